Context: an optimization exercise on an open-source flow, tuned for small area, a short achievable clock period and few clock cycles per item. The choices shown serve that exercise and are no tape-out recipe. Where RTL was checked, it was by simulation tests only, not by an equivalence proof against the original. Runs are listed by start time; runs that overlapped did not see each other's results, and the first one shown may already differ from the original design. Not every run is shown, and edits may drop behaviour that the tests do not exercise. Function not checked in run 4: the RTL went through the layout flow alone. Power figures rest on the tool's default switching activity, not on a simulated workload.

==> run.sh <==
#!/bin/bash
# synth_recipe.tcl (not shown) runs the flow's synth.tcl, then flattens the netlist and writes it again
# the make line also repeats each setting of config.mk as NAME=value (left out here)
make -C /OpenROAD-flow-scripts/flow DESIGN_CONFIG=/design/flow/config.mk WORK_HOME=/design/flow/orfs CLKGATE_MAP_FILE= SYNTH_SCRIPT=/design/flow/synth_recipe.tcl finish
==> config.mk <==
export PLATFORM = sky130hd
export DESIGN_NAME = crsf_encoder
export DESIGN_NICKNAME = crsf_encoder
export VERILOG_FILES = /design/flow/design.v
export SDC_FILE = /design/flow/constraint.sdc
export NUM_CORES = 4
export LEC_CHECK = 0
export CAP_MARGIN = 20
export CORE_MARGIN = 2
export CORE_UTILIZATION = 40
export SLEW_MARGIN = 20
==> constraint.sdc <==
create_clock -name core_clock -period 22.0 [get_ports {clk}]
set_input_delay 4.4000 -clock core_clock [delete_from_list [all_inputs] [get_ports {clk}]]
set_output_delay 4.4000 -clock core_clock [all_outputs]
set_load 0.01 [all_outputs]
==> design.v <==
module crsf_encoder (
    input  wire         clk,
    input  wire         rst,         
    input  wire         in_valid,
    output wire         in_ready,
    input  wire [255:0] in_ch,       
    output wire         out_valid,
    input  wire         out_ready,
    output wire [207:0] out_frame    
);
    localparam [1:0] S_IDLE  = 2'd0,
                     S_SCALE = 2'd1,
                     S_CRC   = 2'd2,
                     S_DONE  = 2'd3;
    reg [1:0]   state;
    reg [4:0]   idx;         
    reg [255:0] ch;          
    reg [175:0] payload;     
    reg [7:0]   crc;
    wire [15:0] v   = ch[idx[3:0]*16 +: 16];
    wire [15:0] n   = {~v[15], v[14:0]};                  
    wire [27:0] num = n * 28'd3278 + 28'd65535;
    wire [27:0] quo = num / 28'd131070;
    wire [10:0] u   = 11'd172 + quo[10:0];
    wire [7:0] crc_in = (idx == 5'd0) ? 8'h16 : payload[(idx - 5'd1)*8 +: 8];
    reg [7:0] crc_next;
    integer k;
    always @* begin
        crc_next = crc ^ crc_in;
        for (k = 0; k < 8; k = k + 1)
            crc_next = crc_next[7] ? ((crc_next << 1) ^ 8'hD5) : (crc_next << 1);
    end
    always @(posedge clk) begin
        if (rst) begin
            state <= S_IDLE;
            idx   <= 5'd0;
        end else begin
            case (state)
                S_IDLE: if (in_valid) begin
                    ch    <= in_ch;
                    idx   <= 5'd0;
                    state <= S_SCALE;
                end
                S_SCALE: begin
                    payload[idx[3:0]*11 +: 11] <= u;
                    if (idx == 5'd15) begin
                        idx   <= 5'd0;
                        crc   <= 8'h00;
                        state <= S_CRC;
                    end else begin
                        idx <= idx + 5'd1;
                    end
                end
                S_CRC: begin
                    crc <= crc_next;
                    if (idx == 5'd22) begin
                        idx   <= 5'd0;
                        state <= S_DONE;
                    end else begin
                        idx <= idx + 5'd1;
                    end
                end
                S_DONE: if (out_ready) state <= S_IDLE;
            endcase
        end
    end
    assign in_ready  = (state == S_IDLE);
    assign out_valid = (state == S_DONE);
    assign out_frame = {crc, payload, 8'h16, 8'h18, 8'hEE};
endmodule
==> out/metrics.yaml, run 1 <==
yosysMostFrequentCell: "edfxtp_1"
postSynthRegisterBits: 447
routed_via_density: 5.95
grt_pass1_wl_microns: 174000
drive_gt1_frac: 0.131
area_delta_synth_final_pct: 22.9
status: "no timing/DRC/antenna violations"
fin_crit_sh: 0.964
wl_met2_microns: 56800
ant_nets: 0
wirelength_microns: 117000
dp_hpwl_microns: 90900
gr-usage-all-layers: 0.266
crit_path_end: "payload[77]"
netlist.area_leader.share: 0.399
netlist_instances: 3120
finalSetupViolations: 0
hold_path_class: "flop to flop"
period_needed_ps: 21200
finalCoreUtilization: 0.496
critical_path_class: "flop to flop"
synth_edf_count: 440
drt_drc_violations_left: 0
nets: 3993
worstSkewPairLatency_ps: 560
cts_root_buf: "clkbuf_16"
grt_antenna_before_repair: 14
htree_levels: 2
fill_cells: 7440
syn_avg_cell_area_sq_um: 10.6
critical_path_arrival_ps: 21620
slowest_stage: "mux4_2"
wl_met3_microns: 9260
die_w_microns: 292
dieArea_sq_mm: 0.0852
grt_max_degree: 191
skew_ps: 33.2
synth.largest_area_cell: "edfxtp_1"
numPortBuffers: 445
final-max-slew-violation-count: 0
maxCapViolations: 0
ys_warn_count: 1
startpoint: "idx[0]"
crit_path_start_kind: "flop"
clockBufferDepth: 3
tritoncts: "done"
die_h_microns: 292
num_io_pins: 470
hold_buffers: 0
first_pass_iters: 6
wl_met1_microns: 48300
synthTopCellsByCount: "edfxtp_1, nand2_1, nor2_1"
crit_top_cell: "buf_4"
crit_required_ps: 22420
dr.max_layer_used: "met5"
placementRows: 105
postSynth.asyncResetShare: 0
multi_input_area_sq_mm: 0.0187
ys_types: 138
r2r_start: "idx[0]"
cp_slowest_stage_delay_ps: 650
grt-ovfl-total: 0
worstHoldStart: "payload[103]"
regArea_sq_mm: 0.0134
syn_area_sq_mm: 0.0331
numCtsBuffers: 44
rr_endpoint: "payload[77]"
synth.area.top_cells: "edfxtp_1, mux4_2, ha_1"
routabilityCongestion: 0.945
slew_headroom: 0.170
hold_viol: 0
clkSinkCount: 447
core_area_sq_mm: 0.0821
tightest_slew_ps: 1240
yosysSeqAreaShare: 0.403
start_util: 0.404
dr.first_iter.drc_count: 2878
synthFlopType: "edfxtp_1"
dr_total_vias: 27800
critPathCaptureType: "flop"
routedWlPerCell_microns: 25.1
grt_pass1_vias: 27000
largest_reg_flops: 256
clkSlewWorstSetupHoldPaths_ps: 60
ff2ff_setup_slack_ps: 800
path_max_fanout: 16
fmax_mhz: 47.2
r2r_cells: 67
==> routing by layer <==
layer | vias up | track usage
li1 | 12700 | -
met3 | 184 | 0.0457
met2 | 1268 | 0.449
met1 | 13600 | 0.355
met4 | 10 | 0.0674
met5 | - | 0
==> worst max-delay path: cells and delay by family (launching register included) <==
kind                       cells  cell delay [ps]
DFF                            1              460
AOI/OAI and AO/OA             16             4580
xor gates and xnor gates       3              600
adders and majority gates      6             2660
muxes                          8             3510
buffers and inverters         13             2080
and+or+nand+nor               21             7090
==> placed cells by master (no fill, tap or decap), types with 37 or more instances in the layout <==
cell type and n:
xnor2_1 108, a21oi_1 131, edfxtp_1 440, fa_1 59
a22o_1 37, clkbuf_16 46, mux2i_1 58, and3_1 37
buf_4 99, clkdlybuf4s50_1 445, xor2_1 70, inv_1 150
and2_1 54, mux4_2 106, nor3_1 88, nand4_1 39
nand2_1 324, o21ai_0 181, nor2_1 186, nand3_1 73
ha_1 104
==> worst min path at each step <==
stage	endpoint	slack, ps	cells past startpoint
finish	payload[103]	580	2
detailed placement	state[0]	570	2
global placement	payload[100]	560	2
CTS	state[0]	580	2
floorplan	state[1]	540	2
global route	payload[107]	610	2
==> cell families after synthesis <==
| kind of cell | synth area share |
|---|---|
| XOR/XNOR | 0.0493 |
| AO/OA/AOI/OAI | 0.158 |
| AND/OR/NAND/NOR | 0.164 |
| buffers and inverters | 0.0435 |
| adder cells (fa/ha/maj) | 0.0757 |
| flip-flops | 0.403 |
| multiplexers | 0.106 |
| other | 0.000227 |
==> area by class of cell <==
type	instances	area share
antenna	8	0.000491
clock buffer	54	0.0292
clock inverter	20	0.00408
inverter	153	0.0141
multi-input combinational	2369	0.460
sequential	447	0.328
tap	1070	0.0329
timing repair buffer	553	0.131
==> what timing repair did <==
item | 4_1_cts | 5_1_grt
setup endpoints to repair | 4 | 137
pin swaps | 0 | 8
endpoints found under the hold margin | 0 | 0
setup buffers | 0 | 15
resized for setup | 1 | 44
==> stage by stage <==
| step | TNS, ps | cell area [sq um] | setup WS, ps | std cells | hold slack, ps |
|---|---|---|---|---|---|
| after floorplan | 0 | 33200 | 105 | 3142 | 536 |
| after global placement | 0 | 38900 | 160 | 4577 | 559 |
| after detailed placement | 0 | 38900 | 58.1 | 4577 | 570 |
| after CTS | 0 | 40300 | 63.0 | 4651 | 579 |
| after global routing | -83.3 | 40700 | -24.6 | 4672 | 610 |
| final | 0 | 40800 | 800 | 4674 | 584 |
Testbench counts, summed over its fixed seeds: cycles 83,968, frames 2,048.
Power of run 1 is left out: the tool's default activity adds up to more than one toggle a clock period on the data nets, which glitch-free logic cannot reach.
==> run 2, diff against run 1 <==
==> design.v (replaced) <==
module crsf_scale (
    input  wire [15:0] v,
    output wire [10:0] u
);
    wire [15:0] n = {~v[15], v[14:0]};
    wire [17:0] mp = n[15:3] * 5'd25 + 18'd12;
    wire [4:0]  m  = mp[17:13];
    wire [2:0] d_r [0:13];
    wire [12:0] q;
    assign d_r[0] = 3'd0;
    genvar d_g;
    generate for (d_g = 0; d_g < 13; d_g = d_g + 1) begin : d_s
        wire [2:0] r = d_r[d_g];
        wire       b = n[15-d_g];
        assign q[12-d_g] = r[2] | (r[1] & r[0]) | (r[1] & b);
        assign d_r[d_g+1] = {(r[1] & ~r[0] & ~b) | (r[2] & b),
                                 (~r[1] & r[0]) | (r[1] & r[0] & b) | (r[2] & ~b),
                                 (~r[2] & ~r[1] & b) | (r[1] & r[0] & ~b) | (r[2] & ~b)};
    end endgenerate
    wire [5:0] R = {d_r[13], n[2:0]};
    wire [6:0] s = R + m;
    wire [1:0] c = (s >= 7'd60) ? 2'd2 : (s >= 7'd20) ? 2'd1 : 2'd0;
    assign u = q[10:0] + 11'd172 + c;
endmodule
module crsf_encoder (
    input  wire         clk,
    input  wire         rst,         
    input  wire         in_valid,
    output wire         in_ready,
    input  wire [255:0] in_ch,       
    output wire         out_valid,
    input  wire         out_ready,
    output wire [207:0] out_frame    
);
    reg         valid;
    reg [175:0] payload;
    wire [175:0] p_next;
    genvar i;
    generate for (i = 0; i < 16; i = i + 1) begin : ch
        crsf_scale sc (.v(in_ch[16*i +: 16]), .u(p_next[11*i +: 11]));
    end endgenerate
    assign in_ready = ~valid | out_ready;
    wire   take     = in_valid & in_ready;
    always @(posedge clk) begin
        if (rst)
            valid <= 1'b0;
        else if (take)
            valid <= 1'b1;
        else if (out_ready)
            valid <= 1'b0;
        if (take)
            payload <= p_next;
    end
    reg [7:0] crc;
    integer j, k;
    always @* begin
        crc = 8'h00;
        for (j = 0; j < 23; j = j + 1) begin
            crc = crc ^ ((j == 0) ? 8'h16 : payload[8*(j-1) +: 8]);
            for (k = 0; k < 8; k = k + 1)
                crc = crc[7] ? ((crc << 1) ^ 8'hD5) : (crc << 1);
        end
    end
    assign out_valid = valid;
    assign out_frame = {crc, payload, 8'h16, 8'h18, 8'hEE};
endmodule
==> run 2 against run 1 <==
Still clean. Final area rose by 54%. Fmax rose by 32%. Non-clock buffer count fell by 66. Worst setup slack improved by 5200 ps. Critical endpoint is now out_frame[202]. Largest cell class unchanged.
==> out/metrics.yaml, run 2 <==
status: "no timing/DRC/antenna violations"
dr_total_vias: 51200  # +84%
finalSetupTns_ps: 0  # unchanged
grt-ovfl-total: 0  # unchanged
min_delay_path_depth: 2  # unchanged
die_h_microns: 379  # +30%
rsz0062_at_grt: "false"
cts_root_buf: "clkbuf_16"
skew_ps: 31.6  # -1.63 ps
gr-usage-all-layers: 0.220  # -0.0458
r2r_start: "valid"
post_cts_buffers: 0  # unchanged
routabilityCongestion: 0.921  # -2.6%
synth.area.top_cells: "ha_1, edfxtp_1, xnor2_1"
finalCoreUtilization: 0.449  # -0.0470
rr_endpoint: "payload[80]"
postSynthRegisterBits: 177  # -60%
hold_buffers: 0  # unchanged
synthTopCellsByCount: "ha_1, inv_1, nor2_1"
dieArea_sq_mm: 0.143  # +68%
placementRows: 137  # +30%
clkSinkCount: 177  # -60%
postSynth.asyncResetShare: 0  # unchanged
synth.largest_area_cell: "ha_1"
yosysMostFrequentCell: "ha_1"
netlist_instances: 7178  # +130%
synthFlopType: "edfxtp_1"
final_common_cell: "ha_1"
cp_slowest_stage_delay_ps: 570  # -80 ps
crit_required_ps: 17600  # -4820 ps
die_w_microns: 379  # +30%
nets: 8588  # +120%
grt_pass1_vias: 46900  # +74%
routedWlPerCell_microns: 17.6  # -30%
ant_nets: 0  # unchanged
critical_path_arrival_ps: 11650  # -9970 ps
worstHoldStart: "valid"
numPortBuffers: 445  # unchanged
htree_levels: 4  # +2
tightest_slew_ps: 1190  # -57.4 ps
critical_path_class: "flop to output port"
grt_max_degree: 73  # -62%
finalSetupViolations: 0  # unchanged
area_delta_synth_final_pct: 11.5
most-common-layout-cells: "ha_1, inv_1, nor2_1"
core_area_sq_mm: 0.139  # +70%
fmax_mhz: 62.3  # +32%
dp_hpwl_microns: 133000  # +46%
num_io_pins: 470  # unchanged
r2r_cells: 3  # -96%
numCtsBuffers: 17  # -61%
ff2ff_setup_slack_ps: 19540  # +18740 ps
syn_area_sq_mm: 0.0561  # +69%
synth_edf_count: 176  # -60%
critPathCaptureType: "output port"
syn_avg_cell_area_sq_um: 7.82  # -26%
period_needed_ps: 16050  # -5150 ps
largest_reg_flops: 176  # -31%
cp_cell_sequence: "xnor2_2 -> xnor3_1 -> xnor3_4 -> xnor3_1 -> xnor2_2 -> xnor3_2 -> xnor2_2 -> xnor3_2 -> xnor2_4 -> xnor3_2 -> xor3_1 -> xor3_1 -> xnor3_2 -> xnor2_2 -> xor3_2 -> xnor3_2 -> xor3_1 -> xor3_1 -> xnor3_1 -> xnor3_1 -> xor3_2 -> xnor3_2 -> xnor3_1 -> clkdlybuf4s50_1"
crit_path_start_kind: "flop"
slowest_stage: "xnor3_4"
drive_gt1_frac: 0.0265  # -0.104
final_area_sq_mm: 0.0626  # +54%
final-max-slew-violation-count: 0  # unchanged
routed_via_density: 5.53  # -7.0%
crit_top_cell: "xnor3_2"
wirelength_microns: 163000  # +39%
clockBufferDepth: 2  # -1
yosysSeqAreaShare: 0.0945  # -0.308
path_max_fanout: 7  # -9
ys_warn_count: 2  # +1
grt_antenna_before_repair: 10  # -4
grt_pass1_wl_microns: 256000  # +47%
ys_types: 87  # -37%
min_to: "valid"
maxCapViolations: 0  # unchanged
netlist.area_leader.share: 0.182  # -0.217
hold_path_class: "flop to flop"
cts_resized: 0  # -1
clkSlewWorstSetupHoldPaths_ps: 100  # +40 ps
fin_crit_sh: 0.730  # -0.234
tritoncts: "done"
drt_drc_violations_left: 0  # unchanged
start_util: 0.403  # -0.000833
worstSkewPairLatency_ps: 520  # -40 ps
dr.first_iter.drc_count: 3619  # +26%
hold_viol: 0  # unchanged
slew_headroom: 0.206  # +0.0358
post_dp_cell_area_sq_mm: 0.0619  # +59%
first_pass_iters: 6  # unchanged
[run 2: how the worst max path moves through the flow]
stage	from	slack, ps	depth (start not counted)	to
after floorplan	payload[6]	7690	23	out_frame[202]
after global placement	payload[6]	6550	24	out_frame[202]
after detailed placement	payload[6]	6490	24	out_frame[202]
after CTS	payload[6]	5860	24	out_frame[202]
after global routing	payload[0]	5490	24	out_frame[202]
final	payload[6]	5950	24	out_frame[202]
[run 2: per-stage QoR]
step                      worst slack (ps)  instances  hold WS, ps
after floorplan                       7690       7200          593
after global placement                6550       9210          513
after detailed placement              6490       9210          532
after CTS                             5860       9242          551
after global routing                  5490       9245          579
final                                 5950       9246          550
[run 2: kinds of logic (layout without fill, tap and decap cells)]
group,Yosys count,count (layout),synth area share
compound gates,1986,1986,0.224
simple gates,1873,1873,0.152
buf+inv,1173,1339,0.0801
fa+ha+maj,1009,1009,0.245
xor+xnor,917,917,0.197
flops,177,177,0.0945
mux,41,41,0.00764
other cells,2,28,0.000134
[run 2: routing by layer]
layer	vias up	track usage	routed length (microns)	part of all wire
li1	25600	-	-	-
met1	24200	0.289	71300	0.44
met2	1270	0.371	76800	0.47
met3	127	0.0482	11400	0.070
met4	8	0.0434	2920	0.018
met5	-	0	51	0.00031
[run 2: cell type report]
| class | instances | area (sq um) |
|---|---|---|
| fillers | 13800 | 76800 |
| repair buffers | 487 | 4770 |
| multi-input cells | 5850 | 46500 |
| well taps | 1876 | 2350 |
| inverters | 820 | 3080 |
| diodes | 4 | 10.0 |
| clock buffers | 17 | 425 |
| clock inverters | 15 | 213 |
| flip-flops and latches | 177 | 5310 |
[run 2: critical path, delay by kind of cell (launching register included)]
kind	cells	cell delay (ps)
xor gates and xnor gates	23	10050
buffers and inverters	1	570
DFF	1	500
Testbench counts for the RTL of run 2, summed over its fixed seeds: cycles 2,056, frames 2,048.
Power of run 2 is left out for the same reason.
==> run 3, diff against run 2 <==
--- a/config.mk
+++ b/config.mk
@@ -5,6 +5,7 @@
 export SDC_FILE = /design/flow/constraint.sdc
 export NUM_CORES = 4
 export LEC_CHECK = 0
+export ABC_AREA = 1
 export CAP_MARGIN = 20
 export CORE_MARGIN = 2
 export CORE_UTILIZATION = 40
==> run 3 against run 2 <==
Now fails the layout checks on setup timing. Worst setup slack worse by 9600 ps. Largest cell class unchanged. Die area is 7.0% lower. Non-clock buffer count grew 292. Hold slack got worse by 11 ps. Synthesized area shrank 7.1%. Critical path depth rose by 181. Cell count increased by 11%.
==> out/metrics.yaml, run 3 <==
numPortBuffers: 445  # unchanged
postSynthRegisterBits: 177  # unchanged
ys_types: 63  # -28%
die_w_microns: 365  # -3.6%
postSynth.asyncResetShare: 0  # unchanged
drive_gt1_frac: 0.194  # +0.167
multi_input_area_sq_mm: 0.0447  # -3.8%
clkSinkCount: 177  # unchanged
nets: 9735  # +13%
clkSlewWorstSetupHoldPaths_ps: 80  # -20 ps
synthFlopType: "edfxtp_1"
fin_ws_ps: -3650  # -9600 ps
path_max_fanout: 7  # unchanged
finalSetupViolations: 8  # +8
tightest_slew_ps: 927  # -261 ps
grt_max_degree: 64  # -12%
synth.largest_area_cell: "ha_1"
fin_crit_sh: 1.17  # +0.436
cp_slowest_stage_delay_ps: 470  # -100 ps
dr_total_vias: 49700  # -2.9%
netlist_instances: 7707  # +7.4%
critical_path_class: "flop to output port"
grt_pass1_wl_microns: 224000  # -12%
finalSetupTns_ps: -28310  # -28310 ps
fill_cells: 12600  # -8.7%
clockBufferDepth: 2  # unchanged
netlist.area_leader.share: 0.195  # +0.0138
critPathCaptureType: "output port"
routed_via_density: 4.84  # -13%
crit_required_ps: 17600  # about the same
yosysSeqAreaShare: 0.102  # +0.00720
hold_viol: 0  # unchanged
grt-ovfl-total: 0  # unchanged
die_h_microns: 365  # -3.6%
drt_drc_violations_left: 0  # unchanged
first_pass_iters: 6  # unchanged
num_io_pins: 470  # unchanged
most-common-layout-cells: "inv_1, nand2_1, ha_1"
grt_pass1_vias: 47000  # +0.25%
ant_nets: 0  # unchanged
violations: "setup timing"
gr-usage-all-layers: 0.205  # -0.0159
rsz0062_at_grt: "true"
synth_edf_count: 176  # unchanged
final_common_cell: "inv_1"
post-place-ws_ps: -3010  # -9500 ps
dr.first_iter.drc_count: 1944  # -46%
largest_reg_flops: 176  # unchanged
synth.area.top_cells: "ha_1, inv_1, nand2_1"
finalCoreUtilization: 0.512  # +0.0631
numCtsBuffers: 17  # unchanged
crit_path_start_kind: "flop"
start_util: 0.403  # about the same
dp_hpwl_microns: 120000  # -9.6%
yosysMostFrequentCell: "inv_1"
syn_area_sq_mm: 0.0522  # -7.1%
tritoncts: "done"
wirelength_microns: 142000  # -13%
slowest_stage: "edfxtp_1"
hold_buffers: 0  # unchanged
routedWlPerCell_microns: 13.8  # -21%
place_inst: 10200  # +10%
status: "finished with violations"
core_area_sq_mm: 0.129  # -7.1%
hold_path_class: "flop to flop"
htree_levels: 4  # unchanged
dieArea_sq_mm: 0.133  # -7.0%
crit_top_cell: "nand2_4"
ys_warn_count: 2  # unchanged
synthTopCellsByCount: "inv_1, nand2_1, ha_1"
critical_path_arrival_ps: 21250  # +9600 ps
fin_cells: 10300  # +11%
maxCapViolations: 0  # unchanged
cts_root_buf: "clkbuf_16"
period_needed_ps: 25650  # +9600 ps
grt_antenna_before_repair: 24  # +14
syn_avg_cell_area_sq_um: 6.77  # -13%
final-max-slew-violation-count: 0  # unchanged
area_delta_synth_final_pct: 27.2
fmax_mhz: 39.0  # -37%
routabilityCongestion: 0.871  # -5.5%
placementRows: 132  # -3.6%
skew_ps: 16.6  # -15.0 ps
slew_headroom: 0.382  # +0.176
worstSkewPairLatency_ps: 540  # +20 ps
regArea_sq_mm: 0.00531  # unchanged
-- run 3: final timing paths --
path	from	endpoint	slack [ps]	depth (start not counted)
max	payload[4]	out_frame[202]	-3650	205
min	valid	valid	540	2
max reg2reg	valid	payload[38]	19530	3
min reg2reg	valid	valid	540	2
-- run 3: timing repair --
| action | 4_1_cts | 5_1_grt |
|---|---|---|
| setup buffers | 25 | 46 |
| pin swaps | 47 | 303 |
| setup endpoints to repair | 8 | 8 |
| gates resized for setup | 199 | 724 |
-- run 3: through the flow --
step | area (sq um) | hold WS [ps]
after floorplan | 52500 | 577
after global placement | 61000 | 526
after detailed placement | 61000 | 532
after CTS | 62700 | 545
after global routing | 66300 | 575
final | 66300 | 540
-- run 3: worst max-delay path, delay by kind of cell, from the launching register on --
| kind | cells | cell delay [ps] |
|---|---|---|
| buffers and inverters | 24 | 1940 |
| XOR/XNOR | 5 | 1310 |
| AND/OR/NAND/NOR | 176 | 16840 |
| flip-flops | 1 | 470 |
-- run 3: per-layer routing --
layer  vias up  GRT usage  part of all wire
li1      26100          -                 -
met1     22800      0.256              0.45
met2       652      0.358              0.48
met3       140     0.0404             0.048
met4        12     0.0512             0.021
met5         -          0           0.00054
-- run 3: cell type report --
type                    count  share of cell area
multi-input cells        5795               0.673
repair buffers            779               0.105
inverters                1730              0.0990
flip-flops and latches    177              0.0800
well taps                1742              0.0329
clock buffers              17             0.00641
clock inverters            15             0.00260
diodes                     13            0.000490
-- run 3: cells by family (layout without fill, tap and decap cells) --
| kind of cell | Yosys count | count (layout) | share of synthesized area |
|---|---|---|---|
| other cells | 2 | 37 | 0.000144 |
| simple gates | 3490 | 3490 | 0.334 |
| xor+xnor | 487 | 487 | 0.0889 |
| compound gates | 819 | 819 | 0.0893 |
| buf+inv | 1757 | 2541 | 0.129 |
| fa+ha+maj | 975 | 975 | 0.257 |
| flops | 177 | 177 | 0.102 |
Power of run 3 is left out for the same reason.
==> run 4, diff against run 3 <==
==> design.v (replaced) <==
module crsf_st(input [2:0] r, input b, output reg [3:0] o);
  always @* begin
    case ({r,b})
      4'b0000: o = 4'b0000;
      4'b0001: o = 4'b0001;
      4'b0010: o = 4'b0010;
      4'b0011: o = 4'b0011;
      4'b0100: o = 4'b0111;
      4'b0101: o = 4'b1000;
      4'b0110: o = 4'b1001;
      4'b0111: o = 4'b1010;
      4'b1110: o = 4'b1011;
      4'b1111: o = 4'b1111;
      default: o = 4'bxxxx;
    endcase
  end
endmodule
module crsf_scale(input [15:0] v, output [10:0] u);
  wire [15:0] n = {~v[15], v[14:0]};
  wire [2:0] r [0:13];
  wire [12:0] q;
  assign r[0] = 3'b000;
  genvar g;
  generate for (g=0; g<13; g=g+1) begin : s
    wire [3:0] o; crsf_st u(.r(r[g]), .b(n[15-g]), .o(o));
    assign q[12-g] = o[3]; assign r[g+1] = o[2:0];
  end endgenerate
  reg [2:0] rb;
  always @* begin
    case (r[13])
      3'b000: rb = 3'd0;
      3'b001: rb = 3'd1;
      3'b010: rb = 3'd2;
      3'b011: rb = 3'd3;
      3'b111: rb = 3'd4;
      default: rb = 3'bxxx;
    endcase
  end
  wire [10:0] Q = q[10:0];
  wire [4:0] h = Q[10:6];
  reg [5:0] th;
  always @* begin
    case (h)
      5'd0: th = 6'd0;
      5'd1: th = 6'd2;
      5'd2: th = 6'd3;
      5'd3: th = 6'd5;
      5'd4: th = 6'd6;
      5'd5: th = 6'd8;
      5'd6: th = 6'd9;
      5'd7: th = 6'd11;
      5'd8: th = 6'd12;
      5'd9: th = 6'd14;
      5'd10: th = 6'd16;
      5'd11: th = 6'd17;
      5'd12: th = 6'd19;
      5'd13: th = 6'd20;
      5'd14: th = 6'd22;
      5'd15: th = 6'd23;
      5'd16: th = 6'd25;
      5'd17: th = 6'd27;
      5'd18: th = 6'd28;
      5'd19: th = 6'd30;
      5'd20: th = 6'd31;
      5'd21: th = 6'd32;
      5'd22: th = 6'd33;
      5'd23: th = 6'd35;
      5'd24: th = 6'd36;
      5'd25: th = 6'd38;
      default: th = 6'bxxxxxx;
    endcase
  end
  wire d = Q[5:0] < th;
  wire [6:0] S = {rb, n[2:0]} + h;
  wire c1 = d ? (S >= 7'd21) : (S >= 7'd20);
  wire c2 = d ? (S >= 7'd61) : (S >= 7'd60);
  assign u = Q + {9'd43, c2, c1 & ~c2};
endmodule
module crsf_encoder (
    input  wire         clk,
    input  wire         rst,         
    input  wire         in_valid,
    output wire         in_ready,
    input  wire [255:0] in_ch,       
    output wire         out_valid,
    input  wire         out_ready,
    output wire [207:0] out_frame    
);
    reg         valid;
    reg [175:0] payload;
    wire [175:0] p_next;
    genvar i;
    generate for (i = 0; i < 16; i = i + 1) begin : ch
        crsf_scale sc (.v(in_ch[16*i +: 16]), .u(p_next[11*i +: 11]));
    end endgenerate
    assign in_ready = ~valid | out_ready;
    wire   take     = in_valid & in_ready;
    always @(posedge clk) begin
        if (rst)
            valid <= 1'b0;
        else if (take)
            valid <= 1'b1;
        else if (out_ready)
            valid <= 1'b0;
        if (take)
            payload <= p_next;
    end
    wire [7:0] crc;
    assign crc[0] = ~^(payload & 176'hcbe117ed3e46e6ada94e286039fca2ddc7c8bc35d509);
    assign crc[1] = ~^(payload & 176'h96c32fda7d8ccc5b539d50c072f845bb8f91796baa13);
    assign crc[2] = ~^(payload & 176'he7664859c55e7f1a0f7489e0dc0c29abd8eb4fe3812e);
    assign crc[3] = ~^(payload & 176'hcecd90b28abdfe341ee812c1b9195256b1d79fc6035d);
    assign crc[4] = ^(payload & 176'h577a36882b3d1bc4959e0de24acf0671a56783b8d2b3);
    assign crc[5] = ~^(payload & 176'haef46c10577a36882b3d1bc4959e0de24acf0671a567);
    assign crc[6] = ~^(payload & 176'h9708cecd90b28abdfe341ee812c1b9195256b1d79fc6);
    assign crc[7] = ~^(payload & 176'he5f08b761f23f3d6542714b01c7ed1ee6364de9aea84);
    assign out_valid = valid;
    assign out_frame = {crc, payload, 8'h16, 8'h18, 8'hEE};
endmodule
==> flow/run.sh (new file) <==
#!/bin/bash
# Standard layout, run whole.
bash standard.sh > standard.log 2>&1
==> standard.sh (new file) <==
#!/bin/bash
# synth_recipe.tcl (not shown) runs the flow's synth.tcl, then flattens the netlist and writes it again
# the make line also repeats each setting of config.mk as NAME=value (left out here)
make -C /OpenROAD-flow-scripts/flow DESIGN_CONFIG=/design/flow/config.mk WORK_HOME=/design/flow/orfs CLKGATE_MAP_FILE= SYNTH_SCRIPT=/design/flow/synth_recipe.tcl "${@:-finish}"
removed: run.sh
==> run 4 against run 3 <==
The run now finishes clean. Final area is 30% lower. Worst setup slack better by 13000 ps. Clock skew is 7.6 ps lower. Via count is 23% lower. Hold slack better by 20 ps. Die area is 23% lower. Critical path depth is 148 lower. Sequential share of layout area is 3.4 points higher. Register-to-register slack better by 160 ps. Synthesized area is 23% lower.
==> out/metrics.yaml, run 4 <==
status: "no timing/DRC/antenna violations"
post_cts_buffers: 0  # -100%
synth.largest_area_cell: "ha_1"
rsz0062_at_grt: "false"
grt_pass1_vias: 35300  # -25%
cts_resized: 0  # -100%
numCtsBuffers: 17  # unchanged
ff2ff_setup_slack_ps: 19690  # +160 ps
largest_reg_flops: 176  # unchanged
wl_met1_microns: 50800  # -20%
routed_via_density: 4.89  # +1.1%
final_common_cell: "nand2_1"
ys_warn_count: 3  # +1
netlist.area_leader.share: 0.156  # -0.0392
tritoncts: "done"
fin_crit_sh: 0.554  # -0.612
grt_antenna_before_repair: 16  # -33%
postSynthRegisterBits: 177  # unchanged
maxCapViolations: 0  # unchanged
dr.first_iter.drc_count: 1921  # -1.2%
routabilityCongestion: 0.912  # +4.7%
grt_pass1_wl_microns: 178000  # -21%
fill_cells: 10100  # -20%
critical_path_class: "input port to flop"
hold_buffers: 0  # unchanged
clkSlewWorstSetupHoldPaths_ps: 80  # about the same
clkSinkCount: 177  # unchanged
cp_slowest_stage_delay_ps: 520  # +50 ps
skew_ps: 8.94  # -7.65 ps
slew_headroom: 0.356  # -0.0257
slowest_stage: "clkdlybuf4s50_1"
synthFlopType: "edfxtp_1"
synthTopCellsByCount: "nand2_1, inv_1, nor2_1"
core_area_sq_mm: 0.0987  # -24%
fmax_mhz: 82.0  # +110%
path_max_fanout: 4  # -3
die_w_microns: 320  # -12%
numPortBuffers: 445  # unchanged
syn_area_sq_mm: 0.0399  # -23%
drive_gt1_frac: 0.0875  # -0.106
num_io_pins: 470  # unchanged
htree_levels: 4  # unchanged
clockBufferDepth: 2  # unchanged
syn_avg_cell_area_sq_um: 6.66  # -1.7%
worstSkewPairLatency_ps: 490  # -50 ps
ant_nets: 0  # unchanged
synth.area.top_cells: "ha_1, edfxtp_1, nand2_1"
crit_required_ps: 22220  # +4620 ps
crit_family: "simple AND/OR/NAND/NOR gates"
period_needed_ps: 12190  # -13460 ps
tightest_slew_ps: 966  # +38.6 ps
grt-ovfl-total: 0  # unchanged
hold_viol: 0  # unchanged
netlist_instances: 6002  # -22%
critPathCaptureType: "flop"
crit_top_cell: "nand2_1"
routedWlPerCell_microns: 14.4  # +3.9%
yosysMostFrequentCell: "nand2_1"
dieArea_sq_mm: 0.102  # -23%
yosysSeqAreaShare: 0.133  # +0.0311
most-common-layout-cells: "nand2_1, inv_1, nor2_1"
dp_hpwl_microns: 96500  # -20%
placementRows: 115  # -13%
hold_path_class: "flop to flop"
wl_met3_microns: 5320  # -22%
wirelength_microns: 112000  # -21%
crit_path_start_kind: "input port"
path_buf_inv: 7  # -71%
synth_edf_count: 176  # unchanged
critical_path_arrival_ps: 12410  # -8840 ps
dr.max_layer_used: "met5"
finalSetupTns_ps: 0  # +28310 ps
nets: 7256  # -25%
drt_drc_violations_left: 0  # unchanged
finalSetupViolations: 0  # -8
dr_total_vias: 38000  # -23%
gr-usage-all-layers: 0.213  # +0.00851
grt_max_degree: 73  # +14%
first_pass_iters: 6  # unchanged
final-max-slew-violation-count: 0  # unchanged
die_h_microns: 320  # -12%
cts_root_buf: "clkbuf_16"
postSynth.asyncResetShare: 0  # unchanged
start_util: 0.405  # +0.00183
wl_met2_microns: 53200  # -22%
ys_types: 60  # -4.8%
area_delta_synth_final_pct: 16.6
## run 4: cells by family after synthesis
family	share of synthesized area
other	0.000188
xor gates and xnor gates	0.161
buffers and inverters	0.103
DFF	0.133
and+or+nand+nor	0.320
AOI/OAI and AO/OA	0.110
adders and majority gates	0.172
## run 4: final cells by class
type                       count  area (sq um)  share of cell area
multi-input combinational   4772         30600               0.657
sequential                   177          5310               0.114
timing repair buffer         458          4550              0.0978
inverter                    1039          3900              0.0838
tap                         1287          1610              0.0346
clock buffer                  17           425             0.00914
clock inverter                14           140             0.00301
antenna                       12          30.0            0.000645
## run 4: path summary, 6_finish.rpt
| check | startpoint | endpoint | cells past startpoint |
|---|---|---|---|
| setup reg to reg | valid | payload[111] | 3 |
| hold reg to reg | valid | valid | 2 |
| hold / removal | valid | valid | 2 |
| setup / recovery | in_ch[174] | payload[120] | 57 |
## run 4: routing by layer
metal | vias up | track usage
met2 | 675 | 0.377
li1 | 20200 | -
met3 | 100 | 0.0310
met5 | - | 0
met4 | 10 | 0.0498
met1 | 17100 | 0.271
## run 4: tightest hold or removal path: stages, from the launching register on
cell,delay (ps)
dfxtp_1,350
nand2_1,100
a21oi_1,70
## run 4: through the flow
step / setup WS [ps] / cells / hold slack [ps] / utilization / instance area [sq um]
2_1_floorplan: 8330 / 6024 / 577 / - / 40000
3_3_place_gp: 9560 / 7733 / 536 / 0.466 / 46000
3_5_place_dp: 9390 / 7733 / 550 / 0.466 / 46000
4_1_cts: 9900 / 7764 / 561 / 0.471 / 46500
5_1_grt: 9040 / 7770 / 580 / 0.472 / 46500
6_report: 9810 / 7776 / 560 / 0.472 / 46600
Power of run 4 is left out for the same reason.
==> run 5, diff against run 4 <==
--- a/design.v
+++ b/design.v
@@ -106,14 +106,44 @@
             payload <= p_next;
     end
     wire [7:0] crc;
-    assign crc[0] = ~^(payload & 176'hcbe117ed3e46e6ada94e286039fca2ddc7c8bc35d509);
-    assign crc[1] = ~^(payload & 176'h96c32fda7d8ccc5b539d50c072f845bb8f91796baa13);
-    assign crc[2] = ~^(payload & 176'he7664859c55e7f1a0f7489e0dc0c29abd8eb4fe3812e);
-    assign crc[3] = ~^(payload & 176'hcecd90b28abdfe341ee812c1b9195256b1d79fc6035d);
-    assign crc[4] = ^(payload & 176'h577a36882b3d1bc4959e0de24acf0671a56783b8d2b3);
-    assign crc[5] = ~^(payload & 176'haef46c10577a36882b3d1bc4959e0de24acf0671a567);
-    assign crc[6] = ~^(payload & 176'h9708cecd90b28abdfe341ee812c1b9195256b1d79fc6);
-    assign crc[7] = ~^(payload & 176'he5f08b761f23f3d6542714b01c7ed1ee6364de9aea84);
+    wire s0_1 = payload[10] ^ payload[12] ^ payload[14] ^ payload[20] ^ payload[63] ^ payload[93] ^ payload[97] ^ payload[109] ^ payload[111] ^ payload[119] ^ payload[146];
+    wire s0_2 = payload[11] ^ payload[13] ^ payload[19] ^ payload[58] ^ payload[73] ^ payload[94] ^ payload[96] ^ payload[110] ^ payload[118] ^ payload[157] ^ payload[172];
+    wire s0_3 = payload[29] ^ payload[41] ^ payload[42] ^ payload[69] ^ payload[70] ^ payload[71] ^ payload[112] ^ payload[140] ^ payload[141] ^ payload[152] ^ payload[153] ^ payload[154];
+    wire s0_4 = payload[5] ^ payload[37] ^ payload[59] ^ payload[74] ^ payload[88] ^ payload[95] ^ payload[120] ^ payload[158] ^ payload[173];
+    wire s0_5 = payload[35] ^ payload[46] ^ payload[61] ^ payload[66] ^ payload[85] ^ payload[91] ^ payload[129] ^ payload[134] ^ payload[144] ^ payload[165] ^ payload[168];
+    wire s0_6 = payload[1] ^ payload[30] ^ payload[43] ^ payload[53] ^ payload[56] ^ payload[78] ^ payload[100] ^ payload[113] ^ payload[136] ^ payload[142] ^ payload[155] ^ payload[161];
+    wire s0_7 = payload[15] ^ payload[16] ^ payload[21] ^ payload[48] ^ payload[51] ^ payload[55] ^ payload[98] ^ payload[104] ^ payload[115] ^ payload[138] ^ payload[147] ^ payload[150];
+    wire s0_8 = payload[6] ^ payload[34] ^ payload[45] ^ payload[60] ^ payload[64] ^ payload[80] ^ payload[89] ^ payload[128] ^ payload[133] ^ payload[159] ^ payload[163];
+    wire s0_9 = payload[18] ^ payload[31] ^ payload[50] ^ payload[54] ^ payload[57] ^ payload[72] ^ payload[114] ^ payload[117] ^ payload[137] ^ payload[149] ^ payload[156] ^ payload[171];
+    wire s0_10 = payload[4] ^ payload[9] ^ payload[36] ^ payload[62] ^ payload[92] ^ payload[103] ^ payload[108] ^ payload[135] ^ payload[145];
+    wire s0_11 = payload[0] ^ payload[28] ^ payload[40] ^ payload[52] ^ payload[68] ^ payload[77] ^ payload[99] ^ payload[127] ^ payload[139] ^ payload[151] ^ payload[160] ^ payload[167];
+    wire s0_12 = payload[2] ^ payload[23] ^ payload[25] ^ payload[33] ^ payload[44] ^ payload[79] ^ payload[101] ^ payload[106] ^ payload[124] ^ payload[132] ^ payload[143] ^ payload[162];
+    wire s0_13 = payload[3] ^ payload[8] ^ payload[26] ^ payload[38] ^ payload[75] ^ payload[102] ^ payload[107] ^ payload[121] ^ payload[125] ^ payload[174];
+    wire s0_14 = payload[17] ^ payload[22] ^ payload[24] ^ payload[32] ^ payload[49] ^ payload[87] ^ payload[105] ^ payload[116] ^ payload[123] ^ payload[131] ^ payload[148] ^ payload[170];
+    wire s0_15 = payload[27] ^ payload[39] ^ payload[47] ^ payload[67] ^ payload[76] ^ payload[86] ^ payload[122] ^ payload[126] ^ payload[130] ^ payload[166] ^ payload[169] ^ payload[175];
+    assign crc[0] = ~(s0_1 ^ s0_3 ^ s0_5 ^ s0_7 ^ s0_9 ^ s0_11 ^ s0_13 ^ s0_15);
+    assign crc[1] = ~(s0_2 ^ s0_3 ^ s0_6 ^ s0_7 ^ s0_10 ^ s0_11 ^ s0_14 ^ s0_15);
+    assign crc[2] = ~(s0_4 ^ s0_5 ^ s0_6 ^ s0_7 ^ s0_12 ^ s0_13 ^ s0_14 ^ s0_15);
+    assign crc[3] = ~(s0_8 ^ s0_9 ^ s0_10 ^ s0_11 ^ s0_12 ^ s0_13 ^ s0_14 ^ s0_15);
+    wire s1_1 = payload[4] ^ payload[42] ^ payload[47] ^ payload[57] ^ payload[78] ^ payload[81] ^ payload[103] ^ payload[130] ^ payload[141] ^ payload[156] ^ payload[161];
+    wire s1_2 = payload[35] ^ payload[39] ^ payload[43] ^ payload[72] ^ payload[79] ^ payload[82] ^ payload[122] ^ payload[134] ^ payload[142] ^ payload[162] ^ payload[171];
+    wire s1_3 = payload[0] ^ payload[5] ^ payload[21] ^ payload[32] ^ payload[58] ^ payload[88] ^ payload[99] ^ payload[104] ^ payload[131] ^ payload[157];
+    wire s1_4 = payload[18] ^ payload[29] ^ payload[36] ^ payload[44] ^ payload[61] ^ payload[83] ^ payload[112] ^ payload[117] ^ payload[135] ^ payload[143] ^ payload[144];
+    wire s1_5 = payload[12] ^ payload[24] ^ payload[48] ^ payload[52] ^ payload[64] ^ payload[73] ^ payload[111] ^ payload[123] ^ payload[147] ^ payload[151] ^ payload[163] ^ payload[172];
+    wire s1_6 = payload[6] ^ payload[8] ^ payload[10] ^ payload[16] ^ payload[22] ^ payload[59] ^ payload[89] ^ payload[105] ^ payload[107] ^ payload[109] ^ payload[115] ^ payload[158];
+    wire s1_7 = payload[1] ^ payload[33] ^ payload[71] ^ payload[86] ^ payload[91] ^ payload[100] ^ payload[132] ^ payload[154] ^ payload[169];
+    wire s1_8 = payload[27] ^ payload[30] ^ payload[50] ^ payload[62] ^ payload[69] ^ payload[84] ^ payload[113] ^ payload[126] ^ payload[145] ^ payload[149] ^ payload[152];
+    wire s1_9 = payload[14] ^ payload[19] ^ payload[37] ^ payload[40] ^ payload[45] ^ payload[75] ^ payload[97] ^ payload[118] ^ payload[120] ^ payload[128] ^ payload[139] ^ payload[174];
+    wire s1_10 = payload[13] ^ payload[26] ^ payload[49] ^ payload[55] ^ payload[68] ^ payload[74] ^ payload[96] ^ payload[125] ^ payload[138] ^ payload[148] ^ payload[167] ^ payload[173];
+    wire s1_11 = payload[25] ^ payload[53] ^ payload[54] ^ payload[65] ^ payload[66] ^ payload[67] ^ payload[124] ^ payload[136] ^ payload[137] ^ payload[164] ^ payload[165] ^ payload[166];
+    wire s1_12 = payload[11] ^ payload[17] ^ payload[28] ^ payload[51] ^ payload[60] ^ payload[63] ^ payload[110] ^ payload[116] ^ payload[127] ^ payload[146] ^ payload[150] ^ payload[159];
+    wire s1_13 = payload[7] ^ payload[9] ^ payload[23] ^ payload[31] ^ payload[70] ^ payload[85] ^ payload[90] ^ payload[106] ^ payload[108] ^ payload[114] ^ payload[153] ^ payload[168];
+    wire s1_14 = payload[2] ^ payload[41] ^ payload[46] ^ payload[56] ^ payload[76] ^ payload[92] ^ payload[101] ^ payload[129] ^ payload[140] ^ payload[155] ^ payload[175];
+    wire s1_15 = payload[15] ^ payload[20] ^ payload[34] ^ payload[38] ^ payload[87] ^ payload[98] ^ payload[119] ^ payload[121] ^ payload[133] ^ payload[170];
+    assign crc[4] = (s1_1 ^ s1_3 ^ s1_5 ^ s1_7 ^ s1_9 ^ s1_11 ^ s1_13 ^ s1_15);
+    assign crc[5] = ~(s1_2 ^ s1_3 ^ s1_6 ^ s1_7 ^ s1_10 ^ s1_11 ^ s1_14 ^ s1_15);
+    assign crc[6] = ~(s1_4 ^ s1_5 ^ s1_6 ^ s1_7 ^ s1_12 ^ s1_13 ^ s1_14 ^ s1_15);
+    assign crc[7] = ~(s1_8 ^ s1_9 ^ s1_10 ^ s1_11 ^ s1_12 ^ s1_13 ^ s1_14 ^ s1_15);
     assign out_valid = valid;
     assign out_frame = {crc, payload, 8'h16, 8'h18, 8'hEE};
 endmodule
==> flow/run.sh (replaced) <==
#!/bin/bash
# Standard ORFS layout (standard.sh) with these changes:
#  - synthesis: no full/half-adder extraction (ADDER_MAP_FILE empty) and
#    yosys's default abc mapping script (flow/synth.tcl);
#  - port buffers are buf_1 cells instead of the default clkdlybuf4s50_1.
# The output of every tool goes to standard.log here.
set -o pipefail
bash standard.sh ADDER_MAP_FILE= SYNTH_SCRIPT=$PWD/flow/synth.tcl \
  "BUFFER_PORTS_ARGS=-buffer_cell sky130_fd_sc_hd__buf_1" finish > standard.log 2>&1
==> flow/synth.tcl (new file) <==
# synth_recipe.tcl with one change: the technology-mapping abc call runs
# yosys's default abc script for liberty mapping instead of ORFS's
# abc_area/abc_speed script. Registers are mapped by dfflibmap before
# abc and keep the standard synthesis's names and cell types.
proc synth {args} { yosys synth -nofsm -noshare {*}$args }
proc abc {args} {
  set i [lsearch $args -script]
  if {$i >= 0} { set args [lreplace $args $i [expr {$i+1}]] }
  yosys abc {*}$args
}
source $::env(SCRIPTS_DIR)/synth.tcl
# left out here: clear keep_hierarchy, flatten, clean up, hide names made inside functions, write 1_2_yosys.v
--- a/config.mk
+++ b/config.mk
@@ -5,7 +5,6 @@
 export SDC_FILE = /design/flow/constraint.sdc
 export NUM_CORES = 4
 export LEC_CHECK = 0
-export ABC_AREA = 1
 export CAP_MARGIN = 20
 export CORE_MARGIN = 2
 export CORE_UTILIZATION = 40
==> run 5 against run 4 <==
Cell count shrank 34%. Hold slack lost 25 ps. Synthesized area shrank 28%. Final area shrank 32%. Non-clock buffer count shrank 5. Critical endpoint is now payload[107]. Die area shrank 28%. Sequential share of layout area grew 5.3 points. First-iteration DRC count grew 16%.
==> out/metrics.yaml, run 5 <==
htree_levels: 4  # unchanged
hold_viol: 0  # unchanged
netlist.area_leader.share: 0.184  # +0.0279
grt_pass1_vias: 26000  # -26%
grt_pass1_wl_microns: 147000  # -17%
path_max_fanout: 15  # +11
tightest_slew_ps: 1010  # +45.5 ps
slowest_stage: "nor4_1"
synth.largest_area_cell: "edfxtp_1"
critical_path_class: "input port to flop"
yosysSeqAreaShare: 0.185  # +0.0520
cp_slowest_stage_delay_ps: 530  # about the same
finalSetupTns_ps: 0  # unchanged
num_io_pins: 470  # unchanged
clkSlewWorstSetupHoldPaths_ps: 80  # about the same
clkSinkCount: 177  # unchanged
dr_total_vias: 29600  # -22%
ys_warn_count: 3  # unchanged
critPathCaptureType: "flop"
hold_path_class: "flop to flop"
postSynth.asyncResetShare: 0  # unchanged
maxCapViolations: 0  # unchanged
crit_path_start_kind: "input port"
grt-ovfl-total: 0  # unchanged
die_h_microns: 272  # -15%
placementRows: 98  # -15%
path_buf_inv: 1  # -6
ff2ff_setup_slack_ps: 18860  # -830 ps
worstSkewPairLatency_ps: 500  # about the same
ant_nets: 0  # unchanged
rsz0062_at_grt: "false"
largest_reg_flops: 176  # unchanged
worstHoldStart: "valid"
skew_ps: 12.8  # +3.84 ps
yosysMostFrequentCell: "xnor2_1"
crit_family: "compound AO/OA/AOI/OAI gates"
crit_required_ps: 22210  # about the same
final-max-slew-violation-count: 0  # unchanged
grt_max_degree: 68  # -6.8%
area_delta_synth_final_pct: 11.0
hold_buffers: 0  # unchanged
postSynthRegisterBits: 177  # unchanged
drive_gt1_frac: 0.0653  # -0.0222
startpoint: "in_ch[159]"
tritoncts: "done"
post_cts_buffers: 0  # unchanged
fmax_mhz: 87.5  # +6.6%
crit_top_cell: "a211oi_1"
start_util: 0.403  # -0.00184
period_needed_ps: 11430  # -759 ps
slew_headroom: 0.317  # -0.0392
routabilityCongestion: 0.947  # +3.9%
most-common-layout-cells: "xnor2_1, buf_1, nand2_1"
drt_drc_violations_left: 0  # unchanged
numPortBuffers: 445  # unchanged
ys_types: 128  # +110%
grt_antenna_before_repair: 5  # -11
core_area_sq_mm: 0.0712  # -28%
die_w_microns: 272  # -15%
dieArea_sq_mm: 0.0739  # -28%
dr.first_iter.drc_count: 2226  # +16%
gr-usage-all-layers: 0.255  # +0.0421
netlist_instances: 3771  # -37%
clockBufferDepth: 2  # unchanged
syn_avg_cell_area_sq_um: 7.61  # +14%
dp_hpwl_microns: 83300  # -14%
status: "no timing/DRC/antenna violations"
routed_via_density: 5.76  # +18%
numCtsBuffers: 17  # unchanged
cts_root_buf: "clkbuf_16"
synthTopCellsByCount: "xnor2_1, nand2_1, a21oi_1"
final_common_cell: "xnor2_1"
fin_crit_sh: 0.520  # -0.0345
wirelength_microns: 98400  # -12%
synthFlopType: "edfxtp_1"
first_pass_iters: 6  # unchanged
nets: 4441  # -39%
critical_path_arrival_ps: 11650  # -760 ps
synth.area.top_cells: "edfxtp_1, xnor2_1, a21oi_1"
r2r_start: "valid"
syn_area_sq_mm: 0.0287  # -28%
cts_resized: 0  # unchanged
synth_edf_count: 176  # unchanged
routedWlPerCell_microns: 19.1  # +33%
finalSetupViolations: 0  # unchanged
[run 5: cell count changes after synthesis, sizes merged, moves of 102 or more]
cell / delta
nand2: -1118
inv: -910
ha: -499
nand3: -357
nor2: -340
xor2: -262
xnor2: +214
a21oi: +111
a21o: +102
[run 5: logic make-up after synthesis]
kind of cell               Yosys count  share of synthesized area
buffers and inverters              207                     0.0319
adders and majority gates           37                     0.0132
muxes                               12                    0.00432
other                                2                   0.000262
xor gates and xnor gates           692                      0.215
AOI/OAI and AO/OA                 1358                      0.328
DFF                                177                      0.185
and+or+nand+nor                   1286                      0.222
[run 5: layer usage]
| metal | GRT usage | part of all wire | vias to the layer above |
|---|---|---|---|
| li1 | - | - | 14800 |
| met1 | 0.343 | 0.45 | 13800 |
| met2 | 0.413 | 0.45 | 863 |
| met3 | 0.0456 | 0.073 | 141 |
| met4 | 0.0829 | 0.030 | 0 |
| met5 | 0 | 0 | - |
[run 5: layout make-up]
cell class | instances | area (sq um)
Inverter | 123 | 462
Clock inverter | 14 | 176
Tap cell | 950 | 1190
Clock buffer | 18 | 429
Sequential cell | 177 | 5310
Multi-Input combinational cell | 3409 | 22600
Fill cell | 7420 | 39400
Antenna cell | 2 | 5.00
Timing Repair Buffer | 453 | 1730
[run 5: tightest hold or removal path: stages (launching register included)]
cell and delay [ps]:
dfxtp_1 320, nand2b_1 110, a21oi_1 70
[run 5: final timing paths]
| kind | to | depth (start not counted) |
|---|---|---|
| max | payload[107] | 28 |
| min | valid | 2 |
| max reg2reg | payload[69] | 4 |
| min reg2reg | valid | 2 |
[run 5: per-stage QoR]
stage	std cells	area (sq um)	worst slack (ps)	hold WS, ps	utilization
after floorplan	3793	28800	11070	593	-
after global placement	5111	31200	10300	524	0.439
after detailed placement	5111	31200	10190	523	0.439
after CTS	5143	31800	10700	535	0.447
after global routing	5145	31900	9850	574	0.447
final	5146	31900	10570	535	0.447
Testbench counts for the RTL of run 5, summed over its fixed seeds: cycles 2,056, frames 2,048.
Power of run 5 is not shown: the default activity estimate is doubtful for this run.
==> run 6, diff against run 5 <==
--- a/design.v
+++ b/design.v
@@ -15,7 +15,7 @@
     endcase
   end
 endmodule
-module crsf_scale(input [15:0] v, output [10:0] u);
+module crsf_scale(input [15:0] v, output [10:0] Q, output [1:0] c);
   wire [15:0] n = {~v[15], v[14:0]};
   wire [2:0] r [0:13];
   wire [12:0] q;
@@ -36,7 +36,7 @@
       default: rb = 3'bxxx;
     endcase
   end
-  wire [10:0] Q = q[10:0];
+  assign Q = q[10:0];
   wire [4:0] h = Q[10:6];
   reg [5:0] th;
   always @* begin
@@ -74,7 +74,7 @@
   wire [6:0] S = {rb, n[2:0]} + h;
   wire c1 = d ? (S >= 7'd21) : (S >= 7'd20);
   wire c2 = d ? (S >= 7'd61) : (S >= 7'd60);
-  assign u = Q + {9'd43, c2, c1 & ~c2};
+  assign c = {c2, c1 & ~c2};
 endmodule
 module crsf_encoder (
     input  wire         clk,
@@ -87,11 +87,15 @@
     output wire [207:0] out_frame    
 );
     reg         valid;
-    reg [175:0] payload;
-    wire [175:0] p_next;
+    reg [175:0] q_reg;       
+    reg [31:0]  c_reg;       
+    wire [175:0] q_next;
+    wire [31:0]  c_next;
+    wire [175:0] payload;    
     genvar i;
     generate for (i = 0; i < 16; i = i + 1) begin : ch
-        crsf_scale sc (.v(in_ch[16*i +: 16]), .u(p_next[11*i +: 11]));
+        crsf_scale sc (.v(in_ch[16*i +: 16]), .Q(q_next[11*i +: 11]), .c(c_next[2*i +: 2]));
+        assign payload[11*i +: 11] = q_reg[11*i +: 11] + {9'd43, c_reg[2*i +: 2]};
     end endgenerate
     assign in_ready = ~valid | out_ready;
     wire   take     = in_valid & in_ready;
@@ -102,8 +106,10 @@
             valid <= 1'b1;
         else if (out_ready)
             valid <= 1'b0;
-        if (take)
-            payload <= p_next;
+        if (take) begin
+            q_reg <= q_next;
+            c_reg <= c_next;
+        end
     end
     wire [7:0] crc;
     wire s0_1 = payload[10] ^ payload[12] ^ payload[14] ^ payload[20] ^ payload[63] ^ payload[93] ^ payload[97] ^ payload[109] ^ payload[111] ^ payload[119] ^ payload[146];
--- a/flow/run.sh
+++ b/flow/run.sh
@@ -1,7 +1,7 @@
 #!/bin/bash
 # Standard ORFS layout (standard.sh) with these changes:
 #  - synthesis: no full/half-adder extraction (ADDER_MAP_FILE empty) and
-#    yosys's default abc mapping script (flow/synth.tcl);
+#    an area-oriented abc mapping script (flow/synth.tcl, flow/abc.script);
 #  - port buffers are buf_1 cells instead of the default clkdlybuf4s50_1.
 # The output of every tool goes to standard.log here.
 set -o pipefail
==> flow/abc.script (new file) <==
strash; dc2; strash; dch -f; amap
==> flow/synth.tcl (replaced) <==
# synth_recipe.tcl with one change: the technology-mapping abc call runs
# flow/abc.script (area-oriented mapping) instead of ORFS's abc_area or
# abc_speed script. Registers are mapped by dfflibmap before abc and keep
# the standard synthesis's names and cell types.
set my_abc_script [file join [file dirname [file normalize [info script]]] abc.script]
proc synth {args} { yosys synth -nofsm -noshare {*}$args }
proc abc {args} {
  set i [lsearch $args -script]
  if {$i >= 0} { lset args [expr {$i+1}] $::my_abc_script }
  yosys abc {*}$args
}
source $::env(SCRIPTS_DIR)/synth.tcl
# left out here: clear keep_hierarchy, flatten, clean up, hide names made inside functions, write 1_2_yosys.v
==> run 6 against run 5 <==
Still clean on timing, DRC and antenna. Synthesized area shrank 12%. Wire length decreased by 7.0%. Utilization rose by 1.4 points. Non-clock buffer count rose by 18. Critical endpoint is now c_reg[8]. Highest routed layer unchanged.
==> out/metrics.yaml, run 6 <==
status: "no timing/DRC/antenna violations"
start_util: 0.403  # about the same
cts_root_buf: "clkbuf_16"
ant_nets: 0  # unchanged
fill_cells: 6707  # -9.6%
power_frac_seq: 0.140
num_io_pins: 470  # unchanged
swShare: 0.582
placementRows: 92  # -6.1%
numCtsBuffers: 27  # +10
postSynth.asyncResetShare: 0  # unchanged
routedWlPerCell_microns: 16.6  # -13%
dr_total_vias: 29400  # -0.66%
multi_input_area_sq_mm: 0.0163  # -28%
drt_drc_violations_left: 0  # unchanged
syn_avg_cell_area_sq_um: 6.12  # -20%
antenna_cells: 0  # -2
crit_required_ps: 22390  # +180 ps
internal-power_uw: 1910
cp_slowest_stage_delay_ps: 660  # +130 ps
fmax_mhz: 87.1  # -0.38%
numPortBuffers: 445  # unchanged
ys_warn_count: 3  # unchanged
crit_path_start_kind: "input port"
maxCapViolations: 0  # unchanged
fin_ws_ps: 10520  # -43.5 ps
post_cts_buffers: 0  # unchanged
rsz0062_at_grt: "false"
post-place-ws_ps: 9830  # -363 ps
slew_headroom: 0.190  # -0.127
worstSkewPairLatency_ps: 550  # +50 ps
grt_pass1_wl_microns: 138000  # -6.6%
regArea_sq_mm: 0.00627  # +18%
dr.first_iter.drc_count: 2198  # -1.3%
routabilityCongestion: 0.931  # -1.8%
first_pass_iters: 6  # unchanged
netlist.area_leader.share: 0.247  # +0.0626
hold_path_class: "flop to flop"
peakVddDrop_mv: 0.113
synth.area.top_cells: "edfxtp_1, o21ai_0, nor2_1"
clockBufferDepth: 3  # +1
most-common-layout-cells: "nor2_1, clkinv_1, o21ai_0"
htree_levels: 1  # -3
final_common_cell: "nor2_1"
grt_pass1_vias: 25100  # -3.3%
syn_area_sq_mm: 0.0253  # -12%
grt_max_degree: 77  # +13%
finalSetupTns_ps: 0  # unchanged
critPathCaptureType: "flop"
synth.largest_area_cell: "edfxtp_1"
crit_top_cell: "o21ai_0"
final-max-slew-violation-count: 0  # unchanged
power.density_mw_per_mm2: 157
period_needed_ps: 11480  # +43.5 ps
power.switching_uw: 2660
ys_types: 56  # -56%
grt_antenna_before_repair: 0  # -5
drive_gt1_frac: 0.0153  # -0.0501
tightest_slew_ps: 1200  # +192 ps
wirelength_microns: 91500  # -7.0%
clkPwrFrac: 0.095
routed_via_density: 5.35  # -7.1%
clkSinkCount: 209  # +18%
pwr-share-comb: 0.766
hold_buffers: 0  # unchanged
slowest_stage: "o21ai_0"
skew_ps: 13.8  # +1.06 ps
synthTopCellsByCount: "nor2_1, clkinv_1, o21ai_0"
clkSlewWorstSetupHoldPaths_ps: 50  # -30 ps
grt-ovfl-total: 0  # unchanged
fin_crit_sh: 0.522  # +0.00198
path_max_fanout: 9  # -6
die_w_microns: 256  # -6.0%
finalSetupViolations: 0  # unchanged
yosysMostFrequentCell: "nor2_1"
dieArea_sq_mm: 0.0653  # -12%
core_area_sq_mm: 0.0629  # -12%
p_leak_uw: 0.00996
synthFlopType: "edfxtp_1"
die_h_microns: 256  # -6.0%
critical_path_class: "input port to flop"
hold_viol: 0  # unchanged
tritoncts: "done"
area_delta_synth_final_pct: 14.6
cts_resized: 0  # unchanged
yosysSeqAreaShare: 0.248  # +0.0627
critical_path_arrival_ps: 11870  # +220 ps
netlist_instances: 4138  # +9.7%
largest_reg_flops: 176  # unchanged
nets: 4896  # +10%
gr-usage-all-layers: 0.268  # +0.0131
synth_edf_count: 208  # +18%
dp_hpwl_microns: 79400  # -4.7%
postSynthRegisterBits: 209  # +18%
## run 6: cell count changes after synthesis, sizes merged, moves of 126 or more
cell    change
xor2      -139
nor2      +475
a21oi     +193
xnor2     -514
o21ai     +318
clkinv    +694
nand3     -126
o22ai     +160
## run 6: cells by family after synthesis
kind of cell,count (synthesis),share of synthesized area
AOI/OAI and AO/OA,1737,0.400
xor gates and xnor gates,32,0.0111
buffers and inverters,718,0.110
DFF,209,0.248
other,2,0.000297
and+or+nand+nor,1440,0.231
## run 6: metrics by stage
step | hold WS [ps] | power, uW | cell area, sq um | instances | util
after floorplan | 629 | 2990 | 25400 | 4160 | -
after global placement | 643 | 4040 | 28100 | 5453 | 0.448
after detailed placement | 646 | 4080 | 28100 | 5453 | 0.448
after CTS | 658 | 4520 | 29000 | 5501 | 0.461
after global routing | 701 | 5000 | 29000 | 5501 | 0.461
final | 653 | 4570 | 29000 | 5501 | 0.461
## run 6: critical path: cells and delay by family
| family | cells | cell delay (ps) |
|---|---|---|
| AO/OA/AOI/OAI | 19 | 4410 |
| buffers and inverters | 3 | 670 |
| AND/OR/NAND/NOR | 17 | 2390 |
## run 6: power groups by stage
stage                     Combinational (uW)  Sequential [uW]  Clock (uW)
after global routing                    3890              650         455
after CTS                               3450              639         438
after global placement                  3390              644           0
after detailed placement                3430              646           0
final                                   3500              638         432
after floorplan                         2360              639           0
## run 6: per-layer routing
metal,track usage,routed length (microns),vias to the layer above
li1,-,-,15700
met1,0.359,41800,12800
met2,0.437,40300,779
met3,0.0455,5940,119
met4,0.0919,3490,0
met5,0,0,-
## run 6: worst paths after layout
check                  from       end  slack, ps  depth (start not counted)
setup reg to reg      valid  c_reg[8]      19410                          4
hold reg to reg       valid     valid        650                          3
hold / removal        valid     valid        650                          3
setup / recovery  in_ch[77]  c_reg[8]      10520                         39
## run 6: final cells by class
class	count	share of cell area
Timing Repair Buffer	471	0.0643
Sequential cell	209	0.216
Clock inverter	18	0.00595
Multi-Input combinational cell	3233	0.564
Tap cell	846	0.0365
Clock buffer	30	0.0237
Inverter	694	0.0898
Testbench counts for the RTL of run 6, summed over its fixed seeds: cycles 2,056, frames 2,048.
==> run 7, diff against run 6 <==
--- a/config.mk
+++ b/config.mk
@@ -7,5 +7,5 @@
 export LEC_CHECK = 0
 export CAP_MARGIN = 20
 export CORE_MARGIN = 2
-export CORE_UTILIZATION = 40
+export CORE_UTILIZATION = 65
 export SLEW_MARGIN = 20
==> run 7 against run 6 <==
Final area decreased by 2.1%. Synthesized cell count unchanged. Sequential share of layout area increased by 0.47 points. Critical path type unchanged. Clock-buffer cell count decreased by 2. Worst setup slack got worse by 66 ps. Die area decreased by 38%. Critical endpoint is now c_reg[28]. Critical path depth increased by 1. Fmax decreased by 0.57%.
==> out/metrics.yaml, run 7 <==
status: "no timing/DRC/antenna violations"
cts_resized: 0  # unchanged
grt_util_met1: 0.502  # +0.143
die_w_microns: 201  # -21%
nets: 4875  # -0.43%
syn_area_sq_mm: 0.0253  # unchanged
ant_nets: 0  # unchanged
rsz0062_at_grt: "false"
slowest_stage: "o21ai_0"
die_h_microns: 201  # -21%
num_io_pins: 470  # unchanged
multi_input_area_sq_mm: 0.0163  # unchanged
cp_slowest_stage_delay_ps: 500  # -160 ps
routedWlPerCell_microns: 16.0  # -3.8%
grt_pass1_vias: 25300  # +0.81%
first_pass_iters: 9  # +3
drt_drc_violations_left: 0  # unchanged
worstSkewPairLatency_ps: 530  # -20 ps
postSynthRegisterBits: 209  # unchanged
hold_buffers: 0  # unchanged
finalSetupViolations: 0  # unchanged
period_needed_ps: 11540  # +66.0 ps
ys_types: 56  # unchanged
netlist_instances: 4138  # unchanged
slew_headroom: 0.186  # -0.00396
routed_via_density: 5.89  # +10%
area_delta_synth_final_pct: 12.2
dp_hpwl_microns: 68900  # -13%
critical_path_arrival_ps: 11810  # -60 ps
dr_total_vias: 30400  # +3.1%
crit_family: "compound AO/OA/AOI/OAI gates"
fin_crit_sh: 0.525  # +0.00300
maxCapViolations: 0  # unchanged
grt_antenna_before_repair: 0  # unchanged
numCtsBuffers: 23  # -15%
r2r_cells: 3  # -1
synthFlopType: "edfxtp_1"
most-common-layout-cells: "nor2_1, clkinv_1, o21ai_0"
clockBufferDepth: 3  # unchanged
grt_busiest_layer: "met2"
placementRows: 72  # -22%
critical_path_class: "input port to flop"
clkSlewWorstSetupHoldPaths_ps: 60  # about the same
grt-ovfl-total: 0  # unchanged
drive_gt1_frac: 0.00950  # -0.00575
fill_cells: 3392  # -49%
synthTopCellsByCount: "nor2_1, clkinv_1, o21ai_0"
regArea_sq_mm: 0.00627  # unchanged
numPortBuffers: 445  # unchanged
gr-usage-all-layers: 0.389  # +0.121
synth.largest_area_cell: "edfxtp_1"
start_util: 0.656  # +0.254
synth_edf_count: 208  # unchanged
yosysSeqAreaShare: 0.248  # unchanged
htree_levels: 1  # unchanged
post_cts_buffers: 0  # unchanged
postSynth.asyncResetShare: 0  # unchanged
crit_path_start_kind: "input port"
dieArea_sq_mm: 0.0405  # -38%
grt_pass1_wl_microns: 127000  # -8.0%
path_buf_inv: 4  # +1
hold_path_class: "flop to flop"
grt_use_met2: 0.606  # +0.169
largest_reg_flops: 176  # unchanged
clkSinkCount: 209  # unchanged
yosysMostFrequentCell: "nor2_1"
critPathCaptureType: "flop"
routabilityCongestion: 1.02  # +9.7%
hold_viol: 0  # unchanged
ys_warn_count: 3  # unchanged
final_common_cell: "nor2_1"
p_leak_uw: 0.00985  # -1.1%
final-max-slew-violation-count: 0  # unchanged
grt_use_met3: 0.0760  # +0.0305
tightest_slew_ps: 1220  # +18.7 ps
crit_top_cell: "o21ai_0"
tritoncts: "done"
peakVddDrop_mv: 0.119  # +5.8%
netlist.area_leader.share: 0.247  # unchanged
grt_max_degree: 196  # +150%
synth.area.top_cells: "edfxtp_1, o21ai_0, nor2_1"
skew_ps: 6.96  # -6.89 ps
crit_required_ps: 22270  # -120 ps
finalSetupTns_ps: 0  # unchanged
path_max_fanout: 11  # +2
path_depth: 40  # +2.6%
syn_avg_cell_area_sq_um: 6.12  # unchanged
fin_hold_ws_ps: 701  # +48.1 ps
min_delay_path_depth: 3  # unchanged
dr.first_iter.drc_count: 2808  # +28%
fmax_mhz: 86.6  # -0.57%
core_area_sq_mm: 0.0386  # -39%
wirelength_microns: 82400  # -10%
power.density_mw_per_mm2: 157  # -0.27%
cts_root_buf: "clkbuf_16"
==> run 7: worst min-delay path, cell delays in order, from the launching register on <==
cell     delay [ps]
dfxtp_1         310
nor2b_1         180
nor2_1          120
nor2_1           60
==> run 7: cell type report <==
cell class / count / share of cell area
diodes: 1 / 0.0000881
clock buffers: 28 / 0.0209
clock inverters: 13 / 0.00621
inverters: 694 / 0.0918
multi-input cells: 3233 / 0.576
flip-flops and latches: 209 / 0.221
well taps: 518 / 0.0228
repair buffers: 454 / 0.0617
==> run 7: per-layer routing <==
metal  share of wire  vias to the layer above
li1                -                    15700
met1            0.40                    13000
met2            0.42                     1406
met3            0.11                      252
met4           0.072                        0
met5               0                        -
==> run 7: kinds of logic after synthesis <==
| kind of cell | count (synthesis) | share of synthesized area |
|---|---|---|
| buffers and inverters | 718 | 0.110 |
| other | 2 | 0.000297 |
| and+or+nand+nor | 1440 | 0.231 |
| xor gates and xnor gates | 32 | 0.0111 |
| AOI/OAI and AO/OA | 1737 | 0.400 |
| DFF | 209 | 0.248 |
==> run 7: where the power goes <==
group | total [uW] | switching [uW] | internal [uW]
Combinational | 3410 | 2360 | 1050
Clock | 405 | 164 | 240
Sequential | 641 | 46.3 | 594
Total | 4460 | 2570 | 1880
==> run 7: through the flow <==
step	total power (uW)	worst slack [ps]	area [sq um]	util	instances
2_1_floorplan	2990	7540	25400	-	4160
3_3_place_gp	3860	10510	27600	0.716	5108
3_5_place_dp	3930	10110	27600	0.716	5108
4_1_cts	4350	10650	28400	0.736	5149
5_1_grt	4830	9300	28400	0.736	5149
6_report	4460	10460	28400	0.736	5150
==> run 7: worst paths after layout <==
| path | slack (ps) | to | from |
|---|---|---|---|
| hold reg to reg | 700 | valid | valid |
| setup / recovery | 10460 | c_reg[28] | in_ch[237] |
| hold / removal | 700 | valid | valid |
| setup reg to reg | 19680 | c_reg[8] | valid |
==> run 8, diff against run 7 <==
==> flow/run.sh (replaced) <==
#!/bin/bash
# Standard ORFS layout (standard.sh) with these changes:
#  - synthesis: no full/half-adder extraction (ADDER_MAP_FILE empty) and
#    an area-oriented abc mapping script (flow/synth.tcl, flow/abc.script);
#  - port buffers are buf_1 cells instead of the default clkdlybuf4s50_1;
#  - repair_timing aims for 11.5 ns of setup slack (SETUP_SLACK_MARGIN),
#    so the resizer shortens the critical paths below the 22 ns period.
# The output of every tool goes to standard.log here.
set -o pipefail
bash standard.sh ADDER_MAP_FILE= SYNTH_SCRIPT=$PWD/flow/synth.tcl \
  "BUFFER_PORTS_ARGS=-buffer_cell sky130_fd_sc_hd__buf_1" SETUP_SLACK_MARGIN=11.5 finish > standard.log 2>&1
--- a/config.mk
+++ b/config.mk
@@ -7,5 +7,5 @@
 export LEC_CHECK = 0
 export CAP_MARGIN = 20
 export CORE_MARGIN = 2
-export CORE_UTILIZATION = 65
+export CORE_UTILIZATION = 40
 export SLEW_MARGIN = 20
==> run 8 against run 7 <==
Still clean on timing, DRC and antenna. Wire length is 13% higher. Highest routed layer unchanged. Hold slack worse by 44 ps. Clock-buffer cell count is 2 higher. Worst setup slack better by 1500 ps. Global-route usage is 12 points lower.
==> out/metrics.yaml, run 8 <==
netlist.area_leader.share: 0.247  # unchanged
synth_compound_area_frac: 0.400  # unchanged
synth.largest_area_cell: "edfxtp_1"
maxCapViolations: 0  # unchanged
power.density_mw_per_mm2: 157  # -0.31%
synthAdderAreaFrac: 0  # unchanged
ant_nets: 0  # unchanged
routedWlPerCell_microns: 16.8  # +5.1%
routabilityCongestion: 0.948  # -7.2%
grt_max_degree: 80  # -59%
die_h_microns: 256  # +27%
yosysSeqAreaShare: 0.248  # unchanged
gr-usage-all-layers: 0.266  # -0.123
ys_types: 56  # unchanged
synthFlopType: "edfxtp_1"
die_w_microns: 256  # +27%
htree_levels: 1  # unchanged
grt-ovfl-total: 0  # unchanged
tightest_slew_ps: 1210  # -16.1 ps
synth.area.top_cells: "edfxtp_1, o21ai_0, nor2_1"
period_needed_ps: 10090  # -1450 ps
dr_total_vias: 29700  # -2.1%
nets: 4925  # +1.0%
slowest_stage: "a211o_1"
fin_crit_sh: 0.459  # -0.0660
status: "no timing/DRC/antenna violations"
core_area_sq_mm: 0.0629  # +63%
dieArea_sq_mm: 0.0653  # +61%
drt_drc_violations_left: 0  # unchanged
largest_reg_flops: 176  # unchanged
finalSetupTns_ps: 0  # unchanged
worstSkewPairLatency_ps: 530  # about the same
syn_area_sq_mm: 0.0253  # unchanged
muxShareOfSynthArea: 0  # unchanged
slew_headroom: 0.188  # +0.00227
crit_path_start_kind: "input port"
synth_comb_area_leader: "compound AO/OA/AOI/OAI gates"
synthTopCellsByCount: "nor2_1, clkinv_1, o21ai_0"
fmax_mhz: 99.1  # +14%
area_delta_synth_final_pct: 20.0
fill_cells: 6669  # +97%
cts_root_buf: "clkbuf_16"
dr.max_layer_used: "met4"
hold_path_class: "flop to flop"
placementRows: 92  # +28%
tritoncts: "done"
clkSinkCount: 209  # unchanged
path_max_fanout: 11  # unchanged
final-max-slew-violation-count: 0  # unchanged
most-common-layout-cells: "nor2_1, clkinv_1, a21oi_1"
syn_avg_cell_area_sq_um: 6.12  # unchanged
wl_met1_microns: 42100  # +28%
skew_ps: 7.60  # +0.643 ps
synth-xor-area-share: 0.0111  # unchanged
cp_slowest_stage_delay_ps: 340  # -160 ps
startpoint: "in_ch[237]"
antenna_cells: 0  # -1
wirelength_microns: 93000  # +13%
synthSimpleGateAreaFrac: 0.231  # unchanged
start_util: 0.403  # -0.254
r2r_start: "valid"
wl_met2_microns: 41200  # +19%
grt_antenna_before_repair: 0  # unchanged
p_leak_uw: 0.0104  # +5.7%
worstHoldStart: "valid"
dp_hpwl_microns: 78700  # +14%
critical_path_arrival_ps: 10350  # -1460 ps
clockBufferDepth: 3  # unchanged
dr.first_iter.drc_count: 1867  # -34%
numCtsBuffers: 24  # +4.3%
ys_warn_count: 3  # unchanged
numPortBuffers: 445  # unchanged
final_common_cell: "nor2_1"
postSynth.asyncResetShare: 0  # unchanged
wl_met3_microns: 5850  # -36%
first_pass_iters: 6  # -3
synth_edf_count: 208  # unchanged
peakVddDrop_mv: 0.0977  # -18%
clkSlewWorstSetupHoldPaths_ps: 60  # about the same
routed_via_density: 5.38  # -8.8%
rsz0062_at_grt: "true"
drive_gt1_frac: 0.0820  # +0.0725
critPathCaptureType: "flop"
finalSetupViolations: 0  # unchanged
grt_pass1_vias: 24700  # -2.6%
yosysMostFrequentCell: "nor2_1"
hold_viol: 0  # unchanged
num_io_pins: 470  # unchanged
netlist_instances: 4138  # unchanged
postSynthRegisterBits: 209  # unchanged
crit_required_ps: 22270  # about the same
p_total_uw: 4760  # +6.7%
critical_path_class: "input port to flop"
grt_pass1_wl_microns: 136000  # +7.6%
## run 8: area by class of cell
type                    count  area [sq um]  area share
multi-input cells        3233         17500       0.578
flip-flops and latches    209          6270       0.206
inverters                 694          2620      0.0861
well taps                 846          1060      0.0348
clock buffers              30           644      0.0212
repair buffers            503          2110      0.0696
clock inverters            12           135     0.00445
## run 8: what timing repair did
item / 4_1_cts / 5_1_grt
gates resized for setup: 31 / 462
setup endpoints to repair: 15 / 35
hold buffers: 0 / 0
pin swaps: 3 / 59
setup buffers: 3 / 32
## run 8: critical path, delay by kind of cell
family	cells	cell delay, ps
AO/OA/AOI/OAI	24	4130
buffers and inverters	4	490
AND/OR/NAND/NOR	9	1280
## run 8: power by group
group | total, uW | internal, uW | switching [uW]
registers | 636 | 594 | 42.6
clock network | 403 | 241 | 162
logic | 3720 | 1170 | 2550
## run 8: stage by stage
step | hold WS, ps | util | cells | cell area [sq um] | setup slack (ps)
final | 657 | 0.483 | 5527 | 30400 | 11910
after global routing | 727 | 0.483 | 5527 | 30400 | 11320
after CTS | 671 | 0.462 | 5495 | 29000 | 11500
after detailed placement | 660 | 0.447 | 5450 | 28100 | 10280
after global placement | 660 | 0.447 | 5450 | 28100 | 10510
after floorplan | 639 | - | 4160 | 25400 | 11500
## run 8: kinds of logic after synthesis
logic type,count (synthesis)
xor gates and xnor gates,32
AOI/OAI and AO/OA,1737
buffers and inverters,718
and+or+nand+nor,1440
other,2
DFF,209
## run 8: final timing paths
kind                                   end  slack (ps)  depth (start not counted)
worst max-delay path             c_reg[28]       11910                         37
worst min-delay path                 valid         660                          3
worst max register to register  q_reg[163]       19430                          4
worst min register to register       valid         660                          3
## run 8: layer usage
metal	track usage	vias to the layer above
met3	0.0411	137
met1	0.361	13100
met2	0.430	775
met5	0	-
met4	0.0944	0
li1	-	15700
==> run 9, diff against run 8 <==
--- a/design.v
+++ b/design.v
@@ -19,10 +19,32 @@
   wire [15:0] n = {~v[15], v[14:0]};
   wire [2:0] r [0:13];
   wire [12:0] q;
+  reg [2:0] rk0;
+  always @* begin
+    case (n[15:12])
+      4'd0: rk0 = 3'b000;
+      4'd1: rk0 = 3'b001;
+      4'd2: rk0 = 3'b010;
+      4'd3: rk0 = 3'b011;
+      4'd4: rk0 = 3'b111;
+      4'd5: rk0 = 3'b000;
+      4'd6: rk0 = 3'b001;
+      4'd7: rk0 = 3'b010;
+      4'd8: rk0 = 3'b011;
+      4'd9: rk0 = 3'b111;
+      4'd10: rk0 = 3'b000;
+      4'd11: rk0 = 3'b001;
+      4'd12: rk0 = 3'b010;
+      4'd13: rk0 = 3'b011;
+      4'd14: rk0 = 3'b111;
+      4'd15: rk0 = 3'b000;
+      default: rk0 = 3'bxxx;
+    endcase
+  end
   assign r[0] = 3'b000;
   genvar g;
   generate for (g=0; g<13; g=g+1) begin : s
-    wire [3:0] o; crsf_st u(.r(r[g]), .b(n[15-g]), .o(o));
+    wire [3:0] o; crsf_st u(.r(g == 4 ? rk0 : r[g]), .b(n[15-g]), .o(o));
     assign q[12-g] = o[3]; assign r[g+1] = o[2:0];
   end endgenerate
   reg [2:0] rb;
==> flow/run.sh (replaced) <==
#!/bin/bash
# Standard ORFS layout (standard.sh) with these changes:
#  - synthesis: no full/half-adder extraction (ADDER_MAP_FILE empty) and
#    an area-oriented abc mapping script (flow/synth.tcl, flow/abc.script);
#  - port buffers are buf_1 cells instead of the default clkdlybuf4s50_1;
#  - repair_timing aims for 12.5 ns of setup slack (SETUP_SLACK_MARGIN),
#    so the resizer shortens the critical paths below the 22 ns period.
# The output of every tool goes to standard.log here.
set -o pipefail
bash standard.sh ADDER_MAP_FILE= SYNTH_SCRIPT=$PWD/flow/synth.tcl \
  "BUFFER_PORTS_ARGS=-buffer_cell sky130_fd_sc_hd__buf_1" SETUP_SLACK_MARGIN=12.5 finish > standard.log 2>&1
==> run 9 against run 8 <==
Still clean. Clock-buffer cell count grew 1. Utilization grew 8.4 points. Die area grew 0.13%. Worst setup slack gained 430 ps. Sequential power is essentially flat. Flip-flop and latch count is the same. Synthesized cell count grew 0.72%. First-iteration DRC count is essentially flat. Cell count grew 4.8%. Hold slack gained 6.5 ps.
==> out/metrics.yaml, run 9 <==
routed_via_density: 5.44  # +1.2%
core_area_sq_mm: 0.0629  # unchanged
ant_nets: 0  # unchanged
syn_area_sq_mm: 0.0253  # +0.13%
critical_path_arrival_ps: 9940  # -410 ps
dr_total_vias: 31500  # +6.1%
final_common_cell: "nor2_1"
dp_hpwl_microns: 78200  # -0.58%
p_leak_uw: 0.0128  # +23%
skew_ps: 14.4  # +6.81 ps
clkSlewWorstSetupHoldPaths_ps: 60  # about the same
power.density_mw_per_mm2: 154  # -1.5%
critPathCaptureType: "flop"
grt-ovfl-total: 0  # unchanged
fin_crit_sh: 0.439  # -0.0194
path_max_fanout: 4  # -7
fin_hold_ws_ps: 664  # +6.51 ps
clkPwrFrac: 0.088  # +0.003
period_needed_ps: 9660  # -426 ps
clkSinkCount: 209  # unchanged
netlist_instances: 4168  # +0.72%
largest_reg_flops: 176  # unchanged
cp_slowest_stage_delay_ps: 360  # +20 ps
fmax_mhz: 103  # +4.4%
hold_buffers: 0  # unchanged
final_area_sq_mm: 0.0357  # +17%
finalCoreUtilization: 0.567  # +0.0840
ys_warn_count: 3  # unchanged
power_frac_seq: 0.115  # -0.019
postSynthRegisterBits: 209  # unchanged
yosysMostFrequentCell: "nor2_1"
clockBufferDepth: 3  # unchanged
internal-power_uw: 2460  # +23%
dieArea_sq_mm: 0.0654  # +0.13%
postSynth.asyncResetShare: 0  # unchanged
placementRows: 92  # unchanged
area_delta_synth_final_pct: 40.7
wirelength_microns: 101000  # +8.4%
synth.area.top_cells: "edfxtp_1, o21ai_0, nor2_1"
synth_edf_count: 208  # unchanged
crit_required_ps: 22280  # about the same
die_w_microns: 256  # about the same
fill_cells: 6113  # -8.3%
syn_avg_cell_area_sq_um: 6.08  # -0.59%
start_util: 0.403  # +0.000518
grt_pass1_vias: 26100  # +5.8%
finalSetupViolations: 0  # unchanged
antenna_cells: 0  # unchanged
first_pass_iters: 7  # +1
numPortBuffers: 445  # unchanged
tritoncts: "done"
final-max-slew-violation-count: 0  # unchanged
pwr-share-comb: 0.797  # +0.016
ys_types: 54  # -3.6%
maxCapViolations: 0  # unchanged
grt_pass1_wl_microns: 140000  # +2.8%
numCtsBuffers: 26  # +8.3%
hold_path_class: "flop to flop"
synthTopCellsByCount: "nor2_1, clkinv_1, o21ai_0"
drive_gt1_frac: 0.254  # +0.172
die_h_microns: 256  # about the same
most-common-layout-cells: "nor2_1, clkinv_1, nand2_1"
netlist.area_leader.share: 0.246  # -0.000317
num_io_pins: 470  # unchanged
status: "no timing/DRC/antenna violations"
tightest_slew_ps: 1210  # +1.27 ps
slew_headroom: 0.187  # -0.000854
finalSetupTns_ps: 0  # unchanged
crit_top_cell: "a21oi_4"
grt_antenna_before_repair: 0  # unchanged
yosysSeqAreaShare: 0.247  # -0.000318
drt_drc_violations_left: 0  # unchanged
nets: 5189  # +5.4%
swShare: 0.552  # -0.0263
synthFlopType: "edfxtp_1"
power.switching_uw: 3040  # +10%
worstSkewPairLatency_ps: 550  # +20 ps
cts_root_buf: "clkbuf_16"
gr-usage-all-layers: 0.270  # +0.00399
post_dp_cell_area_sq_mm: 0.0287  # +2.0%
hold_viol: 0  # unchanged
grt_max_degree: 74  # -7.5%
routabilityCongestion: 0.923  # -2.6%
crit_path_start_kind: "input port"
slowest_stage: "a211o_4"
synth.largest_area_cell: "edfxtp_1"
peakVddDrop_mv: 0.142  # +45%
rsz0062_at_grt: "true"
critical_path_class: "input port to flop"
htree_levels: 1  # unchanged
dr.first_iter.drc_count: 1868  # +0.054%
routedWlPerCell_microns: 17.4  # +3.4%
run 9: changes by cell type after synthesis, moves of 7 or more:
cell and change:
a21o_1 +17, o21bai_1 -15, nor2b_1 -13, o21ai_0 +27, a21oi_1 -41, nand2_1 +43
a22oi_1 +7, o22ai_1 -13, nor2_1 +36, clkinv_1 -12
run 9: metrics by stage:
| stage | setup slack [ps] | cells | total power, uW |
|---|---|---|---|
| 2_1_floorplan | 12320 | 4190 | 2980 |
| 3_3_place_gp | 11570 | 5486 | 3990 |
| 3_5_place_dp | 11440 | 5486 | 4030 |
| 4_1_cts | 12500 | 5614 | 4710 |
| 5_1_grt | 12000 | 5795 | 5930 |
| 6_report | 12340 | 5795 | 5500 |
run 9: critical path, delay by kind of cell:
family                 cells  cell delay, ps
buffers and inverters      8             750
AND/OR/NAND/NOR            8            1180
AO/OA/AOI/OAI             22            3620
run 9: area by class of cell:
cell class	instances	area [sq um]	area share
clock inverters	17	264	0.00740
well taps	846	1060	0.0297
multi-input cells	3275	20700	0.580
flip-flops and latches	209	6270	0.176
repair buffers	735	4100	0.115
inverters	682	2600	0.0728
clock buffers	31	691	0.0194
run 9: timing repair:
| item | 4_1_cts | 5_1_grt |
|---|---|---|
| setup endpoints to repair | 40 | 41 |
| resized for setup | 302 | 996 |
| pin swaps | 109 | 413 |
| cloned | 0 | 0 |
| setup buffers | 80 | 181 |
run 9: layer usage:
layer  part of all wire  wire [microns]  up-vias  track usage
met5                  0               0        -            0
met4              0.045            4510        0       0.0965
met3              0.075            7540      188       0.0547
met2               0.46           46500      876        0.444
met1               0.42           42200    14200        0.352
li1                   -               -    16300            -
run 9: path summary, 6_finish.rpt:
check,from,to,slack [ps],cells past startpoint
max,in_ch[141],c_reg[16],12340,38
min,valid,valid,660,3
min reg2reg,valid,valid,660,3
max reg2reg,valid,q_reg[4],19350,4
run 9: kinds of logic (layout without fill, tap and decap cells):
group,Yosys count,in the layout,share of synthesized area
AOI/OAI and AO/OA,1724,1724,0.397
and+or+nand+nor,1498,1498,0.237
buffers and inverters,706,1465,0.108
DFF,209,209,0.247
xor gates and xnor gates,29,29,0.0100
other,2,24,0.000296
run 9: power groups by stage:
| stage | Combinational (uW) | Clock (uW) | Sequential [uW] |
|---|---|---|---|
| final | 4380 | 482 | 635 |
| after global routing | 4780 | 505 | 647 |
| after CTS | 3580 | 492 | 633 |
| after detailed placement | 3390 | 0 | 640 |
| after global placement | 3360 | 0 | 638 |
| after floorplan | 2350 | 0 | 628 |
Testbench counts for the RTL of run 9, summed over its fixed seeds: cycles 2,056, frames 2,048.
==> run 10, diff against run 9 <==
==> flow/run.sh (replaced) <==
#!/bin/bash
# Standard ORFS layout (standard.sh) with these changes:
#  - synthesis: no full/half-adder extraction (ADDER_MAP_FILE empty) and
#    an area-oriented abc mapping script (flow/synth.tcl, flow/abc.script);
#  - port buffers are buf_1 cells instead of the default clkdlybuf4s50_1;
#  - repair_timing aims for 11.8 ns of setup slack (SETUP_SLACK_MARGIN),
#    so the resizer shortens the critical paths below the 22 ns period.
# The output of every tool goes to standard.log here.
set -o pipefail
bash standard.sh ADDER_MAP_FILE= SYNTH_SCRIPT=$PWD/flow/synth.tcl \
  "BUFFER_PORTS_ARGS=-buffer_cell sky130_fd_sc_hd__buf_1" SETUP_SLACK_MARGIN=11.8 finish > standard.log 2>&1
--- a/config.mk
+++ b/config.mk
@@ -8,4 +8,5 @@
 export CAP_MARGIN = 20
 export CORE_MARGIN = 2
 export CORE_UTILIZATION = 40
+export CTS_BUF_LIST = sky130_fd_sc_hd__clkbuf_4
 export SLEW_MARGIN = 20
==> run 10 against run 9 <==
Sequential power is essentially flat. Synthesized area is the same. Final area shrank 15%. Wire length shrank 8.1%. Sequential share of layout area grew 3.2 points. Flip-flop and latch count is the same. Utilization shrank 8.7 points. Clock skew grew 40 ps. Largest cell class unchanged.
==> out/metrics.yaml, run 10 <==
status: "no timing/DRC/antenna violations"
maxCapViolations: 0  # unchanged
crit_path_start_kind: "flop"
post_dp_cell_area_sq_mm: 0.0282  # -1.6%
syn_area_sq_mm: 0.0253  # unchanged
rr_endpoint: "q_reg[9]"
postSynthRegisterBits: 209  # unchanged
period_needed_ps: 9770  # +112 ps
dr_total_vias: 29900  # -5.1%
drt_drc_violations_left: 0  # unchanged
worstSkewPairLatency_ps: 800  # +250 ps
gr-usage-all-layers: 0.267  # -0.00284
clockBufferDepth: 3  # unchanged
start_util: 0.403  # unchanged
grt_pass1_wl_microns: 138000  # -1.8%
startpoint: "q_reg[23]"
largest_reg_flops: 176  # unchanged
tightest_slew_ps: 1170  # -40.2 ps
nets: 4981  # -4.0%
core_area_sq_mm: 0.0629  # unchanged
pwr-share-comb: 0.784  # -0.013
die_h_microns: 256  # unchanged
ff2ff_setup_slack_ps: 18880  # -470 ps
r2r_cells: 4  # unchanged
yosysSeqAreaShare: 0.247  # unchanged
path_max_fanout: 4  # unchanged
synth_edf_count: 208  # unchanged
dieArea_sq_mm: 0.0654  # unchanged
clkPwrFrac: 0.078  # -0.010
grt_max_degree: 70  # -5.4%
grt_pass1_vias: 25700  # -1.7%
die_w_microns: 256  # unchanged
routed_via_density: 5.33  # -2.1%
yosysMostFrequentCell: "nor2_1"
area_delta_synth_final_pct: 19.1
routabilityCongestion: 0.930  # +0.75%
synth.largest_area_cell: "edfxtp_1"
final_common_cell: "nor2_1"
power.switching_uw: 2690  # -11%
syn_avg_cell_area_sq_um: 6.08  # unchanged
placementRows: 92  # unchanged
fin_cells: 5615  # -3.1%
fin_crit_sh: 0.444  # +0.00508
final_area_sq_mm: 0.0302  # -15%
r2r_start: "valid"
critPathCaptureType: "output port"
crit_path_end: "out_frame[201]"
hold_path_class: "flop to flop"
grt-ovfl-total: 0  # unchanged
swShare: 0.586  # +0.0339
finalSetupTns_ps: 0  # unchanged
netlist_instances: 4168  # unchanged
htree_levels: 2  # +1
routedWlPerCell_microns: 16.5  # -5.2%
skew_ps: 53.9  # +39.5 ps
fmax_mhz: 102  # -1.1%
place_inst: 5489  # +0.055%
cts_root_buf: "clkbuf_4"
numPortBuffers: 445  # unchanged
slew_headroom: 0.214  # +0.0271
numCtsBuffers: 58  # +120%
ant_nets: 0  # unchanged
ys_types: 54  # unchanged
synthTopCellsByCount: "nor2_1, clkinv_1, o21ai_0"
most-common-layout-cells: "nor2_1, clkinv_1, nand2_1"
crit_required_ps: 17600  # -4680 ps
grt_antenna_before_repair: 1  # +1
final-max-slew-violation-count: 0  # unchanged
netlist.area_leader.share: 0.246  # unchanged
critical_path_arrival_ps: 5370  # -4570 ps
synth.area.top_cells: "edfxtp_1, o21ai_0, nor2_1"
postSynth.asyncResetShare: 0  # unchanged
hold_viol: 0  # unchanged
ys_warn_count: 3  # unchanged
power.density_mw_per_mm2: 152  # -1.4%
power_frac_seq: 0.138  # +0.023
finalCoreUtilization: 0.480  # -0.0872
synthFlopType: "edfxtp_1"
finalSetupViolations: 0  # unchanged
first_pass_iters: 6  # -1
tritoncts: "done"
dp_hpwl_microns: 78200  # about the same
drive_gt1_frac: 0.0883  # -0.166
wirelength_microns: 92500  # -8.1%
rsz0062_at_grt: "true"
internal-power_uw: 1900  # -23%
critical_path_class: "flop to output port"
dr.first_iter.drc_count: 2018  # +8.0%
peakVddDrop_mv: 0.122  # -14%
p_leak_uw: 0.0105  # -18%
clkSinkCount: 209  # unchanged
clkSlewWorstSetupHoldPaths_ps: 70  # about the same
num_io_pins: 470  # unchanged
## run 10: cell type report
cell class / count / area (sq um)
inverters: 682 / 2560
multi-input cells: 3275 / 17500
well taps: 846 / 1060
fillers: 6768 / 32700
repair buffers: 495 / 2050
flip-flops and latches: 209 / 6270
clock buffers: 87 / 653
diodes: 3 / 7.51
clock inverters: 18 / 76.3
## run 10: how the worst min path moves through the flow
stage          start  endpoint  slack (ps)  cells past startpoint
4_1_cts        valid     valid         670                      3
2_1_floorplan  valid     valid         660                      3
6_report       valid     valid         670                      3
3_5_place_dp   valid     valid         660                      3
5_1_grt        valid     valid         720                      3
3_3_place_gp   valid     valid         670                      3
## run 10: worst max-delay path, stage by stage (launching register included)
cell	delay, ps
edfxtp_1	370
clkinv_1	90
a22oi_1	180
nand2_1	90
o21ai_0	120
nor2_1	90
clkinv_1	60
nor2_1	50
clkinv_1	50
nand2_1	60
o21ai_0	900
clkinv_1	230
o22ai_1	210
xor2_1	230
xnor2_1	160
xor2_1	260
nor2_1	90
a21oi_2	210
clkinv_1	170
o22ai_1	230
nand2_1	70
o21ai_0	140
nor2_1	100
nor2b_2	260
buf_1	190
## run 10: logic make-up after synthesis
logic type,synth area share
AOI/OAI and AO/OA,0.397
xor gates and xnor gates,0.0100
buffers and inverters,0.108
DFF,0.247
other,0.000296
and+or+nand+nor,0.237
## run 10: power groups by stage
stage	clock, uW	sequential (uW)	combinational [uW]
4_1_cts	366	631	3350
3_3_place_gp	0	638	3300
5_1_grt	387	644	4020
2_1_floorplan	0	628	2290
3_5_place_dp	0	639	3330
6_report	358	632	3600
## run 10: per-stage QoR
step	worst slack, ps	total power [uW]	hold slack (ps)
6_report	12230	4590	668
5_1_grt	11690	5050	718
4_1_cts	11800	4340	670
3_5_place_dp	10970	3970	660
3_3_place_gp	11070	3940	668
2_1_floorplan	11870	2920	661
## run 10: what timing repair did
action | CTS | global route
hold buffers | 0 | 0
pin swaps | 0 | 39
setup buffers | 0 | 18
gates resized for setup | 4 | 466
setup endpoints to repair | 5 | 40
## run 10: per-layer routing
metal | vias to the layer above | track usage | routed length [microns]
met1 | 13100 | 0.345 | 40500
met4 | 0 | 0.108 | 3920
met2 | 751 | 0.426 | 40700
met3 | 155 | 0.0692 | 7400
met5 | - | 0 | 0
li1 | 15900 | - | -
==> run 11, diff against run 10 <==
==> flow/run.sh (replaced) <==
#!/bin/bash
# Standard ORFS layout (standard.sh) with these changes:
#  - synthesis: no full/half-adder extraction (ADDER_MAP_FILE empty) and
#    an area-oriented abc mapping script (flow/synth.tcl, flow/abc.script);
#  - port buffers are buf_1 cells instead of the default clkdlybuf4s50_1;
#  - repair_timing aims for 11.3 ns of setup slack (SETUP_SLACK_MARGIN),
#    so the resizer shortens the critical paths below the 22 ns period.
# The output of every tool goes to standard.log here.
set -o pipefail
bash standard.sh ADDER_MAP_FILE= SYNTH_SCRIPT=$PWD/flow/synth.tcl \
  "BUFFER_PORTS_ARGS=-buffer_cell sky130_fd_sc_hd__buf_1" SETUP_SLACK_MARGIN=11.3 finish > standard.log 2>&1
==> run 11 against run 10 <==
Sequential share of layout area rose by 0.62 points. Critical path depth fell by 3. Global-route usage fell by 0.21 points. Power fell by 3.6%. Largest cell class unchanged. Still clean. Non-clock buffer count fell by 18. Wire length fell by 1.9%. Synthesized area did not move. Fmax fell by 3.8%.
==> out/metrics.yaml, run 11 <==
critical_path_class: "flop to output port"
r2r_cells: 4  # unchanged
clkSinkCount: 209  # unchanged
hold_path_class: "flop to flop"
slew_headroom: 0.205  # -0.00892
grt_pass1_vias: 25300  # -1.6%
rsz0062_at_grt: "true"
postSynthRegisterBits: 209  # unchanged
largest_reg_flops: 176  # unchanged
min_to: "valid"
final-max-slew-violation-count: 0  # unchanged
worstHoldStart: "valid"
tritoncts: "done"
routabilityCongestion: 0.919  # -1.2%
dieArea_sq_mm: 0.0654  # unchanged
dr.first_iter.drc_count: 1962  # -2.8%
clockBufferDepth: 3  # unchanged
first_pass_iters: 5  # -1
postSynth.asyncResetShare: 0  # unchanged
most-common-layout-cells: "nor2_1, clkinv_1, o21ai_0"
grt_antenna_before_repair: 1  # unchanged
critical_path_arrival_ps: 5760  # +390 ps
p_total_uw: 4420  # -3.6%
wirelength_microns: 90700  # -1.9%
numPortBuffers: 445  # unchanged
finalSetupTns_ps: 0  # unchanged
grt_pass1_wl_microns: 136000  # -1.1%
die_w_microns: 256  # unchanged
start_util: 0.403  # unchanged
netlist.area_leader.share: 0.246  # unchanged
crit_required_ps: 17600  # about the same
numCtsBuffers: 58  # unchanged
ant_nets: 0  # unchanged
p_leak_uw: 0.0102  # -2.8%
peakVddDrop_mv: 0.106  # -14%
grt-ovfl-total: 0  # unchanged
routed_via_density: 5.29  # -0.80%
htree_levels: 2  # unchanged
maxCapViolations: 0  # unchanged
skew_ps: 32.1  # -21.9 ps
cts_root_buf: "clkbuf_4"
crit_path_start_kind: "flop"
placementRows: 92  # unchanged
num_io_pins: 470  # unchanged
r2r_start: "valid"
dp_hpwl_microns: 78000  # -0.26%
ff2ff_setup_slack_ps: 19590  # +710 ps
worstSkewPairLatency_ps: 780  # -20 ps
power.density_mw_per_mm2: 151  # -0.76%
fin_crit_sh: 0.462  # +0.0175
hold_buffers: 0  # unchanged
synth.area.top_cells: "edfxtp_1, o21ai_0, nor2_1"
syn_avg_cell_area_sq_um: 6.08  # unchanged
dr_total_vias: 29600  # -1.2%
nets: 4963  # -0.36%
fill_cells: 6816  # +0.71%
yosysMostFrequentCell: "nor2_1"
gr-usage-all-layers: 0.265  # -0.00212
area_delta_synth_final_pct: 15.6
synthFlopType: "edfxtp_1"
critPathCaptureType: "output port"
rr_endpoint: "q_reg[106]"
die_h_microns: 256  # unchanged
period_needed_ps: 10160  # +386 ps
drive_gt1_frac: 0.0443  # -0.0441
min_delay_path_depth: 3  # unchanged
routedWlPerCell_microns: 16.2  # -1.5%
tightest_slew_ps: 1180  # +13.2 ps
synth_edf_count: 208  # unchanged
syn_area_sq_mm: 0.0253  # unchanged
status: "no timing/DRC/antenna violations"
hold_viol: 0  # unchanged
core_area_sq_mm: 0.0629  # unchanged
fmax_mhz: 98.4  # -3.8%
clkSlewWorstSetupHoldPaths_ps: 70  # about the same
yosysSeqAreaShare: 0.247  # unchanged
ys_types: 54  # unchanged
drt_drc_violations_left: 0  # unchanged
synth.largest_area_cell: "edfxtp_1"
final_common_cell: "nor2_1"
netlist_instances: 4168  # unchanged
path_max_fanout: 4  # unchanged
synthTopCellsByCount: "nor2_1, clkinv_1, o21ai_0"
grt_max_degree: 152  # +120%
ys_warn_count: 3  # unchanged
finalSetupViolations: 0  # unchanged
[run 11: cell counts after synthesis]
Identical to the previous run, type by type.
[run 11: routing by layer]
metal  up-vias  GRT usage  share of wire
li1      15900          -              -
met1     12800      0.340           0.44
met2       742      0.425           0.44
met3       141     0.0676          0.082
met4         0      0.108          0.042
met5         -          0              0
[run 11: final cells by class]
class / count / area, sq um / area share
timing repair buffer: 477 / 1920 / 0.0656
clock inverter: 14 / 55.1 / 0.00188
multi-input combinational: 3275 / 16800 / 0.573
sequential: 209 / 6270 / 0.214
antenna: 1 / 2.50 / 0.0000854
inverter: 682 / 2560 / 0.0874
tap: 846 / 1060 / 0.0361
clock buffer: 87 / 653 / 0.0223
[run 11: power by group]
group / leakage (uW) / switching (uW) / internal [uW]
Combinational: 0.00775 / 2380 / 1060
Sequential: 0.00203 / 42.1 / 589
Clock: 0.000427 / 174 / 178
Total: 0.0102 / 2600 / 1830
[run 11: stage by stage]
step	instance area (sq um)	util	instances	setup WS (ps)	hold WS (ps)
after floorplan	25400	-	4190	11650	639
after global placement	28200	0.449	5484	11090	687
after detailed placement	28200	0.449	5484	10930	682
after CTS	28900	0.460	5585	11720	691
after global routing	29300	0.466	5591	11250	749
final	29300	0.466	5591	11840	689
[run 11: what timing repair did]
action                     in CTS  in global routing
setup endpoints to repair       0                 36
setup buffers                   0                  4
resized for setup               0                166
[run 11: how the worst max path moves through the flow]
stage	startpoint	endpoint	slack, ps
floorplan	out_ready	c_reg[0]	11650
global placement	in_ch[141]	c_reg[16]	11090
detailed placement	in_ch[141]	c_reg[16]	10930
CTS	c_reg[4]	out_frame[207]	11720
global route	in_ch[222]	c_reg[26]	11250
finish	q_reg[23]	out_frame[203]	11840
[run 11: cell families (layout without fill, tap and decap cells)]
group,after synthesis,count (layout),share of synthesized area
compound gates,1724,1724,0.397
xor+xnor,29,29,0.0100
buf+inv,706,1260,0.108
flops,209,209,0.247
other cells,2,25,0.000296
simple gates,1498,1498,0.237
[run 11: worst max-delay path, cell delays in order, from the launching register on]
cell      delay, ps
edfxtp_1        410
a22oi_1         210
nand2_1          90
o21ai_0         130
nor2_1           90
clkinv_1         60
nor2_1           50
clkinv_1         50
nand2_1          70
o21ai_0         920
clkinv_1        230
o22ai_1         210
xor2_1          240
xnor2_1         160
xor2_1          200
nor2_1           60
a21oi_1         320
clkinv_1        180
a21oi_1         350
a21oi_1         140
o21ai_0         560
buf_1           230
==> run 12, diff against run 11 <==
==> flow/run.sh (replaced) <==
#!/bin/bash
# Standard ORFS layout (standard.sh) with these changes:
#  - synthesis: no full/half-adder extraction (ADDER_MAP_FILE empty) and
#    an area-oriented abc mapping script (flow/synth.tcl, flow/abc.script);
#  - port buffers are buf_1 cells instead of the default clkdlybuf4s50_1;
#  - repair_timing aims for 12.1 ns of setup slack (SETUP_SLACK_MARGIN),
#    so the resizer shortens the critical paths below the 22 ns period.
# The output of every tool goes to standard.log here.
set -o pipefail
bash standard.sh ADDER_MAP_FILE= SYNTH_SCRIPT=$PWD/flow/synth.tcl \
  "BUFFER_PORTS_ARGS=-buffer_cell sky130_fd_sc_hd__buf_1" SETUP_SLACK_MARGIN=12.1 finish > standard.log 2>&1
==> run 12 against run 11 <==
Fmax grew 6.8%. Utilization grew 3.7 points. Wire length grew 4.1%. Flip-flop and latch count is the same. Clock power grew 1%. First-iteration DRC count shrank 5.7%. Final area grew 7.9%. Synthesized area is the same. Worst setup slack gained 640 ps. Register-to-register slack lost 230 ps. Power grew 12%. Clock-buffer cell count grew 3.
==> out/metrics.yaml, run 12 <==
crit_required_ps: 22500  # +4900 ps
die_h_microns: 256  # unchanged
post_dp_cell_area_sq_mm: 0.0282  # +0.18%
synth_edf_count: 208  # unchanged
grt_pass1_wl_microns: 138000  # +1.3%
finalSetupTns_ps: 0  # unchanged
start_util: 0.403  # unchanged
numCtsBuffers: 60  # +3.4%
numPortBuffers: 445  # unchanged
peakVddDrop_mv: 0.117  # +11%
critPathCaptureType: "flop"
syn_avg_cell_area_sq_um: 6.08  # unchanged
slowest_stage: "or2_4"
post-place-ws_ps: 11070  # +148 ps
dr_total_vias: 30400  # +2.9%
maxCapViolations: 0  # unchanged
htree_levels: 2  # unchanged
core_area_sq_mm: 0.0629  # unchanged
final_area_sq_mm: 0.0316  # +7.9%
yosysMostFrequentCell: "nor2_1"
synth-xor-area-share: 0.0100  # unchanged
synth_compound_area_frac: 0.397  # unchanged
netlist_instances: 4168  # unchanged
crit_family: "simple AND/OR/NAND/NOR gates"
gr-usage-all-layers: 0.268  # +0.00233
synthFlopType: "edfxtp_1"
syn_area_sq_mm: 0.0253  # unchanged
worstSkewPairLatency_ps: 770  # about the same
dr.first_iter.drc_count: 1851  # -5.7%
yosysSeqAreaShare: 0.247  # unchanged
muxShareOfSynthArea: 0  # unchanged
skew_ps: 32.5  # +0.493 ps
routabilityCongestion: 0.939  # +2.2%
cp_slowest_stage_delay_ps: 240  # -680 ps
first_pass_iters: 8  # +3
power.switching_uw: 2850  # +9.8%
area_delta_synth_final_pct: 24.8
hold_buffers: 0  # unchanged
nets: 5048  # +1.7%
clkSlewWorstSetupHoldPaths_ps: 70  # about the same
grt-ovfl-total: 0  # unchanged
tightest_slew_ps: 1130  # -45.1 ps
wirelength_microns: 94500  # +4.1%
clockBufferDepth: 3  # unchanged
slew_headroom: 0.236  # +0.0304
path_max_fanout: 4  # unchanged
synthTopCellsByCount: "nor2_1, clkinv_1, o21ai_0"
placementRows: 92  # unchanged
fill_cells: 6742  # -1.1%
die_w_microns: 256  # unchanged
drive_gt1_frac: 0.151  # +0.106
clkSinkCount: 209  # unchanged
rsz0062_at_grt: "true"
fmax_mhz: 105  # +6.8%
ys_warn_count: 3  # unchanged
grt_max_degree: 77  # -49%
routed_via_density: 5.36  # +1.4%
synth.area.top_cells: "edfxtp_1, o21ai_0, nor2_1"
power_frac_seq: 0.128  # -0.015
crit_path_start_kind: "input port"
grt_antenna_before_repair: 1  # unchanged
postSynth.asyncResetShare: 0  # unchanged
hold_path_class: "flop to flop"
dieArea_sq_mm: 0.0654  # unchanged
final-max-slew-violation-count: 0  # unchanged
routedWlPerCell_microns: 16.7  # +2.6%
p_leak_uw: 0.0111  # +8.8%
status: "no timing/DRC/antenna violations"
synthAdderAreaFrac: 0  # unchanged
largest_reg_flops: 176  # unchanged
ys_types: 54  # unchanged
period_needed_ps: 9520  # -643 ps
synthSimpleGateAreaFrac: 0.237  # unchanged
grt_pass1_vias: 25800  # +2.2%
cts_root_buf: "clkbuf_4"
path_buf_inv: 5  # unchanged
synth_comb_area_leader: "compound AO/OA/AOI/OAI gates"
fin_ws_ps: 12480  # +643 ps
critical_path_class: "input port to flop"
crit_top_cell: "nor2_2"
internal-power_uw: 2090  # +14%
power.density_mw_per_mm2: 156  # +3.5%
netlist.area_leader.share: 0.246  # unchanged
hold_viol: 0  # unchanged
postSynthRegisterBits: 209  # unchanged
tritoncts: "done"
dp_hpwl_microns: 78100  # +0.14%
fin_crit_sh: 0.433  # -0.0292
finalSetupViolations: 0  # unchanged
ant_nets: 0  # unchanged
drt_drc_violations_left: 0  # unchanged
synth.largest_area_cell: "edfxtp_1"
num_io_pins: 470  # unchanged
swShare: 0.577  # -0.00993
most-common-layout-cells: "nor2_1, clkinv_1, nand2_1"
clkPwrFrac: 0.072  # -0.008
final_common_cell: "nor2_1"
pwr-share-comb: 0.800  # +0.022
critical_path_arrival_ps: 10010  # +4250 ps
==> run 12: cell counts after synthesis <==
No cell type changed its count.
==> run 12: kinds of logic after synthesis <==
kind of cell / after synthesis
buf+inv: 706
other cells: 2
simple gates: 1498
compound gates: 1724
xor+xnor: 29
flops: 209
==> run 12: what timing repair did <==
action	in CTS	in global routing
setup endpoints to repair	22	40
pin swaps	2	113
setup buffers	6	79
gates resized for setup	52	741
==> run 12: worst min-delay path, delay by kind of cell (launching register included) <==
family        cells  cell delay (ps)
flops             1              310
simple gates      3              310
==> run 12: power groups by stage <==
stage | Combinational (uW) | Clock, uW | Sequential, uW
floorplan | 2290 | 0 | 628
global placement | 3310 | 0 | 637
detailed placement | 3350 | 0 | 638
CTS | 3390 | 368 | 631
global route | 4370 | 386 | 645
finish | 3950 | 356 | 633
==> run 12: per-stage QoR <==
step	util	total power, uW	std cells	hold slack, ps
after floorplan	-	2920	4190	661
after global placement	0.449	3950	5486	642
after detailed placement	0.449	3980	5487	661
after CTS	0.463	4390	5594	673
after global routing	0.503	5400	5675	698
final	0.503	4940	5675	669
==> run 12: routing by layer <==
layer  GRT usage  wire (microns)
met5           0               0
met4      0.0981            3500
met3      0.0668            7090
met2       0.436           42900
met1       0.342           41000
==> run 12: path summary, 6_finish.rpt <==
kind                                  from  slack (ps)         to  cells past startpoint
worst max-delay path            in_ch[125]       12480  c_reg[14]                     41
worst min-delay path                 valid         670      valid                      3
worst max register to register       valid       19360  q_reg[38]                      4
worst min register to register       valid         670      valid                      3
==> run 12: layout make-up <==
cell class	count	area, sq um	area share
diodes	2	5.00	0.000158
clock buffers	90	676	0.0214
clock inverters	11	43.8	0.00138
inverters	682	2560	0.0811
multi-input cells	3275	18500	0.584
flip-flops and latches	209	6270	0.198
well taps	846	1060	0.0335
repair buffers	560	2550	0.0806
==> run 13, diff against run 12 <==
==> flow/run.sh (replaced) <==
#!/bin/bash
# Standard ORFS layout (standard.sh) with these changes:
#  - synthesis: no full/half-adder extraction (ADDER_MAP_FILE empty) and
#    an area-oriented abc mapping script (flow/synth.tcl, flow/abc.script);
#  - port buffers are buf_1 cells instead of the default clkdlybuf4s50_1;
#  - repair_timing aims for 11.8 ns of setup slack (SETUP_SLACK_MARGIN),
#    so the resizer shortens the critical paths below the 22 ns period.
# The output of every tool goes to standard.log here.
set -o pipefail
bash standard.sh ADDER_MAP_FILE= SYNTH_SCRIPT=$PWD/flow/synth.tcl \
  "BUFFER_PORTS_ARGS=-buffer_cell sky130_fd_sc_hd__buf_1" SETUP_SLACK_MARGIN=11.8 finish > standard.log 2>&1
--- a/config.mk
+++ b/config.mk
@@ -7,6 +7,8 @@
 export LEC_CHECK = 0
 export CAP_MARGIN = 20
 export CORE_MARGIN = 2
-export CORE_UTILIZATION = 40
-export CTS_BUF_LIST = sky130_fd_sc_hd__clkbuf_4
+export CORE_UTILIZATION = 55
+export CTS_BUF_LIST = sky130_fd_sc_hd__clkbuf_8
+export CTS_CLUSTER_DIAMETER = 60
+export CTS_CLUSTER_SIZE = 20
 export SLEW_MARGIN = 20
==> run 13 against run 12 <==
Non-clock buffer count fell by 60. Combinational power decreased by 11%. Clock power decreased by 18%. Flip-flop and latch count unchanged. Largest cell class unchanged. Critical endpoint is now out_frame[202]. Clock skew rose by 2.9 ps. Final area fell by 5.8%. Sequential power about the same. Critical path type is now flop to output port.
==> out/metrics.yaml, run 13 <==
hold_viol: 0  # unchanged
yosysMostFrequentCell: "nor2_1"
finalSetupTns_ps: 0  # unchanged
slew_headroom: 0.187  # -0.0490
cts_root_buf: "clkbuf_8"
critPathCaptureType: "output port"
r2r_cells: 3  # -1
dp_hpwl_microns: 71500  # -8.4%
place_inst: 5231  # -4.7%
grt_antenna_before_repair: 0  # -1
clockBufferDepth: 3  # unchanged
maxCapViolations: 0  # unchanged
clkPwrFrac: 0.066  # -0.006
fin_cells: 5303  # -6.6%
synthTopCellsByCount: "nor2_1, clkinv_1, o21ai_0"
internal-power_uw: 1830  # -13%
synth_edf_count: 208  # unchanged
ys_types: 54  # unchanged
power.density_mw_per_mm2: 150  # -4.2%
finalCoreUtilization: 0.656  # +0.153
synthFlopType: "edfxtp_1"
crit_required_ps: 17600  # -4900 ps
crit_family: "compound AO/OA/AOI/OAI gates"
finalSetupViolations: 0  # unchanged
ff2ff_setup_slack_ps: 19760  # +400 ps
dr_total_vias: 30100  # -0.98%
die_h_microns: 219  # -14%
p_leak_uw: 0.0104  # -6.7%
routed_via_density: 5.68  # +6.0%
grt-ovfl-total: 0  # unchanged
fmax_mhz: 102  # -3.0%
slowest_stage: "edfxtp_1"
path_buf_inv: 5  # unchanged
fin_crit_sh: 0.446  # +0.0133
antenna_cells: 0  # -2
yosysSeqAreaShare: 0.247  # unchanged
worstSkewPairLatency_ps: 610  # -160 ps
largest_reg_flops: 176  # unchanged
min_delay_path_depth: 3  # unchanged
syn_avg_cell_area_sq_um: 6.08  # unchanged
tritoncts: "done"
min_to: "valid"
routedWlPerCell_microns: 16.3  # -2.2%
numCtsBuffers: 22  # -63%
worstHoldStart: "valid"
syn_area_sq_mm: 0.0253  # unchanged
area_delta_synth_final_pct: 17.5
p_total_uw: 4450  # -9.8%
synth.largest_area_cell: "edfxtp_1"
final-max-slew-violation-count: 0  # unchanged
clkSinkCount: 209  # unchanged
tightest_slew_ps: 1210  # +72.7 ps
hold_path_class: "flop to flop"
grt_pass1_wl_microns: 126000  # -8.6%
final_common_cell: "nor2_1"
most-common-layout-cells: "nor2_1, clkinv_1, nand2_1"
htree_levels: 1  # -1
skew_ps: 35.4  # +2.87 ps
die_w_microns: 219  # -14%
fin_hold_ws_ps: 657  # -11.1 ps
power.switching_uw: 2630  # -7.8%
power_frac_seq: 0.142  # +0.014
critical_path_arrival_ps: 5410  # -4600 ps
synth.area.top_cells: "edfxtp_1, o21ai_0, nor2_1"
postSynth.asyncResetShare: 0  # unchanged
status: "no timing/DRC/antenna violations"
rr_endpoint: "q_reg[72]"
pwr-share-comb: 0.793  # -0.007
netlist.area_leader.share: 0.246  # unchanged
grt_pass1_vias: 24700  # -4.2%
placementRows: 78  # -15%
drt_drc_violations_left: 0  # unchanged
grt_max_degree: 194  # +150%
routabilityCongestion: 1.00  # +6.5%
numPortBuffers: 445  # unchanged
clkSlewWorstSetupHoldPaths_ps: 110  # +40 ps
gr-usage-all-layers: 0.336  # +0.0683
peakVddDrop_mv: 0.176  # +50%
path_max_fanout: 4  # unchanged
drive_gt1_frac: 0.0855  # -0.0651
period_needed_ps: 9810  # +292 ps
hold_buffers: 0  # unchanged
postSynthRegisterBits: 209  # unchanged
nets: 4950  # -1.9%
ant_nets: 0  # unchanged
netlist_instances: 4168  # unchanged
start_util: 0.558  # +0.155
cp_slowest_stage_delay_ps: 410  # +170 ps
num_io_pins: 470  # unchanged
crit_path_start_kind: "flop"
wirelength_microns: 86400  # -8.6%
r2r_start: "valid"
ys_warn_count: 3  # unchanged
swShare: 0.590  # +0.0131
rsz0062_at_grt: "true"
critical_path_class: "flop to output port"
first_pass_iters: 5  # -3
core_area_sq_mm: 0.0454  # -28%
dr.first_iter.drc_count: 2395  # +29%
dieArea_sq_mm: 0.0478  # -27%
==> run 13: changes by cell type in the layout (fill, tap and decap cells not counted), sizes merged <==
cell / previous run / this run
buf: 549 / 496
diode: 2 / 0
clkinvlp: 1 / 2
clkbuf: 101 / 27
inv: 35 / 22
clkinv: 657 / 672
==> run 13: stage by stage <==
step	worst slack, ps	cell area [sq um]
final	12190	29800
after CTS	11780	28400
after global routing	11640	29800
after detailed placement	10910	27800
after floorplan	11870	25400
after global placement	11090	27800
==> run 13: worst max-delay path by stage <==
stage | depth (start not counted) | endpoint | start
after detailed placement | 42 | c_reg[12] | in_ch[111]
after global placement | 42 | c_reg[12] | in_ch[111]
final | 28 | out_frame[202] | q_reg[144]
after floorplan | 41 | c_reg[14] | in_ch[127]
after global routing | 43 | c_reg[26] | in_ch[222]
after CTS | 42 | c_reg[12] | in_ch[111]
==> run 13: cell type report <==
type / count / area [sq um]
multi-input combinational: 3275 / 17600
clock inverter: 14 / 189
inverter: 682 / 2560
sequential: 209 / 6270
tap: 600 / 751
clock buffer: 23 / 317
fill: 4380 / 15600
timing repair buffer: 500 / 2100
==> run 13: worst reg2reg max path, delay by kind of cell, from the launching register on <==
family                 cells  cell delay (ps)
buffers and inverters      1              730
AND/OR/NAND/NOR            2              620
flip-flops                 1              320
==> run 13: timing repair <==
item                       4_1_cts  5_1_grt
pin swaps                        1       55
gates resized for setup         23      489
hold endpoints to repair         0        0
setup endpoints to repair       13       39
setup buffers                    2       33
==> run 13: power by group through the flow <==
| stage | clock, uW | combinational [uW] | sequential, uW |
|---|---|---|---|
| 2_1_floorplan | 0 | 2290 | 628 |
| 3_3_place_gp | 0 | 3190 | 637 |
| 3_5_place_dp | 0 | 3230 | 640 |
| 4_1_cts | 296 | 3250 | 631 |
| 5_1_grt | 308 | 3890 | 643 |
| 6_report | 292 | 3530 | 631 |
==> run 13: cells by family (layout without fill, tap and decap cells) <==
family                 after synthesis  count (layout)  share of synthesized area
XOR/XNOR                            29              29                     0.0100
AO/OA/AOI/OAI                     1724            1724                      0.397
buffers and inverters              706            1219                      0.108
AND/OR/NAND/NOR                   1498            1498                      0.237
other                                2              24                   0.000296
flip-flops                         209             209                      0.247
==> run 13: routing by layer <==
layer  GRT usage  share of wire
met1       0.424           0.41
met2       0.549           0.44
met3      0.0824          0.095
met4       0.137          0.050
met5           0              0
==> run 14, diff against run 13 <==
==> design.v (replaced) <==
module crsf_st(input [2:0] r, input b, output [3:0] o);
  function [3:0] f_st;
    input [3:0] s;
    case (s)
      4'b0000: f_st = 4'b0000;
      4'b0001: f_st = 4'b0001;
      4'b0010: f_st = 4'b0010;
      4'b0011: f_st = 4'b0011;
      4'b0100: f_st = 4'b0111;
      4'b0101: f_st = 4'b1000;
      4'b0110: f_st = 4'b1001;
      4'b0111: f_st = 4'b1010;
      4'b1110: f_st = 4'b1011;
      4'b1111: f_st = 4'b1111;
      default: f_st = 4'bxxxx;
    endcase
  endfunction
  assign o = f_st({r, b});
endmodule
module crsf_scale(input [15:0] v, output [10:0] Q, output [1:0] c);
  wire [15:0] n = {~v[15], v[14:0]};
  wire [2:0] r [0:13];
  wire [12:0] q;
  function [2:0] f_rk0;
    input [3:0] s;
    case (s)
      4'd0: f_rk0 = 3'b000;
      4'd1: f_rk0 = 3'b001;
      4'd2: f_rk0 = 3'b010;
      4'd3: f_rk0 = 3'b011;
      4'd4: f_rk0 = 3'b111;
      4'd5: f_rk0 = 3'b000;
      4'd6: f_rk0 = 3'b001;
      4'd7: f_rk0 = 3'b010;
      4'd8: f_rk0 = 3'b011;
      4'd9: f_rk0 = 3'b111;
      4'd10: f_rk0 = 3'b000;
      4'd11: f_rk0 = 3'b001;
      4'd12: f_rk0 = 3'b010;
      4'd13: f_rk0 = 3'b011;
      4'd14: f_rk0 = 3'b111;
      4'd15: f_rk0 = 3'b000;
      default: f_rk0 = 3'bxxx;
    endcase
  endfunction
  wire [2:0] rk0 = f_rk0(n[15:12]);
  assign r[0] = 3'b000;
  genvar g;
  generate for (g=0; g<13; g=g+1) begin : s
    wire [3:0] o; crsf_st u(.r(g == 4 ? rk0 : r[g]), .b(n[15-g]), .o(o));
    assign q[12-g] = o[3]; assign r[g+1] = o[2:0];
  end endgenerate
  function [2:0] f_rb;
    input [2:0] s;
    case (s)
      3'b000: f_rb = 3'd0;
      3'b001: f_rb = 3'd1;
      3'b010: f_rb = 3'd2;
      3'b011: f_rb = 3'd3;
      3'b111: f_rb = 3'd4;
      default: f_rb = 3'bxxx;
    endcase
  endfunction
  wire [2:0] rb = f_rb(r[13]);
  assign Q = q[10:0];
  wire [4:0] h = Q[10:6];
  function [5:0] f_th;
    input [4:0] s;
    case (s)
      5'd0: f_th = 6'd0;
      5'd1: f_th = 6'd2;
      5'd2: f_th = 6'd3;
      5'd3: f_th = 6'd5;
      5'd4: f_th = 6'd6;
      5'd5: f_th = 6'd8;
      5'd6: f_th = 6'd9;
      5'd7: f_th = 6'd11;
      5'd8: f_th = 6'd12;
      5'd9: f_th = 6'd14;
      5'd10: f_th = 6'd16;
      5'd11: f_th = 6'd17;
      5'd12: f_th = 6'd19;
      5'd13: f_th = 6'd20;
      5'd14: f_th = 6'd22;
      5'd15: f_th = 6'd23;
      5'd16: f_th = 6'd25;
      5'd17: f_th = 6'd27;
      5'd18: f_th = 6'd28;
      5'd19: f_th = 6'd30;
      5'd20: f_th = 6'd31;
      5'd21: f_th = 6'd32;
      5'd22: f_th = 6'd33;
      5'd23: f_th = 6'd35;
      5'd24: f_th = 6'd36;
      5'd25: f_th = 6'd38;
      default: f_th = 6'bxxxxxx;
    endcase
  endfunction
  wire [5:0] th = f_th(h);
  wire d = Q[5:0] < th;
  wire [6:0] S = {rb, n[2:0]} + h;
  wire c1 = d ? (S >= 7'd21) : (S >= 7'd20);
  wire c2 = d ? (S >= 7'd61) : (S >= 7'd60);
  assign c = {c2, c1 & ~c2};
endmodule
module crsf_encoder (
    input  wire         clk,
    input  wire         rst,         
    input  wire         in_valid,
    output wire         in_ready,
    input  wire [255:0] in_ch,       
    output wire         out_valid,
    input  wire         out_ready,
    output wire [207:0] out_frame    
);
    reg         valid;
    reg [175:0] q_reg;       
    reg [31:0]  c_reg;       
    wire [175:0] q_next;
    wire [31:0]  c_next;
    wire [175:0] payload;    
    genvar i;
    generate for (i = 0; i < 16; i = i + 1) begin : ch
        crsf_scale sc (.v(in_ch[16*i +: 16]), .Q(q_next[11*i +: 11]), .c(c_next[2*i +: 2]));
        assign payload[11*i +: 11] = q_reg[11*i +: 11] + {9'd43, c_reg[2*i +: 2]};
    end endgenerate
    assign in_ready = ~valid | out_ready;
    wire   take     = in_valid & in_ready;
    always @(posedge clk) begin
        if (rst)
            valid <= 1'b0;
        else if (take)
            valid <= 1'b1;
        else if (out_ready)
            valid <= 1'b0;
        if (take) begin
            q_reg <= q_next;
            c_reg <= c_next;
        end
    end
    wire [7:0] crc;
    wire x176 = payload[15] ^ payload[98];
    wire x177 = payload[38] ^ payload[121];
    wire x178 = payload[67] ^ payload[166];
    wire x179 = payload[86] ^ payload[169];
    wire x180 = payload[76] ^ payload[175];
    wire x181 = payload[87] ^ payload[170];
    wire x182 = x177 ^ x178;
    wire x183 = x179 ^ x181;
    wire x184 = x176 ^ x180;
    wire x185 = payload[20] ^ payload[119];
    wire x186 = payload[52] ^ payload[151];
    wire x187 = payload[100] ^ x183;
    wire x188 = payload[174] ^ x182;
    wire x189 = payload[71] ^ payload[154];
    wire x190 = payload[33] ^ payload[132];
    wire x191 = payload[1] ^ x187;
    wire x192 = payload[68] ^ payload[167];
    wire x193 = payload[24] ^ payload[123];
    wire x194 = payload[138] ^ x184;
    wire x195 = payload[66] ^ payload[165];
    wire x196 = payload[23] ^ payload[106];
    wire x197 = payload[8] ^ payload[107];
    wire x198 = payload[25] ^ payload[124];
    wire x199 = payload[0] ^ payload[99];
    wire x200 = payload[48] ^ payload[147];
    wire x201 = payload[70] ^ payload[153];
    wire x202 = payload[47] ^ payload[130];
    wire x203 = payload[55] ^ x194;
    wire x204 = payload[85] ^ payload[168];
    wire x205 = payload[32] ^ payload[131];
    wire x206 = payload[31] ^ payload[114];
    wire x207 = payload[56] ^ payload[155];
    wire x208 = payload[39] ^ payload[122];
    wire x209 = payload[46] ^ payload[129];
    wire x210 = payload[51] ^ payload[150];
    wire x211 = payload[16] ^ payload[115];
    wire x212 = payload[27] ^ payload[126];
    wire x213 = payload[54] ^ payload[137];
    wire x214 = payload[28] ^ payload[127];
    wire x215 = payload[40] ^ payload[139];
    wire x216 = payload[53] ^ payload[136];
    wire x217 = payload[2] ^ payload[101];
    wire x218 = payload[17] ^ payload[116];
    wire x219 = payload[41] ^ payload[140];
    wire x220 = payload[9] ^ payload[108];
    wire x221 = payload[22] ^ payload[105];
    wire x222 = payload[34] ^ payload[133];
    wire x223 = payload[75] ^ x188;
    wire x224 = payload[49] ^ payload[148];
    wire x225 = payload[26] ^ payload[125];
    wire x226 = payload[21] ^ payload[104];
    wire x227 = x220 ^ x222;
    wire x228 = payload[92] ^ x192;
    wire x229 = x197 ^ x225;
    wire x230 = x191 ^ x221;
    wire x231 = x212 ^ x218;
    wire x232 = x196 ^ x227;
    wire x233 = x204 ^ x206;
    wire x234 = x209 ^ x219;
    wire x235 = x200 ^ x210;
    wire x236 = x207 ^ x224;
    wire x237 = x190 ^ x198;
    wire x238 = x213 ^ x215;
    wire x239 = x199 ^ x205;
    wire x240 = x208 ^ x226;
    wire x241 = x211 ^ x230;
    wire x242 = x186 ^ x214;
    wire x243 = x216 ^ x236;
    wire x244 = x223 ^ x238;
    wire x245 = x185 ^ x234;
    wire x246 = x195 ^ x203;
    wire x247 = x201 ^ x233;
    wire x248 = payload[91] ^ x189;
    wire x249 = x193 ^ x202;
    wire x250 = payload[74] ^ payload[173];
    wire x251 = payload[43] ^ x240;
    wire x252 = payload[62] ^ x231;
    wire x253 = payload[6] ^ x217;
    wire x254 = payload[7] ^ x247;
    wire x255 = payload[58] ^ x239;
    wire x256 = payload[5] ^ payload[88];
    wire x257 = x228 ^ x252;
    wire x258 = x241 ^ x243;
    wire x259 = payload[4] ^ x249;
    wire x260 = payload[134] ^ x229;
    wire x261 = payload[77] ^ payload[160];
    wire x262 = payload[162] ^ x237;
    wire x263 = payload[60] ^ payload[159];
    wire x264 = payload[36] ^ payload[135];
    wire x265 = payload[18] ^ x242;
    wire x266 = payload[142] ^ x251;
    wire x267 = payload[10] ^ payload[109];
    wire x268 = x232 ^ x263;
    wire x269 = payload[128] ^ x244;
    wire x270 = payload[61] ^ x235;
    wire x271 = payload[35] ^ x260;
    wire x272 = payload[14] ^ payload[97];
    wire x273 = payload[64] ^ payload[163];
    wire x274 = payload[29] ^ payload[112];
    wire x275 = x246 ^ x271;
    wire x276 = x245 ^ x248;
    wire x277 = payload[37] ^ payload[120];
    wire x278 = payload[50] ^ payload[149];
    wire x279 = payload[89] ^ x253;
    wire x280 = payload[103] ^ x259;
    wire x281 = payload[63] ^ payload[146];
    wire x282 = x267 ^ x276;
    wire x283 = payload[144] ^ x270;
    wire x284 = payload[117] ^ x265;
    wire x285 = payload[12] ^ payload[111];
    wire x286 = x258 ^ x266;
    wire x287 = payload[42] ^ payload[141];
    wire x288 = payload[57] ^ payload[156];
    wire x289 = payload[44] ^ payload[143];
    wire x290 = payload[59] ^ payload[158];
    wire x291 = payload[72] ^ payload[171];
    wire x292 = payload[13] ^ payload[96];
    wire x293 = payload[45] ^ x269;
    wire x294 = payload[3] ^ payload[102];
    wire x295 = payload[11] ^ payload[110];
    wire x296 = payload[19] ^ payload[118];
    wire x297 = payload[30] ^ payload[113];
    wire x298 = payload[69] ^ payload[152];
    wire x299 = payload[73] ^ payload[172];
    wire x300 = payload[90] ^ x254;
    wire x301 = payload[78] ^ payload[161];
    wire x302 = payload[79] ^ x262;
    wire x303 = payload[157] ^ x255;
    wire x304 = payload[145] ^ x257;
    wire x305 = payload[65] ^ payload[164];
    wire x306 = x279 ^ x282;
    wire x307 = x261 ^ x264;
    wire x308 = x272 ^ x293;
    wire x309 = x274 ^ x281;
    wire x310 = x268 ^ x289;
    wire x311 = x256 ^ x275;
    wire x312 = x283 ^ x284;
    wire x313 = x292 ^ x297;
    wire x314 = x280 ^ x304;
    wire x315 = x285 ^ x287;
    wire x316 = x278 ^ x288;
    wire x317 = x250 ^ x277;
    wire x318 = x305 ^ x308;
    wire x319 = x295 ^ x298;
    wire x320 = x286 ^ x302;
    wire x321 = x299 ^ x303;
    wire x322 = x273 ^ x310;
    wire x323 = x291 ^ x294;
    wire x324 = x217 ^ x317;
    wire x325 = x300 ^ x318;
    wire x326 = x313 ^ x319;
    wire x327 = x311 ^ x320;
    wire x328 = x309 ^ x312;
    wire x329 = x301 ^ x321;
    wire x330 = x290 ^ x306;
    wire x331 = x307 ^ x314;
    wire x332 = x296 ^ x326;
    wire x333 = x316 ^ x323;
    assign crc[0] = ~(payload[93] ^ x179 ^ x192 ^ x199 ^ x202 ^ x211 ^ x212 ^ x240 ^ x244 ^ x247 ^ x261 ^ x272 ^ x275 ^ x282 ^ x298 ^ x315 ^ x328 ^ x333);
    assign crc[1] = ~(payload[94] ^ x178 ^ x189 ^ x201 ^ x203 ^ x215 ^ x219 ^ x220 ^ x235 ^ x242 ^ x274 ^ x286 ^ x287 ^ x329 ^ x331 ^ x332);
    assign crc[2] = ~(payload[91] ^ payload[95] ^ x196 ^ x204 ^ x205 ^ x209 ^ x223 ^ x231 ^ x249 ^ x283 ^ x289 ^ x290 ^ x294 ^ x297 ^ x301 ^ x324 ^ x327);
    assign crc[3] = ~(payload[80] ^ x180 ^ x183 ^ x206 ^ x208 ^ x221 ^ x224 ^ x229 ^ x239 ^ x279 ^ x284 ^ x293 ^ x302 ^ x322 ^ x331 ^ x333);
    assign crc[4] = (payload[81] ^ x176 ^ x185 ^ x186 ^ x191 ^ x195 ^ x200 ^ x216 ^ x226 ^ x232 ^ x237 ^ x248 ^ x256 ^ x273 ^ x277 ^ x280 ^ x288 ^ x296 ^ x315 ^ x325 ^ x329);
    assign crc[5] = ~(payload[82] ^ x182 ^ x213 ^ x222 ^ x228 ^ x250 ^ x291 ^ x292 ^ x303 ^ x305 ^ x327 ^ x330);
    assign crc[6] = ~(payload[83] ^ payload[92] ^ x177 ^ x184 ^ x190 ^ x193 ^ x197 ^ x207 ^ x218 ^ x241 ^ x264 ^ x285 ^ x295 ^ x299 ^ x300 ^ x322 ^ x328 ^ x330);
    assign crc[7] = ~(payload[84] ^ x181 ^ x198 ^ x210 ^ x214 ^ x225 ^ x243 ^ x245 ^ x246 ^ x268 ^ x278 ^ x281 ^ x304 ^ x324 ^ x325 ^ x332);
    assign out_valid = valid;
    assign out_frame = {crc, payload, 8'h16, 8'h18, 8'hEE};
endmodule
--- a/config.mk
+++ b/config.mk
@@ -7,8 +7,6 @@
 export LEC_CHECK = 0
 export CAP_MARGIN = 20
 export CORE_MARGIN = 2
-export CORE_UTILIZATION = 55
-export CTS_BUF_LIST = sky130_fd_sc_hd__clkbuf_8
-export CTS_CLUSTER_DIAMETER = 60
-export CTS_CLUSTER_SIZE = 20
+export CORE_UTILIZATION = 40
+export CTS_BUF_LIST = sky130_fd_sc_hd__clkbuf_4
 export SLEW_MARGIN = 20
==> run 14 against run 13 <==
Wire length rose by 0.17%. Critical endpoint is now out_frame[200]. Clock power rose by 35%. Hold slack got worse by 1.0 ps. Final area rose by 2.5%. Synthesized cell count fell by 1.9%. First-iteration DRC count fell by 35%. Combinational power rose by 1%. Power rose by 3.6%. Critical path depth did not move. Non-clock buffer count rose by 1.
==> out/metrics.yaml, run 14 <==
final-max-slew-violation-count: 0  # unchanged
yosysSeqAreaShare: 0.251  # +0.00406
htree_levels: 3  # +2
status: "no timing/DRC/antenna violations"
crit_path_start_kind: "flop"
fill_cells: 6529  # +49%
synthFlopType: "edfxtp_1"
syn_area_sq_mm: 0.0249  # -1.6%
critical_path_arrival_ps: 5410  # about the same
clkSinkCount: 209  # unchanged
largest_reg_flops: 176  # unchanged
synth.largest_area_cell: "edfxtp_1"
postSynthRegisterBits: 209  # unchanged
start_util: 0.404  # -0.154
syn_avg_cell_area_sq_um: 6.10  # +0.34%
numPortBuffers: 445  # unchanged
dieArea_sq_mm: 0.0643  # +35%
hold_viol: 0  # unchanged
core_area_sq_mm: 0.0617  # +36%
tritoncts: "done"
ys_warn_count: 3  # unchanged
p_leak_uw: 0.0106  # +2.5%
hold_path_class: "flop to flop"
period_needed_ps: 9810  # +1.20 ps
grt_busiest_layer: "met2"
grt_util_met1: 0.324  # -0.0992
power.density_mw_per_mm2: 151  # +1.0%
slowest_stage: "o21ai_1"
grt_use_met3: 0.0543  # -0.0281
grt-ovfl-total: 0  # unchanged
cts_root_buf: "clkbuf_4"
synth.area.top_cells: "edfxtp_1, o21ai_0, nor2_1"
drt_drc_violations_left: 0  # unchanged
netlist_instances: 4087  # -1.9%
grt_pass1_wl_microns: 127000  # +0.65%
path_max_fanout: 4  # unchanged
final_area_sq_mm: 0.0305  # +2.5%
dp_hpwl_microns: 70900  # -0.84%
hold_buffers: 0  # unchanged
area_delta_synth_final_pct: 22.4
post_dp_cell_area_sq_mm: 0.0276  # -0.69%
ant_nets: 0  # unchanged
numCtsBuffers: 66  # +200%
dr_total_vias: 29300  # -2.7%
drive_gt1_frac: 0.117  # +0.0317
maxCapViolations: 0  # unchanged
fin_crit_sh: 0.446  # about the same
cp_slowest_stage_delay_ps: 440  # +30 ps
r2r_cells: 4  # +1
wirelength_microns: 86500  # +0.17%
grt_max_degree: 77  # -60%
first_pass_iters: 6  # +1
skew_ps: 35.1  # -0.329 ps
ys_types: 56  # +3.7%
synthTopCellsByCount: "nor2_1, clkinv_1, o21ai_0"
routed_via_density: 5.30  # -6.8%
routabilityCongestion: 0.920  # -8.1%
yosysMostFrequentCell: "nor2_1"
gr-usage-all-layers: 0.252  # -0.0841
dr.first_iter.drc_count: 1560  # -35%
finalCoreUtilization: 0.495  # -0.162
fmax_mhz: 102  # about the same
routedWlPerCell_microns: 15.6  # -4.0%
num_io_pins: 470  # unchanged
tightest_slew_ps: 1070  # -133 ps
grt_use_met2: 0.413  # -0.135
placementRows: 91  # +17%
slew_headroom: 0.277  # +0.0899
rsz0062_at_grt: "true"
finalSetupTns_ps: 0  # unchanged
clkSlewWorstSetupHoldPaths_ps: 60  # -50 ps
min_delay_path_depth: 3  # unchanged
crit_required_ps: 17600  # about the same
worstSkewPairLatency_ps: 760  # +150 ps
critical_path_class: "flop to output port"
die_w_microns: 254  # +16%
critPathCaptureType: "output port"
most-common-layout-cells: "nor2_1, clkinv_1, nand2_1"
grt_pass1_vias: 24500  # -0.93%
final_common_cell: "nor2_1"
finalSetupViolations: 0  # unchanged
grt_antenna_before_repair: 1  # +1
clockBufferDepth: 3  # unchanged
nets: 4914  # -0.73%
netlist.area_leader.share: 0.251  # +0.00404
synth_edf_count: 208  # unchanged
peakVddDrop_mv: 0.0992  # -44%
postSynth.asyncResetShare: 0  # unchanged
die_h_microns: 254  # +16%
[run 14: changes by cell type after synthesis, moves of 8 or more]
cell / delta
or2_0: +11
xor2_1: -18
o21a_1: +13
a21oi_1: -33
a211oi_1: -8
nand2_1: +29
a2111oi_0: -9
o22ai_1: -25
nor2_1: -69
clkinv_1: +11
[run 14: per-layer routing]
layer / wire length, microns / vias up
met4: 2980 / 0
met5: 0 / -
met3: 6050 / 145
met2: 39300 / 698
met1: 38200 / 12800
li1: - / 15600
[run 14: power breakdown]
group / switching [uW] / leakage [uW] / internal (uW)
Combinational: 2390 / 0.00811 / 1200
Clock: 189 / 0.000480 / 206
Sequential: 42.6 / 0.00203 / 591
[run 14: path summary, 6_finish.rpt]
check / from / end / slack (ps)
worst max-delay path: c_reg[13] / out_frame[200] / 12190
worst min-delay path: valid / valid / 660
worst max register to register: valid / q_reg[120] / 18880
worst min register to register: valid / valid / 660
[run 14: critical path, delay by kind of cell, from the launching register on]
family | cells | cell delay [ps]
and+or+nand+nor | 11 | 1170
xor gates and xnor gates | 1 | 280
AOI/OAI and AO/OA | 10 | 1950
buffers and inverters | 6 | 840
DFF | 1 | 390
[run 14: timing repair]
item                                    in CTS  in global routing
setup buffers                                0                 45
gates resized for setup                     45                608
pin swaps                                    0                 48
endpoints found under the setup margin      12                 40
[run 14: logic make-up after synthesis]
kind of cell              share of synthesized area
AOI/OAI and AO/OA                             0.393
and+or+nand+nor                               0.240
buffers and inverters                         0.112
DFF                                           0.251
xor gates and xnor gates                    0.00386
other                                      0.000301
[run 14: metrics by stage]
step,hold WS [ps],worst slack [ps],instances,total power [uW]
after global routing,718,11650,5534,5080
after floorplan,661,11810,4109,2840
after CTS,665,11770,5487,4220
final,656,12190,5534,4610
after detailed placement,657,10880,5378,3770
after global placement,646,11040,5378,3740
[run 14: final cells by class]
| class | instances | area [sq um] | area share |
|---|---|---|---|
| diodes | 2 | 5.00 | 0.000164 |
| clock buffers | 87 | 653 | 0.0214 |
| clock inverters | 22 | 140 | 0.00459 |
| inverters | 693 | 2600 | 0.0852 |
| multi-input cells | 3183 | 17700 | 0.580 |
| flip-flops and latches | 209 | 6270 | 0.205 |
| well taps | 837 | 1050 | 0.0343 |
| repair buffers | 501 | 2110 | 0.0692 |
Testbench counts for the RTL of run 14, summed over its fixed seeds: cycles 2,056, frames 2,048.
==> run 15, diff against run 14 <==
==> design.v (replaced) <==
module crsf_st(input [2:0] r, input b, output [3:0] o);
  function [3:0] f_st;
    input [3:0] s;
    case (s)
      4'b0000: f_st = 4'b0000;
      4'b0001: f_st = 4'b0001;
      4'b0010: f_st = 4'b0010;
      4'b0011: f_st = 4'b0011;
      4'b0100: f_st = 4'b0111;
      4'b0101: f_st = 4'b1000;
      4'b0110: f_st = 4'b1001;
      4'b0111: f_st = 4'b1010;
      4'b1110: f_st = 4'b1011;
      4'b1111: f_st = 4'b1111;
      default: f_st = 4'bxxxx;
    endcase
  endfunction
  assign o = f_st({r, b});
endmodule
module crsf_scale(input [15:0] v, output [10:0] Q, output [1:0] c);
  wire [15:0] n = {~v[15], v[14:0]};
  wire [2:0] r [0:13];
  wire [12:0] q;
  function [2:0] f_rk0;
    input [3:0] s;
    case (s)
      4'd0: f_rk0 = 3'b000;
      4'd1: f_rk0 = 3'b001;
      4'd2: f_rk0 = 3'b010;
      4'd3: f_rk0 = 3'b011;
      4'd4: f_rk0 = 3'b111;
      4'd5: f_rk0 = 3'b000;
      4'd6: f_rk0 = 3'b001;
      4'd7: f_rk0 = 3'b010;
      4'd8: f_rk0 = 3'b011;
      4'd9: f_rk0 = 3'b111;
      4'd10: f_rk0 = 3'b000;
      4'd11: f_rk0 = 3'b001;
      4'd12: f_rk0 = 3'b010;
      4'd13: f_rk0 = 3'b011;
      4'd14: f_rk0 = 3'b111;
      4'd15: f_rk0 = 3'b000;
      default: f_rk0 = 3'bxxx;
    endcase
  endfunction
  wire [2:0] rk0 = f_rk0(n[15:12]);
  assign r[0] = 3'b000;
  genvar g;
  generate for (g=0; g<13; g=g+1) begin : s
    wire [3:0] o; crsf_st u(.r(g == 4 ? rk0 : r[g]), .b(n[15-g]), .o(o));
    assign q[12-g] = o[3]; assign r[g+1] = o[2:0];
  end endgenerate
  function [2:0] f_rb;
    input [2:0] s;
    case (s)
      3'b000: f_rb = 3'd0;
      3'b001: f_rb = 3'd1;
      3'b010: f_rb = 3'd2;
      3'b011: f_rb = 3'd3;
      3'b111: f_rb = 3'd4;
      default: f_rb = 3'bxxx;
    endcase
  endfunction
  wire [2:0] rb = f_rb(r[13]);
  assign Q = q[10:0];
  wire [4:0] h = Q[10:6];
  function [5:0] f_th;
    input [4:0] s;
    case (s)
      5'd0: f_th = 6'd0;
      5'd1: f_th = 6'd2;
      5'd2: f_th = 6'd3;
      5'd3: f_th = 6'd5;
      5'd4: f_th = 6'd6;
      5'd5: f_th = 6'd8;
      5'd6: f_th = 6'd9;
      5'd7: f_th = 6'd11;
      5'd8: f_th = 6'd12;
      5'd9: f_th = 6'd14;
      5'd10: f_th = 6'd16;
      5'd11: f_th = 6'd17;
      5'd12: f_th = 6'd19;
      5'd13: f_th = 6'd20;
      5'd14: f_th = 6'd22;
      5'd15: f_th = 6'd23;
      5'd16: f_th = 6'd25;
      5'd17: f_th = 6'd27;
      5'd18: f_th = 6'd28;
      5'd19: f_th = 6'd30;
      5'd20: f_th = 6'd31;
      5'd21: f_th = 6'd32;
      5'd22: f_th = 6'd33;
      5'd23: f_th = 6'd35;
      5'd24: f_th = 6'd36;
      5'd25: f_th = 6'd38;
      default: f_th = 6'bxxxxxx;
    endcase
  endfunction
  wire [5:0] th = f_th(h);
  wire d = Q[5:0] < th;
  wire [6:0] S = {rb, n[2:0]} + h;
  wire c1 = d ? (S >= 7'd21) : (S >= 7'd20);
  wire c2 = d ? (S >= 7'd61) : (S >= 7'd60);
  assign c = {c2, c1 & ~c2};
endmodule
module crsf_encoder (
    input  wire         clk,
    input  wire         rst,         
    input  wire         in_valid,
    output wire         in_ready,
    input  wire [255:0] in_ch,       
    output wire         out_valid,
    input  wire         out_ready,
    output wire [207:0] out_frame    
);
    reg         valid;
    reg [175:0] q_reg;       
    reg [31:0]  c_reg;       
    wire [175:0] q_next;
    wire [31:0]  c_next;
    wire [175:0] payload;    
    genvar i;
    generate for (i = 0; i < 16; i = i + 1) begin : ch
        crsf_scale sc (.v(in_ch[16*i +: 16]), .Q(q_next[11*i +: 11]), .c(c_next[2*i +: 2]));
        assign payload[11*i +: 11] = q_reg[11*i +: 11] + {9'd43, c_reg[2*i +: 2]};
    end endgenerate
    assign in_ready = ~valid | out_ready;
    wire   take     = in_valid & in_ready;
    always @(posedge clk) begin
        if (rst)
            valid <= 1'b0;
        else if (take)
            valid <= 1'b1;
        else if (out_ready)
            valid <= 1'b0;
        if (take) begin
            q_reg <= q_next;
            c_reg <= c_next;
        end
    end
    wire [7:0] crc;
    wire s0_1 = payload[10] ^ payload[12] ^ payload[14] ^ payload[20] ^ payload[63] ^ payload[93] ^ payload[97] ^ payload[109] ^ payload[111] ^ payload[119] ^ payload[146];
    wire s0_2 = payload[11] ^ payload[13] ^ payload[19] ^ payload[58] ^ payload[73] ^ payload[94] ^ payload[96] ^ payload[110] ^ payload[118] ^ payload[157] ^ payload[172];
    wire s0_3 = payload[29] ^ payload[41] ^ payload[42] ^ payload[69] ^ payload[70] ^ payload[71] ^ payload[112] ^ payload[140] ^ payload[141] ^ payload[152] ^ payload[153] ^ payload[154];
    wire s0_4 = payload[5] ^ payload[37] ^ payload[59] ^ payload[74] ^ payload[88] ^ payload[95] ^ payload[120] ^ payload[158] ^ payload[173];
    wire s0_5 = payload[35] ^ payload[46] ^ payload[61] ^ payload[66] ^ payload[85] ^ payload[91] ^ payload[129] ^ payload[134] ^ payload[144] ^ payload[165] ^ payload[168];
    wire s0_6 = payload[1] ^ payload[30] ^ payload[43] ^ payload[53] ^ payload[56] ^ payload[78] ^ payload[100] ^ payload[113] ^ payload[136] ^ payload[142] ^ payload[155] ^ payload[161];
    wire s0_7 = payload[15] ^ payload[16] ^ payload[21] ^ payload[48] ^ payload[51] ^ payload[55] ^ payload[98] ^ payload[104] ^ payload[115] ^ payload[138] ^ payload[147] ^ payload[150];
    wire s0_8 = payload[6] ^ payload[34] ^ payload[45] ^ payload[60] ^ payload[64] ^ payload[80] ^ payload[89] ^ payload[128] ^ payload[133] ^ payload[159] ^ payload[163];
    wire s0_9 = payload[18] ^ payload[31] ^ payload[50] ^ payload[54] ^ payload[57] ^ payload[72] ^ payload[114] ^ payload[117] ^ payload[137] ^ payload[149] ^ payload[156] ^ payload[171];
    wire s0_10 = payload[4] ^ payload[9] ^ payload[36] ^ payload[62] ^ payload[92] ^ payload[103] ^ payload[108] ^ payload[135] ^ payload[145];
    wire s0_11 = payload[0] ^ payload[28] ^ payload[40] ^ payload[52] ^ payload[68] ^ payload[77] ^ payload[99] ^ payload[127] ^ payload[139] ^ payload[151] ^ payload[160] ^ payload[167];
    wire s0_12 = payload[2] ^ payload[23] ^ payload[25] ^ payload[33] ^ payload[44] ^ payload[79] ^ payload[101] ^ payload[106] ^ payload[124] ^ payload[132] ^ payload[143] ^ payload[162];
    wire s0_13 = payload[3] ^ payload[8] ^ payload[26] ^ payload[38] ^ payload[75] ^ payload[102] ^ payload[107] ^ payload[121] ^ payload[125] ^ payload[174];
    wire s0_14 = payload[17] ^ payload[22] ^ payload[24] ^ payload[32] ^ payload[49] ^ payload[87] ^ payload[105] ^ payload[116] ^ payload[123] ^ payload[131] ^ payload[148] ^ payload[170];
    wire s0_15 = payload[27] ^ payload[39] ^ payload[47] ^ payload[67] ^ payload[76] ^ payload[86] ^ payload[122] ^ payload[126] ^ payload[130] ^ payload[166] ^ payload[169] ^ payload[175];
    assign crc[0] = ~(s0_1 ^ s0_3 ^ s0_5 ^ s0_7 ^ s0_9 ^ s0_11 ^ s0_13 ^ s0_15);
    assign crc[1] = ~(s0_2 ^ s0_3 ^ s0_6 ^ s0_7 ^ s0_10 ^ s0_11 ^ s0_14 ^ s0_15);
    assign crc[2] = ~(s0_4 ^ s0_5 ^ s0_6 ^ s0_7 ^ s0_12 ^ s0_13 ^ s0_14 ^ s0_15);
    assign crc[3] = ~(s0_8 ^ s0_9 ^ s0_10 ^ s0_11 ^ s0_12 ^ s0_13 ^ s0_14 ^ s0_15);
    wire s1_1 = payload[4] ^ payload[42] ^ payload[47] ^ payload[57] ^ payload[78] ^ payload[81] ^ payload[103] ^ payload[130] ^ payload[141] ^ payload[156] ^ payload[161];
    wire s1_2 = payload[35] ^ payload[39] ^ payload[43] ^ payload[72] ^ payload[79] ^ payload[82] ^ payload[122] ^ payload[134] ^ payload[142] ^ payload[162] ^ payload[171];
    wire s1_3 = payload[0] ^ payload[5] ^ payload[21] ^ payload[32] ^ payload[58] ^ payload[88] ^ payload[99] ^ payload[104] ^ payload[131] ^ payload[157];
    wire s1_4 = payload[18] ^ payload[29] ^ payload[36] ^ payload[44] ^ payload[61] ^ payload[83] ^ payload[112] ^ payload[117] ^ payload[135] ^ payload[143] ^ payload[144];
    wire s1_5 = payload[12] ^ payload[24] ^ payload[48] ^ payload[52] ^ payload[64] ^ payload[73] ^ payload[111] ^ payload[123] ^ payload[147] ^ payload[151] ^ payload[163] ^ payload[172];
    wire s1_6 = payload[6] ^ payload[8] ^ payload[10] ^ payload[16] ^ payload[22] ^ payload[59] ^ payload[89] ^ payload[105] ^ payload[107] ^ payload[109] ^ payload[115] ^ payload[158];
    wire s1_7 = payload[1] ^ payload[33] ^ payload[71] ^ payload[86] ^ payload[91] ^ payload[100] ^ payload[132] ^ payload[154] ^ payload[169];
    wire s1_8 = payload[27] ^ payload[30] ^ payload[50] ^ payload[62] ^ payload[69] ^ payload[84] ^ payload[113] ^ payload[126] ^ payload[145] ^ payload[149] ^ payload[152];
    wire s1_9 = payload[14] ^ payload[19] ^ payload[37] ^ payload[40] ^ payload[45] ^ payload[75] ^ payload[97] ^ payload[118] ^ payload[120] ^ payload[128] ^ payload[139] ^ payload[174];
    wire s1_10 = payload[13] ^ payload[26] ^ payload[49] ^ payload[55] ^ payload[68] ^ payload[74] ^ payload[96] ^ payload[125] ^ payload[138] ^ payload[148] ^ payload[167] ^ payload[173];
    wire s1_11 = payload[25] ^ payload[53] ^ payload[54] ^ payload[65] ^ payload[66] ^ payload[67] ^ payload[124] ^ payload[136] ^ payload[137] ^ payload[164] ^ payload[165] ^ payload[166];
    wire s1_12 = payload[11] ^ payload[17] ^ payload[28] ^ payload[51] ^ payload[60] ^ payload[63] ^ payload[110] ^ payload[116] ^ payload[127] ^ payload[146] ^ payload[150] ^ payload[159];
    wire s1_13 = payload[7] ^ payload[9] ^ payload[23] ^ payload[31] ^ payload[70] ^ payload[85] ^ payload[90] ^ payload[106] ^ payload[108] ^ payload[114] ^ payload[153] ^ payload[168];
    wire s1_14 = payload[2] ^ payload[41] ^ payload[46] ^ payload[56] ^ payload[76] ^ payload[92] ^ payload[101] ^ payload[129] ^ payload[140] ^ payload[155] ^ payload[175];
    wire s1_15 = payload[15] ^ payload[20] ^ payload[34] ^ payload[38] ^ payload[87] ^ payload[98] ^ payload[119] ^ payload[121] ^ payload[133] ^ payload[170];
    assign crc[4] = (s1_1 ^ s1_3 ^ s1_5 ^ s1_7 ^ s1_9 ^ s1_11 ^ s1_13 ^ s1_15);
    assign crc[5] = ~(s1_2 ^ s1_3 ^ s1_6 ^ s1_7 ^ s1_10 ^ s1_11 ^ s1_14 ^ s1_15);
    assign crc[6] = ~(s1_4 ^ s1_5 ^ s1_6 ^ s1_7 ^ s1_12 ^ s1_13 ^ s1_14 ^ s1_15);
    assign crc[7] = ~(s1_8 ^ s1_9 ^ s1_10 ^ s1_11 ^ s1_12 ^ s1_13 ^ s1_14 ^ s1_15);
    assign out_valid = valid;
    assign out_frame = {crc, payload, 8'h16, 8'h18, 8'hEE};
endmodule
==> run 15 against run 14 <==
Hold slack lost 2.6 ps. Fmax about the same. Sequential share of layout area grew 0.20 points. Non-clock buffer count is 3 lower. Largest cell class unchanged. Synthesized cell count grew 1.6%. Worst setup slack worse by 9.3 ps.
==> out/metrics.yaml, run 15 <==
ys_types: 55  # -1.8%
ant_nets: 0  # unchanged
maxCapViolations: 0  # unchanged
fmax_mhz: 102  # about the same
synth_edf_count: 208  # unchanged
crit_top_cell: "nand2_1"
postSynth.asyncResetShare: 0  # unchanged
p_leak_uw: 0.0105  # -1.2%
core_area_sq_mm: 0.0627  # +1.7%
netlist_instances: 4152  # +1.6%
worstSkewPairLatency_ps: 770  # about the same
grt_pass1_vias: 25600  # +4.4%
tritoncts: "done"
first_pass_iters: 5  # -1
yosysSeqAreaShare: 0.248  # -0.00358
gr-usage-all-layers: 0.270  # +0.0180
rsz0062_at_grt: "true"
die_w_microns: 255  # +0.71%
status: "no timing/DRC/antenna violations"
wirelength_microns: 92900  # +7.3%
slew_headroom: 0.219  # -0.0578
critPathCaptureType: "flop"
hold_viol: 0  # unchanged
largest_reg_flops: 176  # unchanged
final-max-slew-violation-count: 0  # unchanged
skew_ps: 50.2  # +15.2 ps
grt_pass1_wl_microns: 139000  # +9.1%
cp_slowest_stage_delay_ps: 320  # -120 ps
num_io_pins: 470  # unchanged
netlist.area_leader.share: 0.247  # -0.00357
slowest_stage: "o32ai_2"
drt_drc_violations_left: 0  # unchanged
routed_via_density: 5.35  # +0.95%
grt_use_met2: 0.437  # +0.0235
synthFlopType: "edfxtp_1"
power.density_mw_per_mm2: 153  # +1.0%
dr.first_iter.drc_count: 1792  # +15%
yosysMostFrequentCell: "nor2_1"
synth.largest_area_cell: "edfxtp_1"
dr_total_vias: 29900  # +2.1%
cts_root_buf: "clkbuf_4"
finalSetupViolations: 0  # unchanged
most-common-layout-cells: "nor2_1, clkinv_1, nand2_1"
synth.area.top_cells: "edfxtp_1, o21ai_0, nor2_1"
peakVddDrop_mv: 0.118  # +19%
synthTopCellsByCount: "nor2_1, clkinv_1, o21ai_0"
clkSlewWorstSetupHoldPaths_ps: 80  # +20 ps
period_needed_ps: 9820  # +9.30 ps
grt_use_met3: 0.0651  # +0.0108
area_delta_synth_final_pct: 19.5
finalSetupTns_ps: 0  # unchanged
fill_cells: 6790  # +4.0%
start_util: 0.403  # -0.000847
nets: 4970  # +1.1%
tightest_slew_ps: 1160  # +85.8 ps
final_common_cell: "nor2_1"
syn_area_sq_mm: 0.0253  # +1.4%
critical_path_class: "input port to flop"
postSynthRegisterBits: 209  # unchanged
dieArea_sq_mm: 0.0653  # +1.4%
path_max_fanout: 4  # unchanged
routedWlPerCell_microns: 16.6  # +6.1%
grt_busiest_layer: "met2"
clkSinkCount: 209  # unchanged
grt_util_met1: 0.357  # +0.0322
grt_antenna_before_repair: 2  # +1
dp_hpwl_microns: 79300  # +12%
routabilityCongestion: 0.945  # +2.7%
grt_max_degree: 74  # -3.9%
syn_avg_cell_area_sq_um: 6.09  # -0.14%
ys_warn_count: 3  # unchanged
clockBufferDepth: 3  # unchanged
htree_levels: 2  # -1
numPortBuffers: 445  # unchanged
critical_path_arrival_ps: 10330  # +4920 ps
numCtsBuffers: 60  # -9.1%
hold_path_class: "flop to flop"
fin_crit_sh: 0.446  # about the same
placementRows: 92  # +1.1%
grt-ovfl-total: 0  # unchanged
crit_path_start_kind: "input port"
die_h_microns: 255  # +0.71%
p_total_uw: 4610  # about the same
crit_required_ps: 22510  # +4910 ps
drive_gt1_frac: 0.0882  # -0.0290
[run 15: cell count changes after synthesis, moves of 6 or more]
cell	previous run	this run
o21a_1	71	56
o21ai_0	620	628
nor3_1	60	69
xor2_1	8	16
nand2_1	526	507
a21oi_1	455	498
clkinv_1	693	673
o21bai_1	27	36
a2111oi_0	7	18
a211oi_1	46	35
a31oi_1	39	33
nand2b_1	10	4
o22ai_1	154	185
nor2_1	745	781
[run 15: logic make-up (layout without fill, tap and decap cells)]
| family | after synthesis | after routing | synth area share |
|---|---|---|---|
| AO/OA/AOI/OAI | 1741 | 1741 | 0.403 |
| XOR/XNOR | 18 | 18 | 0.00623 |
| buffers and inverters | 697 | 1274 | 0.107 |
| flip-flops | 209 | 209 | 0.248 |
| other | 2 | 25 | 0.000297 |
| AND/OR/NAND/NOR | 1485 | 1485 | 0.236 |
[run 15: area by class of cell]
| type | count | area (sq um) | share of cell area |
|---|---|---|---|
| antenna | 1 | 2.50 | 0.0000828 |
| inverter | 673 | 2530 | 0.0836 |
| clock inverter | 18 | 98.8 | 0.00327 |
| tap | 846 | 1060 | 0.0350 |
| multi-input combinational | 3268 | 17600 | 0.581 |
| sequential | 209 | 6270 | 0.207 |
| clock buffer | 85 | 638 | 0.0211 |
| timing repair buffer | 498 | 2070 | 0.0686 |
[run 15: path summary, 6_finish.rpt]
kind	startpoint	end	slack, ps	cells after the start
setup / recovery	in_ch[205]	c_reg[24]	12180	42
hold / removal	valid	valid	650	3
setup reg to reg	valid	q_reg[40]	19220	4
hold reg to reg	valid	valid	650	3
[run 15: repair_timing]
item | 4_1_cts | 5_1_grt
pin swaps | 0 | 34
setup buffers | 0 | 22
endpoints found under the setup margin | 2 | 40
hold buffers | 0 | 0
cloned | 0 | 0
resized for setup | 8 | 484
[run 15: worst max-delay path: cells and delay by family]
family | cells | cell delay (ps)
AO/OA/AOI/OAI | 23 | 3640
buffers and inverters | 4 | 430
AND/OR/NAND/NOR | 15 | 1810
[run 15: where the power goes]
part / total, uW / switching, uW / internal [uW]
Combinational: 3620 / 2480 / 1140
Sequential: 636 / 42.8 / 594
Clock: 357 / 169 / 188
[run 15: through the flow]
stage | area (sq um) | worst slack [ps] | util | instances | hold WS (ps)
2_1_floorplan | 25400 | 11880 | - | 4174 | 661
3_3_place_gp | 28200 | 11170 | 0.449 | 5472 | 647
3_5_place_dp | 28200 | 10890 | 0.449 | 5472 | 646
4_1_cts | 28900 | 11800 | 0.461 | 5575 | 659
5_1_grt | 30200 | 11660 | 0.482 | 5598 | 755
6_report | 30200 | 12180 | 0.482 | 5598 | 654
[run 15: per-layer routing]
metal / wire length, microns / up-vias / share of wire
met5: 0 / - / 0
met4: 2460 / 0 / 0.027
met3: 7330 / 107 / 0.079
met2: 41400 / 764 / 0.45
met1: 41700 / 13100 / 0.45
li1: - / 15900 / -
Testbench counts for the RTL of run 15, summed over its fixed seeds: cycles 2,056, frames 2,048.
==> run 16, diff against run 15 <==
==> flow/run.sh (replaced) <==
#!/bin/bash
# Standard ORFS layout (standard.sh) with these changes:
#  - synthesis: no full/half-adder extraction (ADDER_MAP_FILE empty) and
#    an area-oriented abc mapping script (flow/synth.tcl, flow/abc.script);
#  - port buffers are buf_1 cells instead of the default clkdlybuf4s50_1;
#  - repair_timing aims for 11.5 ns of setup slack (SETUP_SLACK_MARGIN),
#    so the resizer shortens the critical paths below the 22 ns period.
# The output of every tool goes to standard.log here.
set -o pipefail
bash standard.sh ADDER_MAP_FILE= SYNTH_SCRIPT=$PWD/flow/synth.tcl \
  "BUFFER_PORTS_ARGS=-buffer_cell sky130_fd_sc_hd__buf_1" SETUP_SLACK_MARGIN=11.5 finish > standard.log 2>&1
==> run 16 against run 15 <==
Still clean on timing, DRC and antenna. Combinational power is 2% lower. Final area shrank 2.2%. Synthesized cell count unchanged. Synthesized area stayed put. Via count about the same. Die area stayed put. Power shrank 1.4%. Clock power rose by 1%. Fmax shrank 2.9%. Critical path type is now flop to output port. Highest routed layer unchanged.
==> out/metrics.yaml, run 16 <==
dieArea_sq_mm: 0.0653  # unchanged
drive_gt1_frac: 0.0576  # -0.0306
ff2ff_setup_slack_ps: 19360  # +140 ps
muxShareOfSynthArea: 0  # unchanged
fmax_mhz: 98.9  # -2.9%
critical_path_class: "flop to output port"
clkSinkCount: 209  # unchanged
numPortBuffers: 445  # unchanged
synth.area.top_cells: "edfxtp_1, o21ai_0, nor2_1"
r2r_start: "valid"
synth.largest_area_cell: "edfxtp_1"
routabilityCongestion: 0.931  # -1.5%
first_pass_iters: 6  # +1
postSynth.asyncResetShare: 0  # unchanged
fin_crit_sh: 0.460  # +0.0131
path_max_fanout: 3  # -1
cts_root_buf: "clkbuf_4"
die_w_microns: 255  # unchanged
r2r_cells: 4  # unchanged
fin_ws_ps: 11890  # -289 ps
min_to: "valid"
hold_viol: 0  # unchanged
synthTopCellsByCount: "nor2_1, clkinv_1, o21ai_0"
dr.max_layer_used: "met4"
routed_via_density: 5.35  # about the same
wirelength_microns: 92800  # about the same
tritoncts: "done"
largest_reg_flops: 176  # unchanged
ys_types: 55  # unchanged
worstSkewPairLatency_ps: 790  # +20 ps
rr_endpoint: "q_reg[35]"
numCtsBuffers: 59  # -1.7%
grt_pass1_wl_microns: 138000  # -0.51%
post_dp_cell_area_sq_mm: 0.0282  # about the same
p_total_uw: 4550  # -1.4%
htree_levels: 2  # unchanged
status: "no timing/DRC/antenna violations"
maxCapViolations: 0  # unchanged
dr_total_vias: 29900  # -0.074%
wl_met2_microns: 41200  # -0.54%
path_buf_inv: 6  # +2
area_delta_synth_final_pct: 16.9
synth_compound_area_frac: 0.403  # unchanged
synth-xor-area-share: 0.00623  # unchanged
power.density_mw_per_mm2: 154  # +0.79%
die_h_microns: 255  # unchanged
clkSlewWorstSetupHoldPaths_ps: 70  # about the same
rsz0062_at_grt: "true"
final_common_cell: "nor2_1"
synthAdderAreaFrac: 0  # unchanged
yosysMostFrequentCell: "nor2_1"
final_area_sq_mm: 0.0296  # -2.2%
core_area_sq_mm: 0.0627  # unchanged
grt-ovfl-total: 0  # unchanged
hold_path_class: "flop to flop"
tightest_slew_ps: 1360  # +203 ps
wl_met1_microns: 40400  # -3.2%
syn_avg_cell_area_sq_um: 6.09  # unchanged
crit_family: "compound AO/OA/AOI/OAI gates"
placementRows: 92  # unchanged
cp_slowest_stage_delay_ps: 650  # +330 ps
yosysSeqAreaShare: 0.248  # unchanged
ant_nets: 0  # unchanged
critical_path_arrival_ps: 5710  # -4620 ps
period_needed_ps: 10110  # +289 ps
wl_met3_microns: 8820  # +20%
crit_top_cell: "nand2_1"
netlist_instances: 4152  # unchanged
gr-usage-all-layers: 0.270  # +0.000445
synth_edf_count: 208  # unchanged
crit_required_ps: 17600  # -4910 ps
routedWlPerCell_microns: 16.6  # +0.15%
worstHoldStart: "valid"
syn_area_sq_mm: 0.0253  # unchanged
clockBufferDepth: 3  # unchanged
final-max-slew-violation-count: 0  # unchanged
slowest_stage: "o21ai_0"
finalSetupViolations: 0  # unchanged
grt_pass1_vias: 25400  # -0.45%
skew_ps: 32.0  # -18.2 ps
finalSetupTns_ps: 0  # unchanged
synth_comb_area_leader: "compound AO/OA/AOI/OAI gates"
most-common-layout-cells: "nor2_1, clkinv_1, nand2_1"
start_util: 0.403  # unchanged
ys_warn_count: 3  # unchanged
dp_hpwl_microns: 79600  # +0.28%
grt_max_degree: 78  # +5.4%
peakVddDrop_mv: 0.103  # -12%
postSynthRegisterBits: 209  # unchanged
post-place-ws_ps: 10920  # +34.7 ps
p_leak_uw: 0.0103  # -1.8%
nets: 4957  # -0.26%
num_io_pins: 470  # unchanged
dr.first_iter.drc_count: 2259  # +26%
grt_antenna_before_repair: 2  # unchanged
netlist.area_leader.share: 0.247  # unchanged
min_delay_path_depth: 3  # unchanged
slew_headroom: 0.0822  # -0.137
synthSimpleGateAreaFrac: 0.236  # unchanged
synthFlopType: "edfxtp_1"
drt_drc_violations_left: 0  # unchanged
crit_path_start_kind: "flop"
critPathCaptureType: "output port"
fin_hold_ws_ps: 653  # -0.289 ps
==> run 16: repair_timing <==
action | in CTS | in global routing
setup buffers | 0 | 8
endpoints found under the hold margin | 0 | 0
setup endpoints to repair | 0 | 39
gates resized for setup | 0 | 287
hold buffers | 0 | 0
==> run 16: cell families after synthesis <==
logic type | count (synthesis)
simple gates | 1485
compound gates | 1741
other cells | 2
xor+xnor | 18
buf+inv | 697
flops | 209
==> run 16: worst reg2reg max path, stage by stage, from the launching register on <==
cell	delay (ps)
dfxtp_1	310
nor2b_1	170
nor2b_4	100
buf_4	680
buf_4	930
==> run 16: worst max-delay path by stage <==
stage | start | end | slack [ps] | cells past startpoint
3_5_place_dp | in_ch[158] | c_reg[18] | 10920 | 45
2_1_floorplan | out_ready | c_reg[0] | 11650 | 2
5_1_grt | in_ch[158] | c_reg[18] | 11340 | 43
4_1_cts | in_ch[158] | c_reg[18] | 11710 | 45
6_report | c_reg[21] | out_frame[207] | 11890 | 28
3_3_place_gp | in_ch[239] | c_reg[28] | 11180 | 40
==> run 16: metrics by stage <==
stage,utilization,std cells
floorplan,-,4174
global placement,0.449,5473
detailed placement,0.449,5473
CTS,0.461,5579
global route,0.471,5589
finish,0.471,5589
==> run 16: final cells by class <==
cell class,count,area [sq um]
Fill cell,6728,33200
Multi-Input combinational cell,3268,17000
Sequential cell,209,6270
Inverter,673,2530
Timing Repair Buffer,486,1980
Tap cell,846,1060
Clock buffer,92,691
Clock inverter,14,55.1
Antenna cell,1,2.50
==> run 16: routing by layer <==
| metal | GRT usage | up-vias |
|---|---|---|
| met1 | 0.345 | 13100 |
| met4 | 0.0804 | 0 |
| met3 | 0.0831 | 107 |
| li1 | - | 15900 |
| met5 | 0 | - |
| met2 | 0.438 | 826 |
==> run 16: where the power goes <==
group	total (uW)	switching, uW	internal, uW
Sequential	636	42.3	593
Clock	361	173	188
Combinational	3550	2460	1090
==> run 17, diff against run 16 <==
==> flow/run.sh (replaced) <==
#!/bin/bash
# Standard ORFS layout (standard.sh) with these changes:
#  - synthesis: no full/half-adder extraction (ADDER_MAP_FILE empty) and
#    an area-oriented abc mapping script (flow/synth.tcl, flow/abc.script);
#  - port buffers are buf_1 cells instead of the default clkdlybuf4s50_1;
#  - repair_timing aims for 11.8 ns of setup slack (SETUP_SLACK_MARGIN),
#    so the resizer shortens the critical paths below the 22 ns period.
# The output of every tool goes to standard.log here.
set -o pipefail
bash standard.sh ADDER_MAP_FILE= SYNTH_SCRIPT=$PWD/flow/synth.tcl \
  "BUFFER_PORTS_ARGS=-buffer_cell sky130_fd_sc_hd__buf_1" SETUP_SLACK_MARGIN=11.8 finish > standard.log 2>&1
--- a/config.mk
+++ b/config.mk
@@ -7,6 +7,6 @@
 export LEC_CHECK = 0
 export CAP_MARGIN = 20
 export CORE_MARGIN = 2
-export CORE_UTILIZATION = 40
+export CORE_UTILIZATION = 50
 export CTS_BUF_LIST = sky130_fd_sc_hd__clkbuf_4
 export SLEW_MARGIN = 20
==> run 17 against run 16 <==
Synthesized area stayed put. First-iteration DRC count is 3.1% lower. Final area is 0.83% higher. Sequential share of layout area is 0.18 points lower. Clock skew is 14 ps higher. Utilization is 12 points higher. Combinational power hardly changed.
==> out/metrics.yaml, run 17 <==
worstSkewPairLatency_ps: 780  # about the same
yosysSeqAreaShare: 0.248  # unchanged
p_leak_uw: 0.0104  # +1.0%
ys_warn_count: 3  # unchanged
peakVddDrop_mv: 0.100  # -2.8%
die_h_microns: 229  # -10%
netlist_instances: 4152  # unchanged
start_util: 0.505  # +0.102
clkSinkCount: 209  # unchanged
dr.first_iter.drc_count: 2189  # -3.1%
swShare: 0.583  # -0.00445
tritoncts: "done"
p_total_uw: 4550  # +0.15%
ff2ff_setup_slack_ps: 19050  # -310 ps
htree_levels: 2  # unchanged
netlist.area_leader.share: 0.247  # unchanged
skew_ps: 45.9  # +13.9 ps
syn_area_sq_mm: 0.0253  # unchanged
finalSetupTns_ps: 0  # unchanged
synth.area.top_cells: "edfxtp_1, o21ai_0, nor2_1"
final_common_cell: "nor2_1"
synth_edf_count: 208  # unchanged
crit_required_ps: 17600  # about the same
fmax_mhz: 102  # +3.4%
power.switching_uw: 2650  # -0.60%
critical_path_class: "flop to output port"
hold_buffers: 0  # unchanged
postSynth.asyncResetShare: 0  # unchanged
synth.largest_area_cell: "edfxtp_1"
final-max-slew-violation-count: 0  # unchanged
routed_via_density: 5.53  # +3.4%
numPortBuffers: 445  # unchanged
dieArea_sq_mm: 0.0524  # -20%
first_pass_iters: 6  # unchanged
clkSlewWorstSetupHoldPaths_ps: 70  # about the same
critPathCaptureType: "output port"
yosysMostFrequentCell: "nor2_1"
rsz0062_at_grt: "true"
hold_viol: 0  # unchanged
path_max_fanout: 3  # unchanged
fill_cells: 5133  # -24%
critical_path_arrival_ps: 5370  # -340 ps
placementRows: 82  # -11%
synthFlopType: "edfxtp_1"
drive_gt1_frac: 0.0836  # +0.0261
slew_headroom: 0.242  # +0.160
power_frac_seq: 0.140  # about the same
num_io_pins: 470  # unchanged
dp_hpwl_microns: 73400  # -7.8%
hold_path_class: "flop to flop"
dr_total_vias: 29900  # +0.070%
core_area_sq_mm: 0.0501  # -20%
clockBufferDepth: 3  # unchanged
syn_avg_cell_area_sq_um: 6.09  # unchanged
routedWlPerCell_microns: 16.2  # -2.4%
internal-power_uw: 1900  # +1.2%
finalSetupViolations: 0  # unchanged
period_needed_ps: 9770  # -335 ps
fin_crit_sh: 0.444  # -0.0152
grt-ovfl-total: 0  # unchanged
ys_types: 55  # unchanged
wirelength_microns: 87700  # -5.6%
largest_reg_flops: 176  # unchanged
most-common-layout-cells: "nor2_1, clkinv_1, nand2_1"
area_delta_synth_final_pct: 17.8
cts_root_buf: "clkbuf_4"
tightest_slew_ps: 1130  # -237 ps
regArea_sq_mm: 0.00627  # unchanged
power.density_mw_per_mm2: 153  # -0.67%
gr-usage-all-layers: 0.317  # +0.0469
grt_pass1_wl_microns: 131000  # -5.1%
routabilityCongestion: 0.955  # +2.6%
ant_nets: 0  # unchanged
clkPwrFrac: 0.075  # -0.004
grt_max_degree: 79  # +1.3%
status: "no timing/DRC/antenna violations"
synthTopCellsByCount: "nor2_1, clkinv_1, o21ai_0"
maxCapViolations: 0  # unchanged
crit_path_start_kind: "flop"
pwr-share-comb: 0.784  # +0.003
postSynthRegisterBits: 209  # unchanged
die_w_microns: 229  # -10%
grt_antenna_before_repair: 1  # -1
nets: 4963  # +0.12%
drt_drc_violations_left: 0  # unchanged
multi_input_area_sq_mm: 0.0175  # +2.9%
numCtsBuffers: 58  # -1.7%
grt_pass1_vias: 24800  # -2.5%
run 17: metrics by stage:
step,hold WS (ps),instances,setup slack [ps],util,cell area (sq um)
final,644,5408,12230,0.595,29800
after global routing,691,5408,11600,0.595,29800
after CTS,653,5378,11810,0.570,28500
after detailed placement,645,5286,10950,0.556,27900
after global placement,641,5286,11140,0.556,27900
after floorplan,661,4174,11880,-,25400
run 17: power by group through the flow:
stage | combinational (uW) | sequential [uW] | clock (uW)
global placement | 3240 | 643 | 0
CTS | 3290 | 637 | 352
finish | 3570 | 638 | 343
global route | 3960 | 650 | 371
floorplan | 2310 | 633 | 0
detailed placement | 3270 | 644 | 0
run 17: layout make-up:
type / instances / area share
antenna: 1 / 0.0000840
clock buffer: 79 / 0.0199
clock inverter: 13 / 0.00260
multi-input combinational: 3268 / 0.586
inverter: 673 / 0.0848
tap: 672 / 0.0282
timing repair buffer: 493 / 0.0682
sequential: 209 / 0.210
run 17: worst max-delay path, cell delays in order, from the launching register on:
cell and delay (ps):
edfxtp_1 430, clkinv_1 80, a22oi_1 70, nand2_1 90, o21ai_0 100, nor2_1 150, clkinv_1 100, nor2_1 140
clkinv_1 110, nand2_1 90, nand2_1 70, o21ai_0 460, clkinv_1 340, o22ai_1 270, nor2_1 60, a21oi_1 270
xor2_1 220, nor2_1 60, a21oi_1 250, clkinv_1 150, o22ai_1 180, nor2_1 60, a21oi_1 170, nor2_1 60
a21oi_1 390, buf_1 210
run 17: metal layers:
| metal | up-vias | track usage | wire length (microns) | part of all wire |
|---|---|---|---|---|
| met5 | - | 0 | 0 | 0 |
| met3 | 160 | 0.0807 | 8370 | 0.095 |
| met4 | 0 | 0.134 | 3970 | 0.045 |
| met1 | 13000 | 0.415 | 37400 | 0.43 |
| li1 | 15900 | - | - | - |
| met2 | 873 | 0.498 | 37900 | 0.43 |
run 17: cells by family (layout without fill, tap and decap cells):
logic type | after synthesis | count (layout) | synth area share
AOI/OAI and AO/OA | 1741 | 1741 | 0.403
xor gates and xnor gates | 18 | 18 | 0.00623
buffers and inverters | 697 | 1258 | 0.107
DFF | 209 | 209 | 0.248
other | 2 | 25 | 0.000297
and+or+nand+nor | 1485 | 1485 | 0.236
run 17: path summary, 6_finish.rpt:
| kind | from | endpoint | cells after the start |
|---|---|---|---|
| hold reg to reg | valid | valid | 3 |
| setup / recovery | q_reg[12] | out_frame[207] | 25 |
| setup reg to reg | valid | q_reg[39] | 4 |
| hold / removal | valid | valid | 3 |
run 17: repair_timing:
action	CTS	global route
setup buffers	0	28
resized for setup	3	468
pin swaps	0	34
endpoints found under the setup margin	3	40
==> run 18, diff against run 17 <==
==> design.v: back to that of run 14 <==
==> run 18 against run 17 <==
Die area shrank 1.4%. Critical path depth grew 7. Clock-buffer cell count grew 10. Non-clock buffer count shrank 8. Via count shrank 2.1%. First-iteration DRC count shrank 19%. Synthesized cell count shrank 1.6%. Hold slack gained 16 ps. Clock skew grew 2.3 ps. Wire length shrank 7.6%. Flip-flop and latch count is the same. Critical endpoint unchanged. Largest power group unchanged.
==> out/metrics.yaml, run 18 <==
numCtsBuffers: 59  # +1.7%
fin_crit_sh: 0.448  # +0.00397
peakVddDrop_mv: 0.120  # +19%
post-place-ws_ps: 10830  # -119 ps
netlist.area_leader.share: 0.251  # +0.00357
ys_warn_count: 3  # unchanged
critical_path_class: "flop to output port"
skew_ps: 48.2  # +2.34 ps
nets: 4891  # -1.5%
worstSkewPairLatency_ps: 810  # +30 ps
clkSlewWorstSetupHoldPaths_ps: 80  # about the same
critPathCaptureType: "output port"
grt_pass1_wl_microns: 119000  # -8.9%
postSynth.asyncResetShare: 0  # unchanged
yosysMostFrequentCell: "nor2_1"
routedWlPerCell_microns: 15.2  # -6.5%
fmax_mhz: 101  # -0.89%
fin_cells: 5344  # -1.2%
synth_edf_count: 208  # unchanged
drt_drc_violations_left: 0  # unchanged
synthFlopType: "edfxtp_1"
final_area_sq_mm: 0.0297  # -0.23%
final-max-slew-violation-count: 0  # unchanged
startpoint: "c_reg[4]"
finalSetupTns_ps: 0  # unchanged
grt_max_degree: 77  # -2.5%
synthTopCellsByCount: "nor2_1, clkinv_1, o21ai_0"
path_max_fanout: 4  # +1
hold_path_class: "flop to flop"
tightest_slew_ps: 1080  # -45.7 ps
wirelength_microns: 81000  # -7.6%
maxCapViolations: 0  # unchanged
post_dp_cell_area_sq_mm: 0.0274  # -1.6%
power.density_mw_per_mm2: 150  # -1.6%
routabilityCongestion: 0.918  # -3.9%
die_w_microns: 227  # -0.70%
dieArea_sq_mm: 0.0517  # -1.4%
syn_avg_cell_area_sq_um: 6.10  # +0.14%
slowest_stage: "edfxtp_1"
grt_antenna_before_repair: 3  # +2
htree_levels: 2  # unchanged
syn_area_sq_mm: 0.0249  # -1.4%
num_io_pins: 470  # unchanged
ys_types: 56  # +1.8%
cp_slowest_stage_delay_ps: 380  # -80 ps
routed_via_density: 5.48  # -0.97%
synth.area.top_cells: "edfxtp_1, o21ai_0, nor2_1"
most-common-layout-cells: "nor2_1, clkinv_1, nand2_1"
grt_util_met1: 0.389  # -0.0258
crit_required_ps: 17600  # about the same
clockBufferDepth: 3  # unchanged
largest_reg_flops: 176  # unchanged
grt_pass1_vias: 23900  # -3.6%
start_util: 0.508  # +0.00312
grt_use_met2: 0.479  # -0.0188
ff2ff_setup_slack_ps: 19320  # +270 ps
dr.first_iter.drc_count: 1774  # -19%
hold_buffers: 0  # unchanged
status: "no timing/DRC/antenna violations"
grt_use_met3: 0.0631  # -0.0176
dp_hpwl_microns: 67200  # -8.4%
grt_busiest_layer: "met2"
critical_path_arrival_ps: 5460  # +90 ps
tritoncts: "done"
first_pass_iters: 5  # -1
p_leak_uw: 0.0104  # -0.27%
placementRows: 81  # -1.2%
yosysSeqAreaShare: 0.251  # +0.00358
rsz0062_at_grt: "true"
cts_root_buf: "clkbuf_4"
grt-ovfl-total: 0  # unchanged
die_h_microns: 227  # -0.70%
place_inst: 5202  # -1.6%
clkSinkCount: 209  # unchanged
synth.largest_area_cell: "edfxtp_1"
core_area_sq_mm: 0.0491  # -2.0%
drive_gt1_frac: 0.0980  # +0.0143
netlist_instances: 4087  # -1.6%
slew_headroom: 0.273  # +0.0308
ant_nets: 0  # unchanged
finalSetupViolations: 0  # unchanged
r2r_start: "valid"
crit_path_start_kind: "flop"
dr_total_vias: 29300  # -2.1%
worstHoldStart: "valid"
final_common_cell: "nor2_1"
postSynthRegisterBits: 209  # unchanged
numPortBuffers: 445  # unchanged
period_needed_ps: 9860  # +87.4 ps
hold_viol: 0  # unchanged
area_delta_synth_final_pct: 19.3
fin_ws_ps: 12140  # -87.4 ps
gr-usage-all-layers: 0.294  # -0.0229
[run 18: cell count changes after synthesis, moves of 11 or more]
cell | previous run | this run
nor2_1 | 781 | 745
o22ai_1 | 185 | 154
a211oi_1 | 35 | 46
nand2_1 | 507 | 526
clkinv_1 | 673 | 693
a21oi_1 | 498 | 455
o21a_1 | 56 | 71
a2111oi_0 | 18 | 7
[run 18: final timing paths]
check	to	cells after the start
max	out_frame[207]	32
min	valid	3
max reg2reg	q_reg[140]	4
min reg2reg	valid	3
[run 18: what timing repair did]
item / 4_1_cts / 5_1_grt
pin swaps: 0 / 33
setup buffers: 0 / 31
resized for setup: 30 / 504
hold endpoints to repair: 0 / 0
setup endpoints to repair: 10 / 40
[run 18: cells by family (layout without fill, tap and decap cells)]
logic type                count (synthesis)  in the layout  share of synthesized area
AOI/OAI and AO/OA                      1671           1671                      0.393
and+or+nand+nor                        1477           1477                      0.240
buffers and inverters                   717           1283                      0.112
DFF                                     209            209                      0.251
xor gates and xnor gates                 11             11                    0.00386
other                                     2             29                   0.000301
[run 18: layout make-up]
| class | count | area (sq um) |
|---|---|---|
| fill | 4968 | 19300 |
| multi-input combinational | 3183 | 17300 |
| sequential | 209 | 6270 |
| inverter | 693 | 2600 |
| timing repair buffer | 485 | 1980 |
| tap | 664 | 831 |
| clock buffer | 89 | 668 |
| clock inverter | 16 | 73.8 |
| antenna | 5 | 12.5 |
[run 18: critical path: cells and delay by family, from the launching register on]
kind | cells | cell delay [ps]
buf+inv | 9 | 1120
simple gates | 13 | 1350
flops | 1 | 380
compound gates | 10 | 1810
[run 18: report_power, final]
group / leakage (uW) / total [uW] / internal (uW) / switching (uW)
Sequential: 0.00203 / 632 / 590 / 41.2
Clock: 0.000446 / 358 / 184 / 174
Combinational: 0.00790 / 3480 / 1150 / 2330
[run 18: layer usage]
| metal | part of all wire | wire, microns | vias up |
|---|---|---|---|
| met5 | 0 | 0 | - |
| met3 | 0.085 | 6900 | 125 |
| met2 | 0.45 | 36400 | 787 |
| met4 | 0.033 | 2660 | 0 |
| met1 | 0.43 | 35100 | 12800 |
| li1 | - | - | 15600 |
[run 18: stage by stage]
stage          hold WS (ps)  power [uW]   util
2_1_floorplan           661        2840      -
3_3_place_gp            654        3700  0.559
3_5_place_dp            656        3730  0.559
4_1_cts                 667        4120  0.575
5_1_grt                 721        4890  0.606
6_report                660        4470  0.606
Testbench counts for the RTL of run 18, summed over its fixed seeds: cycles 2,056, frames 2,048.
==> run 19, diff against run 18 <==
==> design.v: back to that of run 15 <==
--- a/config.mk
+++ b/config.mk
@@ -7,6 +7,6 @@
 export LEC_CHECK = 0
 export CAP_MARGIN = 20
 export CORE_MARGIN = 2
-export CORE_UTILIZATION = 50
+export CORE_UTILIZATION = 60
 export CTS_BUF_LIST = sky130_fd_sc_hd__clkbuf_4
 export SLEW_MARGIN = 20
==> run 19 against run 18 <==
Power grew 0.90%. Register-to-register slack improved by 160 ps. Critical path depth decreased by 6. Synthesized area rose by 1.4%. Global-route usage rose by 6.9 points. First-iteration DRC count is 32% higher. Worst setup slack lost 22 ps. Sequential power rose by 0.8%. Flip-flop and latch count unchanged. Cell count decreased by 1.2%. Largest power group unchanged.
==> out/metrics.yaml, run 19 <==
status: "no timing/DRC/antenna violations"
numPortBuffers: 445  # unchanged
fin_crit_sh: 0.449  # +0.000991
fill_cells: 3807  # -23%
grt_max_degree: 81  # +5.2%
netlist.area_leader.share: 0.247  # -0.00357
maxCapViolations: 0  # unchanged
yosysMostFrequentCell: "nor2_1"
first_pass_iters: 6  # +1
num_io_pins: 470  # unchanged
peakVddDrop_mv: 0.111  # -7.5%
most-common-layout-cells: "nor2_1, clkinv_1, nand2_1"
synth.area.top_cells: "edfxtp_1, o21ai_0, nor2_1"
finalSetupViolations: 0  # unchanged
dieArea_sq_mm: 0.0438  # -15%
power.switching_uw: 2640  # +3.6%
crit_path_start_kind: "flop"
regArea_sq_mm: 0.00627  # unchanged
cts_root_buf: "clkbuf_4"
internal-power_uw: 1870  # -2.6%
ys_types: 55  # -1.8%
pwr-share-comb: 0.786  # +0.007
clkSlewWorstSetupHoldPaths_ps: 80  # about the same
postSynthRegisterBits: 209  # unchanged
syn_avg_cell_area_sq_um: 6.09  # -0.14%
clockBufferDepth: 3  # unchanged
crit_required_ps: 17600  # about the same
critPathCaptureType: "output port"
critical_path_arrival_ps: 5480  # +20 ps
power_frac_seq: 0.141  # about the same
fin_ws_ps: 12120  # -21.8 ps
grt_pass1_wl_microns: 126000  # +5.7%
period_needed_ps: 9880  # +21.8 ps
die_w_microns: 209  # -7.9%
skew_ps: 73.0  # +24.8 ps
drive_gt1_frac: 0.0839  # -0.0140
grt_pass1_vias: 24900  # +4.1%
hold_viol: 0  # unchanged
wl_met3_microns: 9810  # +42%
grt_antenna_before_repair: 1  # -2
clkPwrFrac: 0.073  # -0.007
drt_drc_violations_left: 0  # unchanged
wl_met1_microns: 34200  # -2.7%
slew_headroom: 0.127  # -0.146
routabilityCongestion: 0.978  # +6.5%
wirelength_microns: 85300  # +5.3%
grt-ovfl-total: 0  # unchanged
tritoncts: "done"
gr-usage-all-layers: 0.363  # +0.0687
synthTopCellsByCount: "nor2_1, clkinv_1, o21ai_0"
dr_total_vias: 30600  # +4.5%
routed_via_density: 5.80  # +5.8%
final_common_cell: "nor2_1"
clkSinkCount: 209  # unchanged
tightest_slew_ps: 1300  # +216 ps
numCtsBuffers: 55  # -6.8%
synth_edf_count: 208  # unchanged
crit_family: "compound AO/OA/AOI/OAI gates"
htree_levels: 2  # unchanged
die_h_microns: 209  # -7.9%
ant_nets: 0  # unchanged
yosysSeqAreaShare: 0.248  # -0.00358
multi_input_area_sq_mm: 0.0175  # +1.4%
largest_reg_flops: 176  # unchanged
routedWlPerCell_microns: 16.1  # +6.5%
critical_path_class: "flop to output port"
finalSetupTns_ps: 0  # unchanged
post-place-ws_ps: 10930  # +96.9 ps
slowest_stage: "o21ai_0"
syn_area_sq_mm: 0.0253  # +1.4%
cp_slowest_stage_delay_ps: 770  # +390 ps
rsz0062_at_grt: "true"
ys_warn_count: 3  # unchanged
dp_hpwl_microns: 70100  # +4.2%
netlist_instances: 4152  # +1.6%
dr.first_iter.drc_count: 2346  # +32%
fmax_mhz: 101  # -0.22%
wl_met2_microns: 37300  # +2.5%
postSynth.asyncResetShare: 0  # unchanged
nets: 4956  # +1.3%
p_leak_uw: 0.0104  # about the same
synth.largest_area_cell: "edfxtp_1"
area_delta_synth_final_pct: 17.4
worstSkewPairLatency_ps: 740  # -70 ps
synthFlopType: "edfxtp_1"
dr.max_layer_used: "met4"
core_area_sq_mm: 0.0418  # -15%
hold_path_class: "flop to flop"
swShare: 0.585  # +0.0151
start_util: 0.606  # +0.0974
path_buf_inv: 5  # -4
crit_top_cell: "nand2_1"
placementRows: 75  # -7.4%
power.density_mw_per_mm2: 152  # +1.1%
path_max_fanout: 4  # unchanged
final-max-slew-violation-count: 0  # unchanged
[run 19: cell count changes after synthesis, sizes merged, moves of 15 or more]
cell / delta
o22ai: +31
o21a: -15
nor2: +36
nand2: -19
clkinv: -20
a21oi: +43
[run 19: repair_timing]
action                                  CTS  global route
pin swaps                                 0            37
hold buffers                              0             0
gates cloned                              0             0
setup buffers                             0            24
endpoints found under the setup margin    4            40
resized for setup                         8           466
[run 19: kinds of logic after synthesis]
| family | after synthesis | synth area share |
|---|---|---|
| DFF | 209 | 0.248 |
| and+or+nand+nor | 1485 | 0.236 |
| xor gates and xnor gates | 18 | 0.00623 |
| other | 2 | 0.000297 |
| buffers and inverters | 697 | 0.107 |
| AOI/OAI and AO/OA | 1741 | 0.403 |
[run 19: final cells by class]
type,count,area share
clock inverters,30,0.00434
flip-flops and latches,209,0.211
well taps,539,0.0227
diodes,1,0.0000843
inverters,673,0.0851
clock buffers,72,0.0182
multi-input cells,3268,0.591
repair buffers,489,0.0676
[run 19: power by group through the flow]
stage	sequential (uW)	combinational [uW]	clock, uW
after CTS	636	3250	334
final	637	3540	331
after global placement	642	3180	0
after floorplan	633	2310	0
after detailed placement	643	3230	0
after global routing	648	3920	350
[run 19: worst register-to-register path, delay by kind of cell (launching register included)]
family                 cells  cell delay (ps)
buffers and inverters      2             1430
flip-flops                 1              310
AND/OR/NAND/NOR            2              280
[run 19: routing by layer]
layer	vias up	track usage
li1	15900	-
met1	13300	0.466
met2	1201	0.582
met3	206	0.0962
met4	0	0.149
met5	-	0
[run 19: metrics by stage]
step           std cells  cell area [sq um]  hold slack, ps  total power [uW]  utilization
2_1_floorplan       4174              25400             661              2940            -
3_3_place_gp        5154              27700             645              3830        0.663
3_5_place_dp        5154              27700             658              3870        0.663
4_1_cts             5256              28400             668              4220        0.680
5_1_grt             5281              29700             702              4910        0.711
6_report            5281              29700             657              4510        0.711
[run 19: path summary, 6_finish.rpt]
check             depth (start not counted)  slack (ps)             end      start
setup / recovery                         26       12120  out_frame[204]  c_reg[29]
hold / removal                            3         660           valid      valid
setup reg to reg                          4       19480      q_reg[158]      valid
hold reg to reg                           3         660           valid      valid
Testbench counts for the RTL of run 19, summed over its fixed seeds: cycles 2,056, frames 2,048.

[afterwards: timing with drivers on the ports]
The flow's constraints put no driver on any port. The routed layouts listed below were extracted and timed again, unchanged, in two steps.
Step 1 (the two cells are an assumption about what drives the block):
set clk [get_ports {clk}]
set_driving_cell -lib_cell sky130_fd_sc_hd__clkbuf_16 $clk
set_driving_cell -lib_cell sky130_fd_sc_hd__buf_2 [delete_from_list [all_inputs] $clk]
Step 2, shift: input delay + t, output delay - t, t = (earliest + latest rising clock arrival at the registers) / 2. This alone moves slack from input paths to output paths.
Slacks: ideal ports / drivers / drivers and shift; pairs: ideal ports / drivers.
run | shift t [ns] | slack for setup (ns) | worst register clock-pin slew, ns | worst slew at a driven data input, ns | pins driven straight from the clock port
run 1 | 0.611 | 0.800 / 0.800 / 0.800 | 0.07 / 0.07 | 0.14 | 1
run 2 | 0.564 | 5.951 / 5.890 / 6.454 | 0.10 / 0.10 | 0.11 | 1
run 3 | 0.596 | -3.648 / -3.718 / -3.122 | 0.10 / 0.10 | 0.16 | 1
run 4 | 0.532 | 9.809 / 9.841 / 9.309 | 0.08 / 0.08 | 0.17 | 1
run 5 | 0.547 | 10.568 / 10.598 / 10.051 | 0.08 / 0.08 | 0.09 | 1
run 6 | 0.605 | 10.525 / 10.563 / 9.958 | 0.07 / 0.07 | 0.07 | 1
run 7 | 0.583 | 10.459 / 10.495 / 9.912 | 0.07 / 0.07 | 0.07 | 1
run 8 | 0.585 | 11.911 / 11.948 / 11.364 | 0.06 / 0.06 | 0.08 | 1
run 9 | 0.595 | 12.337 / 12.347 / 11.751 | 0.06 / 0.06 | 0.06 | 1
run 10 | 0.833 | 12.225 / 12.169 / 11.526 | 0.08 / 0.08 | 0.06 | 1
run 11 | 0.826 | 11.839 / 11.787 / 11.203 | 0.09 / 0.09 | 0.06 | 1
run 12 | 0.808 | 12.482 / 12.491 / 11.707 | 0.08 / 0.08 | 0.05 | 1
run 13 | 0.645 | 12.190 / 12.136 / 11.590 | 0.12 / 0.12 | 0.06 | 1
run 14 | 0.811 | 12.189 / 12.135 / 11.443 | 0.08 / 0.08 | 0.09 | 1
run 15 | 0.806 | 12.180 / 12.132 / 11.411 | 0.08 / 0.08 | 0.08 | 1
run 16 | 0.824 | 11.891 / 11.831 / 11.300 | 0.08 / 0.08 | 0.06 | 1
run 17 | 0.828 | 12.226 / 12.172 / 11.504 | 0.08 / 0.08 | 0.07 | 1
run 18 | 0.839 | 12.138 / 12.084 / 11.467 | 0.08 / 0.08 | 0.08 | 1
run 19 | 0.760 | 12.116 / 12.063 / 11.419 | 0.08 / 0.08 | 0.09 | 1
The setup slack of run 12, which loses most, moves by +0.009 ns with the drivers and by -0.775 ns with both steps.
